Source: an optimization exercise on an open RTL-to-GDS flow (aim: small area, a short achievable clock period and few clock cycles). Production flows keep margins and buffers that such runs may drop. Where RTL was checked, it was by simulation tests only, not by an equivalence proof against the original. The runs stand in the order in which they began. Some may have run side by side, so a run need not build on the results above it, and the first need not be the original design. Not every run is shown, and edits may drop behaviour that the tests do not exercise. Only the layout flow was run in runs 3 to 5 and 11; the RTL was not checked for function there.

<file path="run.sh">
#!/bin/bash
# synth_recipe.tcl (not shown) runs the flow's synth.tcl, then flattens the netlist and writes it again
# the make line also repeats each setting of config.mk as NAME=value (left out here)
make -C /OpenROAD-flow-scripts/flow DESIGN_CONFIG=/design/flow/config.mk WORK_HOME=/design/flow/orfs CLKGATE_MAP_FILE= SYNTH_SCRIPT=/design/flow/synth_recipe.tcl finish
</file>
<file path="config.mk">
export PLATFORM = sky130hd
export DESIGN_NAME = bfi_decoder
export DESIGN_NICKNAME = bfi_decoder
export VERILOG_FILES = /design/flow/design.v
export SDC_FILE = /design/flow/constraint.sdc
export NUM_CORES = 4
export LEC_CHECK = 0
export CAP_MARGIN = 20
export CORE_MARGIN = 2
export CORE_UTILIZATION = 40
export SLEW_MARGIN = 20
</file>
<file path="constraint.sdc">
create_clock -name core_clock -period 15.0 [get_ports {clk}]
set_input_delay 3.0000 -clock core_clock [delete_from_list [all_inputs] [get_ports {clk}]]
set_output_delay 3.0000 -clock core_clock [all_outputs]
set_load 0.01 [all_outputs]
</file>
<file path="design.v">
module bfi_decoder (
    input  wire         clk,
    input  wire         rst,
    input  wire         req_valid,
    output wire         req_ready,
    input  wire [7:0]   req_cmd,
    input  wire [15:0]  req_len,
    input  wire [39:0]  req_fields,
    input  wire [4:0]   req_p,
    input  wire [127:0] req_widths,
    input  wire [15:0]  req_n,
    input  wire [63:0]  req_ts,
    output wire         mem_req,
    output wire [15:0]  mem_addr,
    input  wire         mem_gnt,
    input  wire [7:0]   mem_rdata,
    output wire         ang_valid,
    input  wire         ang_ready,
    output wire [15:0]  ang_data,
    output reg          resp_valid,
    output reg  [3:0]   resp_status,
    output reg  [63:0]  resp_data,
    output reg  [4:0]   resp_p,
    output reg  [15:0]  resp_n,
    output reg  [127:0] resp_widths,
    output reg  [5:0]   resp_dtn,
    output reg  [23:0]  err_required,
    output reg  [18:0]  err_available,
    output reg  [7:0]   err_given,
    output reg  [3:0]   err_allowed
);
    localparam [3:0] ST_OK      = 4'd0;
    localparam [3:0] ST_INSUFF  = 4'd1;
    localparam [3:0] ST_BADW    = 4'd2;
    localparam [3:0] ST_BADCOMB = 4'd4;
    localparam [3:0] ST_ILLEGAL = 4'd15;
    localparam [3:0] OP_BW_FROM_CODE = 4'd1;
    localparam [3:0] OP_BW_TO_MHZ    = 4'd2;
    localparam [3:0] OP_BW_TO_HZ     = 4'd3;
    localparam [3:0] OP_DECODE_HDR   = 4'd4;
    localparam [3:0] OP_RESOLVE      = 4'd5;
    localparam [3:0] OP_EXTRACT      = 4'd6;
    localparam [3:0] OP_DECODE_FRAME = 4'd7;
    localparam [3:0] S_IDLE      = 4'd0;
    localparam [3:0] S_DISPATCH  = 4'd1;
    localparam [3:0] S_HDR_REQ   = 4'd2;
    localparam [3:0] S_HDR_DATA  = 4'd3;
    localparam [3:0] S_LOOKUP    = 4'd4;
    localparam [3:0] S_CHECK     = 4'd5;
    localparam [3:0] S_CAP       = 4'd6;
    localparam [3:0] S_MUL       = 4'd11;
    localparam [3:0] S_FILL_REQ  = 4'd7;
    localparam [3:0] S_FILL_DATA = 4'd8;
    localparam [3:0] S_FIT       = 4'd9;
    localparam [3:0] S_RESP      = 4'd10;
    reg [3:0]   state;
    reg [7:0]   cmd;
    reg [15:0]  len;
    reg [39:0]  hdr;         
    reg [4:0]   pat_len;     
    reg [127:0] widths;      
    reg [15:0]  nsub;        
    reg [63:0]  ts;
    reg         is_frame;    
    reg [15:0]  plen;        
    reg [2:0]   hb;          
    reg [7:0]   psum;        
    reg [23:0]  total;       
    reg [15:0]  win;         
    reg [4:0]   cur;         
    reg [15:0]  ptr;         
    reg         seeding;     
    reg [15:0]  ci;          
    reg [4:0]   fi;          
    reg [3:0]   st_status;
    reg [23:0]  st_required;
    reg [18:0]  st_available;
    reg [7:0]   st_given;
    wire [3:0] op  = cmd[3:0];
    wire [1:0] arg = cmd[5:4];
    wire       cmd_legal = (cmd[7:6] == 2'b00) &&
                           (op >= 4'd1) && (op <= 4'd7) &&
                           ((op <= 4'd3) || (arg == 2'b00));
    wire [2:0] f_nc  = hdr[2:0];
    wire [2:0] f_nr  = hdr[5:3];
    wire [1:0] f_bw  = hdr[7:6];
    wire       f_grp = hdr[8];
    wire       f_cb  = hdr[9];
    wire [1:0] f_ft  = hdr[11:10];
    reg        lk_w_ok;
    reg [7:0]  lk_phi, lk_psi;
    always @(*) begin
        lk_w_ok = (f_ft[1] == 1'b0);
        case ({f_cb, f_ft[0]})
            2'b00:   begin lk_phi = 8'd4; lk_psi = 8'd2; end
            2'b01:   begin lk_phi = 8'd7; lk_psi = 8'd5; end
            2'b10:   begin lk_phi = 8'd6; lk_psi = 8'd4; end
            default: begin lk_phi = 8'd9; lk_psi = 8'd7; end
        endcase
    end
    reg        lk_o_ok;
    reg [4:0]  lk_len;
    reg [11:0] lk_sym;
    always @(*) begin
        lk_o_ok = 1'b1;
        lk_len  = 5'd0;
        lk_sym  = 12'b0;
        case ({f_nr, f_nc})
            {3'd1, 3'd0},
            {3'd1, 3'd2}: begin lk_len = 5'd2;  lk_sym = 12'b000000000010; end
            {3'd2, 3'd0}: begin lk_len = 5'd4;  lk_sym = 12'b000000001100; end
            {3'd2, 3'd1},
            {3'd2, 3'd2}: begin lk_len = 5'd6;  lk_sym = 12'b000000101100; end
            {3'd3, 3'd0}: begin lk_len = 5'd6;  lk_sym = 12'b000000111000; end
            {3'd3, 3'd1}: begin lk_len = 5'd10; lk_sym = 12'b001100111000; end
            {3'd3, 3'd2},
            {3'd3, 3'd3}: begin lk_len = 5'd12; lk_sym = 12'b101100111000; end
            default:      lk_o_ok = 1'b0;
        endcase
    end
    reg [15:0] lk_nsub;
    always @(*) begin
        case ({f_grp, f_bw})
            3'b000: lk_nsub = 16'd64;
            3'b001: lk_nsub = 16'd122;
            3'b010: lk_nsub = 16'd250;
            3'b011: lk_nsub = 16'd500;
            3'b100: lk_nsub = 16'd50;
            3'b101: lk_nsub = 16'd32;
            3'b110: lk_nsub = 16'd64;
            default: lk_nsub = 16'd160;
        endcase
    end
    reg [127:0] lk_widths;
    integer k;
    always @(*) begin
        lk_widths = 128'b0;
        for (k = 0; k < 12; k = k + 1)
            if (k < lk_len)
                lk_widths[8*k +: 8] = lk_sym[k] ? lk_psi : lk_phi;
    end
    reg        chk_bad;
    reg [7:0]  chk_given;
    reg [7:0]  chk_sum;
    integer j;
    always @(*) begin
        chk_bad   = 1'b0;
        chk_given = 8'd0;
        chk_sum   = 8'd0;
        for (j = 15; j >= 0; j = j - 1) begin
            if (j < pat_len) begin
                if (widths[8*j +: 8] == 8'd0 || widths[8*j +: 8] > 8'd9) begin
                    chk_bad   = 1'b1;
                    chk_given = widths[8*j +: 8];
                end
                chk_sum = chk_sum + widths[8*j +: 8];
            end
        end
    end
    wire [7:0]  cur_w    = widths[8*fi[3:0] +: 8];
    wire        chunk_end = (fi == pat_len);
    wire        need_fill = ({1'b0, cur} + {1'b0, cur_w[4:0]}) > 6'd16;
    wire [15:0] field_mask = (16'd1 << cur_w[3:0]) - 16'd1;
    wire [15:0] field_val  = (win >> cur) & field_mask;
    assign req_ready = (state == S_IDLE);
    assign mem_req  = (state == S_HDR_REQ) || (state == S_FILL_REQ);
    assign mem_addr = (state == S_HDR_REQ) ? {13'd0, hb}
                                           : (ptr + (is_frame ? 16'd7 : 16'd0));
    assign ang_valid = (state == S_FIT) && (ci != nsub) && !chunk_end && !need_fill;
    assign ang_data  = field_val;
    always @(posedge clk) begin
        if (rst) begin
            state      <= S_IDLE;
            resp_valid <= 1'b0;
        end else begin
            case (state)
            S_IDLE: begin
                if (req_valid) begin
                    cmd        <= req_cmd;
                    len        <= req_len;
                    hdr        <= req_fields;
                    pat_len    <= req_p;
                    widths     <= req_widths;
                    nsub       <= req_n;
                    ts         <= req_ts;
                    hb         <= 3'd0;
                    resp_valid <= 1'b0;
                    state      <= S_DISPATCH;
                end
            end
            S_DISPATCH: begin
                st_status    <= ST_OK;
                st_required  <= 24'd0;
                st_available <= 19'd0;
                st_given     <= 8'd0;
                is_frame     <= (op == OP_DECODE_FRAME);
                if (!cmd_legal) begin
                    st_status <= ST_ILLEGAL;
                    state     <= S_RESP;
                end else begin
                    case (op)
                    OP_DECODE_HDR, OP_DECODE_FRAME: begin
                        plen <= (len >= 16'd7) ? len - 16'd7 : 16'd0;
                        if (len < 16'd5) begin
                            st_status    <= ST_INSUFF;
                            st_required  <= 24'd40;
                            st_available <= {len, 3'b000};
                            state        <= S_RESP;
                        end else begin
                            state <= S_HDR_REQ;
                        end
                    end
                    OP_RESOLVE: state <= S_LOOKUP;
                    OP_EXTRACT: begin
                        plen  <= len;
                        state <= S_CHECK;
                    end
                    default: state <= S_RESP;    
                    endcase
                end
            end
            S_HDR_REQ: begin
                if (mem_gnt)
                    state <= S_HDR_DATA;
            end
            S_HDR_DATA: begin
                hdr[8*hb +: 8] <= mem_rdata;
                hb <= hb + 3'd1;
                if (hb == 3'd4)
                    state <= (op == OP_DECODE_HDR) ? S_RESP : S_LOOKUP;
                else
                    state <= S_HDR_REQ;
            end
            S_LOOKUP: begin
                if (!(lk_w_ok && lk_o_ok)) begin
                    st_status <= ST_BADCOMB;
                    state     <= S_RESP;
                end else begin
                    pat_len <= lk_len;
                    widths  <= lk_widths;
                    nsub    <= lk_nsub;
                    state   <= (op == OP_RESOLVE) ? S_RESP : S_CHECK;
                end
            end
            S_CHECK: begin
                psum <= chk_sum;
                if (chk_bad) begin
                    st_status <= ST_BADW;
                    st_given  <= chk_given;
                    state     <= S_RESP;
                end else if (plen < 16'd2) begin
                    st_status    <= ST_INSUFF;
                    st_required  <= 24'd16;
                    st_available <= {plen, 3'b000};
                    state        <= S_RESP;
                end else begin
                    state <= S_MUL;
                end
            end
            S_MUL: begin
                total <= psum * nsub;
                state <= S_CAP;
            end
            S_CAP: begin
                if (total > {5'd0, plen, 3'b000}) begin
                    st_status    <= ST_INSUFF;
                    st_required  <= total;
                    st_available <= {plen, 3'b000};
                    state        <= S_RESP;
                end else begin
                    win     <= 16'd0;
                    cur     <= 5'd16;
                    ptr     <= 16'd0;
                    seeding <= 1'b1;
                    ci      <= 16'd0;
                    fi      <= 5'd0;
                    state   <= S_FILL_REQ;
                end
            end
            S_FILL_REQ: begin
                if (mem_gnt)
                    state <= S_FILL_DATA;
            end
            S_FILL_DATA: begin
                win <= {mem_rdata, win[15:8]};
                cur <= cur - 5'd8;
                ptr <= ptr + 16'd1;
                if (seeding && ptr == 16'd0) begin
                    state <= S_FILL_REQ;
                end else begin
                    seeding <= 1'b0;
                    state   <= S_FIT;
                end
            end
            S_FIT: begin
                if (ci == nsub) begin
                    state <= S_RESP;
                end else if (chunk_end) begin
                    ci <= ci + 16'd1;
                    fi <= 5'd0;
                end else if (need_fill) begin
                    state <= S_FILL_REQ;
                end else if (ang_ready) begin
                    cur <= cur + cur_w[4:0];
                    fi  <= fi + 5'd1;
                end
            end
            S_RESP: begin
                resp_valid    <= 1'b1;
                resp_status   <= st_status;
                resp_data     <= 64'd0;
                resp_p        <= 5'd0;
                resp_n        <= 16'd0;
                resp_widths   <= 128'd0;
                resp_dtn      <= 6'd0;
                err_required  <= 24'd0;
                err_available <= 19'd0;
                err_given     <= 8'd0;
                err_allowed   <= 4'd0;
                case (st_status)
                ST_OK: begin
                    case (op)
                    OP_BW_FROM_CODE: resp_data <= {62'd0, arg};
                    OP_BW_TO_MHZ: begin
                        case (arg)
                        2'd0: resp_data <= 64'd20;
                        2'd1: resp_data <= 64'd40;
                        2'd2: resp_data <= 64'd80;
                        default: resp_data <= 64'd160;
                        endcase
                    end
                    OP_BW_TO_HZ: begin
                        case (arg)
                        2'd0: resp_data <= 64'd20000000;
                        2'd1: resp_data <= 64'd40000000;
                        2'd2: resp_data <= 64'd80000000;
                        default: resp_data <= 64'd160000000;
                        endcase
                    end
                    OP_DECODE_HDR: resp_data <= {24'd0, hdr};
                    OP_RESOLVE: begin
                        resp_p      <= pat_len;
                        resp_n      <= nsub;
                        resp_widths <= widths;
                    end
                    OP_EXTRACT: begin
                        resp_p <= pat_len;
                        resp_n <= nsub;
                    end
                    default: begin   
                        resp_data <= ts;
                        resp_dtn  <= hdr[35:30];
                        resp_p    <= pat_len;
                        resp_n    <= nsub;
                    end
                    endcase
                end
                ST_INSUFF: begin
                    err_required  <= st_required;
                    err_available <= st_available;
                end
                ST_BADW: begin
                    err_given   <= st_given;
                    err_allowed <= 4'd9;
                end
                default: ;
                endcase
                state <= S_IDLE;
            end
            default: state <= S_IDLE;
            endcase
        end
    end
endmodule
</file>
==> flow_metrics.py, run 1 <==
metrics = {
    "clocking": {
        "clock_latency_ns": 0.71,
        "cts_num_sinks": 727,
        "cts_hold_buf": 0,
        "numCtsBuffers": 83,
        "cts_tree": "built",
        "ctsHtreeMaxLevel": 3,
        "postCtsSetupRepairBufs": 0,
        "root_buffer": "clkbuf_16",
        "cts_buffer_depth": 3,
        "ctsResizeCount": 0,
        "cts.reportedPaths.clkPinSlew_ns": 0.06,
    },
    "logic_synthesis": {
        "synth_top_area_share": 0.5059,
        "yosysSeqAreaShare": 0.5130,
        "synthArstFlopShare": 0,
        "ys.flop_type": "edfxtp_1",
        "yosysMostFrequentCell": "edfxtp_1",
        "synth_warnings": 1,
        "yosysTopAreaCell": "edfxtp_1",
        "ys_types": 94,
        "synth_enable_flop_cells": 712,
        "synth_area_um2": 42260,
        "synth_area_per_cell_um2": 11.20,
        "synth_seq_cells": 727,
        "synth_area_leaders": "edfxtp_1, ha_1, and2_1, fa_1, nor2_1",
        "synth_common_cells": "edfxtp_1, and2_1, nor2_1",
        "post_synth_inst_count": 3775,
    },
    "cells_and_area": {
        "final_cell_count_no_fill": 5795,
        "nets": 4910,
        "drive_gt1_frac": 0.05154,
        "synthToLayoutAreaGrowth_pct": 24.08,
    },
    "critical_path": {
        "setup.worst_path.start_class": "flip-flop",
        "crit_type": "flip-flop to flip-flop",
        "crit_arrival_ns": 14.06,
        "critical-path-max-stage-delay_ns": 0.49,
        "end_kind": "flip-flop",
        "worstPathMaxFanout": 24,
        "slowest_stage": "fa_1",
        "crit_required_ns": 15.45,
        "crit_top_cell": "fa_1",
    },
    "global_route": {
        "antenna_found_initial": 31,
        "grt_overflow": 0,
        "grt_max_degree": 91,
        "grt_pass1_wl_um": 201100,
        "gr-usage-all-layers": 0.2506,
        "grt_pass1_vias": 30790,
    },
    "timing": {
        "fin_skew_ns": 0.05182,
        "hold_viol": 0,
        "slew_headroom": 0.2797,
        "period_share": 0.9077,
        "worstMarginPinSlew_ns": 1.073,
        "slew_viol_final": 0,
        "fin_tns_setup_ns": 0,
        "hold_ws_ns": 0.5141,
        "min_period_ns": 13.61,
        "setup_viol": 0,
        "fmax_ghz": 0.07345,
        "rsz0062_at_grt": "no",
    },
    "drt": {
        "wire_per_inst_um": 23.80,
        "dr_total_vias": 31730,
        "drtPass1Iterations": 6,
        "route.detailed.drc": 0,
        "first_iter_violations": 3181,
        "wirelength_um": 137900,
        "vias_per_cell": 5.475,
        "drt.antenna.violating_nets": 0,
    },
    "floorplan": {
        "rows": 119,
        "die_w_um": 329.0,
        "dieHeight_um": 329.0,
        "initial_utilization": 0.4026,
        "pin_count": 604,
        "dieArea_um2": 108300,
        "coreArea_um2": 105000,
    },
    "place": {
        "dpl.cell_count": 5626,
        "hpwl_um": 104100,
        "place.gp.congestion": 0.9128,
        "io_buffers": 597,
    },
    "run": {
        "drv_cap": 0,
    },
    "run_status": {
        "status": "no timing/DRC/antenna violations",
    },
    "worst_hold_path": {
        "min_path_type": "flip-flop to flip-flop",
    },
}
## routing by layer
| metal | part of all wire | vias to the layer above | GRT usage |
|---|---|---|---|
| met1 | 0.42 | 15610 | 0.3346 |
| met2 | 0.48 | 1212 | 0.4118 |
| met5 | 0.00054 | - | 0 |
| met4 | 0.027 | 12 | 0.08199 |
| li1 | - | 14700 | - |
| met3 | 0.076 | 199 | 0.04673 |
## layout by cell type (no fill, tap or decap), types with 12 or more instances in the layout
cell type,synthesis,layout
nor4_1,52,51
and2_1,395,395
ha_1,199,199
and3_1,54,54
o21ai_0,157,156
a21o_1,62,62
nor2b_1,68,68
buf_4,8,44
a22o_1,28,28
or4_1,20,19
clkdlybuf4s50_1,0,597
mux4_2,12,12
a31oi_1,16,15
inv_1,200,199
nor3_1,69,66
clkbuf_16,0,83
nand2_1,267,267
dfxtp_1,15,15
diode_2,0,19
a222oi_1,13,13
xnor2_1,70,70
o41ai_1,16,16
a211oi_1,29,28
mux2i_1,23,23
a21oi_1,157,156
nand3_1,43,43
clkinv_1,2,12
nor2_1,382,380
o211ai_1,12,12
fa_1,101,101
mux4_1,18,18
or3_1,30,30
clkbuf_1,151,27
edfxtp_1,712,712
nand2b_1,35,34
a221oi_1,48,48
xor2_1,100,100
## cells by family (layout without fill, tap and decap cells)
family,count (synthesis),count (layout),share of synthesized area
mux,57,57,0.02410
xor+xnor,173,173,0.03683
compound gates,656,656,0.1034
other cells,1,25,0.00008873
buf+inv,388,993,0.03674
flops,727,727,0.5130
simple gates,1473,1473,0.1791
fa+ha+maj,300,300,0.1068
## critical path: cells and delay by family, from the launching register on
kind / cells / cell delay (ns)
AO/OA/AOI/OAI: 5 / 0.71
XOR/XNOR: 6 / 1.11
adder cells (fa/ha/maj): 16 / 6.79
buffers and inverters: 13 / 1.20
flip-flops: 1 / 0.38
AND/OR/NAND/NOR: 19 / 3.14
## final timing paths
kind	start	endpoint	slack [ns]	cells past startpoint
hold reg to reg	st_available[10]	err_available[10]	0.51	1
setup reg to reg	pat_len[4]	psum[7]	1.39	59
setup / recovery	pat_len[4]	psum[7]	1.39	59
hold / removal	st_available[10]	err_available[10]	0.51	1
## through the flow
| stage | cell area (µm²) | utilization | setup WS (ns) |
|---|---|---|---|
| after floorplan | 42300 | - | 2.227 |
| after global placement | 49640 | 0.4729 | 1.406 |
| after detailed placement | 49650 | 0.4730 | 1.416 |
| after CTS | 52370 | 0.4989 | 1.367 |
| after global routing | 52430 | 0.4994 | 0.4166 |
| final | 52440 | 0.4996 | 1.385 |
## state kept, by name, summed over array words and instances, names as in the netlist, 6 cells and up, named ones only
name / flops
resp_widths: 128
widths: 128
resp_data: 64
ts: 64
hdr: 40
err_required: 24
st_required: 24
total: 24
ci: 16
err_available: 16
len: 16
nsub: 16
plen: 16
ptr: 16
resp_n: 16
st_available: 16
win: 16
cmd: 8
err_given: 8
psum: 8
st_given: 8
resp_dtn: 6
## layout make-up
cell class,instances,area (µm²)
fillers,9530,52530
flip-flops and latches,727,21680
multi-input cells,2665,19180
repair buffers,641,6306
clock buffers,112,2206
well taps,1391,1740
inverters,202,758.2
clock inverters,38,519.2
diodes,19,47.55
Testbench counts, summed over its fixed seeds: cycles 207,907.
Power of run 1 is not shown: the default activity estimate is doubtful for this run.
==> run 2: changes to the inputs <==
==> design.v (replaced) <==
module bfi_decoder (
    input  wire         clk,
    input  wire         rst,
    input  wire         req_valid,
    output wire         req_ready,
    input  wire [7:0]   req_cmd,
    input  wire [15:0]  req_len,
    input  wire [39:0]  req_fields,
    input  wire [4:0]   req_p,
    input  wire [127:0] req_widths,
    input  wire [15:0]  req_n,
    input  wire [63:0]  req_ts,
    output wire         mem_req,
    output wire [15:0]  mem_addr,
    input  wire         mem_gnt,
    input  wire [7:0]   mem_rdata,
    output wire         ang_valid,
    input  wire         ang_ready,
    output wire [15:0]  ang_data,
    output reg          resp_valid,
    output reg  [3:0]   resp_status,
    output reg  [63:0]  resp_data,
    output reg  [4:0]   resp_p,
    output reg  [15:0]  resp_n,
    output wire [127:0] resp_widths,
    output reg  [5:0]   resp_dtn,
    output reg  [23:0]  err_required,
    output wire [18:0]  err_available,
    output reg  [7:0]   err_given,
    output wire [3:0]   err_allowed
);
    localparam [2:0] S_IDLE = 3'd0;
    localparam [2:0] S_HDR  = 3'd1;    
    localparam [2:0] S_LOOK = 3'd2;    
    localparam [2:0] S_SCAN = 3'd3;    
    localparam [2:0] S_MUL  = 3'd4;    
    localparam [2:0] S_CMP  = 3'd5;    
    localparam [2:0] S_STRM = 3'd6;    
    reg [2:0]  state;
    reg        pv;           
    reg        d_bw, d_hdr, d_res, d_ext, d_frm, d_short;
    reg [1:0]  d_arg;
    reg [1:0]  d_bwop;       
    wire [3:0] c_op  = req_cmd[3:0];
    wire [1:0] c_arg = req_cmd[5:4];
    wire       c_rsv = (req_cmd[7:6] == 2'b00);
    wire       c_low = (c_op == 4'd1) || (c_op == 4'd2) || (c_op == 4'd3);
    wire       c_hi  = (c_arg == 2'b00) && c_rsv;
    wire idle   = (state == S_IDLE);
    wire accept = idle && pv;
    wire done;
    assign req_ready = accept;
    always @(posedge clk) begin
        if (rst)
            pv <= 1'b0;
        else
            pv <= req_valid && !accept && (idle || done);
        if (idle || done) begin
            d_bw    <= c_rsv && c_low;
            d_hdr   <= c_hi && (c_op == 4'd4);
            d_res   <= c_hi && (c_op == 4'd5);
            d_ext   <= c_hi && (c_op == 4'd6);
            d_frm   <= c_hi && (c_op == 4'd7);
            d_short <= (req_len[15:3] == 13'd0) && (req_len[2:0] < 3'd5);
            d_arg   <= c_arg;
            d_bwop  <= c_op[1:0];
        end
    end
    reg [63:0] data;         
    reg [63:0] wd;           
    reg [4:0]  pp;           
    reg [15:0] nn;           
    reg [5:0]  dtn;
    reg [15:0] lim;          
    reg [23:0] rem;          
    reg [7:0]  given;
    reg [3:0]  status;
    reg [3:0]  fi;           
    reg [31:0] win;          
    reg [5:0]  off;          
    reg        fl;           
    reg [15:0] ptr;          
    reg        big;          
    reg        av;
    reg [8:0]  ad;
    always @(*) begin
        resp_status  = status;
        resp_data    = data;
        resp_p       = pp;
        resp_n       = nn;
        resp_dtn     = dtn;
        err_required = rem;
        err_given    = given;
    end
    genvar g;
    generate
        for (g = 0; g < 16; g = g + 1) begin : g_rw
            assign resp_widths[8*g +: 8] = {4'd0, wd[4*g +: 4]};
        end
    endgenerate
    assign err_available = {lim, 3'b000};
    assign err_allowed   = (status == 4'd2) ? 4'd9 : 4'd0;
    assign ang_valid = av;
    assign ang_data  = {7'd0, ad};
    assign mem_addr  = ptr;
    wire [2:0] f_nc  = win[18:16];
    wire [2:0] f_nr  = win[21:19];
    wire [1:0] f_bw  = win[23:22];
    wire       f_grp = win[24];
    wire       f_cb  = win[25];
    wire [1:0] f_ft  = win[27:26];
    reg        lk_ok;
    reg [3:0]  lk_phi, lk_psi;
    reg [4:0]  lk_p;
    reg [11:0] lk_sym;
    reg [15:0] lk_n;
    reg [7:0]  lk_sum;
    reg [47:0] lk_w;
    reg [3:0]  lk_half;
    integer k;
    always @(*) begin
        case ({f_cb, f_ft[0]})
            2'b00:   begin lk_phi = 4'd4; lk_psi = 4'd2; end
            2'b01:   begin lk_phi = 4'd7; lk_psi = 4'd5; end
            2'b10:   begin lk_phi = 4'd6; lk_psi = 4'd4; end
            default: begin lk_phi = 4'd9; lk_psi = 4'd7; end
        endcase
        lk_ok  = !f_ft[1];
        lk_p   = 5'd0;
        lk_sym = 12'd0;
        case ({f_nr, f_nc})
            {3'd1, 3'd0},
            {3'd1, 3'd2}: begin lk_p = 5'd2;  lk_sym = 12'b000000000010; end
            {3'd2, 3'd0}: begin lk_p = 5'd4;  lk_sym = 12'b000000001100; end
            {3'd2, 3'd1},
            {3'd2, 3'd2}: begin lk_p = 5'd6;  lk_sym = 12'b000000101100; end
            {3'd3, 3'd0}: begin lk_p = 5'd6;  lk_sym = 12'b000000111000; end
            {3'd3, 3'd1}: begin lk_p = 5'd10; lk_sym = 12'b001100111000; end
            {3'd3, 3'd2},
            {3'd3, 3'd3}: begin lk_p = 5'd12; lk_sym = 12'b101100111000; end
            default:      lk_ok = 1'b0;
        endcase
        case ({f_grp, f_bw})
            3'b000: lk_n = 16'd64;
            3'b001: lk_n = 16'd122;
            3'b010: lk_n = 16'd250;
            3'b011: lk_n = 16'd500;
            3'b100: lk_n = 16'd50;
            3'b101: lk_n = 16'd32;
            3'b110: lk_n = 16'd64;
            default: lk_n = 16'd160;
        endcase
        case ({f_cb, f_ft[0]})
            2'b00:   lk_half = 4'd3;
            2'b01:   lk_half = 4'd6;
            2'b10:   lk_half = 4'd5;
            default: lk_half = 4'd8;
        endcase
        lk_sum = lk_p * lk_half;
        lk_w = 48'd0;
        for (k = 0; k < 12; k = k + 1)
            if (k < lk_p)
                lk_w[4*k +: 4] = lk_sym[k] ? lk_psi : lk_phi;
    end
    wire [3:0]  w      = wd[4*fi +: 4];
    wire [3:0]  hi     = fi[0] ? data[7:4] : data[3:0];
    wire        bad    = (hi != 4'd0) || (w == 4'd0) || (w > 4'd9);
    wire        last_f = ({1'b0, fi} + 5'd1 == pp) || (fi == 4'd15);
    wire [5:0]  vbits  = 6'd32 - off;                 
    wire [5:0]  vq     = vbits + {2'b00, fl, 3'b000};   
    wire        room   = (vq <= 6'd24);
    wire        need   = (rem[23:6] != 18'd0) || (rem[5:0] > vq);
    wire        pf_ok  = big || (vq < 6'd16);
    wire [6:0]  off_w  = {1'b0, off} + {3'd0, w};
    wire        fits   = (off_w <= 7'd32);
    wire        more   = (rem != 24'd0);
    wire        can    = (state == S_STRM) && more && fits;
    wire        produce = can && (!av || ang_ready);
    assign      done   = (state == S_STRM) && !more && (!av || ang_ready);
    wire [31:0] shv    = win >> off[4:0];
    wire [8:0]  mask   = (9'd1 << w) - 9'd1;
    wire [8:0]  fval   = shv[8:0] & mask;
    wire [15:0] lim_m7 = (lim >= 16'd7) ? lim - 16'd7 : 16'd0;
    wire [16:0] macc   = {1'b0, rem[23:8]} + (rem[0] ? {1'b0, nn} : 17'd0);
    wire        t_big  = (rem > {5'd0, lim, 3'b000});
    wire        hdr_b4 = d_frm && fl && (ptr == 16'd7);
    wire        cap    = fl && !hdr_b4 && ((state == S_MUL) || (state == S_CMP) || (state == S_STRM));
    reg mreq;
    always @(*) begin
        mreq = 1'b0;
        case (state)
        S_HDR:  mreq = d_hdr ? (ptr[2:0] != 3'd5) : (ptr[2:0] != 3'd4);
        S_MUL,
        S_CMP:  mreq = (d_frm && ptr[2:0] == 3'd4 && ptr[15:3] == 13'd0) || (ptr[2:0] != 3'd4 || ptr[15:3] != 13'd0 || !d_frm) && room && pf_ok;
        S_STRM: mreq = room && need;
        default: mreq = 1'b0;
        endcase
    end
    assign mem_req = mreq;
    reg [63:0] himap;
    reg [63:0] lomap;
    integer m;
    always @(*) begin
        for (m = 0; m < 16; m = m + 1) begin
            himap[4*m +: 4] = req_widths[8*m+4 +: 4];
            lomap[4*m +: 4] = req_widths[8*m +: 4];
        end
    end
    reg [63:0] bwc;
    always @(*) begin
        case ({d_bwop, d_arg})
            4'b01_00: bwc = 64'd0;
            4'b01_01: bwc = 64'd1;
            4'b01_10: bwc = 64'd2;
            4'b01_11: bwc = 64'd3;
            4'b10_00: bwc = 64'd20;
            4'b10_01: bwc = 64'd40;
            4'b10_10: bwc = 64'd80;
            4'b10_11: bwc = 64'd160;
            4'b11_00: bwc = 64'd20000000;
            4'b11_01: bwc = 64'd40000000;
            4'b11_10: bwc = 64'd80000000;
            default:  bwc = 64'd160000000;
        endcase
    end
    always @(posedge clk) begin
        if (rst) begin
            state      <= S_IDLE;
            resp_valid <= 1'b0;
            av         <= 1'b0;
            fl         <= 1'b0;
        end else begin
            fl <= mreq && mem_gnt;
            if (mreq && mem_gnt) begin
                if (d_frm && ptr[15:3] == 13'd0 && ptr[2:0] == 3'd1)
                    ptr <= 16'd3;
                else if (d_frm && ptr[15:3] == 13'd0 && ptr[2:0] == 3'd4)
                    ptr <= 16'd7;
                else
                    ptr <= ptr + 16'd1;
            end
            if (cap)
                win <= {mem_rdata, win[31:8]};
            if (av && ang_ready)
                av <= 1'b0;
            if (hdr_b4)
                dtn[5:2] <= mem_rdata[3:0];
            case (state)
            S_IDLE: begin
                if (accept) begin
                    resp_valid <= 1'b0;
                    data   <= (d_frm && !d_short) ? req_ts :
                              d_ext ? himap :
                              d_bw ? bwc : 64'd0;
                    wd     <= d_ext ? lomap : 64'd0;
                    pp     <= d_ext ? req_p : 5'd0;
                    nn     <= d_ext ? req_n : 16'd0;
                    dtn    <= 6'd0;
                    lim    <= (d_hdr || d_frm || d_ext) ? req_len : 16'd0;
                    rem    <= ((d_hdr || d_frm) && d_short) ? 24'd40 : 24'd0;
                    given  <= 8'd0;
                    fi     <= 4'd0;
                    off    <= 6'd32;
                    ptr    <= 16'd0;
                    if (d_res)
                        win[31:16] <= req_fields[15:0];
                    if (d_bw) begin
                        status     <= 4'd0;
                        resp_valid <= 1'b1;
                    end else if (d_hdr || d_frm) begin
                        if (d_short) begin
                            status     <= 4'd1;
                            resp_valid <= 1'b1;
                        end else begin
                            status <= 4'd0;
                            state  <= S_HDR;
                        end
                    end else if (d_res) begin
                        status <= 4'd0;
                        state  <= S_LOOK;
                    end else if (d_ext) begin
                        status <= 4'd0;
                        state  <= S_SCAN;
                    end else begin
                        status     <= 4'd15;
                        resp_valid <= 1'b1;
                    end
                end
            end
            S_HDR: begin
                if (fl) begin
                    if (d_hdr)
                        data[39:0] <= {mem_rdata, data[39:8]};
                    else if (ptr[2:0] == 3'd1 || ptr[2:0] == 3'd3)
                        win <= {mem_rdata, win[31:8]};
                    else if (ptr[2:0] == 3'd4)
                        dtn[1:0] <= mem_rdata[7:6];
                end
                if (d_hdr) begin
                    if (fl && ptr[2:0] == 3'd5) begin
                        lim        <= 16'd0;
                        resp_valid <= 1'b1;
                        state      <= S_IDLE;
                    end
                end else if (ptr[2:0] == 3'd4) begin
                    off <= 6'd32;
                    fi  <= 4'd0;
                    big <= (lim_m7[15:2] != 14'd0);
                    if (!lk_ok) begin
                        status     <= 4'd4;
                        data       <= 64'd0;
                        dtn        <= 6'd0;
                        lim        <= 16'd0;
                        resp_valid <= 1'b1;
                        state      <= S_IDLE;
                    end else if (lim_m7[15:1] == 15'd0) begin
                        status     <= 4'd1;
                        rem        <= 24'd16;
                        lim        <= lim_m7;
                        data       <= 64'd0;
                        dtn        <= 6'd0;
                        resp_valid <= 1'b1;
                        state      <= S_IDLE;
                    end else begin
                        pp    <= lk_p;
                        nn    <= lk_n;
                        wd    <= {16'd0, lk_w};
                        rem   <= {16'd0, lk_sum};
                        lim   <= lim_m7;
                        state <= S_MUL;
                    end
                end
            end
            S_LOOK: begin
                if (lk_ok) begin
                    pp <= lk_p;
                    nn <= lk_n;
                    wd <= {16'd0, lk_w};
                end else begin
                    status <= 4'd4;
                end
                resp_valid <= 1'b1;
                state      <= S_IDLE;
            end
            S_SCAN: begin
                big <= (lim[15:2] != 14'd0);
                if (pp != 5'd0 && bad) begin
                    status     <= 4'd2;
                    given      <= {hi, w};
                    rem        <= 24'd0;
                    pp         <= 5'd0;
                    nn         <= 16'd0;
                    wd         <= 64'd0;
                    data       <= 64'd0;
                    lim        <= 16'd0;
                    resp_valid <= 1'b1;
                    state      <= S_IDLE;
                end else if (pp == 5'd0 || last_f) begin
                    if (lim[15:1] == 15'd0) begin
                        status     <= 4'd1;
                        rem        <= 24'd16;
                        pp         <= 5'd0;
                        nn         <= 16'd0;
                        wd         <= 64'd0;
                        data       <= 64'd0;
                        resp_valid <= 1'b1;
                        state      <= S_IDLE;
                    end else begin
                        if (pp != 5'd0)
                            rem <= rem + {20'd0, w};
                        data  <= 64'd0;
                        fi    <= 4'd0;
                        state <= S_MUL;
                    end
                end else begin
                    rem <= rem + {20'd0, w};
                    fi  <= fi + 4'd1;
                    if (fi[0])
                        data <= {8'd0, data[63:8]};
                end
            end
            S_MUL: begin
                rem <= {macc, rem[7:1]};
                fi  <= fi + 4'd1;
                if (fi[2:0] == 3'd7) begin
                    fi    <= 4'd0;
                    state <= S_CMP;
                end
            end
            S_CMP: begin
                if (d_frm && ptr == 16'd4) begin
                end else if (t_big) begin
                    status     <= 4'd1;
                    pp         <= 5'd0;
                    nn         <= 16'd0;
                    wd         <= 64'd0;
                    data       <= 64'd0;
                    dtn        <= 6'd0;
                    resp_valid <= 1'b1;
                    state      <= S_IDLE;
                end else begin
                    lim   <= 16'd0;
                    state <= S_STRM;
                end
            end
            S_STRM: begin
                if (produce) begin
                    ad  <= fval;
                    av  <= 1'b1;
                    rem <= rem - {20'd0, w};
                    fi  <= last_f ? 4'd0 : fi + 4'd1;
                end
                if (done) begin
                    wd         <= 64'd0;
                    resp_valid <= 1'b1;
                    state      <= S_IDLE;
                end
            end
            default: state <= S_IDLE;
            endcase
            if (accept || (state == S_HDR && d_frm && ptr[2:0] == 3'd4))
                off <= 6'd32;
            else
                off <= off + (produce ? w : 4'd0) - (cap ? 6'd8 : 6'd0);
        end
    end
endmodule
==> run 2 against run 1 <==
Effect of this change: routed wire length shrank 43%; clock skew shrank 0.030 ns; sequential share of layout area shrank 8.8 points; via count shrank 39%; global-route usage grew 2.1 points; setup slack gained 5.6 ns; synthesized cell count shrank 42%; non-clock buffer count shrank 105; clock-buffer cell count shrank 63.
==> flow_metrics.py, run 2 <==
metrics = {
    "critical_path": {
        "setup.worst_path.start_class": "flip-flop",
        "crit_arrival_ns": 4.99,
        "cp_cell_sequence": "inv_1 > ha_1 > nor4b_1 > o21ai_0 > xnor2_1 > inv_1 > ha_1 > nand4_1 > a21oi_1 > a211oi_1 > o21ai_0 > o2bb2ai_1 > buf_4 > clkdlybuf4s50_1",
        "worstPathMaxFanout": 16,
        "crit_required_ns": 12.00,
        "slowest_stage": "edfxtp_1",
        "crit_type": "flip-flop to output port",
        "end_kind": "output port",
        "critical-path-max-stage-delay_ns": 0.80,
    },
    "cells_and_area": {
        "n_fill_cell": 4864,
        "multiInputGateArea_um2": 11130,
        "nets": 3016,
        "final_cell_mix": "clkdlybuf4s50_1, edfxtp_1, nand2_1",
        "fin_util": 0.5305,
        "synthToLayoutAreaGrowth_pct": 30.89,
        "regArea_um2": 9099,
        "drive_gt1_frac": 0.07065,
        "top_regs": "data x64, wd x64, win x32",
        "final_common_cell": "clkdlybuf4s50_1",
    },
    "place": {
        "hpwl_um": 59290,
        "place.gp.congestion": 0.9252,
        "io_buffers": 503,
    },
    "logic_synthesis": {
        "synth_adder_area_share": 0.05687,
        "yosysMostFrequentCell": "edfxtp_1",
        "yosysTopAreaCell": "edfxtp_1",
        "synth_xor_area_frac": 0.03224,
        "synth_compound_area_frac": 0.1820,
        "ys_types": 89,
        "synth_area_leaders": "edfxtp_1, ha_1, nand2_1, a21oi_1, o21ai_0",
        "synth_top_area_share": 0.4002,
        "synthSimpleGateAreaFrac": 0.1624,
        "synth_warnings": 1,
        "synth_comb_area_leader": "compound AO/OA/AOI/OAI gates",
        "synth_common_cells": "edfxtp_1, nand2_1, nor2_1",
        "ys.flop_type": "edfxtp_1",
        "muxShareOfSynthArea": 0.06980,
        "synth_enable_flop_cells": 285,
        "yosysSeqAreaShare": 0.4255,
        "synth_area_um2": 21390,
        "synthArstFlopShare": 0,
        "synth_area_per_cell_um2": 9.756,
        "post_synth_inst_count": 2192,
        "synth_seq_cells": 312,
    },
    "timing": {
        "hold_viol": 0,
        "fmax_ghz": 0.1252,
        "min_period_ns": 7.987,
        "slew_viol_final": 0,
        "period_share": 0.5325,
        "setup_viol": 0,
        "fin_skew_ns": 0.02190,
        "worstMarginPinSlew_ns": 1.036,
        "fin_tns_setup_ns": 0,
        "rsz0062_at_grt": "no",
        "slew_headroom": 0.3072,
    },
    "global_route": {
        "grt_max_degree": 67,
        "antenna_found_initial": 3,
        "grt_overflow": 0,
        "grt_pass1_wl_um": 116500,
        "grt_pass1_vias": 18900,
        "gr-usage-all-layers": 0.2719,
    },
    "floorplan": {
        "coreArea_um2": 52760,
        "die_w_um": 235.2,
        "dieHeight_um": 235.2,
        "dieArea_um2": 55330,
        "rows": 84,
        "initial_utilization": 0.4053,
        "pin_count": 604,
    },
    "drt": {
        "route.detailed.drc": 0,
        "wl_met1_um": 31860,
        "first_iter_violations": 1419,
        "dr.max_layer_used": "met5",
        "dr_total_vias": 19310,
        "wirelength_um": 78320,
        "wire_per_inst_um": 23.38,
        "drtPass1Iterations": 6,
        "dr_wl_met2_um": 38190,
        "vias_per_cell": 5.765,
        "dr_wl_met3_um": 5746,
        "drt.antenna.violating_nets": 0,
    },
    "clocking": {
        "ctsHtreeMaxLevel": 2,
        "cts_tree": "built",
        "postCtsSetupRepairBufs": 0,
        "cts_buffer_depth": 3,
        "clock_latency_ns": 0.56,
        "cts_num_sinks": 312,
        "root_buffer": "clkbuf_16",
        "cts.reportedPaths.clkPinSlew_ns": 0.06,
        "numCtsBuffers": 39,
        "cts_hold_buf": 0,
        "ctsResizeCount": 0,
    },
    "run": {
        "drv_cap": 0,
    },
    "worst_hold_path": {
        "min_path_type": "flip-flop to flip-flop",
    },
    "run_status": {
        "status": "no timing/DRC/antenna violations",
    },
}
-- run 2: cell count changes in the layout (fill, tap and decap cells not counted), moves of 63 or more --
| cell | change |
|---|---|
| nor2_1 | -209 |
| clkdlybuf4s50_1 | -94 |
| inv_1 | -105 |
| conb_1 | +70 |
| ha_1 | -113 |
| nand2_1 | -65 |
| fa_1 | -94 |
| edfxtp_1 | -427 |
| xor2_1 | -63 |
| and2_1 | -351 |
-- run 2: layout make-up --
type | count | share of cell area
antenna | 1 | 0.00008940
clock buffer | 49 | 0.03692
clock inverter | 20 | 0.006705
inverter | 102 | 0.01426
multi-input combinational | 1642 | 0.3975
sequential | 312 | 0.3250
tap | 688 | 0.03075
timing repair buffer | 536 | 0.1887
-- run 2: layer usage --
layer / track usage / vias up
met5: 0 / -
met4: 0.08782 / 4
met3: 0.05640 / 121
met2: 0.4689 / 845
met1: 0.3405 / 9412
li1: - / 8932
-- run 2: stage by stage --
step	instance area [µm²]	worst slack, ns	hold WS [ns]	cells
3_3_place_gp	26760	7.576	0.5410	3280
4_1_cts	27990	7.004	0.5587	3349
2_1_floorplan	21670	6.312	0.5116	2267
3_5_place_dp	26770	7.619	0.5421	3280
5_1_grt	27990	6.539	0.5850	3350
6_report	27990	7.013	0.5601	3350
-- run 2: cell families (layout without fill, tap and decap cells) --
family / after synthesis / after routing
and+or+nand+nor: 717 / 717
AOI/OAI and AO/OA: 571 / 571
buffers and inverters: 313 / 707
DFF: 312 / 312
muxes: 108 / 108
adders and majority gates: 93 / 93
xor gates and xnor gates: 77 / 77
other: 1 / 77
-- run 2: critical path, delay by kind of cell (launching register included) --
| kind | cells | cell delay [ns] |
|---|---|---|
| and+or+nand+nor | 2 | 0.34 |
| xor gates and xnor gates | 1 | 0.26 |
| DFF | 1 | 0.80 |
| AOI/OAI and AO/OA | 5 | 0.76 |
| adders and majority gates | 2 | 0.83 |
| buffers and inverters | 4 | 1.43 |
-- run 2: worst paths after layout --
check,startpoint,endpoint,slack (ns),depth (start not counted)
min,data[61],data[53],0.56,2
max reg2reg,fi[0],off[5],8.62,22
max,off[3],mem_req,7.01,14
min reg2reg,data[61],data[53],0.56,2
Testbench counts for the RTL of run 2, summed over its fixed seeds: cycles 66,096.
Power of run 2 is not shown: the default activity estimate is doubtful for this run.
==> run 3: changes to the inputs <==
--- a/design.v
+++ b/design.v
@@ -84,4 +84,7 @@
     reg        av;
     reg [8:0]  ad;
+    reg [3:0]  wc;           
+    reg        hb4;          
+    reg        room_r, need_r, pf_r;
     always @(*) begin
         resp_status  = status;
@@ -93,8 +96,8 @@
         err_given    = given;
     end
-    genvar g;
+    genvar gi;
     generate
-        for (g = 0; g < 16; g = g + 1) begin : g_rw
-            assign resp_widths[8*g +: 8] = {4'd0, wd[4*g +: 4]};
+        for (gi = 0; gi < 16; gi = gi + 1) begin : g_rw
+            assign resp_widths[8*gi +: 8] = {4'd0, wd[4*gi +: 4]};
         end
     endgenerate
@@ -163,37 +166,46 @@
                 lk_w[4*k +: 4] = lk_sym[k] ? lk_psi : lk_phi;
     end
-    wire [3:0]  w      = wd[4*fi +: 4];
+    wire s_hdr  = (state == S_HDR);
+    wire s_scan = (state == S_SCAN);
+    wire s_pre  = (state == S_MUL) || (state == S_CMP);
+    wire s_strm = (state == S_STRM);
+    wire [3:0]  wm     = wd[4*fi +: 4];                  
     wire [3:0]  hi     = fi[0] ? data[7:4] : data[3:0];
-    wire        bad    = (hi != 4'd0) || (w == 4'd0) || (w > 4'd9);
+    wire        bad    = (hi != 4'd0) || (wm == 4'd0) || (wm > 4'd9);
     wire        last_f = ({1'b0, fi} + 5'd1 == pp) || (fi == 4'd15);
-    wire [5:0]  vbits  = 6'd32 - off;                 
-    wire [5:0]  vq     = vbits + {2'b00, fl, 3'b000};   
-    wire        room   = (vq <= 6'd24);
-    wire        need   = (rem[23:6] != 18'd0) || (rem[5:0] > vq);
-    wire        pf_ok  = big || (vq < 6'd16);
-    wire [6:0]  off_w  = {1'b0, off} + {3'd0, w};
+    wire [3:0]  nxt    = last_f ? 4'd0 : fi + 4'd1;
+    wire        cap    = fl && !hb4 && (s_pre || s_strm);
+    wire [6:0]  off_w  = {1'b0, off} + {3'd0, wc};
     wire        fits   = (off_w <= 7'd32);
     wire        more   = (rem != 24'd0);
-    wire        can    = (state == S_STRM) && more && fits;
-    wire        produce = can && (!av || ang_ready);
-    assign      done   = (state == S_STRM) && !more && (!av || ang_ready);
+    wire        take   = !av || ang_ready;
+    wire        produce = s_strm && more && fits && take;
+    assign      done   = s_strm && !more && take;
     wire [31:0] shv    = win >> off[4:0];
-    wire [8:0]  mask   = (9'd1 << w) - 9'd1;
+    wire [8:0]  mask   = (9'd1 << wc) - 9'd1;
     wire [8:0]  fval   = shv[8:0] & mask;
+    wire [5:0]  off_c  = cap ? off - 6'd8 : off;
+    wire [5:0]  off_cw = cap ? off + {2'd0, wc} - 6'd8 : off + {2'd0, wc};
+    wire [5:0]  u      = (6'd32 - off) + (cap ? 6'd8 : 6'd0);
+    wire [5:0]  uw     = u - {2'd0, wc};
+    wire        g      = mreq && mem_gnt;
+    wire        room_n = g ? (produce ? (uw <= 6'd16) : (u <= 6'd16))
+                           : (produce ? (uw <= 6'd24) : (u <= 6'd24));
+    wire        need_n = g ? ((rem[23:6] != 18'd0) || (rem[5:0] > u + 6'd8))
+                           : ((rem[23:6] != 18'd0) || (rem[5:0] > u));
+    wire        pf_n   = g ? (u < 6'd8) : (u < 6'd16);
     wire [15:0] lim_m7 = (lim >= 16'd7) ? lim - 16'd7 : 16'd0;
     wire [16:0] macc   = {1'b0, rem[23:8]} + (rem[0] ? {1'b0, nn} : 17'd0);
     wire        t_big  = (rem > {5'd0, lim, 3'b000});
-    wire        hdr_b4 = d_frm && fl && (ptr == 16'd7);
-    wire        cap    = fl && !hdr_b4 && ((state == S_MUL) || (state == S_CMP) || (state == S_STRM));
+    wire        b4q    = d_frm && (ptr[3:0] == 4'd4);    
     reg mreq;
     always @(*) begin
         mreq = 1'b0;
-        case (state)
-        S_HDR:  mreq = d_hdr ? (ptr[2:0] != 3'd5) : (ptr[2:0] != 3'd4);
-        S_MUL,
-        S_CMP:  mreq = (d_frm && ptr[2:0] == 3'd4 && ptr[15:3] == 13'd0) || (ptr[2:0] != 3'd4 || ptr[15:3] != 13'd0 || !d_frm) && room && pf_ok;
-        S_STRM: mreq = room && need;
-        default: mreq = 1'b0;
-        endcase
+        if (s_hdr)
+            mreq = d_hdr ? (ptr[2:0] != 3'd5) : (ptr[2:0] != 3'd4);
+        else if (s_pre)
+            mreq = b4q || (room_r && (big || pf_r));
+        else if (s_strm)
+            mreq = room_r && need_r;
     end
     assign mem_req = mreq;
@@ -230,6 +242,11 @@
             av         <= 1'b0;
             fl         <= 1'b0;
+            hb4        <= 1'b0;
         end else begin
-            fl <= mreq && mem_gnt;
+            fl     <= g;
+            hb4    <= s_pre && b4q && mem_gnt;
+            room_r <= room_n;
+            need_r <= need_n;
+            pf_r   <= pf_n;
             if (mreq && mem_gnt) begin
                 if (d_frm && ptr[15:3] == 13'd0 && ptr[2:0] == 3'd1)
@@ -244,5 +261,5 @@
             if (av && ang_ready)
                 av <= 1'b0;
-            if (hdr_b4)
+            if (hb4)
                 dtn[5:2] <= mem_rdata[3:0];
             case (state)
@@ -347,5 +364,5 @@
                 if (pp != 5'd0 && bad) begin
                     status     <= 4'd2;
-                    given      <= {hi, w};
+                    given      <= {hi, wm};
                     rem        <= 24'd0;
                     pp         <= 5'd0;
@@ -368,5 +385,5 @@
                     end else begin
                         if (pp != 5'd0)
-                            rem <= rem + {20'd0, w};
+                            rem <= rem + {20'd0, wm};
                         data  <= 64'd0;
                         fi    <= 4'd0;
@@ -374,5 +391,5 @@
                     end
                 end else begin
-                    rem <= rem + {20'd0, w};
+                    rem <= rem + {20'd0, wm};
                     fi  <= fi + 4'd1;
                     if (fi[0])
@@ -389,5 +406,5 @@
             end
             S_CMP: begin
-                if (d_frm && ptr == 16'd4) begin
+                if (b4q) begin
                 end else if (t_big) begin
                     status     <= 4'd1;
@@ -401,4 +418,6 @@
                 end else begin
                     lim   <= 16'd0;
+                    wc    <= wm;
+                    fi    <= nxt;
                     state <= S_STRM;
                 end
@@ -408,6 +427,7 @@
                     ad  <= fval;
                     av  <= 1'b1;
-                    rem <= rem - {20'd0, w};
-                    fi  <= last_f ? 4'd0 : fi + 4'd1;
+                    rem <= rem - {20'd0, wc};
+                    wc  <= wm;
+                    fi  <= nxt;
                 end
                 if (done) begin
@@ -422,5 +442,5 @@
                 off <= 6'd32;
             else
-                off <= off + (produce ? w : 4'd0) - (cap ? 6'd8 : 6'd0);
+                off <= produce ? off_cw : off_c;
         end
     end
==> run 3 against run 2 <==
Effect of this change: still clean on timing, DRC and antenna; highest routed layer unchanged; area after synthesis increased by 2.8%; die area is 2.8% higher; synthesized cell count is 2.5% higher; final cell count up 2.0%.
==> flow_metrics.py, run 3 <==
metrics = {
    "critical_path": {
        "crit_arrival_ns": 3.12,
        "crit_type": "flip-flop to output port",
        "setup.worst_path.start_class": "flip-flop",
        "reg2regPathDepth": 12,
        "worstPathMaxFanout": 26,
        "crit_required_ns": 12.00,
        "end_kind": "output port",
    },
    "floorplan": {
        "rows": 85,
        "dieHeight_um": 238.5,
        "pin_count": 604,
        "coreArea_um2": 54130,
        "die_w_um": 238.5,
        "dieArea_um2": 56860,
        "initial_utilization": 0.4062,
    },
    "timing": {
        "fin_skew_ns": 0.01354,
        "slew_headroom": 0.08570,
        "setup_viol": 0,
        "fin_tns_setup_ns": 0,
        "slew_viol_final": 0,
        "period_share": 0.4079,
        "worstMarginPinSlew_ns": 1.359,
        "rsz0062_at_grt": "no",
        "hold_viol": 0,
        "fmax_ghz": 0.1634,
        "min_period_ns": 6.118,
        "worst_slack_ns": 8.882,
    },
    "place": {
        "place.gp.congestion": 0.9288,
        "place_ws_ns": 8.998,
        "io_buffers": 503,
        "dpl.cell_count": 3343,
        "hpwl_um": 63330,
    },
    "cells_and_area": {
        "fin_util": 0.5305,
        "final_cell_count_no_fill": 3418,
        "nets": 3077,
        "synthToLayoutAreaGrowth_pct": 30.59,
        "top_regs": "data x64, wd x64, win x32",
        "final_common_cell": "clkdlybuf4s50_1",
        "drive_gt1_frac": 0.07463,
        "final_cell_mix": "clkdlybuf4s50_1, edfxtp_1, nand2_1",
    },
    "drt": {
        "first_iter_violations": 1851,
        "drtPass1Iterations": 8,
        "vias_per_cell": 5.774,
        "dr_total_vias": 19740,
        "drt.antenna.violating_nets": 0,
        "wire_per_inst_um": 24.14,
        "wirelength_um": 82520,
        "route.detailed.drc": 0,
    },
    "logic_synthesis": {
        "yosysTopAreaCell": "edfxtp_1",
        "synth_common_cells": "edfxtp_1, nand2_1, nor2_1",
        "synthArstFlopShare": 0,
        "synth_area_leaders": "edfxtp_1, ha_1, mux4_2, nand2_1, a21oi_1",
        "synth_area_um2": 21990,
        "synth_seq_cells": 320,
        "post_synth_inst_count": 2246,
        "ys_types": 88,
        "synth_area_per_cell_um2": 9.790,
        "yosysMostFrequentCell": "edfxtp_1",
        "synth_top_area_share": 0.3988,
        "yosysSeqAreaShare": 0.4243,
        "synth_warnings": 1,
        "synth_enable_flop_cells": 292,
        "ys.flop_type": "edfxtp_1",
    },
    "clocking": {
        "clock_latency_ns": 0.57,
        "ctsHtreeMaxLevel": 2,
        "root_buffer": "clkbuf_16",
        "cts.reportedPaths.clkPinSlew_ns": 0.06,
        "cts_buffer_depth": 3,
        "cts_hold_buf": 0,
        "numCtsBuffers": 40,
        "ctsResizeCount": 0,
        "cts_num_sinks": 320,
        "postCtsSetupRepairBufs": 0,
        "cts_tree": "built",
    },
    "worst_hold_path": {
        "min_path_type": "flip-flop to flip-flop",
        "holdPathStages": 2,
    },
    "global_route": {
        "grt_pass1_vias": 19150,
        "grt_overflow": 0,
        "antenna_found_initial": 7,
        "grt_max_degree": 90,
        "gr-usage-all-layers": 0.2798,
        "grt_pass1_wl_um": 120600,
    },
    "run": {
        "drv_cap": 0,
    },
    "run_status": {
        "status": "no timing/DRC/antenna violations",
    },
}
==> run 3: area by class of cell <==
class / instances / area (µm²)
Antenna cell: 2 / 5.005
Clock buffer: 50 / 1049
Clock inverter: 23 / 279.0
Fill cell: 4913 / 25420
Inverter: 96 / 360.3
Multi-Input combinational cell: 1693 / 11520
Sequential cell: 320 / 9329
Tap cell: 696 / 870.8
Timing Repair Buffer: 538 / 5298
==> run 3: worst paths after layout <==
check                           slack, ns      from        to
worst max-delay path                 8.88  state[0]   mem_req
worst min-delay path                 0.56  data[60]  data[52]
worst max register to register       9.66     fi[0]    wd[56]
worst min register to register       0.56  data[60]  data[52]
==> run 3: critical path, stage by stage (launching register included) <==
cell and delay, ns:
dfxtp_1 0.30, buf_4 0.31, nor3b_1 0.94, nand4_1 0.24, o31a_1 0.19, clkdlybuf4s50_1 0.56
==> run 3: through the flow <==
stage	hold WS, ns	cell area (µm²)
after floorplan	0.5374	22270
after global placement	0.5345	27370
after detailed placement	0.5500	27370
after CTS	0.5673	28700
after global routing	0.5950	28710
final	0.5637	28720
==> run 3: cell families (layout without fill, tap and decap cells) <==
logic type / after synthesis / count (layout) / synth area share
AOI/OAI and AO/OA: 552 / 552 / 0.1633
adders and majority gates: 100 / 100 / 0.05906
other: 1 / 78 / 0.0001705
xor gates and xnor gates: 107 / 107 / 0.04330
DFF: 320 / 320 / 0.4243
buffers and inverters: 308 / 707 / 0.06817
muxes: 101 / 101 / 0.07136
and+or+nand+nor: 757 / 757 / 0.1704
==> run 3: layer usage <==
| metal | global-route usage | vias up | part of all wire |
|---|---|---|---|
| li1 | - | 9100 | - |
| met4 | 0.06970 | 10 | 0.023 |
| met3 | 0.06131 | 114 | 0.076 |
| met2 | 0.4750 | 771 | 0.49 |
| met1 | 0.3627 | 9741 | 0.41 |
| met5 | 0 | - | 0.00090 |
Power of run 3 is not shown: the default activity estimate is doubtful for this run.
==> run 4: changes to the inputs <==
--- a/config.mk
+++ b/config.mk
@@ -8,4 +8,4 @@
 export CAP_MARGIN = 20
 export CORE_MARGIN = 2
-export CORE_UTILIZATION = 40
+export CORE_UTILIZATION = 65
 export SLEW_MARGIN = 20
==> run 4 against run 3 <==
Effect of this change: setup slack better by 0.082 ns; core utilization increased by 31 points; final cell count down 7.5%; first-iteration DRC count is 84% higher; synthesized cell count did not move; critical path depth unchanged; global-route usage rose by 18 points; register-to-register slack improved by 0.12 ns; sequential share of layout area rose by 0.51 points; maximum frequency up 1.4%; largest cell class unchanged.
==> flow_metrics.py, run 4 <==
metrics = {
    "timing": {
        "hold_viol": 0,
        "fmax_ghz": 0.1657,
        "worstMarginPinSlew_ns": 1.197,
        "fin_tns_setup_ns": 0,
        "fin_skew_ns": 0.01116,
        "period_share": 0.4024,
        "min_period_ns": 6.036,
        "slew_headroom": 0.1945,
        "rsz0062_at_grt": "no",
        "slew_viol_final": 0,
        "setup_viol": 0,
    },
    "logic_synthesis": {
        "synthSimpleGateAreaFrac": 0.1704,
        "yosysMostFrequentCell": "edfxtp_1",
        "yosysSeqAreaShare": 0.4243,
        "synth_enable_flop_cells": 292,
        "post_synth_inst_count": 2246,
        "synth_compound_area_frac": 0.1633,
        "synth_area_leaders": "edfxtp_1, ha_1, mux4_2, nand2_1, a21oi_1",
        "yosysTopAreaCell": "edfxtp_1",
        "synthArstFlopShare": 0,
        "synth_area_um2": 21990,
        "synth_warnings": 1,
        "muxShareOfSynthArea": 0.07136,
        "ys_types": 88,
        "synth_adder_area_share": 0.05906,
        "synth_top_area_share": 0.3988,
        "synth_seq_cells": 320,
        "synth_xor_area_frac": 0.04330,
        "ys.flop_type": "edfxtp_1",
        "synth_common_cells": "edfxtp_1, nand2_1, nor2_1",
        "synth_area_per_cell_um2": 9.790,
        "synth_comb_area_leader": "simple AND/OR/NAND/NOR gates",
    },
    "global_route": {
        "grt_pass1_wl_um": 123100,
        "antenna_found_initial": 4,
        "gr-usage-all-layers": 0.4579,
        "grt_pass1_vias": 20170,
        "grt_max_degree": 90,
        "grt_overflow": 0,
    },
    "clocking": {
        "numCtsBuffers": 37,
        "cts_num_sinks": 320,
        "cts_hold_buf": 0,
        "ctsHtreeMaxLevel": 2,
        "postCtsSetupRepairBufs": 0,
        "cts_buffer_depth": 3,
        "clock_latency_ns": 0.55,
        "cts.reportedPaths.clkPinSlew_ns": 0.07,
        "ctsResizeCount": 0,
        "root_buffer": "clkbuf_16",
        "cts_tree": "built",
    },
    "critical_path": {
        "critPathTopFamily": "simple AND/OR/NAND/NOR gates",
        "setup.worst_path.start_class": "flip-flop",
        "crit_arrival_ns": 3.04,
        "reg2regPathDepth": 10,
        "crit_required_ns": 12.00,
        "slowest_stage": "nor3b_1",
        "critical-path-max-stage-delay_ns": 0.82,
        "worst-path-buf-inv": 2,
        "cp_cell_sequence": "buf_4 > nor3b_1 > nand4_1 > o31a_1 > clkdlybuf4s50_1",
        "worstPathMaxFanout": 26,
        "crit_type": "flip-flop to output port",
        "end_kind": "output port",
        "cp_num_cells": 5,
    },
    "floorplan": {
        "dieArea_um2": 35320,
        "coreArea_um2": 33450,
        "dieHeight_um": 187.9,
        "initial_utilization": 0.6574,
        "pin_count": 604,
        "rows": 67,
        "die_w_um": 187.9,
    },
    "drt": {
        "wl_met1_um": 28390,
        "dr.max_layer_used": "met5",
        "drt.antenna.violating_nets": 0,
        "wire_per_inst_um": 26.61,
        "route.detailed.drc": 0,
        "dr_total_vias": 21910,
        "first_iter_violations": 3414,
        "dr_wl_met2_um": 37410,
        "dr_wl_met3_um": 12510,
        "wirelength_um": 84150,
        "drtPass1Iterations": 7,
        "vias_per_cell": 6.930,
    },
    "place": {
        "hpwl_um": 62090,
        "io_buffers": 503,
        "place.gp.congestion": 0.9659,
        "dpl.cell_count": 3093,
        "dpl_cell_area_um2": 27040,
    },
    "worst_hold_path": {
        "holdPathStages": 2,
        "min_path_type": "flip-flop to flip-flop",
    },
    "cells_and_area": {
        "fin_util": 0.8452,
        "top_regs": "data x64, wd x64, win x32",
        "final_cell_mix": "clkdlybuf4s50_1, edfxtp_1, nand2_1",
        "nets": 3073,
        "drive_gt1_frac": 0.07519,
        "design_area_um2": 28270,
        "final_common_cell": "clkdlybuf4s50_1",
        "final_cell_count_no_fill": 3162,
        "synthToLayoutAreaGrowth_pct": 28.56,
    },
    "run_status": {
        "status": "no timing/DRC/antenna violations",
    },
    "run": {
        "drv_cap": 0,
    },
}
==> run 4: cell counts after synthesis <==
Identical to the previous run, type by type.
==> run 4: per-stage QoR <==
stage / worst slack, ns / hold slack, ns
2_1_floorplan: 6.526 / 0.5374
3_3_place_gp: 8.876 / 0.5328
3_5_place_dp: 8.756 / 0.5439
4_1_cts: 9.090 / 0.5642
5_1_grt: 8.904 / 0.5964
6_report: 8.964 / 0.5624
==> run 4: cells by family after synthesis <==
kind of cell | Yosys count
XOR/XNOR | 107
flip-flops | 320
other | 1
adder cells (fa/ha/maj) | 100
multiplexers | 101
buffers and inverters | 308
AND/OR/NAND/NOR | 757
AO/OA/AOI/OAI | 552
==> run 4: cell type report <==
class,count,area (µm²)
diodes,1,2.502
clock buffers,46,1011
clock inverters,21,197.7
fillers,1811,5179
inverters,96,362.8
multi-input cells,1693,11510
flip-flops and latches,320,9329
well taps,448,560.5
repair buffers,537,5296
==> run 4: routing by layer <==
layer | global-route usage | vias to the layer above
li1 | - | 9067
met1 | 0.5955 | 10200
met2 | 0.7184 | 2209
met3 | 0.1155 | 436
met4 | 0.2259 | 2
met5 | 0 | -
==> run 4: worst paths after layout <==
kind / end / start / slack, ns
worst min-delay path: data[45] / data[53] / 0.56
worst max-delay path: mem_req / state[0] / 8.96
worst max register to register: data[48] / fi[1] / 9.78
worst min register to register: data[45] / data[53] / 0.56
==> run 4: worst register-to-register path: stages (launching register included) <==
cell      delay [ns]
edfxtp_1        0.96
mux4_2          0.47
a22o_1          0.23
a221oi_1        0.61
inv_1           0.34
nor4_4          0.32
nor2_1          0.09
a21oi_1         0.19
o31a_2          0.15
buf_4           0.45
and2_1          1.00
Power of run 4 is not shown: the default activity estimate is doubtful for this run.
==> run 5: changes to the inputs <==
==> flow/run.sh (new file) <==
#!/bin/bash
# Standard ORFS layout, with timing repair aimed past the 15 ns clock:
# repair_timing keeps working until the setup slack reaches the margin.
set -euo pipefail
bash standard.sh SETUP_SLACK_MARGIN=${MARGIN:-10} finish > standard.log 2>&1
==> standard.sh (new file) <==
#!/bin/bash
# synth_recipe.tcl (not shown) runs the flow's synth.tcl, then flattens the netlist and writes it again
# the make line also repeats each setting of config.mk as NAME=value (left out here)
make -C /OpenROAD-flow-scripts/flow DESIGN_CONFIG=/design/flow/config.mk WORK_HOME=/design/flow/orfs CLKGATE_MAP_FILE= SYNTH_SCRIPT=/design/flow/synth_recipe.tcl "${@:-finish}"
--- a/config.mk
+++ b/config.mk
@@ -8,4 +8,4 @@
 export CAP_MARGIN = 20
 export CORE_MARGIN = 2
-export CORE_UTILIZATION = 65
+export CORE_UTILIZATION = 40
 export SLEW_MARGIN = 20
removed: run.sh
==> run 5 against run 4 <==
Effect of this change: setup slack better by 1.0 ns; die area is 61% higher; critical path depth increased by 1; design area grew 2.4%; synthesized cell count unchanged; area after synthesis stayed put; register-to-register slack improved by 0.40 ns; hold slack worse by 0.010 ns; first-iteration DRC count shrank 48%; critical path type unchanged.
==> flow_metrics.py, run 5 <==
metrics = {
    "timing": {
        "fin_skew_ns": 0.01719,
        "period_share": 0.3357,
        "slew_headroom": 0.1666,
        "fin_tns_setup_ns": 0,
        "setup_viol": 0,
        "slew_viol_final": 0,
        "fmax_ghz": 0.1986,
        "rsz0062_at_grt": "yes",
        "min_period_ns": 5.036,
        "hold_viol": 0,
        "worstMarginPinSlew_ns": 1.239,
    },
    "logic_synthesis": {
        "synth_seq_cells": 320,
        "post_synth_inst_count": 2246,
        "yosysSeqAreaShare": 0.4243,
        "synth_area_leaders": "edfxtp_1, ha_1, mux4_2, nand2_1, a21oi_1",
        "ys.flop_type": "edfxtp_1",
        "synth_enable_flop_cells": 292,
        "yosysTopAreaCell": "edfxtp_1",
        "synth_common_cells": "edfxtp_1, nand2_1, nor2_1",
        "synth_top_area_share": 0.3988,
        "synthArstFlopShare": 0,
        "yosysMostFrequentCell": "edfxtp_1",
        "synth_area_um2": 21990,
        "synth_area_per_cell_um2": 9.790,
        "synth_warnings": 1,
        "ys_types": 88,
    },
    "critical_path": {
        "worst-path-buf-inv": 2,
        "r2r-start": "fi[0]",
        "worstPathMaxFanout": 4,
        "end_kind": "output port",
        "reg2reg_to": "wd[62]",
        "reg2regPathDepth": 12,
        "slowest_stage": "edfxtp_1",
        "crit_arrival_ns": 2.04,
        "cp_cell_sequence": "inv_2 > ha_4 > and4b_2 > and3_4 > o31a_1 > buf_6",
        "setup.worst_path.start_class": "flip-flop",
        "critPathTopFamily": "simple AND/OR/NAND/NOR gates",
        "crit_type": "flip-flop to output port",
        "crit_required_ns": 12.00,
        "r2r_slack_ns": 10.18,
        "critical-path-max-stage-delay_ns": 0.38,
    },
    "clocking": {
        "root_buffer": "clkbuf_16",
        "cts_tree": "built",
        "ctsHtreeMaxLevel": 2,
        "cts.reportedPaths.clkPinSlew_ns": 0.06,
        "cts_num_sinks": 320,
        "numCtsBuffers": 39,
        "cts_hold_buf": 0,
        "cts_buffer_depth": 3,
        "clock_latency_ns": 0.56,
    },
    "global_route": {
        "grt_pass1_wl_um": 122700,
        "grt_max_degree": 89,
        "antenna_found_initial": 4,
        "grt_pass1_vias": 19290,
        "gr-usage-all-layers": 0.2844,
        "grt_overflow": 0,
    },
    "drt": {
        "vias_per_cell": 5.821,
        "drtPass1Iterations": 8,
        "dr_total_vias": 19960,
        "drt.antenna.violating_nets": 0,
        "route.detailed.drc": 0,
        "first_iter_violations": 1772,
        "wire_per_inst_um": 24.43,
        "wirelength_um": 83740,
    },
    "floorplan": {
        "die_w_um": 238.5,
        "coreArea_um2": 54130,
        "dieHeight_um": 238.5,
        "rows": 85,
        "pin_count": 604,
        "dieArea_um2": 56860,
        "initial_utilization": 0.4062,
    },
    "cells_and_area": {
        "final_common_cell": "clkdlybuf4s50_1",
        "synthToLayoutAreaGrowth_pct": 31.62,
        "nets": 3090,
        "final_cell_mix": "clkdlybuf4s50_1, edfxtp_1, nand2_1",
        "regArea_um2": 9329,
        "top_regs": "data x64, wd x64, win x32",
        "drive_gt1_frac": 0.08605,
        "multiInputGateArea_um2": 11620,
        "n_fill_cell": 4846,
    },
    "run": {
        "drv_cap": 0,
    },
    "place": {
        "io_buffers": 503,
        "place.gp.congestion": 0.9368,
        "hpwl_um": 63590,
    },
    "worst_hold_path": {
        "min_to": "av",
        "holdPathStages": 2,
        "min_path_type": "flip-flop to flip-flop",
        "worstHoldStart": "av",
    },
    "run_status": {
        "status": "no timing/DRC/antenna violations",
    },
}
-- run 5: cell counts after synthesis --
No cell type changed its count.
-- run 5: cell families after synthesis --
kind of cell    count (synthesis)  share of synthesized area
flops                         320                     0.4243
simple gates                  757                     0.1704
other cells                     1                  0.0001705
compound gates                552                     0.1633
fa+ha+maj                     100                    0.05906
mux                           101                    0.07136
xor+xnor                      107                    0.04330
buf+inv                       308                    0.06817
-- run 5: worst reg2reg max path, delay by kind of cell (launching register included) --
family          cells  cell delay [ns]
compound gates      2             0.79
buf+inv             4             1.25
flops               1             0.55
mux                 1             0.59
simple gates        5             1.25
-- run 5: how the worst max path moves through the flow --
stage	from	endpoint	slack, ns	depth (start not counted)
finish	ptr[1]	mem_req	9.96	6
global route	state[1]	mem_req	9.89	5
CTS	state[2]	mem_req	9.91	5
detailed placement	rst	data[57]	8.96	7
global placement	rst	data[62]	9.01	7
floorplan	ang_ready	wd[0]	9.46	6
-- run 5: area by class of cell --
cell class,count,area share
Sequential cell,320,0.3223
Tap cell,696,0.03009
Clock buffer,52,0.03683
Multi-Input combinational cell,1694,0.4014
Antenna cell,1,0.00008646
Clock inverter,18,0.008819
Inverter,96,0.01258
Timing Repair Buffer,551,0.1878
-- run 5: layer usage --
metal / global-route usage / share of wire / vias to the layer above / wire length, µm
met2: 0.4806 / 0.49 / 896 / 40660
met5: 0 / 0.00049 / - / 41
li1: - / - / 9120 / -
met3: 0.06398 / 0.081 / 120 / 6782
met4: 0.07500 / 0.026 / 6 / 2173
met1: 0.3676 / 0.41 / 9814 / 34080
-- run 5: through the flow --
| stage | cell area, µm² | hold slack, ns | instances | worst slack (ns) | util |
|---|---|---|---|---|---|
| 2_1_floorplan | 22300 | 0.5249 | 2321 | 9.464 | - |
| 3_3_place_gp | 27390 | 0.5329 | 3342 | 9.013 | 0.5059 |
| 3_5_place_dp | 27400 | 0.5417 | 3343 | 8.955 | 0.5061 |
| 4_1_cts | 28860 | 0.5510 | 3424 | 9.911 | 0.5331 |
| 5_1_grt | 28940 | 0.5618 | 3428 | 9.891 | 0.5346 |
| 6_report | 28940 | 0.5521 | 3428 | 9.964 | 0.5346 |
-- run 5: what timing repair did --
action,CTS,global route
hold endpoints to repair,0,0
resized for setup,25,13
setup buffers,10,3
setup endpoints to repair,97,94
pin swaps,2,3
gates cloned,1,0
Power of run 5 is not shown: the default activity estimate is doubtful for this run.
==> run 6: changes to the inputs <==
==> design.v (replaced) <==
module bfi_decoder (
    input  wire         clk,
    input  wire         rst,
    input  wire         req_valid,
    output wire         req_ready,
    input  wire [7:0]   req_cmd,
    input  wire [15:0]  req_len,
    input  wire [39:0]  req_fields,
    input  wire [4:0]   req_p,
    input  wire [127:0] req_widths,
    input  wire [15:0]  req_n,
    input  wire [63:0]  req_ts,
    output wire         mem_req,
    output wire [15:0]  mem_addr,
    input  wire         mem_gnt,
    input  wire [7:0]   mem_rdata,
    output wire         ang_valid,
    input  wire         ang_ready,
    output wire [15:0]  ang_data,
    output reg          resp_valid,
    output wire [3:0]   resp_status,
    output wire [63:0]  resp_data,
    output wire [4:0]   resp_p,
    output wire [15:0]  resp_n,
    output wire [127:0] resp_widths,
    output wire [5:0]   resp_dtn,
    output wire [23:0]  err_required,
    output wire [18:0]  err_available,
    output wire [7:0]   err_given,
    output wire [3:0]   err_allowed
);
    localparam I_IDLE = 0;
    localparam I_HDR  = 1;    
    localparam I_LOOK = 2;    
    localparam I_SCAN = 3;    
    localparam I_MUL  = 4;    
    localparam I_CMP  = 5;    
    localparam I_STRM = 6;    
    localparam [6:0] S_IDLE = 7'b0000001;
    localparam [6:0] S_HDR  = 7'b0000010;
    localparam [6:0] S_LOOK = 7'b0000100;
    localparam [6:0] S_SCAN = 7'b0001000;
    localparam [6:0] S_MUL  = 7'b0010000;
    localparam [6:0] S_CMP  = 7'b0100000;
    localparam [6:0] S_STRM = 7'b1000000;
    reg [6:0]  state;
    wire idle   = state[I_IDLE];
    wire s_hdr  = state[I_HDR];
    wire s_look = state[I_LOOK];
    wire s_scan = state[I_SCAN];
    wire s_mul  = state[I_MUL];
    wire s_cmp  = state[I_CMP];
    wire s_strm = state[I_STRM];
    wire s_pre  = s_mul || s_cmp;
    reg        pv;           
    reg        d_bw, d_hdr, d_res, d_ext, d_frm, d_short;
    reg [1:0]  d_arg;
    reg [1:0]  d_bwop;       
    wire [3:0] c_op  = req_cmd[3:0];
    wire [1:0] c_arg = req_cmd[5:4];
    wire       c_rsv = (req_cmd[7:6] == 2'b00);
    wire       c_low = (c_op == 4'd1) || (c_op == 4'd2) || (c_op == 4'd3);
    wire       c_hi  = (c_arg == 2'b00) && c_rsv;
    wire accept = idle && pv;
    wire done;
    wire dec_en = idle || done;
    assign req_ready = accept;
    always @(posedge clk) begin
        if (dec_en) begin
            d_bw    <= c_rsv && c_low;
            d_hdr   <= c_hi && (c_op == 4'd4);
            d_res   <= c_hi && (c_op == 4'd5);
            d_ext   <= c_hi && (c_op == 4'd6);
            d_frm   <= c_hi && (c_op == 4'd7);
            d_short <= (req_len[15:3] == 13'd0) && (req_len[2:0] < 3'd5);
            d_arg   <= c_arg;
            d_bwop  <= c_op[1:0];
        end
    end
    reg [63:0] data;         
    reg [63:0] wd;           
    reg [4:0]  pp;           
    reg [15:0] nn;           
    reg [5:0]  dtn;
    reg [15:0] lim;          
    reg [23:0] rem;          
    reg [7:0]  given;
    reg [3:0]  status;
    reg [3:0]  fi;           
    reg [31:0] win;          
    reg [5:0]  off;          
    reg        fl;           
    reg        hb4;          
    reg [15:0] ptr;          
    reg        big;          
    reg        av;
    reg [8:0]  ad;
    reg [3:0]  wc;           
    reg        room_r, need_r, pf_r;
    assign resp_status  = status;
    assign resp_data    = data;
    assign resp_p       = pp;
    assign resp_n       = nn;
    assign resp_dtn     = dtn;
    assign err_required = rem;
    assign err_given    = given;
    genvar gi;
    generate
        for (gi = 0; gi < 16; gi = gi + 1) begin : g_rw
            assign resp_widths[8*gi +: 8] = {4'd0, wd[4*gi +: 4]};
        end
    endgenerate
    assign err_available = {lim, 3'b000};
    wire   st2 = status[1] && !status[0];       
    assign err_allowed   = {st2, 2'b00, st2};
    assign ang_valid = av;
    assign ang_data  = {7'd0, ad};
    assign mem_addr  = ptr;
    wire [2:0] f_nc  = win[18:16];
    wire [2:0] f_nr  = win[21:19];
    wire [1:0] f_bw  = win[23:22];
    wire       f_grp = win[24];
    wire       f_cb  = win[25];
    wire [1:0] f_ft  = win[27:26];
    reg        lk_ok;
    reg [3:0]  lk_phi, lk_psi;
    reg [4:0]  lk_p;
    reg [11:0] lk_sym;
    reg [15:0] lk_n;
    reg [7:0]  lk_sum;
    reg [47:0] lk_w;
    reg [3:0]  lk_half;
    integer k;
    always @(*) begin
        case ({f_cb, f_ft[0]})
            2'b00:   begin lk_phi = 4'd4; lk_psi = 4'd2; lk_half = 4'd3; end
            2'b01:   begin lk_phi = 4'd7; lk_psi = 4'd5; lk_half = 4'd6; end
            2'b10:   begin lk_phi = 4'd6; lk_psi = 4'd4; lk_half = 4'd5; end
            default: begin lk_phi = 4'd9; lk_psi = 4'd7; lk_half = 4'd8; end
        endcase
        lk_ok  = !f_ft[1];
        lk_p   = 5'd0;
        lk_sym = 12'd0;
        case ({f_nr, f_nc})
            {3'd1, 3'd0},
            {3'd1, 3'd2}: begin lk_p = 5'd2;  lk_sym = 12'b000000000010; end
            {3'd2, 3'd0}: begin lk_p = 5'd4;  lk_sym = 12'b000000001100; end
            {3'd2, 3'd1},
            {3'd2, 3'd2}: begin lk_p = 5'd6;  lk_sym = 12'b000000101100; end
            {3'd3, 3'd0}: begin lk_p = 5'd6;  lk_sym = 12'b000000111000; end
            {3'd3, 3'd1}: begin lk_p = 5'd10; lk_sym = 12'b001100111000; end
            {3'd3, 3'd2},
            {3'd3, 3'd3}: begin lk_p = 5'd12; lk_sym = 12'b101100111000; end
            default:      lk_ok = 1'b0;
        endcase
        case ({f_grp, f_bw})
            3'b000: lk_n = 16'd64;
            3'b001: lk_n = 16'd122;
            3'b010: lk_n = 16'd250;
            3'b011: lk_n = 16'd500;
            3'b100: lk_n = 16'd50;
            3'b101: lk_n = 16'd32;
            3'b110: lk_n = 16'd64;
            default: lk_n = 16'd160;
        endcase
        lk_sum = lk_p * lk_half;
        lk_w = 48'd0;
        for (k = 0; k < 12; k = k + 1)
            if (k < lk_p)
                lk_w[4*k +: 4] = lk_sym[k] ? lk_psi : lk_phi;
    end
    wire [3:0]  wm     = wd[4*fi +: 4];                  
    wire [3:0]  hi     = fi[0] ? data[7:4] : data[3:0];
    wire        bad    = (hi != 4'd0) || (wm == 4'd0) || (wm > 4'd9);
    wire        last_f = ({1'b0, fi} + 5'd1 == pp) || (fi == 4'd15);
    wire [3:0]  nxt    = last_f ? 4'd0 : fi + 4'd1;
    wire        cap    = fl && !hb4 && (s_pre || s_strm);
    wire [6:0]  off_w  = {1'b0, off} + {3'd0, wc};
    wire        fits   = (off_w <= 7'd32);
    wire        more   = (rem != 24'd0);
    wire        take   = !av || ang_ready;
    wire        can    = s_strm && more && fits;
    wire        produce = can && take;
    assign      done   = s_strm && !more && take;
    wire [31:0] shv    = win >> off[4:0];
    wire [8:0]  mask   = (9'd1 << wc) - 9'd1;
    wire [8:0]  fval   = shv[8:0] & mask;
    wire [5:0]  off_c  = cap ? off - 6'd8 : off;
    wire [5:0]  off_cw = cap ? off + {2'd0, wc} - 6'd8 : off + {2'd0, wc};
    wire [5:0]  u      = (6'd32 - off) + (cap ? 6'd8 : 6'd0);
    wire [5:0]  uw     = u - {2'd0, wc};
    wire        mreq;
    wire        g      = mreq && mem_gnt;
    wire        room_g1 = can ? (uw <= 6'd16) : (u <= 6'd16);
    wire        room_g0 = can ? (uw <= 6'd24) : (u <= 6'd24);
    wire        room_n = g ? (take ? room_g1 : (u <= 6'd16))
                           : (take ? room_g0 : (u <= 6'd24));
    wire        rem_hi = (rem[23:6] != 18'd0);
    wire        need_n = g ? (rem_hi || (rem[5:0] > u + 6'd8))
                           : (rem_hi || (rem[5:0] > u));
    wire        pf_n   = g ? (u < 6'd8) : (u < 6'd16);
    wire [15:0] lim_m7 = (lim >= 16'd7) ? lim - 16'd7 : 16'd0;
    wire [16:0] macc   = {1'b0, rem[23:8]} + (rem[0] ? {1'b0, nn} : 17'd0);
    wire        t_big  = (rem > {5'd0, lim, 3'b000});
    wire [7:0]  sacc   = rem[7:0] + {4'd0, wm};           
    wire        b4q    = d_frm && (ptr[3:0] == 4'd4);    
    wire        hq     = d_hdr ? (ptr[2:0] != 3'd5) : (ptr[2:0] != 3'd4);
    assign mreq = (s_hdr && hq) || (s_pre && (b4q || (room_r && (big || pf_r)))) ||
                  (s_strm && room_r && need_r);
    assign mem_req = mreq;
    reg [63:0] himap;
    reg [63:0] lomap;
    integer m;
    always @(*) begin
        for (m = 0; m < 16; m = m + 1) begin
            himap[4*m +: 4] = req_widths[8*m+4 +: 4];
            lomap[4*m +: 4] = req_widths[8*m +: 4];
        end
    end
    wire [63:0] bwc = ((d_bwop == 2'd1) ? {62'd0, d_arg} : 64'd0) |
                      ((d_bwop == 2'd2) ? (64'd20 << d_arg) : 64'd0) |
                      ((d_bwop == 2'd3) ? (64'd20000000 << d_arg) : 64'd0);
    always @(posedge clk) begin
        pv     <= req_valid && !accept && dec_en;
        fl     <= g;
        hb4    <= s_pre && b4q && mem_gnt;
        room_r <= room_n;
        need_r <= need_n;
        pf_r   <= pf_n;
        if (g) begin
            if (d_frm && ptr[15:3] == 13'd0 && ptr[2:0] == 3'd1)
                ptr <= 16'd3;
            else if (d_frm && ptr[15:3] == 13'd0 && ptr[2:0] == 3'd4)
                ptr <= 16'd7;
            else
                ptr <= ptr + 16'd1;
        end
        if (cap)
            win <= {mem_rdata, win[31:8]};
        if (av && ang_ready)
            av <= 1'b0;
        if (hb4)
            dtn[5:2] <= mem_rdata[3:0];
        if (accept || (s_hdr && d_frm && ptr[2:0] == 3'd4))
            off <= 6'd32;
        else
            off <= produce ? off_cw : off_c;
        case (1'b1)
        idle: begin
            if (accept) begin
                resp_valid <= 1'b0;
                data   <= (d_frm && !d_short) ? req_ts :
                          d_ext ? himap :
                          d_bw ? bwc : 64'd0;
                wd     <= d_ext ? lomap : 64'd0;
                pp     <= d_ext ? req_p : 5'd0;
                nn     <= d_ext ? req_n : 16'd0;
                dtn    <= 6'd0;
                lim    <= (d_hdr || d_frm || d_ext) ? req_len : 16'd0;
                rem    <= ((d_hdr || d_frm) && d_short) ? 24'd40 : 24'd0;
                given  <= 8'd0;
                fi     <= 4'd0;
                ptr    <= 16'd0;
                if (d_res)
                    win[31:16] <= req_fields[15:0];
                if (d_bw) begin
                    status     <= 4'd0;
                    resp_valid <= 1'b1;
                end else if (d_hdr || d_frm) begin
                    if (d_short) begin
                        status     <= 4'd1;
                        resp_valid <= 1'b1;
                    end else begin
                        status <= 4'd0;
                        state  <= S_HDR;
                    end
                end else if (d_res) begin
                    status <= 4'd0;
                    state  <= S_LOOK;
                end else if (d_ext) begin
                    status <= 4'd0;
                    state  <= S_SCAN;
                end else begin
                    status     <= 4'd15;
                    resp_valid <= 1'b1;
                end
            end
        end
        s_hdr: begin
            if (fl) begin
                if (d_hdr)
                    data[39:0] <= {mem_rdata, data[39:8]};
                else if (ptr[2:0] == 3'd1 || ptr[2:0] == 3'd3)
                    win <= {mem_rdata, win[31:8]};
                else if (ptr[2:0] == 3'd4)
                    dtn[1:0] <= mem_rdata[7:6];
            end
            if (d_hdr) begin
                if (fl && ptr[2:0] == 3'd5) begin
                    lim        <= 16'd0;
                    resp_valid <= 1'b1;
                    state      <= S_IDLE;
                end
            end else if (ptr[2:0] == 3'd4) begin
                fi  <= 4'd0;
                big <= (lim_m7[15:2] != 14'd0);
                if (!lk_ok) begin
                    status     <= 4'd4;
                    data       <= 64'd0;
                    dtn        <= 6'd0;
                    lim        <= 16'd0;
                    resp_valid <= 1'b1;
                    state      <= S_IDLE;
                end else if (lim_m7[15:1] == 15'd0) begin
                    status     <= 4'd1;
                    rem        <= 24'd16;
                    lim        <= lim_m7;
                    data       <= 64'd0;
                    dtn        <= 6'd0;
                    resp_valid <= 1'b1;
                    state      <= S_IDLE;
                end else begin
                    pp    <= lk_p;
                    nn    <= lk_n;
                    wd    <= {16'd0, lk_w};
                    rem   <= {16'd0, lk_sum};
                    lim   <= lim_m7;
                    state <= S_MUL;
                end
            end
        end
        s_look: begin
            if (lk_ok) begin
                pp <= lk_p;
                nn <= lk_n;
                wd <= {16'd0, lk_w};
            end else begin
                status <= 4'd4;
            end
            resp_valid <= 1'b1;
            state      <= S_IDLE;
        end
        s_scan: begin
            big <= (lim[15:2] != 14'd0);
            if (pp != 5'd0 && bad) begin
                status     <= 4'd2;
                given      <= {hi, wm};
                rem        <= 24'd0;
                pp         <= 5'd0;
                nn         <= 16'd0;
                wd         <= 64'd0;
                data       <= 64'd0;
                lim        <= 16'd0;
                resp_valid <= 1'b1;
                state      <= S_IDLE;
            end else if (pp == 5'd0 || last_f) begin
                if (lim[15:1] == 15'd0) begin
                    status     <= 4'd1;
                    rem        <= 24'd16;
                    pp         <= 5'd0;
                    nn         <= 16'd0;
                    wd         <= 64'd0;
                    data       <= 64'd0;
                    resp_valid <= 1'b1;
                    state      <= S_IDLE;
                end else begin
                    if (pp != 5'd0)
                        rem[7:0] <= sacc;
                    data  <= 64'd0;
                    fi    <= 4'd0;
                    state <= S_MUL;
                end
            end else begin
                rem[7:0] <= sacc;
                fi       <= fi + 4'd1;
                if (fi[0])
                    data <= {8'd0, data[63:8]};
            end
        end
        s_mul: begin
            rem <= {macc, rem[7:1]};
            fi  <= fi + 4'd1;
            if (fi[2:0] == 3'd7) begin
                fi    <= 4'd0;
                state <= S_CMP;
            end
        end
        s_cmp: begin
            if (b4q) begin
            end else if (t_big) begin
                status     <= 4'd1;
                pp         <= 5'd0;
                nn         <= 16'd0;
                wd         <= 64'd0;
                data       <= 64'd0;
                dtn        <= 6'd0;
                resp_valid <= 1'b1;
                state      <= S_IDLE;
            end else begin
                lim   <= 16'd0;
                wc    <= wm;
                fi    <= nxt;
                state <= S_STRM;
            end
        end
        s_strm: begin
            if (produce) begin
                ad  <= fval;
                av  <= 1'b1;
                rem <= rem - {20'd0, wc};
                wc  <= wm;
                fi  <= nxt;
            end
            if (done) begin
                wd         <= 64'd0;
                resp_valid <= 1'b1;
                state      <= S_IDLE;
            end
        end
        default: ;
        endcase
        if (rst) begin
            state      <= S_IDLE;
            resp_valid <= 1'b0;
            av         <= 1'b0;
            fl         <= 1'b0;
            hb4        <= 1'b0;
            pv         <= 1'b0;
        end
    end
endmodule
==> flow/run.sh (replaced) <==
#!/bin/bash
# Standard ORFS layout, with timing repair aimed past the 15 ns clock:
# repair_timing keeps working until the setup slack reaches the margin.
set -euo pipefail
bash standard.sh SETUP_SLACK_MARGIN=${MARGIN:-11} finish > standard.log 2>&1
==> run 6 against run 5 <==
Effect of this change: clock skew is 0.0016 ns lower; highest routed layer unchanged; die area down 6.4%; largest cell class unchanged; flip-flop and latch count down 16; critical path type unchanged; first-iteration DRC count is 1.9% higher; register-to-register slack better by 0.92 ns.
==> flow_metrics.py, run 6 <==
metrics = {
    "run_status": {
        "status": "no timing/DRC/antenna violations",
    },
    "logic_synthesis": {
        "yosysMostFrequentCell": "edfxtp_1",
        "synth_warnings": 1,
        "synth_common_cells": "edfxtp_1, nand2_1, nor2_1",
        "ys.flop_type": "edfxtp_1",
        "yosysSeqAreaShare": 0.4086,
        "post_synth_inst_count": 2128,
        "synth_area_um2": 20550,
        "synth_area_per_cell_um2": 9.657,
        "synth_seq_cells": 304,
        "synthArstFlopShare": 0,
        "yosysTopAreaCell": "edfxtp_1",
        "synth_enable_flop_cells": 231,
        "synth_area_leaders": "edfxtp_1, dfxtp_1, ha_1, mux4_2, nand2_1",
        "synth_top_area_share": 0.3375,
        "ys_types": 88,
    },
    "cells_and_area": {
        "fin_util": 0.5680,
        "nets": 3186,
        "top_regs": "data x64, wd x64, win x32",
        "final_common_cell": "clkdlybuf4s50_1",
        "final_cell_mix": "clkdlybuf4s50_1, buf_4, edfxtp_1",
        "drive_gt1_frac": 0.2610,
        "n_fill_cell": 4666,
        "regArea_um2": 8478,
        "multiInputGateArea_um2": 11330,
        "synthToLayoutAreaGrowth_pct": 41.21,
    },
    "floorplan": {
        "dieArea_um2": 53210,
        "coreArea_um2": 51090,
        "die_w_um": 230.7,
        "dieHeight_um": 230.7,
        "rows": 83,
        "initial_utilization": 0.4022,
        "pin_count": 604,
    },
    "critical_path": {
        "setup.worst_path.start_class": "flip-flop",
        "crit_required_ns": 12.00,
        "critical_path.startpoint": "ptr[1]",
        "worstPathMaxFanout": 3,
        "cp_cell_sequence": "clkinv_4 > ha_4 > nand4b_1 > a21o_1 > nand3_2 > buf_6",
        "crit_arrival_ns": 1.82,
        "r2r-start": "fi[0]",
        "critical-path-max-stage-delay_ns": 0.35,
        "slowest_stage": "dfxtp_4",
        "crit_type": "flip-flop to output port",
        "end_kind": "output port",
    },
    "timing": {
        "fin_tns_setup_ns": 0,
        "worstMarginPinSlew_ns": 1.058,
        "min_period_ns": 4.822,
        "slew_headroom": 0.2923,
        "fin_skew_ns": 0.01559,
        "hold_ws_ns": 0.5029,
        "rsz0062_at_grt": "yes",
        "hold_viol": 0,
        "period_share": 0.3215,
        "setup_viol": 0,
        "slew_viol_final": 0,
        "fmax_ghz": 0.2074,
    },
    "worst_hold_path": {
        "min_path_type": "flip-flop to flip-flop",
        "worstHoldStart": "resp_valid",
    },
    "global_route": {
        "gr-usage-all-layers": 0.3119,
        "grt_max_degree": 86,
        "antenna_found_initial": 7,
        "grt_pass1_vias": 19490,
        "grt_pass1_wl_um": 124800,
        "grt_overflow": 0,
    },
    "clocking": {
        "numCtsBuffers": 39,
        "ctsHtreeMaxLevel": 2,
        "cts_num_sinks": 304,
        "clock_latency_ns": 0.56,
        "cts_buffer_depth": 3,
        "cts.reportedPaths.clkPinSlew_ns": 0.06,
        "root_buffer": "clkbuf_16",
        "cts_tree": "built",
        "cts_hold_buf": 0,
    },
    "drt": {
        "wire_per_inst_um": 24.62,
        "vias_per_cell": 5.702,
        "drt.antenna.violating_nets": 0,
        "dr_total_vias": 20030,
        "drtPass1Iterations": 7,
        "first_iter_violations": 1806,
        "wirelength_um": 86460,
        "route.detailed.drc": 0,
    },
    "run": {
        "drv_cap": 0,
    },
    "place": {
        "hpwl_um": 62210,
        "io_buffers": 503,
        "place.gp.congestion": 0.9151,
    },
}
==> run 6: path summary, 6_finish.rpt <==
path                 to  slack [ns]  cells after the start
max             mem_req       10.18                      6
min          resp_valid        0.50                      1
max reg2reg      wd[46]       11.10                     13
min reg2reg  resp_valid        0.50                      1
==> run 6: through the flow <==
| stage | worst slack, ns | cell area, µm² | cells |
|---|---|---|---|
| 3_3_place_gp | 9.221 | 26030 | 3203 |
| 4_1_cts | 10.18 | 28280 | 3448 |
| 5_1_grt | 10.14 | 29020 | 3510 |
| 2_1_floorplan | 9.828 | 21050 | 2203 |
| 6_report | 10.18 | 29020 | 3512 |
| 3_5_place_dp | 9.239 | 26030 | 3203 |
==> run 6: worst max-delay path, delay by kind of cell (launching register included) <==
family / cells / cell delay [ns]
simple gates: 2 / 0.33
flops: 1 / 0.35
compound gates: 1 / 0.27
buf+inv: 2 / 0.17
fa+ha+maj: 1 / 0.13
==> run 6: cells by family after synthesis <==
family | after synthesis | share of synthesized area
AND/OR/NAND/NOR | 679 | 0.1616
AO/OA/AOI/OAI | 538 | 0.1756
buffers and inverters | 305 | 0.07251
flip-flops | 304 | 0.4086
multiplexers | 108 | 0.07842
adder cells (fa/ha/maj) | 100 | 0.06332
XOR/XNOR | 93 | 0.03963
other | 1 | 0.0001825
==> run 6: final cells by class <==
type | instances | area share
multi-input combinational | 1595 | 0.3903
sequential | 304 | 0.2921
timing repair buffer | 762 | 0.2298
clock buffer | 55 | 0.03893
tap | 680 | 0.02932
inverter | 95 | 0.01341
clock inverter | 17 | 0.005691
antenna | 4 | 0.0003449
==> run 6: what timing repair did <==
| item | 4_1_cts | 5_1_grt |
|---|---|---|
| setup buffers | 165 | 59 |
| gates cloned | 8 | 0 |
| resized for setup | 1159 | 70 |
| setup endpoints to repair | 526 | 458 |
| pin swaps | 14 | 8 |
==> run 6: per-layer routing <==
layer	vias up	routed length, µm	share of wire	global-route usage
li1	9120	-	-	-
met1	9941	35030	0.41	0.3901
met2	814	41800	0.48	0.5327
met3	144	6547	0.076	0.07028
met4	6	3053	0.035	0.1020
met5	-	35	0.00040	0
Testbench counts for the RTL of run 6, summed over its fixed seeds: cycles 66,096.
Power of run 6 is not shown: the default activity estimate is doubtful for this run.
==> run 7: changes to the inputs <==
==> run.sh (new file) <==
#!/bin/bash
# synth_recipe.tcl (not shown) runs the flow's synth.tcl, then flattens the netlist and writes it again
# the make line also repeats each setting of config.mk as NAME=value (left out here)
make -C /OpenROAD-flow-scripts/flow DESIGN_CONFIG=/design/flow/config.mk WORK_HOME=/design/flow/orfs CLKGATE_MAP_FILE= SYNTH_SCRIPT=/design/flow/synth_recipe.tcl finish
removed: flow/run.sh
removed: standard.sh
==> run 7 against run 6 <==
Effect of this change: synthesized cell count unchanged; global-route usage down 2.6 points; non-clock buffer count down 230; highest routed layer unchanged; die area unchanged; first-iteration DRC count down 4.6%; final cell count down 6.7%.
==> flow_metrics.py, run 7 <==
metrics = {
    "critical_path": {
        "endpoint": "req_ready",
        "cp_cell_sequence": "buf_4 > nand2_1 > inv_1 > clkdlybuf4s50_1",
        "slowest_stage": "clkdlybuf4s50_1",
        "reg2regPathDepth": 10,
        "worstPathMaxFanout": 72,
        "critical_path.startpoint": "state[0]",
        "crit_required_ns": 12.00,
        "r2r-start": "lim[0]",
        "critical-path-max-stage-delay_ns": 0.70,
        "crit_arrival_ns": 2.83,
        "r2r_slack_ns": 10.41,
        "setup.worst_path.start_class": "flip-flop",
        "crit_type": "flip-flop to output port",
        "reg2reg_to": "data[44]",
        "end_kind": "output port",
    },
    "timing": {
        "fin_tns_setup_ns": 0,
        "slew_viol_final": 0,
        "fin_skew_ns": 0.02660,
        "period_share": 0.3885,
        "fmax_ghz": 0.1716,
        "min_period_ns": 5.827,
        "worstMarginPinSlew_ns": 1.092,
        "slew_headroom": 0.2643,
        "setup_viol": 0,
        "hold_viol": 0,
        "rsz0062_at_grt": "no",
    },
    "logic_synthesis": {
        "synth_top_area_share": 0.3375,
        "synth_common_cells": "edfxtp_1, nand2_1, nor2_1",
        "synthArstFlopShare": 0,
        "yosysTopAreaCell": "edfxtp_1",
        "synth_area_um2": 20550,
        "post_synth_inst_count": 2128,
        "synth_seq_cells": 304,
        "yosysSeqAreaShare": 0.4086,
        "synth_warnings": 1,
        "ys_types": 88,
        "yosysMostFrequentCell": "edfxtp_1",
        "synth_area_leaders": "edfxtp_1, dfxtp_1, ha_1, mux4_2, nand2_1",
        "synth_enable_flop_cells": 231,
        "ys.flop_type": "edfxtp_1",
        "synth_area_per_cell_um2": 9.657,
    },
    "clocking": {
        "cts_num_sinks": 304,
        "cts.reportedPaths.clkPinSlew_ns": 0.06,
        "postCtsSetupRepairBufs": 0,
        "numCtsBuffers": 37,
        "cts_buffer_depth": 3,
        "root_buffer": "clkbuf_16",
        "ctsResizeCount": 0,
        "cts_hold_buf": 0,
        "ctsHtreeMaxLevel": 2,
        "clock_latency_ns": 0.56,
        "cts_tree": "built",
    },
    "run": {
        "drv_cap": 0,
    },
    "cells_and_area": {
        "top_regs": "data x64, wd x64, win x32",
        "nets": 2953,
        "final_cell_mix": "clkdlybuf4s50_1, edfxtp_1, nand2_1",
        "regArea_um2": 8399,
        "multiInputGateArea_um2": 11000,
        "n_fill_cell": 4692,
        "synthToLayoutAreaGrowth_pct": 31.75,
        "drive_gt1_frac": 0.07485,
        "fin_util": 0.5299,
        "final_common_cell": "clkdlybuf4s50_1",
    },
    "floorplan": {
        "initial_utilization": 0.4022,
        "coreArea_um2": 51090,
        "rows": 83,
        "dieHeight_um": 230.7,
        "dieArea_um2": 53210,
        "pin_count": 604,
        "die_w_um": 230.7,
    },
    "global_route": {
        "grt_overflow": 0,
        "antenna_found_initial": 3,
        "grt_pass1_vias": 18110,
        "grt_max_degree": 73,
        "gr-usage-all-layers": 0.2861,
        "grt_pass1_wl_um": 115600,
    },
    "drt": {
        "route.detailed.drc": 0,
        "drt.antenna.violating_nets": 0,
        "wirelength_um": 78840,
        "wire_per_inst_um": 24.07,
        "vias_per_cell": 5.762,
        "drtPass1Iterations": 7,
        "dr_total_vias": 18870,
        "first_iter_violations": 1723,
    },
    "place": {
        "io_buffers": 503,
        "hpwl_um": 60810,
        "place.gp.congestion": 0.9096,
    },
    "worst_hold_path": {
        "min_path_type": "flip-flop to flip-flop",
    },
    "run_status": {
        "status": "no timing/DRC/antenna violations",
    },
}
==> run 7: cell counts after synthesis <==
Identical to the previous run, type by type.
==> run 7: worst min path at each step <==
stage | start | endpoint | slack, ns | depth (start not counted)
3_5_place_dp | win[0] | win[0] | 0.47 | 1
4_1_cts | win[0] | win[0] | 0.49 | 1
3_3_place_gp | win[0] | win[0] | 0.47 | 1
6_report | win[0] | win[0] | 0.49 | 1
2_1_floorplan | win[0] | win[0] | 0.45 | 1
5_1_grt | win[0] | win[0] | 0.51 | 1
==> run 7: area by class of cell <==
type,count,area share
Clock buffer,50,0.03960
Sequential cell,304,0.3102
Tap cell,680,0.03142
Multi-Input combinational cell,1594,0.4063
Antenna cell,3,0.0002773
Timing Repair Buffer,532,0.1940
Clock inverter,17,0.004991
Inverter,95,0.01317
==> run 7: routing by layer <==
metal / vias up / global-route usage / share of wire
li1: 8642 / - / -
met1: 9282 / 0.3604 / 0.40
met2: 824 / 0.4910 / 0.49
met3: 119 / 0.06201 / 0.078
met4: 2 / 0.08569 / 0.030
met5: - / 0 / 0.00016
==> run 7: critical path: cells and delay by family (launching register included) <==
kind / cells / cell delay [ns]
simple gates: 1 / 0.35
flops: 1 / 0.31
buf+inv: 3 / 1.58
==> run 7: kinds of logic (layout without fill, tap and decap cells) <==
family,Yosys count,count (layout),synth area share
simple gates,679,679,0.1616
buf+inv,305,694,0.07251
other cells,1,79,0.0001825
compound gates,538,538,0.1756
flops,304,304,0.4086
fa+ha+maj,100,100,0.06332
xor+xnor,93,93,0.03963
mux,108,108,0.07842
==> run 7: metrics by stage <==
step	area, µm²	setup WS, ns	hold WS (ns)	cells
floorplan	20830	7.958	0.4530	2203
global placement	25860	8.994	0.4738	3205
detailed placement	25860	8.991	0.4744	3205
CTS	27060	9.142	0.4901	3272
global route	27070	9.053	0.5107	3274
finish	27080	9.173	0.4895	3275
Power of run 7 is not shown: the default activity estimate is doubtful for this run.
==> run 8: changes to the inputs <==
--- a/design.v
+++ b/design.v
@@ -53,5 +53,5 @@
     wire s_strm = state[I_STRM];
     wire s_pre  = s_mul || s_cmp;
-    reg        pv;           
+    reg        rdy;          
     reg        d_bw, d_hdr, d_res, d_ext, d_frm, d_short;
     reg [1:0]  d_arg;
@@ -62,8 +62,9 @@
     wire       c_low = (c_op == 4'd1) || (c_op == 4'd2) || (c_op == 4'd3);
     wire       c_hi  = (c_arg == 2'b00) && c_rsv;
-    wire accept = idle && pv;
+    wire accept = rdy;
     wire done;
-    wire dec_en = idle || done;
-    assign req_ready = accept;
+    wire more;
+    wire dec_en = idle || (s_strm && !more);
+    assign req_ready = rdy;
     always @(posedge clk) begin
         if (dec_en) begin
@@ -98,4 +99,6 @@
     reg [3:0]  wc;           
     reg        room_r, need_r, pf_r;
+    reg        mreq_r;       
+    reg        st2;          
     assign resp_status  = status;
     assign resp_data    = data;
@@ -112,5 +115,4 @@
     endgenerate
     assign err_available = {lim, 3'b000};
-    wire   st2 = status[1] && !status[0];       
     assign err_allowed   = {st2, 2'b00, st2};
     assign ang_valid = av;
@@ -178,5 +180,5 @@
     wire [6:0]  off_w  = {1'b0, off} + {3'd0, wc};
     wire        fits   = (off_w <= 7'd32);
-    wire        more   = (rem != 24'd0);
+    assign      more   = (rem != 24'd0);
     wire        take   = !av || ang_ready;
     wire        can    = s_strm && more && fits;
@@ -190,5 +192,5 @@
     wire [5:0]  u      = (6'd32 - off) + (cap ? 6'd8 : 6'd0);
     wire [5:0]  uw     = u - {2'd0, wc};
-    wire        mreq;
+    wire        mreq   = mreq_r;
     wire        g      = mreq && mem_gnt;
     wire        room_g1 = can ? (uw <= 6'd16) : (u <= 6'd16);
@@ -205,8 +207,23 @@
     wire [7:0]  sacc   = rem[7:0] + {4'd0, wm};           
     wire        b4q    = d_frm && (ptr[3:0] == 4'd4);    
-    wire        hq     = d_hdr ? (ptr[2:0] != 3'd5) : (ptr[2:0] != 3'd4);
-    assign mreq = (s_hdr && hq) || (s_pre && (b4q || (room_r && (big || pf_r)))) ||
-                  (s_strm && room_r && need_r);
-    assign mem_req = mreq;
+    wire [15:0] ptr_g  = (d_frm && ptr[15:3] == 13'd0 && ptr[2:0] == 3'd1) ? 16'd3 :
+                         (d_frm && ptr[15:3] == 13'd0 && ptr[2:0] == 3'd4) ? 16'd7 :
+                         ptr + 16'd1;
+    wire        hq_0   = d_hdr ? (ptr[2:0]   != 3'd5) : (ptr[2:0]   != 3'd4);
+    wire        hq_1   = d_hdr ? (ptr_g[2:0] != 3'd5) : (ptr_g[2:0] != 3'd4);
+    wire        hdr_end  = d_hdr ? (fl && ptr[2:0] == 3'd5) : (ptr[2:0] == 3'd4);
+    wire        plen_lt2 = (lim_m7[15:1] == 15'd0);
+    wire        to_mul_f = s_hdr && !d_hdr && (ptr[2:0] == 3'd4) && lk_ok && !plen_lt2;
+    wire        scan_end = (pp == 5'd0) || last_f;
+    wire        to_mul_x = s_scan && !(pp != 5'd0 && bad) && scan_end && (lim[15:1] != 15'd0);
+    wire        pre_keep = (b4q && !g) || (room_n && (big || pf_n));
+    wire        strm_rq  = room_n && need_n;
+    wire        mreq_n = (accept && (d_hdr || d_frm) && !d_short) ||
+                         (s_hdr && !hdr_end && (g ? hq_1 : hq_0)) ||
+                         to_mul_f || to_mul_x ||
+                         (s_mul && pre_keep) ||
+                         (s_cmp && (b4q ? pre_keep : (!t_big && strm_rq))) ||
+                         (s_strm && strm_rq);
+    assign mem_req = mreq_r;
     reg [63:0] himap;
     reg [63:0] lomap;
@@ -222,18 +239,13 @@
                       ((d_bwop == 2'd3) ? (64'd20000000 << d_arg) : 64'd0);
     always @(posedge clk) begin
-        pv     <= req_valid && !accept && dec_en;
+        rdy    <= req_valid && ((idle && !rdy) || done);
+        mreq_r <= mreq_n;
         fl     <= g;
-        hb4    <= s_pre && b4q && mem_gnt;
+        hb4    <= s_pre && b4q && g;
         room_r <= room_n;
         need_r <= need_n;
         pf_r   <= pf_n;
-        if (g) begin
-            if (d_frm && ptr[15:3] == 13'd0 && ptr[2:0] == 3'd1)
-                ptr <= 16'd3;
-            else if (d_frm && ptr[15:3] == 13'd0 && ptr[2:0] == 3'd4)
-                ptr <= 16'd7;
-            else
-                ptr <= ptr + 16'd1;
-        end
+        if (g)
+            ptr <= ptr_g;
         if (cap)
             win <= {mem_rdata, win[31:8]};
@@ -250,4 +262,5 @@
             if (accept) begin
                 resp_valid <= 1'b0;
+                st2    <= 1'b0;
                 data   <= (d_frm && !d_short) ? req_ts :
                           d_ext ? himap :
@@ -345,4 +358,5 @@
             if (pp != 5'd0 && bad) begin
                 status     <= 4'd2;
+                st2        <= 1'b1;
                 given      <= {hi, wm};
                 rem        <= 24'd0;
@@ -412,6 +426,7 @@
                 fi  <= nxt;
             end
+            if (!more)
+                wd <= 64'd0;
             if (done) begin
-                wd         <= 64'd0;
                 resp_valid <= 1'b1;
                 state      <= S_IDLE;
@@ -426,5 +441,6 @@
             fl         <= 1'b0;
             hb4        <= 1'b0;
-            pv         <= 1'b0;
+            rdy        <= 1'b0;
+            mreq_r     <= 1'b0;
         end
     end
==> flow/run.sh (new file) <==
#!/bin/bash
# Standard ORFS layout, with timing repair aimed past the 15 ns clock:
# repair_timing keeps working until the setup slack reaches the margin.
set -euo pipefail
bash standard.sh SETUP_SLACK_MARGIN=${MARGIN:-11} finish > standard.log 2>&1
==> standard.sh (new file) <==
#!/bin/bash
# synth_recipe.tcl (not shown) runs the flow's synth.tcl, then flattens the netlist and writes it again
# the make line also repeats each setting of config.mk as NAME=value (left out here)
make -C /OpenROAD-flow-scripts/flow DESIGN_CONFIG=/design/flow/config.mk WORK_HOME=/design/flow/orfs CLKGATE_MAP_FILE= SYNTH_SCRIPT=/design/flow/synth_recipe.tcl "${@:-finish}"
removed: run.sh
==> run 8 against run 7 <==
Effect of this change: routed wire length increased by 7.4%; design area is 6.3% higher; core utilization is 3.2 points higher; die area increased by 0.73%; highest routed layer unchanged.
==> flow_metrics.py, run 8 <==
metrics = {
    "logic_synthesis": {
        "ys.flop_type": "edfxtp_1",
        "post_synth_inst_count": 2200,
        "synth_seq_cells": 303,
        "synthArstFlopShare": 0,
        "synth_top_area_share": 0.3365,
        "yosysTopAreaCell": "edfxtp_1",
        "synth_enable_flop_cells": 232,
        "yosysMostFrequentCell": "edfxtp_1",
        "synth_warnings": 1,
        "synth_area_um2": 20700,
        "synth_common_cells": "edfxtp_1, nand2_1, nor2_1",
        "synth_area_per_cell_um2": 9.411,
        "yosysSeqAreaShare": 0.4051,
        "synth_area_leaders": "edfxtp_1, dfxtp_1, ha_1, nand2_1, a21oi_1",
        "ys_types": 92,
    },
    "timing": {
        "min_period_ns": 4.245,
        "fin_tns_setup_ns": 0,
        "setup_viol": 0,
        "fin_skew_ns": 0.01068,
        "hold_viol": 0,
        "rsz0062_at_grt": "yes",
        "slew_headroom": 0.2033,
        "fmax_ghz": 0.2356,
        "worstMarginPinSlew_ns": 1.184,
        "slew_viol_final": 0,
        "period_share": 0.2830,
    },
    "floorplan": {
        "coreArea_um2": 51200,
        "rows": 83,
        "dieHeight_um": 231.5,
        "die_w_um": 231.5,
        "pin_count": 604,
        "dieArea_um2": 53590,
        "initial_utilization": 0.4044,
    },
    "cells_and_area": {
        "synthToLayoutAreaGrowth_pct": 38.97,
        "final_common_cell": "clkdlybuf4s50_1",
        "nets": 3225,
        "top_regs": "data x64, wd x64, win x32",
        "drive_gt1_frac": 0.2428,
        "final_cell_mix": "clkdlybuf4s50_1, edfxtp_1, nand2_1",
    },
    "clocking": {
        "root_buffer": "clkbuf_16",
        "cts_hold_buf": 0,
        "cts_tree": "built",
        "cts.reportedPaths.clkPinSlew_ns": 0.06,
        "cts_buffer_depth": 3,
        "clock_latency_ns": 0.55,
        "numCtsBuffers": 38,
        "ctsHtreeMaxLevel": 2,
        "cts_num_sinks": 303,
    },
    "drt": {
        "drtPass1Iterations": 7,
        "wire_per_inst_um": 23.87,
        "drt.antenna.violating_nets": 0,
        "wirelength_um": 84680,
        "vias_per_cell": 5.729,
        "first_iter_violations": 1817,
        "route.detailed.drc": 0,
        "dr_total_vias": 20320,
    },
    "worst_hold_path": {
        "min_path_type": "flip-flop to flip-flop",
    },
    "critical_path": {
        "setup.worst_path.start_class": "flip-flop",
        "cp_cell_sequence": "buf_6",
        "worstPathMaxFanout": 2,
        "critPathTopFamily": "flip-flops",
        "crit_type": "flip-flop to output port",
        "crit_arrival_ns": 1.25,
        "end_kind": "output port",
        "critical-path-max-stage-delay_ns": 0.51,
        "worst-path-buf-inv": 1,
        "crit_required_ns": 12.00,
        "slowest_stage": "edfxtp_1",
    },
    "global_route": {
        "grt_pass1_wl_um": 122600,
        "grt_max_degree": 100,
        "grt_pass1_vias": 19330,
        "antenna_found_initial": 7,
        "gr-usage-all-layers": 0.3038,
        "grt_overflow": 0,
    },
    "run_status": {
        "status": "no timing/DRC/antenna violations",
    },
    "place": {
        "io_buffers": 503,
        "place.gp.congestion": 0.9510,
        "hpwl_um": 63040,
    },
    "run": {
        "drv_cap": 0,
    },
}
[run 8: cell types whose count changed in the layout (fill, tap and decap cells not counted), moves of 14 or more]
cell / delta
buf_2: +145
buf_4: +189
buf_6: +96
clkdlybuf4s50_1: -247
dfxtp_1: -33
dfxtp_4: +19
mux2i_1: -14
mux4_2: -14
nand2_1: +33
nor2_1: +24
[run 8: per-stage QoR]
stage / hold slack, ns / instance area (µm²) / util / setup WS (ns) / instances
4_1_cts: 0.5023 / 28130 / 0.5495 / 10.73 / 3491
6_report: 0.4998 / 28770 / 0.5620 / 10.75 / 3547
2_1_floorplan: 0.4530 / 21210 / - / 10.08 / 2275
3_3_place_gp: 0.4829 / 26190 / 0.5114 / 9.794 / 3272
5_1_grt: 0.5301 / 28770 / 0.5619 / 10.71 / 3545
3_5_place_dp: 0.4901 / 26190 / 0.5116 / 9.789 / 3272
[run 8: layout make-up]
type	instances	area, µm²
clock inverters	13	143.9
clock buffers	53	1112
multi-input cells	1665	11520
inverters	96	367.9
diodes	5	12.51
flip-flops and latches	303	8476
repair buffers	732	6285
well taps	680	850.8
fillers	4604	22430
[run 8: repair_timing]
action,CTS,global route
endpoints found under the setup margin,509,403
setup buffers,151,50
gates cloned,2,0
hold endpoints to repair,0,0
gates resized for setup,1158,59
pin swaps,9,6
[run 8: worst register-to-register path, stage by stage (launching register included)]
cell	delay, ns
dfxtp_1	0.49
o311ai_1	0.36
buf_4	0.22
inv_1	0.08
ha_1	0.34
xor2_1	0.58
ha_1	0.37
nand2b_1	0.15
o21ai_0	0.17
or4b_4	0.49
o2111ai_2	0.10
o22ai_1	0.11
a22o_1	0.23
a31oi_1	0.14
[run 8: cells by family after synthesis]
| family | synth area share |
|---|---|
| AOI/OAI and AO/OA | 0.1797 |
| xor gates and xnor gates | 0.03680 |
| adders and majority gates | 0.06237 |
| buffers and inverters | 0.07137 |
| DFF | 0.4051 |
| muxes | 0.06889 |
| other | 0.0001811 |
| and+or+nand+nor | 0.1755 |
[run 8: layer usage]
layer	track usage	share of wire	up-vias
met5	0	0.00028	-
met4	0.09315	0.031	4
met3	0.05906	0.080	142
met2	0.5241	0.49	923
met1	0.3828	0.40	9961
li1	-	-	9289
[run 8: final timing paths]
| check | startpoint | slack [ns] | to | cells after the start |
|---|---|---|---|---|
| worst max-delay path | data[28] | 10.75 | resp_data[28] | 1 |
| worst max register to register | state[5] | 11.08 | mreq_r | 13 |
| worst min-delay path | dtn[2] | 0.50 | dtn[2] | 2 |
| worst min register to register | dtn[2] | 0.50 | dtn[2] | 2 |
Testbench counts for the RTL of run 8, summed over its fixed seeds: cycles 66,096.
Power of run 8 is not shown: the default activity estimate is doubtful for this run.
==> run 9: changes to the inputs <==
==> flow/run.sh (replaced) <==
#!/bin/bash
# Standard ORFS layout, with two changes to how it is made:
#  - the I/O ports are buffered with buf_1 (then resized by repair) instead of
#    the default delay-buffer cell;
#  - timing repair keeps working until the setup slack reaches the margin, past
#    the 15 ns clock.
set -euo pipefail
bash standard.sh "BUFFER_PORTS_ARGS=-buffer_cell sky130_fd_sc_hd__buf_1" \
    SETUP_SLACK_MARGIN=${MARGIN:-11} finish > standard.log 2>&1
==> run 9 against run 8 <==
Effect of this change: critical path depth grew 1; die area unchanged; non-clock buffer count up 25; flip-flop and latch count unchanged; routed wire length fell by 2.2%; highest routed layer unchanged; design area is 5.9% lower; critical endpoint is now err_required[0]; clock skew grew 0.013 ns.
==> flow_metrics.py, run 9 <==
metrics = {
    "run_status": {
        "status": "no timing/DRC/antenna violations",
    },
    "logic_synthesis": {
        "post_synth_inst_count": 2200,
        "synthSimpleGateAreaFrac": 0.1755,
        "synth_top_area_share": 0.3365,
        "ys_types": 92,
        "yosysSeqAreaShare": 0.4051,
        "synth_comb_area_leader": "compound AO/OA/AOI/OAI gates",
        "synth_compound_area_frac": 0.1797,
        "muxShareOfSynthArea": 0.06889,
        "synth_enable_flop_cells": 232,
        "synth_warnings": 1,
        "synth_area_per_cell_um2": 9.411,
        "synth_xor_area_frac": 0.03680,
        "synth_area_leaders": "edfxtp_1, dfxtp_1, ha_1, nand2_1, a21oi_1",
        "synth_seq_cells": 303,
        "yosysTopAreaCell": "edfxtp_1",
        "synth_area_um2": 20700,
        "yosysMostFrequentCell": "edfxtp_1",
        "synth_adder_area_share": 0.06237,
        "ys.flop_type": "edfxtp_1",
        "synth_common_cells": "edfxtp_1, nand2_1, nor2_1",
        "synthArstFlopShare": 0,
    },
    "clocking": {
        "ctsHtreeMaxLevel": 2,
        "clock_latency_ns": 0.57,
        "numCtsBuffers": 38,
        "cts_buffer_depth": 3,
        "root_buffer": "clkbuf_16",
        "cts_num_sinks": 303,
        "cts_hold_buf": 0,
        "cts_tree": "built",
        "cts.reportedPaths.clkPinSlew_ns": 0.06,
    },
    "global_route": {
        "gr-usage-all-layers": 0.2967,
        "grt_overflow": 0,
        "antenna_found_initial": 4,
        "grt_pass1_wl_um": 120800,
        "grt_pass1_vias": 19520,
        "grt_max_degree": 100,
    },
    "cells_and_area": {
        "top_regs": "data x64, wd x64, win x32",
        "fin_util": 0.5290,
        "drive_gt1_frac": 0.2383,
        "final_common_cell": "buf_1",
        "nets": 3250,
        "final_cell_mix": "buf_1, buf_4, edfxtp_1",
        "synthToLayoutAreaGrowth_pct": 30.82,
    },
    "drt": {
        "drt.antenna.violating_nets": 0,
        "vias_per_cell": 5.742,
        "wirelength_um": 82810,
        "wire_per_inst_um": 23.18,
        "first_iter_violations": 1825,
        "drtPass1Iterations": 8,
        "dr_total_vias": 20520,
        "route.detailed.drc": 0,
    },
    "floorplan": {
        "die_w_um": 231.5,
        "pin_count": 604,
        "dieArea_um2": 53590,
        "dieHeight_um": 231.5,
        "coreArea_um2": 51200,
        "rows": 83,
        "initial_utilization": 0.4044,
    },
    "timing": {
        "slew_viol_final": 0,
        "fin_tns_setup_ns": 0,
        "fmax_ghz": 0.2352,
        "worstMarginPinSlew_ns": 1.104,
        "slew_headroom": 0.2573,
        "rsz0062_at_grt": "yes",
        "min_period_ns": 4.251,
        "hold_ws_ns": 0.4956,
        "setup_viol": 0,
        "hold_viol": 0,
        "fin_skew_ns": 0.02409,
        "period_share": 0.2834,
    },
    "critical_path": {
        "worst-path-buf-inv": 2,
        "setup.worst_path.start_class": "flip-flop",
        "crit_type": "flip-flop to output port",
        "critPathTopFamily": "flip-flops",
        "slowest_stage": "edfxtp_1",
        "end_kind": "output port",
        "worstPathMaxFanout": 2,
        "critical-path-max-stage-delay_ns": 0.42,
        "r2r_slack_ns": 11.10,
        "cp_cell_sequence": "buf_8 > buf_6",
        "crit_required_ns": 12.00,
        "crit_arrival_ns": 1.25,
    },
    "place": {
        "place.gp.congestion": 0.9492,
        "io_buffers": 503,
        "hpwl_um": 61060,
    },
    "run": {
        "drv_cap": 0,
    },
    "worst_hold_path": {
        "min_path_type": "flip-flop to flip-flop",
    },
}
run 9: kinds of logic after synthesis:
kind of cell               after synthesis
and+or+nand+nor                        753
AOI/OAI and AO/OA                      560
buffers and inverters                  307
DFF                                    303
adders and majority gates               99
muxes                                   90
xor gates and xnor gates                87
other                                    1
run 9: worst min-delay path, delay by kind of cell, from the launching register on:
family           cells  cell delay (ns)
AND/OR/NAND/NOR      1             0.07
flip-flops           1             0.33
multiplexers         1             0.06
run 9: stage by stage:
stage	instances	setup WS [ns]	instance area, µm²
global route	3572	10.73	27080
finish	3573	10.75	27080
global placement	3276	9.767	23070
detailed placement	3277	10.07	23080
CTS	3501	10.73	26230
floorplan	2275	10.08	21210
run 9: final cells by class:
| cell class | instances | area [µm²] |
|---|---|---|
| Antenna cell | 2 | 5.005 |
| Clock buffer | 51 | 1062 |
| Clock inverter | 19 | 236.5 |
| Fill cell | 4779 | 24110 |
| Inverter | 96 | 371.6 |
| Multi-Input combinational cell | 1665 | 11510 |
| Sequential cell | 303 | 8474 |
| Tap cell | 680 | 850.8 |
| Timing Repair Buffer | 757 | 4576 |
run 9: routing by layer:
metal | track usage | vias up | wire (µm)
li1 | - | 9334 | -
met1 | 0.3802 | 10010 | 33500
met2 | 0.5008 | 1000 | 39880
met3 | 0.04712 | 169 | 6210
met4 | 0.1161 | 4 | 3193
met5 | 0 | - | 25
run 9: final timing paths:
path          start               to  cells past startpoint
max          rem[0]  err_required[0]                      2
min          dtn[2]           dtn[2]                      2
max reg2reg  lim[1]            wd[8]                     12
min reg2reg  dtn[2]           dtn[2]                      2
run 9: what timing repair did:
action / in CTS / in global routing
pin swaps: 3 / 6
gates cloned: 1 / 1
endpoints found under the hold margin: 0 / 0
resized for setup: 244 / 164
setup buffers: 153 / 69
endpoints found under the setup margin: 490 / 442
Power of run 9 is not shown: the default activity estimate is doubtful for this run.
==> run 10: changes to the inputs <==
--- a/config.mk
+++ b/config.mk
@@ -9,3 +9,4 @@
 export CORE_MARGIN = 2
 export CORE_UTILIZATION = 40
+export CTS_BUF_LIST = sky130_fd_sc_hd__clkbuf_4 sky130_fd_sc_hd__clkbuf_8
 export SLEW_MARGIN = 20
==> run 10 against run 9 <==
Effect of this change: clock-buffer cell count is 18 higher; sequential share of layout area increased by 0.19 points; critical path depth unchanged; setup slack worse by 0.098 ns; register-to-register slack worse by 0.02 ns; maximum frequency decreased by 2.3%; hold slack lost 0.00067 ns; area after synthesis stayed put; routed wire length increased by 0.21%; global-route usage fell by 0.061 points; via count rose by 0.86%; critical path type unchanged.
==> flow_metrics.py, run 10 <==
metrics = {
    "logic_synthesis": {
        "ys_types": 92,
        "yosysMostFrequentCell": "edfxtp_1",
        "synth_comb_area_leader": "compound AO/OA/AOI/OAI gates",
        "muxShareOfSynthArea": 0.06889,
        "ys.flop_type": "edfxtp_1",
        "yosysTopAreaCell": "edfxtp_1",
        "synth_warnings": 1,
        "synth_compound_area_frac": 0.1797,
        "synth_seq_cells": 303,
        "synth_area_um2": 20700,
        "post_synth_inst_count": 2200,
        "synth_area_per_cell_um2": 9.411,
        "synth_top_area_share": 0.3365,
        "synthSimpleGateAreaFrac": 0.1755,
        "yosysSeqAreaShare": 0.4051,
        "synth_common_cells": "edfxtp_1, nand2_1, nor2_1",
        "synth_enable_flop_cells": 232,
        "synth_adder_area_share": 0.06237,
        "synth_area_leaders": "edfxtp_1, dfxtp_1, ha_1, nand2_1, a21oi_1",
        "synthArstFlopShare": 0,
        "synth_xor_area_frac": 0.03680,
    },
    "timing": {
        "fin_tns_setup_ns": 0,
        "hold_viol": 0,
        "fin_skew_ns": 0.05022,
        "period_share": 0.2900,
        "setup_viol": 0,
        "slew_headroom": 0.2461,
        "rsz0062_at_grt": "yes",
        "min_period_ns": 4.349,
        "fmax_ghz": 0.2299,
        "slew_viol_final": 0,
        "worstMarginPinSlew_ns": 1.120,
    },
    "cells_and_area": {
        "synthToLayoutAreaGrowth_pct": 30.04,
        "multiInputGateArea_um2": 11510,
        "fin_util": 0.5258,
        "top_regs": "data x64, wd x64, win x32",
        "regArea_um2": 8474,
        "nets": 3260,
        "final_common_cell": "buf_1",
        "design_area_um2": 26920,
        "drive_gt1_frac": 0.2443,
        "n_fill_cell": 4832,
        "final_cell_mix": "buf_1, buf_4, edfxtp_1",
    },
    "critical_path": {
        "r2r-start": "fi[0]",
        "worstPathMaxFanout": 2,
        "slowest_stage": "edfxtp_1",
        "reg2regPathDepth": 11,
        "critical-path-max-stage-delay_ns": 0.42,
        "cp_num_cells": 2,
        "endpoint": "err_required[0]",
        "worst-path-buf-inv": 2,
        "crit_arrival_ns": 1.35,
        "crit_required_ns": 12.00,
        "critical_path.startpoint": "rem[0]",
        "end_kind": "output port",
        "critPathTopFamily": "flip-flops",
        "setup.worst_path.start_class": "flip-flop",
        "reg2reg_to": "wd[29]",
        "cp_cell_sequence": "buf_8 > buf_6",
        "crit_type": "flip-flop to output port",
        "r2r_slack_ns": 11.08,
    },
    "clocking": {
        "cts.reportedPaths.clkPinSlew_ns": 0.07,
        "cts_hold_buf": 0,
        "ctsHtreeMaxLevel": 2,
        "cts_num_sinks": 303,
        "cts_tree": "built",
        "clock_latency_ns": 0.69,
        "root_buffer": "clkbuf_8",
        "numCtsBuffers": 57,
        "cts_buffer_depth": 3,
    },
    "place": {
        "place.gp.congestion": 0.9492,
        "dpl_cell_area_um2": 23080,
        "io_buffers": 503,
        "hpwl_um": 61060,
    },
    "run_status": {
        "status": "no timing/DRC/antenna violations",
    },
    "run": {
        "drv_cap": 0,
    },
    "floorplan": {
        "initial_utilization": 0.4044,
        "dieHeight_um": 231.5,
        "coreArea_um2": 51200,
        "rows": 83,
        "pin_count": 604,
        "dieArea_um2": 53590,
        "die_w_um": 231.5,
    },
    "global_route": {
        "grt_pass1_vias": 19680,
        "antenna_found_initial": 5,
        "grt_pass1_wl_um": 120500,
        "gr-usage-all-layers": 0.2961,
        "grt_overflow": 0,
        "grt_max_degree": 100,
    },
    "drt": {
        "drtPass1Iterations": 6,
        "wire_per_inst_um": 23.04,
        "dr_total_vias": 20690,
        "vias_per_cell": 5.746,
        "first_iter_violations": 1692,
        "route.detailed.drc": 0,
        "wirelength_um": 82990,
        "drt.antenna.violating_nets": 0,
    },
    "worst_hold_path": {
        "min_path_type": "flip-flop to flip-flop",
    },
}
==> run 10: worst min-delay path, delay by kind of cell (launching register included) <==
kind / cells / cell delay, ns
DFF: 1 / 0.33
and+or+nand+nor: 1 / 0.07
muxes: 1 / 0.06
==> run 10: worst min-delay path by stage <==
stage,startpoint,to,depth (start not counted)
CTS,win[0],win[0],1
global route,win[0],win[0],1
floorplan,win[0],win[0],1
global placement,win[0],win[0],1
detailed placement,win[0],win[0],1
finish,dtn[2],dtn[2],2
==> run 10: per-layer routing <==
layer / GRT usage / vias up / routed length [µm]
li1: - / 9374 / -
met1: 0.3788 / 10090 / 33430
met2: 0.5015 / 1042 / 40080
met3: 0.04921 / 179 / 6317
met4: 0.1103 / 4 / 3136
met5: 0 / - / 23
==> run 10: cells by family (layout without fill, tap and decap cells) <==
kind of cell / Yosys count / count (layout)
xor+xnor: 87 / 87
mux: 90 / 90
flops: 303 / 303
buf+inv: 307 / 949
compound gates: 560 / 560
fa+ha+maj: 99 / 99
other cells: 1 / 79
simple gates: 753 / 754
==> run 10: timing repair <==
| action | in CTS | in global routing |
|---|---|---|
| setup endpoints to repair | 489 | 394 |
| pin swaps | 2 | 6 |
| setup buffers | 151 | 61 |
| gates resized for setup | 245 | 165 |
| cloned | 1 | 2 |
==> run 10: metrics by stage <==
step,hold slack [ns],instances,setup WS (ns)
floorplan,0.4530,2275,10.08
global placement,0.4810,3276,9.767
detailed placement,0.4715,3277,10.07
CTS,0.4937,3535,10.63
global route,0.5224,3600,10.61
finish,0.4949,3601,10.65
==> run 10: area by class of cell <==
type	instances	area share
antenna	3	0.0002788
multi-input combinational	1666	0.4276
clock inverter	37	0.01088
timing repair buffer	747	0.1683
clock buffer	69	0.03295
sequential	303	0.3148
tap	680	0.03160
inverter	96	0.01366
Power of run 10 is not shown: the default activity estimate is doubtful for this run.
==> run 11: changes to the inputs <==
--- a/design.v
+++ b/design.v
@@ -190,20 +190,25 @@
     wire [5:0]  off_c  = cap ? off - 6'd8 : off;
     wire [5:0]  off_cw = cap ? off + {2'd0, wc} - 6'd8 : off + {2'd0, wc};
-    wire [5:0]  u      = (6'd32 - off) + (cap ? 6'd8 : 6'd0);
-    wire [5:0]  uw     = u - {2'd0, wc};
     wire        mreq   = mreq_r;
     wire        g      = mreq && mem_gnt;
-    wire        room_g1 = can ? (uw <= 6'd16) : (u <= 6'd16);
-    wire        room_g0 = can ? (uw <= 6'd24) : (u <= 6'd24);
-    wire        room_n = g ? (take ? room_g1 : (u <= 6'd16))
-                           : (take ? room_g0 : (u <= 6'd24));
+    wire        c16    = off_c[5] || off_c[4];               
+    wire        c8     = c16 || off_c[3];                    
+    wire        w16    = off_cw[5] || off_cw[4];
+    wire        w8     = w16 || off_cw[3];
+    wire        room_g1 = can ? w16 : c16;
+    wire        room_g0 = can ? w8 : c8;
+    wire        room_n = g ? (take ? room_g1 : c16)
+                           : (take ? room_g0 : c8);
     wire        rem_hi = (rem[23:6] != 18'd0);
-    wire        need_n = g ? (rem_hi || (rem[5:0] > u + 6'd8))
-                           : (rem_hi || (rem[5:0] > u));
-    wire        pf_n   = g ? (u < 6'd8) : (u < 6'd16);
+    wire [6:0]  rs     = {1'b0, rem[5:0]} + {1'b0, off_c};   
+    wire        need_n = rem_hi || (g ? (rs > 7'd40) : (rs > 7'd32));
+    wire        pf_n   = g ? (off_c > 6'd24) : (off_c > 6'd16);
     wire [15:0] lim_m7 = (lim >= 16'd7) ? lim - 16'd7 : 16'd0;
-    wire [16:0] macc   = {1'b0, rem[23:8]} + (rem[0] ? {1'b0, nn} : 17'd0);
-    wire        t_big  = (rem > {5'd0, lim, 3'b000});
-    wire [7:0]  sacc   = rem[7:0] + {4'd0, wm};           
+    wire [23:0] ad_y   = s_mul  ? {(rem[0] ? nn : 16'd0), 8'd0} :
+                         s_strm ? {20'hfffff, ~wc} :
+                         s_cmp  ? ~{5'd0, lim, 3'b000} :
+                                  {20'd0, wm};
+    wire [24:0] ad_s   = {1'b0, rem} + {1'b0, ad_y} + {24'd0, s_strm};
+    wire        t_big  = ad_s[24];
     wire        b4q    = d_frm && (ptr[3:0] == 4'd4);    
     wire [15:0] ptr_g  = (d_frm && ptr[15:3] == 13'd0 && ptr[2:0] == 3'd1) ? 16'd3 :
@@ -380,5 +385,5 @@
                 end else begin
                     if (pp != 5'd0)
-                        rem[7:0] <= sacc;
+                        rem <= ad_s[23:0];
                     data  <= 64'd0;
                     fi    <= 4'd0;
@@ -386,5 +391,5 @@
                 end
             end else begin
-                rem[7:0] <= sacc;
+                rem      <= ad_s[23:0];
                 fi       <= fi + 4'd1;
                 if (fi[0])
@@ -393,5 +398,5 @@
         end
         s_mul: begin
-            rem <= {macc, rem[7:1]};
+            rem <= {ad_s[24:8], rem[7:1]};
             fi  <= fi + 4'd1;
             if (fi[2:0] == 3'd7) begin
@@ -422,5 +427,5 @@
                 ad  <= fval;
                 av  <= 1'b1;
-                rem <= rem - {20'd0, wc};
+                rem <= ad_s[23:0];
                 wc  <= wm;
                 fi  <= nxt;
--- a/config.mk
+++ b/config.mk
@@ -9,4 +9,3 @@
 export CORE_MARGIN = 2
 export CORE_UTILIZATION = 40
-export CTS_BUF_LIST = sky130_fd_sc_hd__clkbuf_4 sky130_fd_sc_hd__clkbuf_8
 export SLEW_MARGIN = 20
==> run 11 against run 10 <==
Effect of this change: final cell count fell by 3.0%; critical path depth rose by 14; design area fell by 0.36%; core utilization rose by 1.2 points; maximum frequency fell by 4.3%; synthesized cell count fell by 4.2%; hold slack got worse by 0.019 ns; register-to-register slack got worse by 0.62 ns; largest cell class unchanged; highest routed layer is now met4.
==> flow_metrics.py, run 11 <==
metrics = {
    "place": {
        "hpwl_um": 60520,
        "place.gp.congestion": 0.9495,
        "io_buffers": 503,
    },
    "logic_synthesis": {
        "synth_area_leaders": "edfxtp_1, dfxtp_1, o21ai_0, nand2_1, ha_1",
        "yosysSeqAreaShare": 0.4177,
        "post_synth_inst_count": 2107,
        "ys_types": 95,
        "synth_seq_cells": 303,
        "synth_area_per_cell_um2": 9.531,
        "yosysTopAreaCell": "edfxtp_1",
        "synth_warnings": 1,
        "synth_enable_flop_cells": 232,
        "synth_area_um2": 20080,
        "yosysMostFrequentCell": "nand2_1",
        "synth_top_area_share": 0.3469,
        "ys.flop_type": "edfxtp_1",
        "synthArstFlopShare": 0,
        "synth_common_cells": "nand2_1, edfxtp_1, o21ai_0",
    },
    "critical_path": {
        "crit_type": "flip-flop to flip-flop",
        "crit_required_ns": 15.30,
        "r2r_slack_ns": 10.46,
        "worstPathMaxFanout": 8,
        "r2r-start": "fi[0]",
        "end_kind": "flip-flop",
        "reg2regPathDepth": 16,
        "reg2reg_to": "wd[9]",
        "setup.worst_path.start_class": "flip-flop",
        "crit_arrival_ns": 4.84,
    },
    "drt": {
        "drtPass1Iterations": 6,
        "wirelength_um": 85450,
        "dr_total_vias": 20400,
        "drt.antenna.violating_nets": 0,
        "vias_per_cell": 5.839,
        "wire_per_inst_um": 24.46,
        "route.detailed.drc": 0,
        "first_iter_violations": 2267,
    },
    "global_route": {
        "grt_overflow": 0,
        "grt_pass1_wl_um": 123400,
        "grt_pass1_vias": 19520,
        "grt_max_degree": 71,
        "antenna_found_initial": 4,
        "gr-usage-all-layers": 0.3129,
    },
    "floorplan": {
        "dieHeight_um": 228.1,
        "initial_utilization": 0.4027,
        "die_w_um": 228.1,
        "rows": 82,
        "coreArea_um2": 49860,
        "dieArea_um2": 52010,
        "pin_count": 604,
    },
    "worst_hold_path": {
        "min_path_type": "flip-flop to flip-flop",
        "worstHoldStart": "win[17]",
        "holdPathStages": 2,
        "min_to": "win[17]",
    },
    "cells_and_area": {
        "top_regs": "data x64, wd x64, win x32",
        "synthToLayoutAreaGrowth_pct": 33.58,
        "multiInputGateArea_um2": 11290,
        "n_fill_cell": 4619,
        "drive_gt1_frac": 0.2569,
        "nets": 3153,
        "final_cell_mix": "buf_1, nand2_1, edfxtp_1",
        "regArea_um2": 8461,
        "final_common_cell": "buf_1",
    },
    "timing": {
        "hold_ws_ns": 0.4762,
        "min_period_ns": 4.544,
        "slew_headroom": 0.1999,
        "setup_viol": 0,
        "fin_tns_setup_ns": 0,
        "worstMarginPinSlew_ns": 1.192,
        "rsz0062_at_grt": "yes",
        "slew_viol_final": 0,
        "hold_viol": 0,
        "period_share": 0.3029,
        "fin_skew_ns": 0.01422,
        "fmax_ghz": 0.2201,
    },
    "clocking": {
        "root_buffer": "clkbuf_16",
        "ctsHtreeMaxLevel": 2,
        "cts_tree": "built",
        "cts_num_sinks": 303,
        "clock_latency_ns": 0.56,
        "cts.reportedPaths.clkPinSlew_ns": 0.06,
        "cts_buffer_depth": 3,
        "numCtsBuffers": 37,
        "cts_hold_buf": 0,
    },
    "run": {
        "drv_cap": 0,
    },
    "run_status": {
        "status": "no timing/DRC/antenna violations",
    },
}
[run 11: cell types whose count changed in the layout (fill, tap and decap cells not counted), moves of 18 or more]
cell	before	now
xor2_1	44	24
a221o_1	35	17
nor2_1	179	147
clkbuf_16	1	40
o21ai_1	4	31
ha_1	90	62
a22oi_1	6	27
mux2i_1	30	50
clkbuf_2	123	105
clkbuf_8	59	3
o21ai_0	140	167
[run 11: worst max-delay path by stage]
stage | slack, ns | from | end | depth (start not counted)
after floorplan | 10.70 | ang_ready | rem[0] | 4
after global placement | 9.82 | fi[0] | wd[32] | 15
after detailed placement | 9.74 | fi[0] | wd[15] | 15
after CTS | 10.54 | fi[0] | lim[14] | 16
after global routing | 10.32 | fi[0] | rem[22] | 15
final | 10.46 | fi[0] | wd[9] | 16
[run 11: kinds of logic after synthesis]
logic type / after synthesis / synth area share
other: 1 / 0.0001867
XOR/XNOR: 64 / 0.02928
AND/OR/NAND/NOR: 663 / 0.1561
flip-flops: 303 / 0.4177
multiplexers: 114 / 0.08355
AO/OA/AOI/OAI: 605 / 0.1935
adder cells (fa/ha/maj): 71 / 0.04636
buffers and inverters: 286 / 0.07340
[run 11: area by class of cell]
class / instances / share of cell area
diodes: 4 / 0.0003731
clock buffers: 52 / 0.04011
clock inverters: 12 / 0.003685
inverters: 78 / 0.01091
multi-input cells: 1613 / 0.4209
flip-flops and latches: 303 / 0.3154
well taps: 672 / 0.03134
repair buffers: 760 / 0.1773
[run 11: what timing repair did]
item                       in CTS  in global routing
setup endpoints to repair     479                514
setup buffers                 183                 44
resized for setup             296                160
cloned                         24                  0
pin swaps                      35                 26
[run 11: routing by layer]
layer / up-vias / part of all wire / global-route usage / wire (µm)
li1: 9130 / - / - / -
met1: 9833 / 0.38 / 0.3940 / 32720
met2: 1229 / 0.48 / 0.5212 / 40930
met3: 210 / 0.085 / 0.05325 / 7232
met4: 0 / 0.054 / 0.1528 / 4573
met5: - / 0 / 0 / 0
[run 11: worst max-delay path: stages, from the launching register on]
cell       delay (ns)
edfxtp_1         0.44
buf_12           0.18
mux4_2           0.54
mux4_2           0.62
o31ai_4          0.24
fa_2             0.27
fa_2             0.22
nand2b_4         0.13
a21oi_2          0.07
o211a_1          0.25
o2111ai_2        0.23
a21oi_4          0.13
buf_4            0.17
o21ai_4          0.18
buf_6            0.14
nand2_4          0.08
o211a_4          0.36
[run 11: per-stage QoR]
step,std cells,setup slack (ns),util,area [µm²]
2_1_floorplan,2182,10.70,-,20560
3_3_place_gp,3173,9.818,0.4470,22290
3_5_place_dp,3173,9.740,0.4471,22290
4_1_cts,3444,10.54,0.5236,26110
5_1_grt,3492,10.32,0.5379,26820
6_report,3494,10.46,0.5380,26830
Power of run 11 is not shown: the default activity estimate is doubtful for this run.
==> run 12: changes to the inputs <==
--- a/design.v
+++ b/design.v
@@ -37,12 +37,14 @@
     localparam I_CMP  = 5;    
     localparam I_STRM = 6;    
-    localparam [6:0] S_IDLE = 7'b0000001;
-    localparam [6:0] S_HDR  = 7'b0000010;
-    localparam [6:0] S_LOOK = 7'b0000100;
-    localparam [6:0] S_SCAN = 7'b0001000;
-    localparam [6:0] S_MUL  = 7'b0010000;
-    localparam [6:0] S_CMP  = 7'b0100000;
-    localparam [6:0] S_STRM = 7'b1000000;
-    reg [6:0]  state;
+    localparam I_CLR  = 7;    
+    localparam [7:0] S_IDLE = 8'b00000001;
+    localparam [7:0] S_HDR  = 8'b00000010;
+    localparam [7:0] S_LOOK = 8'b00000100;
+    localparam [7:0] S_SCAN = 8'b00001000;
+    localparam [7:0] S_MUL  = 8'b00010000;
+    localparam [7:0] S_CMP  = 8'b00100000;
+    localparam [7:0] S_STRM = 8'b01000000;
+    localparam [7:0] S_CLR  = 8'b10000000;
+    reg [7:0]  state;
     wire idle   = state[I_IDLE];
     wire s_hdr  = state[I_HDR];
@@ -52,4 +54,5 @@
     wire s_cmp  = state[I_CMP];
     wire s_strm = state[I_STRM];
+    wire s_clr  = state[I_CLR];
     wire s_pre  = s_mul || s_cmp;
     reg        rdy;          
@@ -101,4 +104,5 @@
     reg        mreq_r;       
     reg        st2;          
+    reg        sdn;          
     assign resp_status  = status;
     assign resp_data    = data;
@@ -174,5 +178,8 @@
     wire [3:0]  wm     = wd[4*fi +: 4];                  
     wire [3:0]  hi     = fi[0] ? data[7:4] : data[3:0];
-    wire        bad    = (hi != 4'd0) || (wm == 4'd0) || (wm > 4'd9);
+    wire        sv     = (fi != 4'd0) || sdn;
+    wire        bad_g  = (given[7:4] != 4'd0) || (given[3:0] == 4'd0) || (given[3:0] > 4'd9);
+    wire        s_rd   = (pp != 5'd0) && !sdn;
+    wire        s_fin  = (pp == 5'd0) || (sdn && !bad_g);
     wire        last_f = ({1'b0, fi} + 5'd1 == pp) || (fi == 4'd15);
     wire [3:0]  nxt    = last_f ? 4'd0 : fi + 4'd1;
@@ -208,5 +215,5 @@
                          s_strm ? {20'hfffff, ~wc} :
                          s_cmp  ? ~{5'd0, lim, 3'b000} :
-                                  {20'd0, wm};
+                                  {20'd0, given[3:0]};
     wire [24:0] ad_s   = {1'b0, rem} + {1'b0, ad_y} + {24'd0, s_strm};
     wire        t_big  = ad_s[24];
@@ -220,6 +227,5 @@
     wire        plen_lt2 = (lim_m7[15:1] == 15'd0);
     wire        to_mul_f = s_hdr && !d_hdr && (ptr[2:0] == 3'd4) && lk_ok && !plen_lt2;
-    wire        scan_end = (pp == 5'd0) || last_f;
-    wire        to_mul_x = s_scan && !(pp != 5'd0 && bad) && scan_end && (lim[15:1] != 15'd0);
+    wire        to_mul_x = s_scan && !(sv && bad_g) && s_fin && (lim[15:1] != 15'd0);
     wire        pre_keep = (b4q && !g) || (room_n && (big || pf_n));
     wire        strm_rq  = room_n && need_n;
@@ -278,4 +284,5 @@
                 rem    <= ((d_hdr || d_frm) && d_short) ? 24'd40 : 24'd0;
                 given  <= 8'd0;
+                sdn    <= 1'b0;
                 fi     <= 4'd0;
                 ptr    <= 16'd0;
@@ -323,26 +330,17 @@
                 fi  <= 4'd0;
                 big <= (lim_m7[15:2] != 14'd0);
+                pp  <= lk_p;
+                nn  <= lk_n;
+                wd  <= {16'd0, lk_w};
+                rem <= plen_lt2 ? 24'd16 : {16'd0, lk_sum};
+                lim <= lim_m7;
                 if (!lk_ok) begin
-                    status     <= 4'd4;
-                    data       <= 64'd0;
-                    dtn        <= 6'd0;
-                    lim        <= 16'd0;
-                    resp_valid <= 1'b1;
-                    state      <= S_IDLE;
-                end else if (lim_m7[15:1] == 15'd0) begin
-                    status     <= 4'd1;
-                    rem        <= 24'd16;
-                    lim        <= lim_m7;
-                    data       <= 64'd0;
-                    dtn        <= 6'd0;
-                    resp_valid <= 1'b1;
-                    state      <= S_IDLE;
+                    status <= 4'd4;
+                    state  <= S_CLR;
+                end else if (plen_lt2) begin
+                    status <= 4'd1;
+                    state  <= S_CLR;
                 end else begin
-                    pp    <= lk_p;
-                    nn    <= lk_n;
-                    wd    <= {16'd0, lk_w};
-                    rem   <= {16'd0, lk_sum};
-                    lim   <= lim_m7;
-                    state <= S_MUL;
+                    state  <= S_MUL;
                 end
             end
@@ -361,38 +359,30 @@
         s_scan: begin
             big <= (lim[15:2] != 14'd0);
-            if (pp != 5'd0 && bad) begin
-                status     <= 4'd2;
-                st2        <= 1'b1;
-                given      <= {hi, wm};
-                rem        <= 24'd0;
-                pp         <= 5'd0;
-                nn         <= 16'd0;
-                wd         <= 64'd0;
-                data       <= 64'd0;
-                lim        <= 16'd0;
-                resp_valid <= 1'b1;
-                state      <= S_IDLE;
-            end else if (pp == 5'd0 || last_f) begin
-                if (lim[15:1] == 15'd0) begin
-                    status     <= 4'd1;
-                    rem        <= 24'd16;
-                    pp         <= 5'd0;
-                    nn         <= 16'd0;
-                    wd         <= 64'd0;
-                    data       <= 64'd0;
-                    resp_valid <= 1'b1;
-                    state      <= S_IDLE;
-                end else begin
-                    if (pp != 5'd0)
-                        rem <= ad_s[23:0];
-                    data  <= 64'd0;
-                    fi    <= 4'd0;
-                    state <= S_MUL;
-                end
+            if (sv && bad_g) begin
+                status <= 4'd2;
+                st2    <= 1'b1;
+                state  <= S_CLR;
             end else begin
-                rem      <= ad_s[23:0];
-                fi       <= fi + 4'd1;
-                if (fi[0])
-                    data <= {8'd0, data[63:8]};
+                if (sv)
+                    rem <= ad_s[23:0];
+                if (s_rd) begin
+                    given <= {hi, wm};
+                    fi    <= fi + 4'd1;
+                    sdn   <= last_f;
+                    if (fi[0])
+                        data <= {8'd0, data[63:8]};
+                end
+                if (s_fin) begin
+                    given <= 8'd0;
+                    if (lim[15:1] == 15'd0) begin
+                        status <= 4'd1;
+                        rem    <= 24'd16;
+                        state  <= S_CLR;
+                    end else begin
+                        data  <= 64'd0;
+                        fi    <= 4'd0;
+                        state <= S_MUL;
+                    end
+                end
             end
         end
@@ -407,21 +397,30 @@
         s_cmp: begin
             if (b4q) begin
-            end else if (t_big) begin
-                status     <= 4'd1;
-                pp         <= 5'd0;
-                nn         <= 16'd0;
-                wd         <= 64'd0;
-                data       <= 64'd0;
-                dtn        <= 6'd0;
-                resp_valid <= 1'b1;
-                state      <= S_IDLE;
             end else begin
-                lim   <= 16'd0;
-                wc    <= wm;
-                fi    <= nxt;
-                state <= S_STRM;
+                wc <= wm;
+                fi <= nxt;
+                if (t_big) begin
+                    status <= 4'd1;
+                    state  <= S_CLR;
+                end else begin
+                    state  <= S_STRM;
+                end
             end
         end
+        s_clr: begin
+            pp   <= 5'd0;
+            nn   <= 16'd0;
+            wd   <= 64'd0;
+            data <= 64'd0;
+            dtn  <= 6'd0;
+            if (!status[0]) begin        
+                rem <= 24'd0;
+                lim <= 16'd0;
+            end
+            resp_valid <= 1'b1;
+            state      <= S_IDLE;
+        end
         s_strm: begin
+            lim <= 16'd0;
             if (produce) begin
                 ad  <= fval;
==> run 12 against run 11 <==
Effect of this change: still clean on timing, DRC and antenna; clock skew up 0.0029 ns; first-iteration DRC count down 9.2%; setup slack better by 0.27 ns; area after synthesis up 2.7%; core utilization down 1.3 points; global-route usage down 0.37 points; design area up 0.20%; hold slack better by 0.026 ns; routed wire length up 0.92%; synthesized cell count up 3.9%; die area up 2.7%; largest cell class unchanged; highest routed layer is now met5.
==> flow_metrics.py, run 12 <==
metrics = {
    "run_status": {
        "status": "no timing/DRC/antenna violations",
    },
    "place": {
        "place_ws_ns": 9.611,
        "io_buffers": 503,
        "hpwl_um": 63340,
        "place.gp.congestion": 0.9961,
        "dpl_cell_area_um2": 22890,
    },
    "global_route": {
        "grt_util_met1": 0.3869,
        "gr-usage-all-layers": 0.3092,
        "grt_overflow": 0,
        "grt_max_degree": 84,
        "grt_pass1_wl_um": 124400,
        "busiest_layer": "met2",
        "grt_util_met3": 0.06459,
        "grt_pass1_vias": 19720,
        "antenna_found_initial": 7,
        "grtUsageMet2": 0.5263,
    },
    "logic_synthesis": {
        "synth_xor_area_frac": 0.02838,
        "ys.flop_type": "edfxtp_1",
        "synth_area_per_cell_um2": 9.426,
        "yosysMostFrequentCell": "edfxtp_1",
        "ys_types": 91,
        "synth_area_um2": 20630,
        "yosysSeqAreaShare": 0.4090,
        "synth_comb_area_leader": "compound AO/OA/AOI/OAI gates",
        "synth_area_leaders": "edfxtp_1, dfxtp_1, a21oi_1, nand2_1, o21ai_0",
        "synth_compound_area_frac": 0.1906,
        "synth_enable_flop_cells": 233,
        "synth_seq_cells": 305,
        "synthSimpleGateAreaFrac": 0.1671,
        "synth_top_area_share": 0.3391,
        "synthArstFlopShare": 0,
        "synth_warnings": 1,
        "muxShareOfSynthArea": 0.08817,
        "synth_common_cells": "edfxtp_1, nand2_1, nor2_1",
        "synth_adder_area_share": 0.04572,
        "yosysTopAreaCell": "edfxtp_1",
        "post_synth_inst_count": 2189,
    },
    "cells_and_area": {
        "design_area_um2": 26880,
        "final_cell_mix": "buf_1, buf_4, edfxtp_1",
        "final_common_cell": "buf_1",
        "regArea_um2": 8504,
        "synthToLayoutAreaGrowth_pct": 30.27,
        "fin_util": 0.5250,
        "drive_gt1_frac": 0.2493,
        "n_fill_cell": 4863,
        "nets": 3221,
        "multiInputGateArea_um2": 11300,
        "top_regs": "data x64, wd x64, win x32",
    },
    "floorplan": {
        "rows": 83,
        "initial_utilization": 0.4030,
        "dieHeight_um": 231.1,
        "dieArea_um2": 53420,
        "pin_count": 604,
        "die_w_um": 231.1,
        "coreArea_um2": 51200,
    },
    "drt": {
        "wirelength_um": 86240,
        "dr_total_vias": 20800,
        "wire_per_inst_um": 24.14,
        "drt.antenna.violating_nets": 0,
        "route.detailed.drc": 0,
        "vias_per_cell": 5.823,
        "first_iter_violations": 2059,
        "drtPass1Iterations": 13,
    },
    "critical_path": {
        "cp_num_cells": 1,
        "slowest_stage": "edfxtp_1",
        "critPathTopFamily": "flip-flops",
        "crit_arrival_ns": 1.27,
        "critical_path.startpoint": "st2",
        "critical-path-max-stage-delay_ns": 0.53,
        "crit_required_ns": 12.00,
        "worst-path-buf-inv": 1,
        "end_kind": "output port",
        "reg2reg_to": "rem[5]",
        "setup.worst_path.start_class": "flip-flop",
        "worstPathMaxFanout": 2,
        "crit_type": "flip-flop to output port",
        "r2r-start": "given[1]",
        "cp_cell_sequence": "buf_1",
        "reg2regPathDepth": 10,
        "endpoint": "err_allowed[0]",
        "r2r_slack_ns": 11.15,
    },
    "timing": {
        "min_period_ns": 4.271,
        "slew_headroom": 0.2535,
        "fmax_ghz": 0.2341,
        "fin_tns_setup_ns": 0,
        "worst_slack_ns": 10.73,
        "worstMarginPinSlew_ns": 1.112,
        "rsz0062_at_grt": "yes",
        "slew_viol_final": 0,
        "fin_skew_ns": 0.01715,
        "period_share": 0.2847,
        "setup_viol": 0,
        "hold_viol": 0,
    },
    "clocking": {
        "cts_tree": "built",
        "root_buffer": "clkbuf_16",
        "cts.reportedPaths.clkPinSlew_ns": 0.06,
        "cts_buffer_depth": 3,
        "cts_num_sinks": 305,
        "ctsHtreeMaxLevel": 2,
        "clock_latency_ns": 0.56,
        "numCtsBuffers": 38,
    },
    "run": {
        "drv_cap": 0,
    },
    "worst_hold_path": {
        "min_path_type": "flip-flop to flip-flop",
    },
}
==> run 12: logic make-up after synthesis <==
family	Yosys count
simple gates	714
compound gates	602
flops	305
buf+inv	296
mux	133
fa+ha+maj	72
xor+xnor	66
other cells	1
==> run 12: repair_timing <==
action / 4_1_cts / 5_1_grt
gates resized for setup: 276 / 143
hold buffers: 0 / 0
cloned: 2 / 1
setup endpoints to repair: 290 / 307
pin swaps: 11 / 8
setup buffers: 173 / 64
==> run 12: worst min-delay path by stage <==
stage | cells past startpoint | from | end | slack, ns
final | 2 | dtn[4] | dtn[4] | 0.50
after global routing | 1 | win[0] | win[0] | 0.52
after CTS | 2 | dtn[4] | dtn[4] | 0.51
after detailed placement | 1 | win[0] | win[0] | 0.48
after global placement | 1 | win[0] | win[0] | 0.48
after floorplan | 1 | win[0] | win[0] | 0.45
==> run 12: metrics by stage <==
step | hold slack, ns | instances
after floorplan | 0.4530 | 2264
after global placement | 0.4757 | 3260
after detailed placement | 0.4842 | 3260
after CTS | 0.5058 | 3503
after global routing | 0.5209 | 3572
final | 0.5021 | 3572
==> run 12: final cells by class <==
| class | instances | share of cell area |
|---|---|---|
| Inverter | 79 | 0.01150 |
| Sequential cell | 305 | 0.3164 |
| Clock inverter | 23 | 0.005493 |
| Timing Repair Buffer | 771 | 0.1771 |
| Clock buffer | 45 | 0.03715 |
| Antenna cell | 4 | 0.0003724 |
| Tap cell | 680 | 0.03165 |
| Multi-Input combinational cell | 1665 | 0.4204 |
==> run 12: metal layers <==
| layer | vias to the layer above | wire, µm |
|---|---|---|
| met2 | 1094 | 41300 |
| li1 | 9360 | - |
| met3 | 183 | 7239 |
| met1 | 10160 | 34290 |
| met4 | 6 | 3368 |
| met5 | - | 39 |
Testbench counts for the RTL of run 12, summed over its fixed seeds: cycles 66,096.
Power of run 12 is not shown: the default activity estimate is doubtful for this run.
==> run 13: changes to the inputs <==
--- a/config.mk
+++ b/config.mk
@@ -9,3 +9,5 @@
 export CORE_MARGIN = 2
 export CORE_UTILIZATION = 40
+export CTS_CLUSTER_DIAMETER = 80
+export CTS_CLUSTER_SIZE = 20
 export SLEW_MARGIN = 20
==> run 13 against run 12 <==
Effect of this change: global-route usage down 0.18 points; routed wire length is 0.18% lower; flip-flop and latch count did not move; via count decreased by 0.69%; maximum frequency fell by 1.2%; register-to-register slack worse by 0.06 ns; first-iteration DRC count is 0.44% higher; core utilization fell by 0.45 points; non-clock buffer count shrank 6; setup slack got worse by 0.050 ns; critical path depth did not move; hold slack better by 0.0046 ns.
==> flow_metrics.py, run 13 <==
metrics = {
    "timing": {
        "slew_viol_final": 0,
        "fmax_ghz": 0.2314,
        "period_share": 0.2881,
        "worst_slack_ns": 10.68,
        "setup_viol": 0,
        "fin_skew_ns": 0.03521,
        "rsz0062_at_grt": "yes",
        "hold_ws_ns": 0.5067,
        "worstMarginPinSlew_ns": 1.129,
        "min_period_ns": 4.321,
        "slew_headroom": 0.2423,
        "fin_tns_setup_ns": 0,
        "hold_viol": 0,
    },
    "floorplan": {
        "dieArea_um2": 53420,
        "die_w_um": 231.1,
        "coreArea_um2": 51200,
        "dieHeight_um": 231.1,
        "rows": 83,
        "pin_count": 604,
        "initial_utilization": 0.4030,
    },
    "critical_path": {
        "reg2reg_to": "rem[5]",
        "reg2regPathDepth": 10,
        "crit_required_ns": 12.00,
        "worst-path-buf-inv": 1,
        "setup.worst_path.start_class": "flip-flop",
        "slowest_stage": "edfxtp_1",
        "cp_num_cells": 1,
        "critical-path-max-stage-delay_ns": 0.54,
        "crit_type": "flip-flop to output port",
        "r2r-start": "given[2]",
        "r2r_slack_ns": 11.09,
        "critPathTopFamily": "flip-flops",
        "crit_arrival_ns": 1.32,
        "cp_cell_sequence": "buf_1",
        "end_kind": "output port",
        "worstPathMaxFanout": 2,
    },
    "run_status": {
        "status": "no timing/DRC/antenna violations",
    },
    "logic_synthesis": {
        "synth_area_leaders": "edfxtp_1, dfxtp_1, a21oi_1, nand2_1, o21ai_0",
        "synth_compound_area_frac": 0.1906,
        "synth_warnings": 1,
        "yosysSeqAreaShare": 0.4090,
        "yosysTopAreaCell": "edfxtp_1",
        "synth_area_um2": 20630,
        "ys_types": 91,
        "synth_common_cells": "edfxtp_1, nand2_1, nor2_1",
        "synthSimpleGateAreaFrac": 0.1671,
        "yosysMostFrequentCell": "edfxtp_1",
        "post_synth_inst_count": 2189,
        "synth_enable_flop_cells": 233,
        "synth_comb_area_leader": "compound AO/OA/AOI/OAI gates",
        "synth_seq_cells": 305,
        "muxShareOfSynthArea": 0.08817,
        "synth_adder_area_share": 0.04572,
        "synth_xor_area_frac": 0.02838,
        "synth_top_area_share": 0.3391,
        "synthArstFlopShare": 0,
        "ys.flop_type": "edfxtp_1",
        "synth_area_per_cell_um2": 9.426,
    },
    "cells_and_area": {
        "n_fill_cell": 4919,
        "drive_gt1_frac": 0.2462,
        "design_area_um2": 26650,
        "top_regs": "data x64, wd x64, win x32",
        "nets": 3204,
        "synthToLayoutAreaGrowth_pct": 29.14,
        "final_cell_mix": "buf_1, buf_4, edfxtp_1",
        "final_common_cell": "buf_1",
    },
    "place": {
        "hpwl_um": 63340,
        "io_buffers": 503,
        "place.gp.congestion": 0.9961,
        "dpl_cell_area_um2": 22890,
        "place_ws_ns": 9.611,
    },
    "clocking": {
        "ctsHtreeMaxLevel": 1,
        "cts.reportedPaths.clkPinSlew_ns": 0.08,
        "cts_buffer_depth": 3,
        "cts_tree": "built",
        "cts_hold_buf": 0,
        "clock_latency_ns": 0.62,
        "cts_num_sinks": 305,
        "root_buffer": "clkbuf_16",
        "numCtsBuffers": 27,
    },
    "global_route": {
        "grt_max_degree": 84,
        "gr-usage-all-layers": 0.3073,
        "grt_pass1_vias": 19650,
        "grt_util_met3": 0.05315,
        "grtUsageMet2": 0.5269,
        "busiest_layer": "met2",
        "grt_overflow": 0,
        "antenna_found_initial": 7,
        "grt_pass1_wl_um": 124500,
        "grt_util_met1": 0.3946,
    },
    "drt": {
        "drtPass1Iterations": 9,
        "dr_total_vias": 20660,
        "vias_per_cell": 5.822,
        "wire_per_inst_um": 24.26,
        "first_iter_violations": 2068,
        "route.detailed.drc": 0,
        "wirelength_um": 86080,
        "drt.antenna.violating_nets": 0,
    },
    "worst_hold_path": {
        "worstHoldStart": "dtn[4]",
        "min_to": "dtn[4]",
        "holdPathStages": 2,
        "min_path_type": "flip-flop to flip-flop",
    },
    "run": {
        "drv_cap": 0,
    },
}
[run 13: cell counts after synthesis]
No cell type changed its count.
[run 13: how the worst max path moves through the flow]
stage / start / to / slack [ns]
floorplan: ang_ready / rem[0] / 10.37
global placement: ang_ready / rem[14] / 9.65
detailed placement: ang_ready / rem[16] / 9.61
CTS: st2 / err_allowed[3] / 10.67
global route: st2 / err_allowed[3] / 10.67
finish: st2 / err_allowed[3] / 10.68
[run 13: area by class of cell]
type,instances,area [µm²],area share
clock buffer,31,733.2,0.02752
timing repair buffer,765,4671,0.1753
sequential,305,8507,0.3192
clock inverter,18,267.8,0.01005
tap,680,850.8,0.03193
multi-input combinational,1665,11300,0.4239
inverter,79,309.0,0.01160
antenna,5,12.51,0.0004695
[run 13: layer usage]
layer / share of wire / wire length [µm]
met5: 0.00029 / 25
met4: 0.036 / 3128
met3: 0.087 / 7503
met2: 0.48 / 41600
met1: 0.39 / 33820
[run 13: logic make-up after synthesis]
| logic type | count (synthesis) |
|---|---|
| adders and majority gates | 72 |
| muxes | 133 |
| xor gates and xnor gates | 66 |
| other | 1 |
| DFF | 305 |
| and+or+nand+nor | 714 |
| buffers and inverters | 296 |
| AOI/OAI and AO/OA | 602 |
[run 13: timing repair]
action / 4_1_cts / 5_1_grt
endpoints found under the setup margin: 288 / 307
setup buffers: 176 / 56
pin swaps: 8 / 7
gates cloned: 1 / 1
resized for setup: 264 / 147
[run 13: stage by stage]
| step | std cells | util |
|---|---|---|
| 6_report | 3548 | 0.5205 |
| 5_1_grt | 3548 | 0.5205 |
| 4_1_cts | 3486 | 0.5062 |
| 3_5_place_dp | 3260 | 0.4470 |
| 3_3_place_gp | 3260 | 0.4470 |
| 2_1_floorplan | 2264 | - |
Power of run 13 is not shown: the default activity estimate is doubtful for this run.
==> run 14: changes to the inputs <==
--- a/flow/run.sh
+++ b/flow/run.sh
@@ -7,3 +7,3 @@
 set -euo pipefail
 bash standard.sh "BUFFER_PORTS_ARGS=-buffer_cell sky130_fd_sc_hd__buf_1" \
-    SETUP_SLACK_MARGIN=${MARGIN:-11} finish > standard.log 2>&1
+    SETUP_SLACK_MARGIN=${MARGIN:-10.7} finish > standard.log 2>&1
--- a/config.mk
+++ b/config.mk
@@ -9,5 +9,3 @@
 export CORE_MARGIN = 2
 export CORE_UTILIZATION = 40
-export CTS_CLUSTER_DIAMETER = 80
-export CTS_CLUSTER_SIZE = 20
 export SLEW_MARGIN = 20
==> run 14 against run 13 <==
Effect of this change: clock skew decreased by 0.013 ns; die area unchanged; sequential share of layout area is 2.8 points higher; critical endpoint is now err_available[12]; flip-flop and latch count did not move; hold slack worse by 0.022 ns; largest cell class unchanged.
==> flow_metrics.py, run 14 <==
metrics = {
    "drt": {
        "first_iter_violations": 1900,
        "drt.antenna.violating_nets": 0,
        "dr.max_layer_used": "met4",
        "wire_per_inst_um": 24.17,
        "dr_wl_met3_um": 6085,
        "vias_per_cell": 5.872,
        "wirelength_um": 81150,
        "dr_total_vias": 19720,
        "route.detailed.drc": 0,
        "drtPass1Iterations": 6,
        "wl_met1_um": 32860,
        "dr_wl_met2_um": 39200,
    },
    "floorplan": {
        "coreArea_um2": 51200,
        "die_w_um": 231.1,
        "dieHeight_um": 231.1,
        "pin_count": 604,
        "dieArea_um2": 53420,
        "rows": 83,
        "initial_utilization": 0.4030,
    },
    "logic_synthesis": {
        "synth_area_um2": 20630,
        "ys_types": 91,
        "synth_common_cells": "edfxtp_1, nand2_1, nor2_1",
        "yosysTopAreaCell": "edfxtp_1",
        "synthArstFlopShare": 0,
        "post_synth_inst_count": 2189,
        "yosysMostFrequentCell": "edfxtp_1",
        "synth_area_per_cell_um2": 9.426,
        "synth_enable_flop_cells": 233,
        "synth_area_leaders": "edfxtp_1, dfxtp_1, a21oi_1, nand2_1, o21ai_0",
        "ys.flop_type": "edfxtp_1",
        "synth_top_area_share": 0.3391,
        "yosysSeqAreaShare": 0.4090,
        "synth_seq_cells": 305,
        "synth_warnings": 1,
    },
    "cells_and_area": {
        "top_regs": "data x64, wd x64, win x32",
        "multiInputGateArea_um2": 11160,
        "final_cell_mix": "buf_1, edfxtp_1, nand2_1",
        "regArea_um2": 8448,
        "n_fill_cell": 5069,
        "nets": 3009,
        "synthToLayoutAreaGrowth_pct": 18.03,
        "drive_gt1_frac": 0.09454,
        "final_common_cell": "buf_1",
    },
    "critical_path": {
        "worstPathMaxFanout": 5,
        "critical_path.startpoint": "lim[9]",
        "cp_num_cells": 1,
        "cp_cell_sequence": "buf_1",
        "end_kind": "output port",
        "crit_required_ns": 12.00,
        "worst-path-buf-inv": 1,
        "crit_type": "flip-flop to output port",
        "r2r_slack_ns": 10.93,
        "r2r-start": "wc[0]",
        "critical-path-max-stage-delay_ns": 0.48,
        "reg2reg_to": "status[0]",
        "reg2regPathDepth": 12,
        "critPathTopFamily": "flip-flops",
        "slowest_stage": "edfxtp_1",
        "crit_arrival_ns": 1.28,
        "setup.worst_path.start_class": "flip-flop",
        "endpoint": "err_available[12]",
    },
    "timing": {
        "min_period_ns": 4.284,
        "fmax_ghz": 0.2334,
        "hold_viol": 0,
        "fin_skew_ns": 0.02254,
        "fin_tns_setup_ns": 0,
        "worstMarginPinSlew_ns": 1.178,
        "period_share": 0.2856,
        "rsz0062_at_grt": "yes",
        "slew_viol_final": 0,
        "slew_headroom": 0.2095,
        "setup_viol": 0,
    },
    "worst_hold_path": {
        "min_path_type": "flip-flop to flip-flop",
        "worstHoldStart": "win[0]",
    },
    "clocking": {
        "cts_buffer_depth": 3,
        "root_buffer": "clkbuf_16",
        "ctsHtreeMaxLevel": 2,
        "cts_num_sinks": 305,
        "clock_latency_ns": 0.57,
        "cts.reportedPaths.clkPinSlew_ns": 0.06,
        "cts_tree": "built",
        "numCtsBuffers": 39,
        "cts_hold_buf": 0,
    },
    "place": {
        "place.gp.congestion": 0.9337,
        "hpwl_um": 61860,
        "io_buffers": 503,
    },
    "global_route": {
        "grt_overflow": 0,
        "antenna_found_initial": 3,
        "gr-usage-all-layers": 0.2951,
        "grt_pass1_vias": 18630,
        "grt_pass1_wl_um": 119200,
        "grt_max_degree": 68,
    },
    "run": {
        "drv_cap": 0,
    },
    "run_status": {
        "status": "no timing/DRC/antenna violations",
    },
}
## run 14: cell types whose count changed in the layout (fill, tap and decap cells not counted), sizes merged
cell / before / now
inv: 88 / 80
clkinv: 6 / 14
diode: 5 / 2
clkbuf: 139 / 54
a21oi: 175 / 174
buf: 657 / 556
## run 14: cells by family after synthesis
kind of cell / Yosys count / synth area share
fa+ha+maj: 72 / 0.04572
xor+xnor: 66 / 0.02838
other cells: 1 / 0.0001817
buf+inv: 296 / 0.07089
mux: 133 / 0.08817
flops: 305 / 0.4090
compound gates: 602 / 0.1906
simple gates: 714 / 0.1671
## run 14: per-layer routing
| metal | up-vias | GRT usage |
|---|---|---|
| met5 | - | 0 |
| met4 | 0 | 0.1115 |
| met3 | 139 | 0.04798 |
| met2 | 955 | 0.4945 |
| met1 | 9720 | 0.3827 |
| li1 | 8904 | - |
## run 14: through the flow
step / worst slack (ns) / instances / hold WS [ns] / util / instance area, µm²
after floorplan: 10.37 / 2264 / 0.4530 / - / 21000
after global placement: 9.628 / 3262 / 0.4642 / 0.4464 / 22860
after detailed placement: 9.639 / 3262 / 0.4783 / 0.4464 / 22860
after CTS: 10.70 / 3354 / 0.4905 / 0.4749 / 24310
after global routing: 10.69 / 3357 / 0.5068 / 0.4756 / 24350
final: 10.72 / 3358 / 0.4849 / 0.4757 / 24350
## run 14: final cells by class
cell class                      instances  share of cell area
Multi-Input combinational cell       1664              0.4582
Sequential cell                       305              0.3469
Timing Repair Buffer                  559             0.09674
Clock buffer                           51             0.04367
Tap cell                              680             0.03493
Inverter                               79             0.01269
Clock inverter                         18            0.006679
Antenna cell                            2           0.0002055
## run 14: worst min-delay path by stage
stage,end,slack [ns],depth (start not counted)
finish,win[0],0.48,1
global route,win[0],0.51,1
CTS,win[0],0.49,1
detailed placement,win[0],0.48,1
global placement,win[0],0.46,1
floorplan,win[0],0.45,1
## run 14: repair_timing
| item | in CTS | in global routing |
|---|---|---|
| resized for setup | 10 | 7 |
| cloned | 1 | 0 |
| setup endpoints to repair | 53 | 15 |
| pin swaps | 3 | 0 |
| setup buffers | 22 | 2 |
Power of run 14 is not shown: the default activity estimate is doubtful for this run.
==> run 15: changes to the inputs <==
--- a/flow/run.sh
+++ b/flow/run.sh
@@ -7,3 +7,3 @@
 set -euo pipefail
 bash standard.sh "BUFFER_PORTS_ARGS=-buffer_cell sky130_fd_sc_hd__buf_1" \
-    SETUP_SLACK_MARGIN=${MARGIN:-10.7} finish > standard.log 2>&1
+    SETUP_SLACK_MARGIN=${MARGIN:-10.5} finish > standard.log 2>&1
--- a/config.mk
+++ b/config.mk
@@ -9,3 +9,5 @@
 export CORE_MARGIN = 2
 export CORE_UTILIZATION = 40
+export CTS_CLUSTER_DIAMETER = 80
+export CTS_CLUSTER_SIZE = 20
 export SLEW_MARGIN = 20
==> run 15 against run 14 <==
Effect of this change: flip-flop and latch count is the same; synthesized cell count is the same; routed wire length grew 0.52%; via count shrank 1.3%; largest cell class unchanged; highest routed layer unchanged.
==> flow_metrics.py, run 15 <==
metrics = {
    "run_status": {
        "status": "no timing/DRC/antenna violations",
    },
    "global_route": {
        "grt_pass1_vias": 18690,
        "antenna_found_initial": 1,
        "gr-usage-all-layers": 0.2941,
        "grt_pass1_wl_um": 119500,
        "grt_max_degree": 97,
        "grt_overflow": 0,
    },
    "drt": {
        "wire_per_inst_um": 24.55,
        "dr_wl_met2_um": 38950,
        "drtPass1Iterations": 9,
        "vias_per_cell": 5.856,
        "dr.max_layer_used": "met4",
        "dr_wl_met3_um": 6881,
        "first_iter_violations": 1862,
        "wl_met1_um": 33130,
        "drt.antenna.violating_nets": 0,
        "route.detailed.drc": 0,
        "wirelength_um": 81570,
        "dr_total_vias": 19460,
    },
    "logic_synthesis": {
        "synth_xor_area_frac": 0.02838,
        "muxShareOfSynthArea": 0.08817,
        "synth_adder_area_share": 0.04572,
        "post_synth_inst_count": 2189,
        "ys.flop_type": "edfxtp_1",
        "ys_types": 91,
        "yosysTopAreaCell": "edfxtp_1",
        "yosysMostFrequentCell": "edfxtp_1",
        "synth_common_cells": "edfxtp_1, nand2_1, nor2_1",
        "synthArstFlopShare": 0,
        "synth_area_um2": 20630,
        "synth_warnings": 1,
        "synth_area_leaders": "edfxtp_1, dfxtp_1, a21oi_1, nand2_1, o21ai_0",
        "synthSimpleGateAreaFrac": 0.1671,
        "synth_area_per_cell_um2": 9.426,
        "synth_top_area_share": 0.3391,
        "synth_comb_area_leader": "compound AO/OA/AOI/OAI gates",
        "yosysSeqAreaShare": 0.4090,
        "synth_seq_cells": 305,
        "synth_compound_area_frac": 0.1906,
        "synth_enable_flop_cells": 233,
    },
    "clocking": {
        "cts_num_sinks": 305,
        "root_buffer": "clkbuf_16",
        "cts_hold_buf": 0,
        "ctsHtreeMaxLevel": 1,
        "clock_latency_ns": 0.60,
        "cts_buffer_depth": 3,
        "numCtsBuffers": 28,
        "cts_tree": "built",
        "cts.reportedPaths.clkPinSlew_ns": 0.08,
    },
    "timing": {
        "slew_viol_final": 0,
        "setup_viol": 0,
        "fmax_ghz": 0.2263,
        "min_period_ns": 4.419,
        "hold_viol": 0,
        "period_share": 0.2946,
        "rsz0062_at_grt": "no",
        "slew_headroom": 0.2258,
        "worstMarginPinSlew_ns": 1.154,
        "fin_tns_setup_ns": 0,
        "fin_skew_ns": 0.02002,
    },
    "critical_path": {
        "worst-path-buf-inv": 1,
        "slowest_stage": "edfxtp_1",
        "r2r_slack_ns": 10.82,
        "setup.worst_path.start_class": "flip-flop",
        "worstPathMaxFanout": 7,
        "crit_required_ns": 12.00,
        "end_kind": "output port",
        "r2r-start": "wc[0]",
        "cp_num_cells": 1,
        "reg2regPathDepth": 12,
        "reg2reg_to": "status[1]",
        "cp_cell_sequence": "buf_1",
        "critPathTopFamily": "flip-flops",
        "critical-path-max-stage-delay_ns": 0.62,
        "endpoint": "err_available[7]",
        "critical_path.startpoint": "lim[4]",
        "crit_type": "flip-flop to output port",
        "crit_arrival_ns": 1.42,
    },
    "floorplan": {
        "rows": 83,
        "pin_count": 604,
        "coreArea_um2": 51200,
        "dieHeight_um": 231.1,
        "dieArea_um2": 53420,
        "initial_utilization": 0.4030,
        "die_w_um": 231.1,
    },
    "worst_hold_path": {
        "min_path_type": "flip-flop to flip-flop",
    },
    "cells_and_area": {
        "nets": 2983,
        "drive_gt1_frac": 0.08062,
        "regArea_um2": 8443,
        "final_cell_mix": "buf_1, edfxtp_1, nand2_1",
        "synthToLayoutAreaGrowth_pct": 16.00,
        "top_regs": "data x64, wd x64, win x32",
        "multiInputGateArea_um2": 11100,
        "n_fill_cell": 5058,
        "final_common_cell": "buf_1",
    },
    "place": {
        "place.gp.congestion": 0.9892,
        "io_buffers": 503,
        "hpwl_um": 62620,
    },
    "run": {
        "drv_cap": 0,
    },
}
-- run 15: cell types whose count changed in the layout (fill, tap and decap cells not counted), moves of 4 or more --
cell       previous run  this run
buf_1               495       503
buf_2                 5         0
buf_4                53        39
clkbuf_1             10         1
clkbuf_16            41        29
clkinv_2              5         0
dfxtp_1              66        70
dfxtp_2               5         1
-- run 15: cell type report --
cell class	instances	share of cell area
multi-input cells	1664	0.4639
flip-flops and latches	305	0.3528
repair buffers	544	0.09279
well taps	680	0.03555
clock buffers	31	0.03105
inverters	79	0.01291
clock inverters	19	0.01098
diodes	1	0.0001046
-- run 15: timing repair --
item                                    CTS  global route
setup buffers                             6             3
pin swaps                                 3             0
endpoints found under the setup margin   26             4
gates cloned                              1             0
gates resized for setup                   1             1
-- run 15: stage by stage --
stage	hold WS (ns)	setup slack [ns]	std cells	cell area, µm²	utilization
floorplan	0.4530	10.37	2264	20940	-
global placement	0.4757	9.665	3262	22810	0.4455
detailed placement	0.4888	9.611	3262	22810	0.4455
CTS	0.5095	10.53	3319	23900	0.4668
global route	0.5405	10.54	3322	23930	0.4674
finish	0.5043	10.58	3323	23930	0.4675
-- run 15: cell families (layout without fill, tap and decap cells) --
| family | count (synthesis) | count (layout) |
|---|---|---|
| xor+xnor | 66 | 66 |
| flops | 305 | 305 |
| other cells | 1 | 77 |
| fa+ha+maj | 72 | 72 |
| mux | 133 | 133 |
| compound gates | 602 | 602 |
| simple gates | 714 | 715 |
| buf+inv | 296 | 673 |
-- run 15: worst min-delay path by stage --
| stage | start | endpoint | cells past startpoint |
|---|---|---|---|
| 2_1_floorplan | win[0] | win[0] | 1 |
| 3_3_place_gp | dtn[2] | dtn[2] | 2 |
| 3_5_place_dp | win[0] | win[0] | 1 |
| 4_1_cts | win[0] | win[0] | 1 |
| 5_1_grt | dtn[2] | dtn[2] | 2 |
| 6_report | dtn[2] | dtn[2] | 2 |
-- run 15: layer usage --
layer  vias up  global-route usage
li1       8855                   -
met1      9538              0.3870
met2       925              0.4935
met3       140             0.05290
met4         0             0.08710
met5         -                   0
-- run 15: worst min-delay path, delay by kind of cell, from the launching register on --
family | cells | cell delay, ns
simple gates | 1 | 0.08
mux | 1 | 0.06
flops | 1 | 0.33
Power of run 15 is not shown: the default activity estimate is doubtful for this run.
==> run 16: changes to the inputs <==
--- a/flow/run.sh
+++ b/flow/run.sh
@@ -7,3 +7,3 @@
 set -euo pipefail
 bash standard.sh "BUFFER_PORTS_ARGS=-buffer_cell sky130_fd_sc_hd__buf_1" \
-    SETUP_SLACK_MARGIN=${MARGIN:-10.5} finish > standard.log 2>&1
+    SETUP_SLACK_MARGIN=${MARGIN:-10.85} finish > standard.log 2>&1
==> run 16 against run 15 <==
Effect of this change: flip-flop and latch count unchanged; routed wire length increased by 3.4%; critical endpoint is now resp_data[31]; area after synthesis unchanged; largest cell class unchanged; hold slack improved by 0.0019 ns; setup slack improved by 0.11 ns.
==> flow_metrics.py, run 16 <==
metrics = {
    "run_status": {
        "status": "no timing/DRC/antenna violations",
    },
    "place": {
        "hpwl_um": 62430,
        "place_ws_ns": 9.626,
        "io_buffers": 503,
        "dpl.cell_count": 3262,
        "place.gp.congestion": 0.9588,
    },
    "cells_and_area": {
        "final_common_cell": "buf_1",
        "drive_gt1_frac": 0.2243,
        "final_cell_count_no_fill": 3519,
        "final_cell_mix": "buf_1, buf_4, edfxtp_1",
        "synthToLayoutAreaGrowth_pct": 26.81,
        "top_regs": "data x64, wd x64, win x32",
        "n_fill_cell": 4886,
        "nets": 3178,
    },
    "global_route": {
        "antenna_found_initial": 6,
        "grt_pass1_vias": 19380,
        "grt_overflow": 0,
        "grt_max_degree": 103,
        "gr-usage-all-layers": 0.3024,
        "grt_pass1_wl_um": 122600,
    },
    "critical_path": {
        "setup.worst_path.start_class": "flip-flop",
        "crit_type": "flip-flop to output port",
        "critical-path-max-stage-delay_ns": 0.53,
        "crit_required_ns": 12.00,
        "worst-path-buf-inv": 1,
        "critical_path.startpoint": "data[31]",
        "cp_cell_sequence": "clkbuf_2",
        "worstPathMaxFanout": 2,
        "end_kind": "output port",
        "slowest_stage": "edfxtp_1",
        "crit_arrival_ns": 1.31,
        "critPathTopFamily": "flip-flops",
        "r2r-start": "win[25]",
    },
    "floorplan": {
        "coreArea_um2": 51200,
        "dieHeight_um": 231.1,
        "pin_count": 604,
        "rows": 83,
        "dieArea_um2": 53420,
        "die_w_um": 231.1,
        "initial_utilization": 0.4030,
    },
    "logic_synthesis": {
        "ys.flop_type": "edfxtp_1",
        "ys_types": 91,
        "yosysSeqAreaShare": 0.4090,
        "yosysMostFrequentCell": "edfxtp_1",
        "synth_area_um2": 20630,
        "synth_area_per_cell_um2": 9.426,
        "synth_common_cells": "edfxtp_1, nand2_1, nor2_1",
        "synth_enable_flop_cells": 233,
        "post_synth_inst_count": 2189,
        "yosysTopAreaCell": "edfxtp_1",
        "synth_seq_cells": 305,
        "synth_warnings": 1,
        "synthArstFlopShare": 0,
        "synth_area_leaders": "edfxtp_1, dfxtp_1, a21oi_1, nand2_1, o21ai_0",
        "synth_top_area_share": 0.3391,
    },
    "clocking": {
        "cts_num_sinks": 305,
        "clock_latency_ns": 0.59,
        "ctsHtreeMaxLevel": 1,
        "root_buffer": "clkbuf_16",
        "cts_hold_buf": 0,
        "cts_buffer_depth": 3,
        "numCtsBuffers": 26,
        "cts.reportedPaths.clkPinSlew_ns": 0.09,
        "cts_tree": "built",
    },
    "timing": {
        "hold_viol": 0,
        "min_period_ns": 4.306,
        "rsz0062_at_grt": "yes",
        "slew_viol_final": 0,
        "fmax_ghz": 0.2322,
        "worst_slack_ns": 10.69,
        "fin_tns_setup_ns": 0,
        "worstMarginPinSlew_ns": 1.112,
        "setup_viol": 0,
        "slew_headroom": 0.2540,
        "fin_skew_ns": 0.03998,
        "period_share": 0.2871,
    },
    "drt": {
        "drtPass1Iterations": 9,
        "route.detailed.drc": 0,
        "wire_per_inst_um": 23.97,
        "first_iter_violations": 1985,
        "vias_per_cell": 5.831,
        "wirelength_um": 84360,
        "drt.antenna.violating_nets": 0,
        "dr_total_vias": 20520,
    },
    "run": {
        "drv_cap": 0,
    },
    "worst_hold_path": {
        "min_path_type": "flip-flop to flip-flop",
        "worstHoldStart": "dtn[3]",
    },
}
## run 16: changes by cell type in the layout (fill, tap and decap cells not counted), moves of 20 or more
| cell | change |
|---|---|
| buf_4 | +201 |
| buf_1 | -192 |
| clkbuf_2 | +101 |
| buf_6 | +57 |
| buf_2 | +29 |
| dfxtp_1 | -20 |
## run 16: cell families (layout without fill, tap and decap cells)
group | Yosys count | after routing | share of synthesized area
flops | 305 | 305 | 0.4090
fa+ha+maj | 72 | 72 | 0.04572
simple gates | 714 | 715 | 0.1671
mux | 133 | 133 | 0.08817
buf+inv | 296 | 865 | 0.07089
other cells | 1 | 80 | 0.0001817
xor+xnor | 66 | 66 | 0.02838
compound gates | 602 | 603 | 0.1906
## run 16: timing repair
action / in CTS / in global routing
resized for setup: 196 / 142
setup buffers: 149 / 55
cloned: 1 / 1
pin swaps: 4 / 5
setup endpoints to repair: 247 / 273
## run 16: through the flow
stage | area [µm²] | hold WS [ns] | util
5_1_grt | 26160 | 0.5323 | 0.5110
6_report | 26170 | 0.5063 | 0.5111
4_1_cts | 25450 | 0.4985 | 0.4972
3_5_place_dp | 22870 | 0.4868 | 0.4468
3_3_place_gp | 22870 | 0.4748 | 0.4468
2_1_floorplan | 21020 | 0.4530 | -
## run 16: layout make-up
class                      count  area [µm²]  area share
multi-input combinational   1665       11230      0.4293
tap                          680       850.8     0.03252
antenna                        4       10.01   0.0003825
clock inverter                17       264.0     0.01009
inverter                      79       309.0     0.01181
clock buffer                  29       704.4     0.02692
sequential                   305        8493      0.3246
timing repair buffer         740        4302      0.1644
## run 16: metal layers
| layer | share of wire | vias to the layer above | GRT usage |
|---|---|---|---|
| met4 | 0.036 | 4 | 0.09516 |
| met5 | 0.00034 | - | 0 |
| met3 | 0.092 | 153 | 0.06607 |
| met1 | 0.39 | 10040 | 0.3859 |
| li1 | - | 9249 | - |
| met2 | 0.48 | 1071 | 0.5102 |
## run 16: final timing paths
kind	end	depth (start not counted)	slack [ns]
worst min-delay path	dtn[3]	2	0.51
worst min register to register	dtn[3]	2	0.51
worst max register to register	rem[7]	11	11.03
worst max-delay path	resp_data[31]	1	10.69
Power of run 16 is not shown: the default activity estimate is doubtful for this run.
==> run 17: changes to the inputs <==
--- a/design.v
+++ b/design.v
@@ -97,5 +97,4 @@
     reg        hb4;          
     reg [15:0] ptr;          
-    reg        big;          
     reg        av;
     reg [8:0]  ad;
@@ -210,5 +209,5 @@
     wire [6:0]  rs     = {1'b0, rem[5:0]} + {1'b0, off_c};   
     wire        need_n = rem_hi || (g ? (rs > 7'd40) : (rs > 7'd32));
-    wire        pf_n   = g ? (off_c > 6'd24) : (off_c > 6'd16);
+    wire        pf_n   = g ? (off_c > 6'd24) : (off_c > 6'd16);    
     wire [15:0] lim_m7 = (lim >= 16'd7) ? lim - 16'd7 : 16'd0;
     wire [23:0] ad_y   = s_mul  ? {(rem[0] ? nn : 16'd0), 8'd0} :
@@ -228,5 +227,5 @@
     wire        to_mul_f = s_hdr && !d_hdr && (ptr[2:0] == 3'd4) && lk_ok && !plen_lt2;
     wire        to_mul_x = s_scan && !(sv && bad_g) && s_fin && (lim[15:1] != 15'd0);
-    wire        pre_keep = (b4q && !g) || (room_n && (big || pf_n));
+    wire        pre_keep = (b4q && !g) || (room_n && pf_n);
     wire        strm_rq  = room_n && need_n;
     wire        mreq_n = (accept && (d_hdr || d_frm) && !d_short) ||
@@ -329,5 +328,4 @@
             end else if (ptr[2:0] == 3'd4) begin
                 fi  <= 4'd0;
-                big <= (lim_m7[15:2] != 14'd0);
                 pp  <= lk_p;
                 nn  <= lk_n;
@@ -358,5 +356,4 @@
         end
         s_scan: begin
-            big <= (lim[15:2] != 14'd0);
             if (sv && bad_g) begin
                 status <= 4'd2;
--- a/flow/run.sh
+++ b/flow/run.sh
@@ -7,3 +7,3 @@
 set -euo pipefail
 bash standard.sh "BUFFER_PORTS_ARGS=-buffer_cell sky130_fd_sc_hd__buf_1" \
-    SETUP_SLACK_MARGIN=${MARGIN:-10.85} finish > standard.log 2>&1
+    SETUP_SLACK_MARGIN=${MARGIN:-10.7} finish > standard.log 2>&1
==> run 17 against run 16 <==
Effect of this change: area after synthesis increased by 0.58%; maximum frequency decreased by 0.22%; still clean; highest routed layer is now met4; flip-flop and latch count decreased by 1.
==> flow_metrics.py, run 17 <==
metrics = {
    "clocking": {
        "root_buffer": "clkbuf_16",
        "ctsHtreeMaxLevel": 1,
        "cts_num_sinks": 304,
        "clock_latency_ns": 0.62,
        "cts_buffer_depth": 3,
        "numCtsBuffers": 29,
        "cts_tree": "built",
        "cts.reportedPaths.clkPinSlew_ns": 0.08,
    },
    "timing": {
        "min_period_ns": 4.316,
        "fmax_ghz": 0.2317,
        "slew_headroom": 0.2874,
        "rsz0062_at_grt": "yes",
        "setup_viol": 0,
        "worstMarginPinSlew_ns": 1.059,
        "fin_tns_setup_ns": 0,
        "hold_viol": 0,
        "slew_viol_final": 0,
        "period_share": 0.2877,
        "fin_skew_ns": 0.04657,
    },
    "global_route": {
        "antenna_found_initial": 1,
        "gr-usage-all-layers": 0.2872,
        "grt_max_degree": 67,
        "grt_pass1_wl_um": 117600,
        "grt_pass1_vias": 19050,
        "grt_overflow": 0,
    },
    "critical_path": {
        "crit_type": "flip-flop to output port",
        "slowest_stage": "edfxtp_1",
        "critPathTopFamily": "flip-flops",
        "end_kind": "output port",
        "worst-path-buf-inv": 1,
        "worstPathMaxFanout": 4,
        "crit_required_ns": 12.00,
        "setup.worst_path.start_class": "flip-flop",
        "r2r-start": "state[4]",
        "critical-path-max-stage-delay_ns": 0.52,
        "crit_arrival_ns": 1.32,
        "reg2reg_to": "rem[22]",
        "cp_cell_sequence": "clkbuf_2",
        "reg2regPathDepth": 13,
        "r2r_slack_ns": 10.98,
    },
    "logic_synthesis": {
        "synthArstFlopShare": 0,
        "yosysTopAreaCell": "edfxtp_1",
        "synth_area_um2": 20750,
        "ys.flop_type": "edfxtp_1",
        "synth_area_leaders": "edfxtp_1, dfxtp_1, nand2_1, o21ai_0, a21oi_1",
        "synth_enable_flop_cells": 232,
        "synth_seq_cells": 304,
        "yosysMostFrequentCell": "nand2_1",
        "yosysSeqAreaShare": 0.4051,
        "ys_types": 95,
        "synth_warnings": 1,
        "synth_top_area_share": 0.3357,
        "synth_common_cells": "nand2_1, edfxtp_1, nor2_1",
        "post_synth_inst_count": 2229,
        "synth_area_per_cell_um2": 9.311,
    },
    "cells_and_area": {
        "antenna_cells": 0,
        "final_cell_count_no_fill": 3385,
        "final_cell_mix": "buf_1, nand2_1, edfxtp_1",
        "synthToLayoutAreaGrowth_pct": 17.66,
        "nets": 3043,
        "final_common_cell": "buf_1",
        "drive_gt1_frac": 0.1087,
        "top_regs": "data x64, wd x64, win x32",
    },
    "worst_hold_path": {
        "worstHoldStart": "win[0]",
        "min_path_type": "flip-flop to flip-flop",
        "min_to": "win[0]",
        "holdPathStages": 1,
    },
    "drt": {
        "dr_total_vias": 19780,
        "first_iter_violations": 1839,
        "drt.antenna.violating_nets": 0,
        "wire_per_inst_um": 23.65,
        "drtPass1Iterations": 9,
        "vias_per_cell": 5.845,
        "wirelength_um": 80070,
        "route.detailed.drc": 0,
    },
    "floorplan": {
        "coreArea_um2": 51300,
        "die_w_um": 231.8,
        "pin_count": 604,
        "rows": 83,
        "dieHeight_um": 231.8,
        "dieArea_um2": 53720,
        "initial_utilization": 0.4045,
    },
    "place": {
        "hpwl_um": 61350,
        "place.gp.congestion": 0.9456,
        "dpl.cell_count": 3283,
        "io_buffers": 503,
    },
    "run": {
        "drv_cap": 0,
    },
    "run_status": {
        "status": "no timing/DRC/antenna violations",
    },
}
[run 17: changes by cell type in the layout (fill, tap and decap cells not counted), sizes merged, moves of 14 or more]
cell and change:
clkbuf -88, buf -72, nand2 +23, o21ai +18, nor3 +17, mux2i +14
[run 17: cell type report]
class | instances | area (µm²)
multi-input cells | 1695 | 11320
fillers | 5069 | 26880
clock inverters | 22 | 287.8
clock buffers | 32 | 737.0
inverters | 75 | 281.5
repair buffers | 577 | 2516
flip-flops and latches | 304 | 8427
well taps | 680 | 850.8
[run 17: through the flow]
| stage | utilization | hold WS, ns | instance area [µm²] | setup WS [ns] |
|---|---|---|---|---|
| floorplan | - | 0.4530 | 21130 | 10.47 |
| global placement | 0.4463 | 0.4691 | 22890 | 9.918 |
| detailed placement | 0.4464 | 0.4944 | 22900 | 9.916 |
| CTS | 0.4713 | 0.5148 | 24180 | 10.60 |
| global route | 0.4760 | 0.5305 | 24420 | 10.65 |
| finish | 0.4760 | 0.4972 | 24420 | 10.68 |
[run 17: layer usage]
layer / vias up / wire length, µm / track usage
met4: 0 / 3155 / 0.1064
met5: - / 0 / 0
met3: 129 / 6010 / 0.04003
met1: 9645 / 32580 / 0.3709
met2: 999 / 38320 / 0.4884
li1: 9011 / - / -
[run 17: cells by family (layout without fill, tap and decap cells)]
kind of cell             count (synthesis)  after routing  synth area share
flip-flops                             304            304            0.4051
buffers and inverters                  306            706           0.07265
AO/OA/AOI/OAI                          591            592            0.1834
multiplexers                           151            151           0.09604
adder cells (fa/ha/maj)                 71             71           0.04498
AND/OR/NAND/NOR                        742            742            0.1710
XOR/XNOR                                63             63           0.02659
other                                    1             76         0.0001807
[run 17: how the worst max path moves through the flow]
stage,depth (start not counted),slack [ns],endpoint,start
after floorplan,6,10.47,rem[0],ang_ready
after global placement,7,9.92,rem[20],ang_ready
after detailed placement,7,9.92,rem[21],ang_ready
after CTS,1,10.60,req_ready,rdy
after global routing,1,10.65,err_given[3],given[3]
final,1,10.68,err_given[3],given[3]
[run 17: repair_timing]
action	CTS	global route
hold buffers	0	0
pin swaps	1	4
gates cloned	1	0
endpoints found under the setup margin	75	56
gates resized for setup	24	21
setup buffers	27	20
[run 17: worst reg2reg max path, delay by kind of cell, from the launching register on]
family | cells | cell delay [ns]
adder cells (fa/ha/maj) | 1 | 0.35
AO/OA/AOI/OAI | 8 | 2.06
buffers and inverters | 2 | 0.63
AND/OR/NAND/NOR | 1 | 0.06
flip-flops | 1 | 0.49
XOR/XNOR | 1 | 0.20
Testbench counts for the RTL of run 17, summed over its fixed seeds: cycles 66,115.
Power of run 17 is not shown: the default activity estimate is doubtful for this run.
==> run 18: changes to the inputs <==
--- a/config.mk
+++ b/config.mk
@@ -8,5 +8,5 @@
 export CAP_MARGIN = 20
 export CORE_MARGIN = 2
-export CORE_UTILIZATION = 40
+export CORE_UTILIZATION = 55
 export CTS_CLUSTER_DIAMETER = 80
 export CTS_CLUSTER_SIZE = 20
==> run 18 against run 17 <==
Effect of this change: synthesized cell count is the same; critical path type unchanged; final cell count shrank 6.4%; non-clock buffer count shrank 29; critical endpoint is now err_given[2].
==> flow_metrics.py, run 18 <==
metrics = {
    "run_status": {
        "status": "no timing/DRC/antenna violations",
    },
    "drt": {
        "wire_per_inst_um": 23.86,
        "drt.antenna.violating_nets": 0,
        "route.detailed.drc": 0,
        "dr_total_vias": 19750,
        "first_iter_violations": 2092,
        "drtPass1Iterations": 8,
        "wirelength_um": 75650,
        "vias_per_cell": 6.230,
    },
    "clocking": {
        "cts_tree": "built",
        "cts_hold_buf": 0,
        "ctsHtreeMaxLevel": 1,
        "clock_latency_ns": 0.57,
        "cts_buffer_depth": 3,
        "cts_num_sinks": 304,
        "cts.reportedPaths.clkPinSlew_ns": 0.09,
        "numCtsBuffers": 20,
        "root_buffer": "clkbuf_16",
    },
    "cells_and_area": {
        "nets": 3005,
        "fin_util": 0.6298,
        "synthToLayoutAreaGrowth_pct": 13.50,
        "final_cell_mix": "buf_1, nand2_1, edfxtp_1",
        "final_common_cell": "buf_1",
        "design_area_um2": 23560,
        "top_regs": "data x64, wd x64, win x32",
        "drive_gt1_frac": 0.08129,
    },
    "critical_path": {
        "crit_type": "flip-flop to output port",
        "r2r_slack_ns": 10.94,
        "worst-path-buf-inv": 1,
        "cp_cell_sequence": "buf_1",
        "crit_required_ns": 12.00,
        "worstPathMaxFanout": 4,
        "critical-path-max-stage-delay_ns": 0.56,
        "r2r-start": "win[26]",
        "crit_arrival_ns": 1.32,
        "slowest_stage": "edfxtp_1",
        "critPathTopFamily": "flip-flops",
        "setup.worst_path.start_class": "flip-flop",
        "end_kind": "output port",
        "critical_path.startpoint": "given[2]",
    },
    "timing": {
        "fin_skew_ns": 0.03130,
        "worstMarginPinSlew_ns": 1.062,
        "fmax_ghz": 0.2313,
        "hold_ws_ns": 0.5041,
        "period_share": 0.2882,
        "rsz0062_at_grt": "yes",
        "hold_viol": 0,
        "setup_viol": 0,
        "slew_viol_final": 0,
        "slew_headroom": 0.2844,
        "fin_tns_setup_ns": 0,
        "min_period_ns": 4.323,
    },
    "floorplan": {
        "pin_count": 604,
        "rows": 71,
        "initial_utilization": 0.5549,
        "die_w_um": 198.3,
        "dieArea_um2": 39300,
        "coreArea_um2": 37400,
        "dieHeight_um": 198.3,
    },
    "logic_synthesis": {
        "synth_area_per_cell_um2": 9.311,
        "yosysTopAreaCell": "edfxtp_1",
        "synth_top_area_share": 0.3357,
        "synth_area_um2": 20750,
        "yosysSeqAreaShare": 0.4051,
        "synth_enable_flop_cells": 232,
        "synth_area_leaders": "edfxtp_1, dfxtp_1, nand2_1, o21ai_0, a21oi_1",
        "yosysMostFrequentCell": "nand2_1",
        "synth_seq_cells": 304,
        "ys_types": 95,
        "ys.flop_type": "edfxtp_1",
        "synth_warnings": 1,
        "synthArstFlopShare": 0,
        "synth_common_cells": "nand2_1, edfxtp_1, nor2_1",
        "post_synth_inst_count": 2229,
    },
    "place": {
        "place.gp.congestion": 0.9693,
        "dpl_cell_area_um2": 22700,
        "hpwl_um": 58550,
        "io_buffers": 503,
    },
    "worst_hold_path": {
        "worstHoldStart": "dtn[3]",
        "min_path_type": "flip-flop to flip-flop",
    },
    "global_route": {
        "gr-usage-all-layers": 0.3714,
        "grt_max_degree": 82,
        "antenna_found_initial": 4,
        "grt_pass1_wl_um": 109800,
        "grt_pass1_vias": 17840,
        "grt_overflow": 0,
    },
    "run": {
        "drv_cap": 0,
    },
}
==> run 18: changes by cell type in the layout (fill, tap and decap cells not counted), moves of 5 or more <==
cell / change
buf_4: -28
buf_1: +20
buf_2: -11
clkbuf_16: -9
clkbuf_2: -8
dfxtp_1: +5
dfxtp_2: -5
inv_6: -5
==> run 18: through the flow <==
step | cells | worst slack [ns]
2_1_floorplan | 2304 | 10.47
3_3_place_gp | 3116 | 10.04
3_5_place_dp | 3116 | 9.979
4_1_cts | 3162 | 10.69
5_1_grt | 3169 | 10.66
6_report | 3170 | 10.68
==> run 18: worst reg2reg max path: cells and delay by family, from the launching register on <==
family	cells	cell delay, ns
flip-flops	1	0.47
XOR/XNOR	1	0.17
AND/OR/NAND/NOR	1	0.36
buffers and inverters	2	0.34
adder cells (fa/ha/maj)	4	1.80
AO/OA/AOI/OAI	4	0.65
==> run 18: area by class of cell <==
class / count / area, µm²
Clock inverter: 9 / 110.1
Tap cell: 511 / 639.4
Clock buffer: 26 / 523.0
Antenna cell: 2 / 5.005
Fill cell: 3315 / 13840
Multi-Input combinational cell: 1695 / 11330
Sequential cell: 304 / 8421
Timing Repair Buffer: 548 / 2246
Inverter: 75 / 285.3
==> run 18: cells by family after synthesis <==
logic type	synth area share
XOR/XNOR	0.02659
adder cells (fa/ha/maj)	0.04498
AND/OR/NAND/NOR	0.1710
buffers and inverters	0.07265
AO/OA/AOI/OAI	0.1834
other	0.0001807
flip-flops	0.4051
multiplexers	0.09604
==> run 18: what timing repair did <==
action                     in CTS  in global routing
setup buffers                  10                  5
pin swaps                       1                  1
resized for setup              12                 10
setup endpoints to repair      54                 41
gates cloned                    1                  0
==> run 18: final timing paths <==
check,end,depth (start not counted)
worst min-delay path,dtn[3],2
worst max register to register,rem[7],12
worst max-delay path,err_given[2],1
worst min register to register,dtn[3],2
==> run 18: layer usage <==
layer / GRT usage / wire length (µm)
met5: 0 / 27
met4: 0.1565 / 3781
met3: 0.06115 / 7433
met2: 0.5961 / 34830
met1: 0.4993 / 29580
Power of run 18 is not shown: the default activity estimate is doubtful for this run.
==> run 19: changes to the inputs <==
--- a/design.v
+++ b/design.v
@@ -97,4 +97,5 @@
     reg        hb4;          
     reg [15:0] ptr;          
+    reg        big;          
     reg        av;
     reg [8:0]  ad;
@@ -209,5 +210,5 @@
     wire [6:0]  rs     = {1'b0, rem[5:0]} + {1'b0, off_c};   
     wire        need_n = rem_hi || (g ? (rs > 7'd40) : (rs > 7'd32));
-    wire        pf_n   = g ? (off_c > 6'd24) : (off_c > 6'd16);    
+    wire        pf_n   = g ? (off_c > 6'd24) : (off_c > 6'd16);
     wire [15:0] lim_m7 = (lim >= 16'd7) ? lim - 16'd7 : 16'd0;
     wire [23:0] ad_y   = s_mul  ? {(rem[0] ? nn : 16'd0), 8'd0} :
@@ -227,5 +228,5 @@
     wire        to_mul_f = s_hdr && !d_hdr && (ptr[2:0] == 3'd4) && lk_ok && !plen_lt2;
     wire        to_mul_x = s_scan && !(sv && bad_g) && s_fin && (lim[15:1] != 15'd0);
-    wire        pre_keep = (b4q && !g) || (room_n && pf_n);
+    wire        pre_keep = (b4q && !g) || (room_n && (big || pf_n));
     wire        strm_rq  = room_n && need_n;
     wire        mreq_n = (accept && (d_hdr || d_frm) && !d_short) ||
@@ -328,4 +329,5 @@
             end else if (ptr[2:0] == 3'd4) begin
                 fi  <= 4'd0;
+                big <= (lim_m7[15:2] != 14'd0);
                 pp  <= lk_p;
                 nn  <= lk_n;
@@ -356,4 +358,5 @@
         end
         s_scan: begin
+            big <= (lim[15:2] != 14'd0);
             if (sv && bad_g) begin
                 status <= 4'd2;
--- a/config.mk
+++ b/config.mk
@@ -8,5 +8,5 @@
 export CAP_MARGIN = 20
 export CORE_MARGIN = 2
-export CORE_UTILIZATION = 55
+export CORE_UTILIZATION = 40
 export CTS_CLUSTER_DIAMETER = 80
 export CTS_CLUSTER_SIZE = 20
==> run 19 against run 18 <==
Effect of this change: global-route usage fell by 7.9 points; flip-flop and latch count rose by 1; final cell count rose by 5.6%; non-clock buffer count rose by 22; setup slack improved by 0.046 ns; design area rose by 2.6%; register-to-register slack barely moved; sequential share of layout area fell by 0.80 points; still clean.
==> flow_metrics.py, run 19 <==
metrics = {
    "place": {
        "place_ws_ns": 9.639,
        "io_buffers": 503,
        "hpwl_um": 61860,
        "dpl.cell_count": 3262,
        "place.gp.congestion": 0.9337,
    },
    "drt": {
        "wirelength_um": 80830,
        "first_iter_violations": 1977,
        "vias_per_cell": 5.846,
        "route.detailed.drc": 0,
        "drt.antenna.violating_nets": 0,
        "wire_per_inst_um": 24.14,
        "drtPass1Iterations": 6,
        "dr_total_vias": 19570,
    },
    "critical_path": {
        "slowest_stage": "edfxtp_1",
        "cp_num_cells": 1,
        "critical-path-max-stage-delay_ns": 0.51,
        "crit_arrival_ns": 1.28,
        "endpoint": "resp_data[36]",
        "r2r_slack_ns": 10.93,
        "reg2reg_to": "status[0]",
        "crit_type": "flip-flop to output port",
        "reg2regPathDepth": 12,
        "setup.worst_path.start_class": "flip-flop",
        "end_kind": "output port",
        "worstPathMaxFanout": 3,
        "r2r-start": "wc[0]",
        "worst-path-buf-inv": 1,
        "critical_path.startpoint": "data[36]",
        "crit_required_ns": 12.00,
        "cp_cell_sequence": "buf_1",
        "critPathTopFamily": "flip-flops",
    },
    "worst_hold_path": {
        "min_path_type": "flip-flop to flip-flop",
        "holdPathStages": 1,
    },
    "timing": {
        "period_share": 0.2851,
        "slew_viol_final": 0,
        "fin_skew_ns": 0.02106,
        "setup_viol": 0,
        "worstMarginPinSlew_ns": 1.072,
        "worst_slack_ns": 10.72,
        "fmax_ghz": 0.2338,
        "rsz0062_at_grt": "no",
        "slew_headroom": 0.2807,
        "hold_viol": 0,
        "fin_tns_setup_ns": 0,
        "min_period_ns": 4.277,
        "hold_ws_ns": 0.4927,
    },
    "logic_synthesis": {
        "synthSimpleGateAreaFrac": 0.1671,
        "ys_types": 91,
        "yosysSeqAreaShare": 0.4090,
        "synth_seq_cells": 305,
        "post_synth_inst_count": 2189,
        "synth_compound_area_frac": 0.1906,
        "synth_xor_area_frac": 0.02838,
        "synthArstFlopShare": 0,
        "synth_common_cells": "edfxtp_1, nand2_1, nor2_1",
        "synth_warnings": 1,
        "muxShareOfSynthArea": 0.08817,
        "synth_area_leaders": "edfxtp_1, dfxtp_1, a21oi_1, nand2_1, o21ai_0",
        "synth_area_um2": 20630,
        "yosysMostFrequentCell": "edfxtp_1",
        "synth_enable_flop_cells": 233,
        "synth_comb_area_leader": "compound AO/OA/AOI/OAI gates",
        "synth_area_per_cell_um2": 9.426,
        "synth_top_area_share": 0.3391,
        "ys.flop_type": "edfxtp_1",
        "yosysTopAreaCell": "edfxtp_1",
        "synth_adder_area_share": 0.04572,
    },
    "cells_and_area": {
        "top_regs": "data x64, wd x64, win x32",
        "final_cell_mix": "buf_1, edfxtp_1, nand2_1",
        "nets": 3008,
        "drive_gt1_frac": 0.09865,
        "synthToLayoutAreaGrowth_pct": 17.15,
        "final_common_cell": "buf_1",
        "final_cell_count_no_fill": 3348,
        "n_fill_cell": 5089,
    },
    "global_route": {
        "grt_util_met1": 0.3847,
        "grt_max_degree": 68,
        "grtUsageMet2": 0.4988,
        "grt_overflow": 0,
        "grt_pass1_wl_um": 118900,
        "grt_pass1_vias": 18520,
        "busiest_layer": "met2",
        "antenna_found_initial": 3,
        "gr-usage-all-layers": 0.2929,
        "grt_util_met3": 0.04318,
    },
    "floorplan": {
        "die_w_um": 231.1,
        "coreArea_um2": 51200,
        "rows": 83,
        "dieHeight_um": 231.1,
        "dieArea_um2": 53420,
        "initial_utilization": 0.4030,
        "pin_count": 604,
    },
    "clocking": {
        "cts_tree": "built",
        "ctsHtreeMaxLevel": 1,
        "clock_latency_ns": 0.58,
        "cts.reportedPaths.clkPinSlew_ns": 0.08,
        "cts_buffer_depth": 3,
        "cts_num_sinks": 305,
        "cts_hold_buf": 0,
        "root_buffer": "clkbuf_16",
        "numCtsBuffers": 27,
    },
    "run_status": {
        "status": "no timing/DRC/antenna violations",
    },
    "run": {
        "drv_cap": 0,
    },
}
## run 19: cell count changes after synthesis, moves of 6 or more
cell	change
a22oi_1	+13
buf_4	-7
mux2i_1	-14
buf_1	+6
o21bai_1	-6
and3_1	+12
clkbuf_1	-15
o21a_1	+9
nand2_1	-25
nand3_1	+6
nor3_1	-15
o21ai_0	-15
nand2b_1	-8
or2_2	+6
## run 19: what timing repair did
| action | CTS | global route |
|---|---|---|
| pin swaps | 3 | 0 |
| endpoints found under the setup margin | 67 | 9 |
| cloned | 1 | 0 |
| gates resized for setup | 16 | 9 |
| setup buffers | 30 | 5 |
## run 19: worst register-to-register path: stages (launching register included)
cell and delay (ns):
edfxtp_1 0.57, a21oi_1 0.23, o31ai_1 0.11, fa_1 0.43, fa_1 0.44, nand2b_1 0.19, a21o_1 0.21, a21o_1 0.20
a21oi_1 0.35, o311ai_1 0.22, buf_4 0.21, a31oi_1 0.25, o221a_1 0.37
## run 19: cells by family after synthesis
logic type      Yosys count
flops                   305
xor+xnor                 66
compound gates          602
simple gates            714
other cells               1
mux                     133
buf+inv                 296
fa+ha+maj                72
## run 19: routing by layer
layer	part of all wire	up-vias
li1	-	8894
met1	0.41	9646
met2	0.49	916
met3	0.074	118
met4	0.031	0
met5	0	-
## run 19: stage by stage
stage,cell area [µm²],util
after global routing,24170,0.4721
final,24170,0.4722
after global placement,22860,0.4464
after floorplan,21000,-
after CTS,24100,0.4708
after detailed placement,22860,0.4464
## run 19: final cells by class
class | instances | area (µm²) | area share
multi-input combinational | 1664 | 11160 | 0.4616
sequential | 305 | 8449 | 0.3495
timing repair buffer | 570 | 2435 | 0.1007
tap | 680 | 850.8 | 0.03520
clock buffer | 28 | 689.4 | 0.02852
inverter | 79 | 309.0 | 0.01278
clock inverter | 20 | 275.3 | 0.01139
antenna | 2 | 5.005 | 0.0002070
## run 19: how the worst min path moves through the flow
stage          slack (ns)  endpoint  startpoint
2_1_floorplan        0.45    win[0]      win[0]
3_3_place_gp         0.46    win[0]      win[0]
3_5_place_dp         0.48    win[0]      win[0]
4_1_cts              0.50    win[0]      win[0]
5_1_grt              0.51    win[0]      win[0]
6_report             0.49    win[0]      win[0]
Testbench counts for the RTL of run 19, summed over its fixed seeds: cycles 66,096.
Power of run 19 is not shown: the default activity estimate is doubtful for this run.
==> run 20: changes to the inputs <==
--- a/design.v
+++ b/design.v
@@ -97,5 +97,4 @@
     reg        hb4;          
     reg [15:0] ptr;          
-    reg        big;          
     reg        av;
     reg [8:0]  ad;
@@ -210,5 +209,5 @@
     wire [6:0]  rs     = {1'b0, rem[5:0]} + {1'b0, off_c};   
     wire        need_n = rem_hi || (g ? (rs > 7'd40) : (rs > 7'd32));
-    wire        pf_n   = g ? (off_c > 6'd24) : (off_c > 6'd16);
+    wire        pf_n   = g ? (off_c > 6'd24) : (off_c > 6'd16);    
     wire [15:0] lim_m7 = (lim >= 16'd7) ? lim - 16'd7 : 16'd0;
     wire [23:0] ad_y   = s_mul  ? {(rem[0] ? nn : 16'd0), 8'd0} :
@@ -228,5 +227,5 @@
     wire        to_mul_f = s_hdr && !d_hdr && (ptr[2:0] == 3'd4) && lk_ok && !plen_lt2;
     wire        to_mul_x = s_scan && !(sv && bad_g) && s_fin && (lim[15:1] != 15'd0);
-    wire        pre_keep = (b4q && !g) || (room_n && (big || pf_n));
+    wire        pre_keep = (b4q && !g) || (room_n && pf_n);
     wire        strm_rq  = room_n && need_n;
     wire        mreq_n = (accept && (d_hdr || d_frm) && !d_short) ||
@@ -329,5 +328,4 @@
             end else if (ptr[2:0] == 3'd4) begin
                 fi  <= 4'd0;
-                big <= (lim_m7[15:2] != 14'd0);
                 pp  <= lk_p;
                 nn  <= lk_n;
@@ -358,5 +356,4 @@
         end
         s_scan: begin
-            big <= (lim[15:2] != 14'd0);
             if (sv && bad_g) begin
                 status <= 4'd2;
--- a/flow/run.sh
+++ b/flow/run.sh
@@ -7,3 +7,3 @@
 set -euo pipefail
 bash standard.sh "BUFFER_PORTS_ARGS=-buffer_cell sky130_fd_sc_hd__buf_1" \
-    SETUP_SLACK_MARGIN=${MARGIN:-10.7} finish > standard.log 2>&1
+    SETUP_SLACK_MARGIN=${MARGIN:-11} finish > standard.log 2>&1
--- a/config.mk
+++ b/config.mk
@@ -12,2 +12,3 @@
 export CTS_CLUSTER_SIZE = 20
 export SLEW_MARGIN = 20
+export TNS_END_PERCENT = 5
==> run 20 against run 19 <==
Effect of this change: still clean; synthesized cell count increased by 1.8%; sequential share of layout area decreased by 0.21 points; setup slack got worse by 0.025 ns; flip-flop and latch count decreased by 1; critical path depth unchanged; via count increased by 0.20%; area after synthesis increased by 0.58%; critical endpoint is now resp_data[47]; highest routed layer is now met5.
==> flow_metrics.py, run 20 <==
metrics = {
    "run_status": {
        "status": "no timing/DRC/antenna violations",
    },
    "cells_and_area": {
        "drive_gt1_frac": 0.1001,
        "top_regs": "data x64, wd x64, win x32",
        "fin_util": 0.4733,
        "final_cell_count_no_fill": 3373,
        "nets": 3031,
        "synthToLayoutAreaGrowth_pct": 16.99,
        "final_common_cell": "buf_1",
        "final_cell_mix": "buf_1, nand2_1, edfxtp_1",
    },
    "logic_synthesis": {
        "synth_enable_flop_cells": 232,
        "yosysSeqAreaShare": 0.4051,
        "synth_area_leaders": "edfxtp_1, dfxtp_1, nand2_1, o21ai_0, a21oi_1",
        "ys_types": 95,
        "post_synth_inst_count": 2229,
        "synth_top_area_share": 0.3357,
        "synth_seq_cells": 304,
        "yosysTopAreaCell": "edfxtp_1",
        "synth_common_cells": "nand2_1, edfxtp_1, nor2_1",
        "synth_area_per_cell_um2": 9.311,
        "synthArstFlopShare": 0,
        "ys.flop_type": "edfxtp_1",
        "synth_warnings": 1,
        "yosysMostFrequentCell": "nand2_1",
        "synth_area_um2": 20750,
    },
    "clocking": {
        "ctsHtreeMaxLevel": 1,
        "cts_buffer_depth": 3,
        "cts.reportedPaths.clkPinSlew_ns": 0.08,
        "cts_tree": "built",
        "root_buffer": "clkbuf_16",
        "cts_num_sinks": 304,
        "numCtsBuffers": 24,
        "clock_latency_ns": 0.58,
    },
    "worst_hold_path": {
        "min_path_type": "flip-flop to flip-flop",
    },
    "drt": {
        "first_iter_violations": 1831,
        "wirelength_um": 80440,
        "drtPass1Iterations": 6,
        "drt.antenna.violating_nets": 0,
        "vias_per_cell": 5.815,
        "wire_per_inst_um": 23.85,
        "dr_total_vias": 19610,
        "route.detailed.drc": 0,
    },
    "global_route": {
        "grt_overflow": 0,
        "gr-usage-all-layers": 0.2870,
        "antenna_found_initial": 4,
        "grt_pass1_vias": 18530,
        "grt_max_degree": 99,
        "grt_pass1_wl_um": 116800,
    },
    "timing": {
        "fin_skew_ns": 0.02560,
        "min_period_ns": 4.302,
        "slew_viol_final": 0,
        "hold_viol": 0,
        "rsz0062_at_grt": "yes",
        "slew_headroom": 0.1383,
        "fin_tns_setup_ns": 0,
        "period_share": 0.2868,
        "setup_viol": 0,
        "fmax_ghz": 0.2325,
        "worstMarginPinSlew_ns": 1.281,
    },
    "critical_path": {
        "crit_arrival_ns": 1.30,
        "end_kind": "output port",
        "worst-path-buf-inv": 1,
        "slowest_stage": "edfxtp_1",
        "cp_cell_sequence": "buf_1",
        "critPathTopFamily": "flip-flops",
        "critical-path-max-stage-delay_ns": 0.52,
        "crit_required_ns": 12.00,
        "worstPathMaxFanout": 2,
        "setup.worst_path.start_class": "flip-flop",
        "crit_type": "flip-flop to output port",
    },
    "place": {
        "io_buffers": 503,
        "hpwl_um": 61450,
        "place.gp.congestion": 0.9741,
        "dpl.cell_count": 3281,
    },
    "floorplan": {
        "dieHeight_um": 231.8,
        "initial_utilization": 0.4045,
        "rows": 83,
        "die_w_um": 231.8,
        "pin_count": 604,
        "coreArea_um2": 51300,
        "dieArea_um2": 53720,
    },
    "run": {
        "drv_cap": 0,
    },
}
run 20: worst paths after layout:
| kind | start | end | slack (ns) | cells past startpoint |
|---|---|---|---|---|
| worst max-delay path | data[47] | resp_data[47] | 10.70 | 1 |
| worst min register to register | win[0] | win[0] | 0.48 | 1 |
| worst min-delay path | win[0] | win[0] | 0.48 | 1 |
| worst max register to register | win[18] | rem[7] | 10.89 | 12 |
run 20: timing repair:
| action | CTS | global route |
|---|---|---|
| setup buffers | 26 | 16 |
| hold buffers | 0 | 0 |
| pin swaps | 3 | 13 |
| setup endpoints to repair | 301 | 301 |
| resized for setup | 33 | 54 |
run 20: metrics by stage:
step / hold slack, ns / worst slack (ns) / cell area [µm²]
after floorplan: 0.4530 / 10.10 / 21060
final: 0.4846 / 10.70 / 24280
after global placement: 0.4704 / 9.774 / 22820
after detailed placement: 0.4754 / 9.744 / 22820
after CTS: 0.4901 / 10.69 / 23930
after global routing: 0.5219 / 10.68 / 24270
run 20: cell families (layout without fill, tap and decap cells):
logic type | after synthesis | in the layout | share of synthesized area
buffers and inverters | 306 | 690 | 0.07265
flip-flops | 304 | 304 | 0.4051
XOR/XNOR | 63 | 63 | 0.02659
other | 1 | 81 | 0.0001807
multiplexers | 151 | 151 | 0.09604
AO/OA/AOI/OAI | 591 | 591 | 0.1834
adder cells (fa/ha/maj) | 71 | 71 | 0.04498
AND/OR/NAND/NOR | 742 | 742 | 0.1710
run 20: final cells by class:
type | count | area, µm²
Inverter | 75 | 281.5
Tap cell | 680 | 850.8
Clock inverter | 16 | 188.9
Multi-Input combinational cell | 1694 | 11370
Fill cell | 5076 | 27020
Clock buffer | 28 | 615.6
Timing Repair Buffer | 571 | 2529
Antenna cell | 5 | 12.51
Sequential cell | 304 | 8434
run 20: routing by layer:
layer	vias up	part of all wire	GRT usage
li1	8974	-	-
met1	9518	0.40	0.3677
met2	974	0.48	0.4762
met3	144	0.076	0.04138
met4	4	0.050	0.1372
met5	-	0.00071	0
Testbench counts for the RTL of run 20, summed over its fixed seeds: cycles 66,115.
Power of run 20 is not shown: the default activity estimate is doubtful for this run.
==> run 21: changes to the inputs <==
--- a/flow/run.sh
+++ b/flow/run.sh
@@ -7,3 +7,3 @@
 set -euo pipefail
 bash standard.sh "BUFFER_PORTS_ARGS=-buffer_cell sky130_fd_sc_hd__buf_1" \
-    SETUP_SLACK_MARGIN=${MARGIN:-11} finish > standard.log 2>&1
+    SETUP_SLACK_MARGIN=${MARGIN:-10.7} finish > standard.log 2>&1
--- a/config.mk
+++ b/config.mk
@@ -8,7 +8,6 @@
 export CAP_MARGIN = 20
 export CORE_MARGIN = 2
-export CORE_UTILIZATION = 40
+export CORE_UTILIZATION = 65
 export CTS_CLUSTER_DIAMETER = 80
 export CTS_CLUSTER_SIZE = 20
 export SLEW_MARGIN = 20
-export TNS_END_PERCENT = 5
==> run 21 against run 20 <==
Effect of this change: still clean on timing, DRC and antenna; critical path depth up 3; maximum frequency is 1.3% lower; synthesized cell count stayed put; clock skew rose by 0.0061 ns; global-route usage grew 18 points; setup slack worse by 0.057 ns; core utilization up 27 points; flip-flop and latch count unchanged.
==> flow_metrics.py, run 21 <==
metrics = {
    "drt": {
        "wire_per_inst_um": 26.12,
        "wirelength_um": 80230,
        "first_iter_violations": 2789,
        "route.detailed.drc": 0,
        "drt.antenna.violating_nets": 0,
        "drtPass1Iterations": 10,
        "vias_per_cell": 6.805,
        "dr_total_vias": 20900,
    },
    "floorplan": {
        "rows": 65,
        "dieArea_um2": 33370,
        "coreArea_um2": 31470,
        "pin_count": 604,
        "initial_utilization": 0.6594,
        "die_w_um": 182.7,
        "dieHeight_um": 182.7,
    },
    "clocking": {
        "cts_buffer_depth": 3,
        "cts_num_sinks": 304,
        "ctsHtreeMaxLevel": 1,
        "numCtsBuffers": 20,
        "root_buffer": "clkbuf_16",
        "cts_hold_buf": 0,
        "cts.reportedPaths.clkPinSlew_ns": 0.09,
        "clock_latency_ns": 0.55,
        "cts_tree": "built",
    },
    "cells_and_area": {
        "final_cell_count_no_fill": 3071,
        "synthToLayoutAreaGrowth_pct": 13.20,
        "top_regs": "data x64, wd x64, win x32",
        "drive_gt1_frac": 0.08630,
        "final_common_cell": "buf_1",
        "nets": 3012,
        "n_fill_cell": 2249,
        "final_cell_mix": "buf_1, nand2_1, edfxtp_1",
    },
    "logic_synthesis": {
        "synthArstFlopShare": 0,
        "synth_common_cells": "nand2_1, edfxtp_1, nor2_1",
        "synth_area_um2": 20750,
        "synth_warnings": 1,
        "yosysMostFrequentCell": "nand2_1",
        "ys_types": 95,
        "synth_seq_cells": 304,
        "ys.flop_type": "edfxtp_1",
        "synth_area_leaders": "edfxtp_1, dfxtp_1, nand2_1, o21ai_0, a21oi_1",
        "yosysTopAreaCell": "edfxtp_1",
        "synth_area_per_cell_um2": 9.311,
        "yosysSeqAreaShare": 0.4051,
        "synth_top_area_share": 0.3357,
        "synth_enable_flop_cells": 232,
        "post_synth_inst_count": 2229,
    },
    "timing": {
        "fin_tns_setup_ns": 0,
        "worst_slack_ns": 10.64,
        "hold_viol": 0,
        "period_share": 0.2906,
        "slew_headroom": 0.1666,
        "fin_skew_ns": 0.03172,
        "slew_viol_final": 0,
        "fmax_ghz": 0.2294,
        "min_period_ns": 4.359,
        "setup_viol": 0,
        "rsz0062_at_grt": "yes",
        "worstMarginPinSlew_ns": 1.239,
    },
    "run": {
        "drv_cap": 0,
    },
    "critical_path": {
        "reg2reg_to": "rem[7]",
        "end_kind": "flip-flop",
        "r2r-start": "win[26]",
        "crit_top_cell": "nor4_1",
        "slowest_stage": "nor4_1",
        "r2r_slack_ns": 10.86,
        "cp_num_cells": 4,
        "critical-path-max-stage-delay_ns": 0.95,
        "worst-path-buf-inv": 1,
        "cp_cell_sequence": "buf_1 > nor4_1 > nand4_1 > nor4_1",
        "crit_required_ns": 15.18,
        "crit_type": "primary input to flip-flop",
        "worstPathMaxFanout": 2,
        "critPathTopFamily": "simple AND/OR/NAND/NOR gates",
        "reg2regPathDepth": 12,
        "setup.worst_path.start_class": "primary input",
        "crit_arrival_ns": 4.54,
    },
    "run_status": {
        "status": "no timing/DRC/antenna violations",
    },
    "place": {
        "hpwl_um": 61470,
        "place_ws_ns": 9.834,
        "dpl.cell_count": 3005,
        "place.gp.congestion": 1.028,
        "io_buffers": 503,
    },
    "global_route": {
        "gr-usage-all-layers": 0.4623,
        "grt_pass1_vias": 19000,
        "grt_pass1_wl_um": 116200,
        "antenna_found_initial": 7,
        "grt_overflow": 0,
        "grt_max_degree": 90,
    },
    "worst_hold_path": {
        "min_to": "dtn[2]",
        "worstHoldStart": "dtn[2]",
        "holdPathStages": 2,
        "min_path_type": "flip-flop to flip-flop",
    },
}
run 21: worst reg2reg max path: cells and delay by family (launching register included):
| family | cells | cell delay [ns] |
|---|---|---|
| XOR/XNOR | 1 | 0.19 |
| adder cells (fa/ha/maj) | 4 | 1.82 |
| AND/OR/NAND/NOR | 1 | 0.37 |
| flip-flops | 1 | 0.47 |
| AO/OA/AOI/OAI | 4 | 0.70 |
| buffers and inverters | 2 | 0.34 |
run 21: cell type report:
cell class	count	area [µm²]	area share
multi-input combinational	1695	11320	0.4819
sequential	304	8423	0.3585
timing repair buffer	555	2336	0.09943
clock buffer	32	566.8	0.02413
tap	402	503.0	0.02141
inverter	75	285.3	0.01214
clock inverter	4	48.80	0.002077
antenna	4	10.01	0.0004261
run 21: what timing repair did:
item	CTS	global route
endpoints found under the setup margin	56	40
hold endpoints to repair	0	0
pin swaps	2	2
gates cloned	1	0
gates resized for setup	15	20
setup buffers	14	10
run 21: kinds of logic after synthesis:
logic type	synth area share
AO/OA/AOI/OAI	0.1834
XOR/XNOR	0.02659
other	0.0001807
multiplexers	0.09604
adder cells (fa/ha/maj)	0.04498
flip-flops	0.4051
AND/OR/NAND/NOR	0.1710
buffers and inverters	0.07265
run 21: per-layer routing:
layer  vias up  track usage  part of all wire
li1       8956            -                 -
met1      9785       0.5729              0.34
met2      1779       0.7045              0.44
met3       373       0.1365              0.14
met4         4       0.3052             0.083
met5         -            0           0.00034
run 21: worst max path at each step:
stage | startpoint | endpoint | slack (ns)
finish | req_len[14] | d_short | 10.64
global route | ang_ready | ad[1] | 10.68
CTS | ptr[0] | mem_addr[0] | 10.71
detailed placement | ang_ready | rem[12] | 9.83
global placement | ang_ready | rem[11] | 9.98
floorplan | ang_ready | rem[0] | 10.47
run 21: through the flow:
step	hold WS (ns)	util	area, µm²
final	0.5167	0.7465	23490
after global routing	0.5435	0.7465	23490
after CTS	0.5110	0.7410	23320
after detailed placement	0.4895	0.7164	22550
after global placement	0.4690	0.7164	22550
after floorplan	0.4530	-	21130
Power of run 21 is not shown: the default activity estimate is doubtful for this run.
==> run 22: changes to the inputs <==
--- a/config.mk
+++ b/config.mk
@@ -6,8 +6,8 @@
 export NUM_CORES = 4
 export LEC_CHECK = 0
-export CAP_MARGIN = 20
+export CAP_MARGIN = 0
 export CORE_MARGIN = 2
-export CORE_UTILIZATION = 65
+export CORE_UTILIZATION = 55
 export CTS_CLUSTER_DIAMETER = 80
 export CTS_CLUSTER_SIZE = 20
-export SLEW_MARGIN = 20
+export SLEW_MARGIN = 0
==> run 22 against run 21 <==
Effect of this change: core utilization decreased by 12 points; critical path type is now flip-flop to output port; register-to-register slack improved by 0.06 ns; sequential share of layout area down 0.093 points; highest routed layer unchanged.
==> flow_metrics.py, run 22 <==
metrics = {
    "clocking": {
        "cts_num_sinks": 304,
        "cts_buffer_depth": 3,
        "ctsHtreeMaxLevel": 1,
        "cts_tree": "built",
        "root_buffer": "clkbuf_16",
        "cts.reportedPaths.clkPinSlew_ns": 0.09,
        "clock_latency_ns": 0.57,
        "numCtsBuffers": 20,
    },
    "floorplan": {
        "coreArea_um2": 37400,
        "initial_utilization": 0.5549,
        "pin_count": 604,
        "dieHeight_um": 198.3,
        "die_w_um": 198.3,
        "rows": 71,
        "dieArea_um2": 39300,
    },
    "cells_and_area": {
        "regArea_um2": 8421,
        "final_cell_mix": "buf_1, nand2_1, edfxtp_1",
        "multiInputGateArea_um2": 11320,
        "drive_gt1_frac": 0.08095,
        "design_area_um2": 23550,
        "synthToLayoutAreaGrowth_pct": 13.46,
        "n_fill_cell": 3313,
        "nets": 3004,
        "final_cell_count_no_fill": 3170,
        "final_common_cell": "buf_1",
        "fin_util": 0.6296,
        "top_regs": "data x64, wd x64, win x32",
    },
    "critical_path": {
        "r2r_slack_ns": 10.92,
        "worst-path-buf-inv": 1,
        "crit_arrival_ns": 1.33,
        "slowest_stage": "edfxtp_1",
        "crit_required_ns": 12.00,
        "cp_cell_sequence": "buf_1",
        "cp_num_cells": 1,
        "end_kind": "output port",
        "r2r-start": "win[18]",
        "critical-path-max-stage-delay_ns": 0.57,
        "setup.worst_path.start_class": "flip-flop",
        "crit_type": "flip-flop to output port",
        "reg2regPathDepth": 12,
        "critPathTopFamily": "flip-flops",
        "worstPathMaxFanout": 4,
        "reg2reg_to": "rem[7]",
    },
    "drt": {
        "dr_total_vias": 19700,
        "wirelength_um": 75650,
        "wire_per_inst_um": 23.86,
        "route.detailed.drc": 0,
        "drt.antenna.violating_nets": 0,
        "vias_per_cell": 6.215,
        "drtPass1Iterations": 9,
        "first_iter_violations": 2037,
    },
    "global_route": {
        "grt_overflow": 0,
        "grt_pass1_wl_um": 109800,
        "grt_pass1_vias": 17840,
        "gr-usage-all-layers": 0.3714,
        "antenna_found_initial": 4,
        "grt_max_degree": 82,
    },
    "logic_synthesis": {
        "post_synth_inst_count": 2229,
        "ys.flop_type": "edfxtp_1",
        "synth_seq_cells": 304,
        "ys_types": 95,
        "yosysSeqAreaShare": 0.4051,
        "yosysMostFrequentCell": "nand2_1",
        "synth_area_per_cell_um2": 9.311,
        "synth_enable_flop_cells": 232,
        "synthArstFlopShare": 0,
        "synth_area_leaders": "edfxtp_1, dfxtp_1, nand2_1, o21ai_0, a21oi_1",
        "synth_area_um2": 20750,
        "yosysTopAreaCell": "edfxtp_1",
        "synth_common_cells": "nand2_1, edfxtp_1, nor2_1",
        "synth_warnings": 1,
        "synth_top_area_share": 0.3357,
    },
    "timing": {
        "hold_viol": 0,
        "fin_skew_ns": 0.02909,
        "setup_viol": 0,
        "slew_headroom": 0.2514,
        "fin_tns_setup_ns": 0,
        "min_period_ns": 4.327,
        "slew_viol_final": 0,
        "worstMarginPinSlew_ns": 1.123,
        "period_share": 0.2885,
        "fmax_ghz": 0.2311,
        "rsz0062_at_grt": "yes",
    },
    "place": {
        "place.gp.congestion": 0.9693,
        "io_buffers": 503,
        "dpl.cell_count": 3116,
        "hpwl_um": 58550,
        "dpl_cell_area_um2": 22700,
    },
    "worst_hold_path": {
        "holdPathStages": 2,
        "min_path_type": "flip-flop to flip-flop",
        "min_to": "dtn[3]",
        "worstHoldStart": "dtn[3]",
    },
    "run_status": {
        "status": "no timing/DRC/antenna violations",
    },
    "run": {
        "drv_cap": 0,
    },
}
-- run 22: through the flow --
stage	setup WS, ns	hold WS, ns
2_1_floorplan	10.47	0.4530
3_3_place_gp	10.04	0.4684
3_5_place_dp	9.979	0.4838
4_1_cts	10.69	0.5055
5_1_grt	10.66	0.5359
6_report	10.67	0.5052
-- run 22: area by class of cell --
class / count / area share
clock inverters: 9 / 0.004676
well taps: 511 / 0.02715
clock buffers: 26 / 0.02221
inverters: 75 / 0.01211
repair buffers: 547 / 0.09516
flip-flops and latches: 304 / 0.3576
multi-input cells: 1695 / 0.4808
diodes: 3 / 0.0003188
-- run 22: routing by layer --
layer | global-route usage | share of wire | up-vias
li1 | - | - | 8924
met1 | 0.4993 | 0.40 | 9416
met2 | 0.5961 | 0.46 | 1184
met3 | 0.06115 | 0.092 | 173
met4 | 0.1565 | 0.049 | 4
met5 | 0 | 0.00036 | -
-- run 22: how the worst max path moves through the flow --
stage,start,endpoint,slack [ns]
after floorplan,ang_ready,rem[0],10.47
after global placement,ang_ready,rem[12],10.04
after CTS,given[2],err_given[2],10.69
after detailed placement,ang_ready,rem[12],9.98
final,given[2],err_given[2],10.67
after global routing,given[2],err_given[2],10.66
-- run 22: cell families after synthesis --
logic type / share of synthesized area
flops: 0.4051
mux: 0.09604
buf+inv: 0.07265
fa+ha+maj: 0.04498
xor+xnor: 0.02659
simple gates: 0.1710
other cells: 0.0001807
compound gates: 0.1834
-- run 22: what timing repair did --
| item | 4_1_cts | 5_1_grt |
|---|---|---|
| gates resized for setup | 12 | 11 |
| hold buffers | 0 | 0 |
| hold endpoints to repair | 0 | 0 |
| setup endpoints to repair | 54 | 42 |
| setup buffers | 10 | 5 |
| pin swaps | 1 | 1 |
| cloned | 1 | 0 |
Power of run 22 is not shown: the default activity estimate is doubtful for this run.
==> run 23: changes to the inputs <==
--- a/config.mk
+++ b/config.mk
@@ -6,8 +6,8 @@
 export NUM_CORES = 4
 export LEC_CHECK = 0
-export CAP_MARGIN = 0
+export CAP_MARGIN = 20
 export CORE_MARGIN = 2
 export CORE_UTILIZATION = 55
-export CTS_CLUSTER_DIAMETER = 80
-export CTS_CLUSTER_SIZE = 20
-export SLEW_MARGIN = 0
+export CTS_CLUSTER_DIAMETER = 90
+export CTS_CLUSTER_SIZE = 24
+export SLEW_MARGIN = 20
==> run 23 against run 22 <==
Effect of this change: still clean on timing, DRC and antenna; synthesized cell count unchanged; via count up 0.17%; maximum frequency up 0.45%; global-route usage down 0.19 points; hold slack better by 0.0039 ns; clock-buffer cell count down 2; flip-flop and latch count unchanged; non-clock buffer count up 2; sequential share of layout area up 0.15 points; final cell count down 0.16%; register-to-register slack better by 0.03 ns; area after synthesis unchanged; largest cell class unchanged; highest routed layer unchanged.
==> flow_metrics.py, run 23 <==
metrics = {
    "run_status": {
        "status": "no timing/DRC/antenna violations",
    },
    "worst_hold_path": {
        "holdPathStages": 2,
        "worstHoldStart": "dtn[3]",
        "min_to": "dtn[3]",
        "min_path_type": "flip-flop to flip-flop",
    },
    "clocking": {
        "clock_latency_ns": 0.53,
        "cts_tree": "built",
        "ctsHtreeMaxLevel": 1,
        "cts_hold_buf": 0,
        "cts_buffer_depth": 3,
        "numCtsBuffers": 17,
        "root_buffer": "clkbuf_16",
        "cts.reportedPaths.clkPinSlew_ns": 0.10,
        "cts_num_sinks": 304,
    },
    "critical_path": {
        "crit_type": "flip-flop to output port",
        "worstPathMaxFanout": 2,
        "crit_arrival_ns": 1.31,
        "r2r-start": "win[18]",
        "worst-path-buf-inv": 1,
        "reg2regPathDepth": 12,
        "critical-path-max-stage-delay_ns": 0.41,
        "crit_required_ns": 12.00,
        "end_kind": "output port",
        "setup.worst_path.start_class": "flip-flop",
        "cp_cell_sequence": "buf_1",
        "critPathTopFamily": "buffers and inverters",
        "r2r_slack_ns": 10.95,
        "slowest_stage": "buf_1",
        "reg2reg_to": "rem[7]",
    },
    "timing": {
        "fin_skew_ns": 0.02594,
        "fin_tns_setup_ns": 0,
        "slew_viol_final": 0,
        "min_period_ns": 4.308,
        "fmax_ghz": 0.2321,
        "worstMarginPinSlew_ns": 1.088,
        "hold_viol": 0,
        "rsz0062_at_grt": "yes",
        "slew_headroom": 0.2667,
        "setup_viol": 0,
        "period_share": 0.2872,
    },
    "logic_synthesis": {
        "yosysTopAreaCell": "edfxtp_1",
        "synth_adder_area_share": 0.04497,
        "post_synth_inst_count": 2229,
        "synth_compound_area_frac": 0.1834,
        "synth_top_area_share": 0.3357,
        "synth_comb_area_leader": "compound AO/OA/AOI/OAI gates",
        "synth_seq_cells": 304,
        "synth_enable_flop_cells": 232,
        "synth_area_um2": 20750,
        "ys.flop_type": "edfxtp_1",
        "synthSimpleGateAreaFrac": 0.1710,
        "synthArstFlopShare": 0,
        "yosysMostFrequentCell": "nand2_1",
        "synth_area_leaders": "edfxtp_1, dfxtp_1, nand2_1, o21ai_0, a21oi_1",
        "muxShareOfSynthArea": 0.09604,
        "ys_types": 95,
        "synth_common_cells": "nand2_1, edfxtp_1, nor2_1",
        "synth_area_per_cell_um2": 9.311,
        "synth_xor_area_frac": 0.02659,
        "yosysSeqAreaShare": 0.4051,
        "synth_warnings": 1,
    },
    "cells_and_area": {
        "final_cell_count_no_fill": 3165,
        "drive_gt1_frac": 0.07878,
        "multiInputGateArea_um2": 11340,
        "nets": 3004,
        "top_regs": "data x64, wd x64, win x32",
        "regArea_um2": 8419,
        "final_cell_mix": "buf_1, nand2_1, edfxtp_1",
        "fin_util": 0.6268,
        "synthToLayoutAreaGrowth_pct": 12.96,
        "n_fill_cell": 3335,
        "final_common_cell": "buf_1",
    },
    "drt": {
        "drtPass1Iterations": 8,
        "route.detailed.drc": 0,
        "vias_per_cell": 6.235,
        "wirelength_um": 75570,
        "dr_total_vias": 19730,
        "first_iter_violations": 2011,
        "drt.antenna.violating_nets": 0,
        "wire_per_inst_um": 23.88,
    },
    "floorplan": {
        "coreArea_um2": 37400,
        "dieHeight_um": 198.3,
        "dieArea_um2": 39300,
        "rows": 71,
        "pin_count": 604,
        "die_w_um": 198.3,
        "initial_utilization": 0.5549,
    },
    "global_route": {
        "grt_pass1_vias": 17940,
        "grt_pass1_wl_um": 109700,
        "grt_overflow": 0,
        "gr-usage-all-layers": 0.3695,
        "grt_max_degree": 82,
        "antenna_found_initial": 4,
    },
    "place": {
        "hpwl_um": 58550,
        "dpl.cell_count": 3116,
        "io_buffers": 503,
        "place.gp.congestion": 0.9693,
    },
    "run": {
        "drv_cap": 0,
    },
}
run 23: cell families (layout without fill, tap and decap cells):
family,after synthesis,in the layout
compound gates,591,592
xor+xnor,63,63
fa+ha+maj,71,71
buf+inv,306,653
flops,304,304
mux,151,151
other cells,1,77
simple gates,742,743
run 23: how the worst max path moves through the flow:
stage / startpoint / endpoint / cells past startpoint
after floorplan: ang_ready / rem[0] / 6
after global placement: ang_ready / rem[12] / 7
after detailed placement: ang_ready / rem[12] / 7
after CTS: wd[51] / resp_widths[99] / 1
after global routing: ang_ready / mreq_r / 9
final: wd[51] / resp_widths[99] / 1
run 23: per-stage QoR:
step                worst slack, ns  area, µm²  hold WS (ns)
finish                        10.69      23440        0.5091
global route                  10.68      23440        0.5381
CTS                           10.72      23290        0.5097
detailed placement            9.979      22700        0.4838
global placement              10.04      22700        0.4684
floorplan                     10.47      21130        0.4530
run 23: area by class of cell:
type / count / share of cell area
multi-input cells: 1696 / 0.4836
flip-flops and latches: 304 / 0.3591
repair buffers: 549 / 0.09650
well taps: 511 / 0.02727
clock buffers: 24 / 0.01927
inverters: 75 / 0.01217
clock inverters: 5 / 0.001921
diodes: 1 / 0.0001067
run 23: timing repair:
| item | CTS | global route |
|---|---|---|
| endpoints found under the hold margin | 0 | 0 |
| resized for setup | 7 | 12 |
| endpoints found under the setup margin | 46 | 38 |
| cloned | 1 | 1 |
| pin swaps | 1 | 3 |
| setup buffers | 8 | 8 |
run 23: layer usage:
layer	global-route usage	vias up	share of wire	wire (µm)
met4	0.1429	4	0.045	3432
met2	0.6003	1150	0.47	35280
met5	0	-	0.00029	22
met3	0.06319	182	0.097	7338
met1	0.4942	9476	0.39	29500
li1	-	8922	-	-
Power of run 23 is not shown: the default activity estimate is doubtful for this run.
==> run 24: changes to the inputs <==
--- a/flow/run.sh
+++ b/flow/run.sh
@@ -7,3 +7,3 @@
 set -euo pipefail
 bash standard.sh "BUFFER_PORTS_ARGS=-buffer_cell sky130_fd_sc_hd__buf_1" \
-    SETUP_SLACK_MARGIN=${MARGIN:-10.7} finish > standard.log 2>&1
+    SETUP_SLACK_MARGIN=${MARGIN:-10.65} finish > standard.log 2>&1
==> run 24 against run 23 <==
Effect of this change: hold slack improved by 0.0028 ns; register-to-register slack got worse by 0.03 ns; synthesized cell count did not move; highest routed layer is now met4; routed wire length fell by 1.3%; core utilization fell by 0.29 points; design area fell by 0.46%; sequential share of layout area rose by 0.17 points; global-route usage fell by 0.23 points; via count fell by 0.54%; critical path type is now primary input to flip-flop; die area did not move; largest cell class unchanged.
==> flow_metrics.py, run 24 <==
metrics = {
    "clocking": {
        "cts_hold_buf": 0,
        "cts.reportedPaths.clkPinSlew_ns": 0.10,
        "cts_num_sinks": 304,
        "cts_buffer_depth": 3,
        "root_buffer": "clkbuf_16",
        "numCtsBuffers": 17,
        "ctsHtreeMaxLevel": 1,
        "cts_tree": "built",
        "clock_latency_ns": 0.54,
    },
    "global_route": {
        "antenna_found_initial": 2,
        "grt_pass1_wl_um": 109100,
        "grt_overflow": 0,
        "grt_max_degree": 83,
        "grt_pass1_vias": 17600,
        "gr-usage-all-layers": 0.3672,
    },
    "worst_hold_path": {
        "holdPathStages": 2,
        "min_to": "dtn[2]",
        "min_path_type": "flip-flop to flip-flop",
        "worstHoldStart": "dtn[2]",
    },
    "timing": {
        "worstMarginPinSlew_ns": 1.243,
        "hold_viol": 0,
        "rsz0062_at_grt": "no",
        "setup_viol": 0,
        "period_share": 0.2919,
        "worst_slack_ns": 10.62,
        "fmax_ghz": 0.2284,
        "fin_skew_ns": 0.02351,
        "slew_headroom": 0.1639,
        "min_period_ns": 4.378,
        "slew_viol_final": 0,
        "fin_tns_setup_ns": 0,
    },
    "cells_and_area": {
        "top_regs": "data x64, wd x64, win x32",
        "final_cell_mix": "buf_1, nand2_1, edfxtp_1",
        "drive_gt1_frac": 0.07094,
        "synthToLayoutAreaGrowth_pct": 12.43,
        "n_fill_cell": 3333,
        "final_common_cell": "buf_1",
        "nets": 2989,
    },
    "critical_path": {
        "worstPathMaxFanout": 2,
        "r2r-start": "state[4]",
        "reg2regPathDepth": 13,
        "crit_type": "primary input to flip-flop",
        "end_kind": "flip-flop",
        "reg2reg_to": "rem[22]",
        "r2r_slack_ns": 10.92,
        "setup.worst_path.start_class": "primary input",
        "crit_arrival_ns": 4.53,
        "crit_required_ns": 15.15,
    },
    "place": {
        "place_ws_ns": 9.941,
        "place.gp.congestion": 0.9859,
        "hpwl_um": 57740,
        "io_buffers": 503,
    },
    "run_status": {
        "status": "no timing/DRC/antenna violations",
    },
    "floorplan": {
        "dieHeight_um": 198.3,
        "die_w_um": 198.3,
        "pin_count": 604,
        "dieArea_um2": 39300,
        "initial_utilization": 0.5549,
        "rows": 71,
        "coreArea_um2": 37400,
    },
    "drt": {
        "drtPass1Iterations": 10,
        "wirelength_um": 74610,
        "dr_total_vias": 19630,
        "wire_per_inst_um": 23.70,
        "drt.antenna.violating_nets": 0,
        "first_iter_violations": 2141,
        "vias_per_cell": 6.235,
        "route.detailed.drc": 0,
    },
    "logic_synthesis": {
        "synth_seq_cells": 304,
        "post_synth_inst_count": 2229,
        "yosysSeqAreaShare": 0.4051,
        "ys_types": 95,
        "synth_area_leaders": "edfxtp_1, dfxtp_1, nand2_1, o21ai_0, a21oi_1",
        "synth_enable_flop_cells": 232,
        "synthArstFlopShare": 0,
        "yosysMostFrequentCell": "nand2_1",
        "synth_area_um2": 20750,
        "synth_common_cells": "nand2_1, edfxtp_1, nor2_1",
        "synth_top_area_share": 0.3357,
        "yosysTopAreaCell": "edfxtp_1",
        "synth_area_per_cell_um2": 9.311,
        "synth_warnings": 1,
        "ys.flop_type": "edfxtp_1",
    },
    "run": {
        "drv_cap": 0,
    },
}
==> run 24: cell counts after synthesis <==
Identical to the previous run, type by type.
==> run 24: final cells by class <==
| cell class | instances | area (µm²) | area share |
|---|---|---|---|
| clock inverter | 5 | 88.84 | 0.003807 |
| multi-input combinational | 1695 | 11300 | 0.4842 |
| antenna | 1 | 2.502 | 0.0001072 |
| tap | 511 | 639.4 | 0.02740 |
| sequential | 304 | 8419 | 0.3608 |
| clock buffer | 22 | 444.2 | 0.01904 |
| inverter | 75 | 281.5 | 0.01207 |
| timing repair buffer | 535 | 2161 | 0.09261 |
==> run 24: routing by layer <==
layer | GRT usage | vias up | part of all wire
met5 | 0 | - | 0
met4 | 0.1409 | 0 | 0.047
met3 | 0.06575 | 168 | 0.10
met2 | 0.5914 | 1177 | 0.46
met1 | 0.4937 | 9377 | 0.39
li1 | - | 8905 | -
==> run 24: metrics by stage <==
stage               hold WS (ns)  std cells  utilization  instance area, µm²
floorplan                 0.4530       2304            -               21090
global placement          0.4645       3108       0.6045               22610
detailed placement        0.4880       3108       0.6045               22610
CTS                       0.5131       3142       0.6208               23220
global route              0.5402       3148       0.6239               23330
finish                    0.5119       3148       0.6239               23330
==> run 24: timing repair <==
action                                  in CTS  in global routing
endpoints found under the setup margin      40                 28
gates cloned                                 1                  0
pin swaps                                    1                  1
endpoints found under the hold margin        0                  0
setup buffers                                6                  4
resized for setup                            5                  7
==> run 24: logic make-up (layout without fill, tap and decap cells) <==
| logic type | after synthesis | after routing | synth area share |
|---|---|---|---|
| adder cells (fa/ha/maj) | 71 | 71 | 0.04498 |
| XOR/XNOR | 63 | 63 | 0.02659 |
| buffers and inverters | 306 | 637 | 0.07265 |
| flip-flops | 304 | 304 | 0.4051 |
| AO/OA/AOI/OAI | 591 | 592 | 0.1834 |
| multiplexers | 151 | 151 | 0.09604 |
| AND/OR/NAND/NOR | 742 | 742 | 0.1710 |
| other | 1 | 77 | 0.0001807 |
==> run 24: critical path, cell delays in order <==
cell	delay (ns)
buf_1	0.08
nor4_1	0.33
nand4_1	0.15
nor4_1	0.95
==> run 24: worst max path at each step <==
stage | depth (start not counted) | to | start
2_1_floorplan | 6 | rem[0] | ang_ready
3_3_place_gp | 7 | rem[18] | ang_ready
3_5_place_dp | 7 | ptr[15] | mem_gnt
4_1_cts | 7 | rem[19] | ang_ready
5_1_grt | 1 | resp_widths[96] | wd[48]
6_report | 4 | d_short | req_len[14]
Power of run 24 is not shown: the default activity estimate is doubtful for this run.
==> run 25: changes to the inputs <==
--- a/flow/run.sh
+++ b/flow/run.sh
@@ -7,3 +7,3 @@
 set -euo pipefail
 bash standard.sh "BUFFER_PORTS_ARGS=-buffer_cell sky130_fd_sc_hd__buf_1" \
-    SETUP_SLACK_MARGIN=${MARGIN:-10.65} finish > standard.log 2>&1
+    SETUP_SLACK_MARGIN=${MARGIN:-10.7} finish > standard.log 2>&1
--- a/config.mk
+++ b/config.mk
@@ -8,5 +8,5 @@
 export CAP_MARGIN = 20
 export CORE_MARGIN = 2
-export CORE_UTILIZATION = 55
+export CORE_UTILIZATION = 50
 export CTS_CLUSTER_DIAMETER = 90
 export CTS_CLUSTER_SIZE = 24
==> run 25 against run 24 <==
Effect of this change: still clean on timing, DRC and antenna; hold slack got worse by 0.0039 ns; register-to-register slack got worse by 0.06 ns; design area increased by 0.91%; die area increased by 9.8%; clock skew decreased by 0.0057 ns; flip-flop and latch count unchanged.
==> flow_metrics.py, run 25 <==
metrics = {
    "run_status": {
        "status": "no timing/DRC/antenna violations",
    },
    "cells_and_area": {
        "drive_gt1_frac": 0.08035,
        "nets": 3000,
        "n_fill_cell": 3842,
        "final_cell_count_no_fill": 3187,
        "fin_util": 0.5753,
        "top_regs": "data x64, wd x64, win x32",
        "final_common_cell": "buf_1",
        "synthToLayoutAreaGrowth_pct": 13.45,
        "final_cell_mix": "buf_1, nand2_1, edfxtp_1",
    },
    "timing": {
        "slew_viol_final": 0,
        "fmax_ghz": 0.2321,
        "fin_tns_setup_ns": 0,
        "setup_viol": 0,
        "fin_skew_ns": 0.01784,
        "hold_viol": 0,
        "rsz0062_at_grt": "no",
        "period_share": 0.2873,
        "slew_headroom": 0.2664,
        "worstMarginPinSlew_ns": 1.089,
        "min_period_ns": 4.309,
    },
    "logic_synthesis": {
        "synth_adder_area_share": 0.04497,
        "synth_common_cells": "nand2_1, edfxtp_1, nor2_1",
        "muxShareOfSynthArea": 0.09604,
        "synth_enable_flop_cells": 232,
        "yosysSeqAreaShare": 0.4051,
        "yosysMostFrequentCell": "nand2_1",
        "ys_types": 95,
        "yosysTopAreaCell": "edfxtp_1",
        "synth_comb_area_leader": "compound AO/OA/AOI/OAI gates",
        "synth_seq_cells": 304,
        "synth_area_per_cell_um2": 9.311,
        "synthSimpleGateAreaFrac": 0.1710,
        "post_synth_inst_count": 2229,
        "synth_xor_area_frac": 0.02659,
        "synth_compound_area_frac": 0.1834,
        "synthArstFlopShare": 0,
        "ys.flop_type": "edfxtp_1",
        "synth_top_area_share": 0.3357,
        "synth_area_leaders": "edfxtp_1, dfxtp_1, nand2_1, o21ai_0, a21oi_1",
        "synth_warnings": 1,
        "synth_area_um2": 20750,
    },
    "critical_path": {
        "critPathTopFamily": "flip-flops",
        "crit_arrival_ns": 1.31,
        "cp_num_cells": 1,
        "critical-path-max-stage-delay_ns": 0.46,
        "crit_required_ns": 12.00,
        "reg2reg_to": "rem[7]",
        "worstPathMaxFanout": 3,
        "slowest_stage": "edfxtp_1",
        "setup.worst_path.start_class": "flip-flop",
        "worst-path-buf-inv": 1,
        "crit_type": "flip-flop to output port",
        "reg2regPathDepth": 12,
        "r2r_slack_ns": 10.86,
        "r2r-start": "win[18]",
        "end_kind": "output port",
        "cp_cell_sequence": "buf_1",
    },
    "global_route": {
        "grt_overflow": 0,
        "gr-usage-all-layers": 0.3438,
        "antenna_found_initial": 8,
        "grt_max_degree": 101,
        "grt_pass1_vias": 18250,
        "grt_pass1_wl_um": 114200,
    },
    "drt": {
        "drt.antenna.violating_nets": 0,
        "route.detailed.drc": 0,
        "drtPass1Iterations": 7,
        "wirelength_um": 77930,
        "dr_total_vias": 19650,
        "first_iter_violations": 2262,
        "wire_per_inst_um": 24.45,
        "vias_per_cell": 6.166,
    },
    "clocking": {
        "cts_tree": "built",
        "clock_latency_ns": 0.54,
        "cts.reportedPaths.clkPinSlew_ns": 0.11,
        "cts_num_sinks": 304,
        "cts_buffer_depth": 3,
        "root_buffer": "clkbuf_16",
        "ctsHtreeMaxLevel": 1,
        "numCtsBuffers": 18,
    },
    "worst_hold_path": {
        "holdPathStages": 2,
        "min_to": "dtn[4]",
        "min_path_type": "flip-flop to flip-flop",
        "worstHoldStart": "dtn[4]",
    },
    "run": {
        "drv_cap": 0,
    },
    "floorplan": {
        "coreArea_um2": 40920,
        "pin_count": 604,
        "initial_utilization": 0.5071,
        "rows": 74,
        "dieArea_um2": 43150,
        "dieHeight_um": 207.7,
        "die_w_um": 207.7,
    },
    "place": {
        "io_buffers": 503,
        "hpwl_um": 60440,
        "place.gp.congestion": 0.9623,
        "dpl.cell_count": 3130,
    },
}
[run 25: cell counts after synthesis]
Identical to the previous run, type by type.
[run 25: through the flow]
| step | setup slack (ns) | hold WS, ns | cell area, µm² |
|---|---|---|---|
| floorplan | 10.47 | 0.4530 | 21130 |
| global placement | 9.958 | 0.4741 | 22670 |
| detailed placement | 9.952 | 0.4842 | 22680 |
| CTS | 10.70 | 0.5082 | 23380 |
| global route | 10.70 | 0.5265 | 23540 |
| finish | 10.69 | 0.5080 | 23550 |
[run 25: layout make-up]
cell class	instances	area, µm²	share of cell area
multi-input combinational	1695	11340	0.4817
sequential	304	8422	0.3577
timing repair buffer	545	2246	0.09539
tap	532	665.6	0.02827
clock buffer	25	508.0	0.02158
inverter	75	285.3	0.01212
clock inverter	7	67.56	0.002870
antenna	4	10.01	0.0004251
[run 25: how the worst max path moves through the flow]
stage	from	endpoint	slack, ns
global route	given[0]	err_given[0]	10.70
CTS	wd[49]	resp_widths[97]	10.70
floorplan	ang_ready	rem[0]	10.47
finish	given[0]	err_given[0]	10.69
global placement	ang_ready	rem[21]	9.96
detailed placement	ang_ready	rem[23]	9.95
[run 25: logic make-up (layout without fill, tap and decap cells)]
kind of cell / count (synthesis) / in the layout
AND/OR/NAND/NOR: 742 / 742
AO/OA/AOI/OAI: 591 / 592
buffers and inverters: 306 / 652
flip-flops: 304 / 304
multiplexers: 151 / 151
adder cells (fa/ha/maj): 71 / 71
XOR/XNOR: 63 / 63
other: 1 / 80
[run 25: timing repair]
item | in CTS | in global routing
cloned | 1 | 0
resized for setup | 14 | 10
pin swaps | 1 | 2
hold buffers | 0 | 0
setup buffers | 11 | 7
endpoints found under the setup margin | 55 | 39
[run 25: per-layer routing]
layer	global-route usage	wire, µm	vias to the layer above	part of all wire
met1	0.4649	31190	9514	0.40
met2	0.5622	36360	1082	0.47
met4	0.1225	3158	2	0.041
met5	0	13	-	0.00017
li1	-	-	8910	-
met3	0.05325	7199	143	0.092
Power of run 25 is not shown: the default activity estimate is doubtful for this run.
==> run 26: changes to the inputs <==
--- a/config.mk
+++ b/config.mk
@@ -8,5 +8,5 @@
 export CAP_MARGIN = 20
 export CORE_MARGIN = 2
-export CORE_UTILIZATION = 50
+export CORE_UTILIZATION = 60
 export CTS_CLUSTER_DIAMETER = 90
 export CTS_CLUSTER_SIZE = 24
==> run 26 against run 25 <==
Effect of this change: largest cell class unchanged; synthesized cell count unchanged; still clean on timing, DRC and antenna; final cell count decreased by 2.8%; flip-flop and latch count unchanged; clock skew about the same; routed wire length decreased by 4.4%; critical path depth unchanged; die area decreased by 16%; via count increased by 1.3%; non-clock buffer count decreased by 1; global-route usage increased by 5.4 points.
==> flow_metrics.py, run 26 <==
metrics = {
    "logic_synthesis": {
        "synth_enable_flop_cells": 232,
        "post_synth_inst_count": 2229,
        "synth_warnings": 1,
        "synth_area_per_cell_um2": 9.311,
        "synth_area_um2": 20750,
        "synth_compound_area_frac": 0.1834,
        "synth_common_cells": "nand2_1, edfxtp_1, nor2_1",
        "synthSimpleGateAreaFrac": 0.1710,
        "ys.flop_type": "edfxtp_1",
        "synth_seq_cells": 304,
        "muxShareOfSynthArea": 0.09604,
        "synth_area_leaders": "edfxtp_1, dfxtp_1, nand2_1, o21ai_0, a21oi_1",
        "yosysMostFrequentCell": "nand2_1",
        "yosysSeqAreaShare": 0.4051,
        "synth_top_area_share": 0.3357,
        "synthArstFlopShare": 0,
        "synth_adder_area_share": 0.04497,
        "synth_xor_area_frac": 0.02659,
        "yosysTopAreaCell": "edfxtp_1",
        "ys_types": 95,
        "synth_comb_area_leader": "compound AO/OA/AOI/OAI gates",
    },
    "critical_path": {
        "reg2regPathDepth": 12,
        "critPathTopFamily": "buffers and inverters",
        "end_kind": "output port",
        "slowest_stage": "buf_1",
        "cp_cell_sequence": "buf_1",
        "crit_required_ns": 12.00,
        "crit_arrival_ns": 1.32,
        "crit_type": "flip-flop to output port",
        "reg2reg_to": "rem[7]",
        "worst-path-buf-inv": 1,
        "r2r-start": "win[26]",
        "critical-path-max-stage-delay_ns": 0.41,
        "setup.worst_path.start_class": "flip-flop",
        "r2r_slack_ns": 10.91,
        "worstPathMaxFanout": 2,
    },
    "global_route": {
        "grt_util_met3": 0.08430,
        "grt_util_met1": 0.5220,
        "grt_max_degree": 65,
        "grt_pass1_vias": 18350,
        "grtUsageMet2": 0.6206,
        "grt_pass1_wl_um": 109200,
        "gr-usage-all-layers": 0.3978,
        "busiest_layer": "met2",
        "antenna_found_initial": 2,
        "grt_overflow": 0,
    },
    "cells_and_area": {
        "nets": 2998,
        "synthToLayoutAreaGrowth_pct": 12.12,
        "drive_gt1_frac": 0.07643,
        "top_regs": "data x64, wd x64, win x32",
        "final_cell_count_no_fill": 3099,
        "final_common_cell": "buf_1",
        "final_cell_mix": "buf_1, nand2_1, edfxtp_1",
        "n_fill_cell": 2767,
    },
    "clocking": {
        "cts.reportedPaths.clkPinSlew_ns": 0.10,
        "ctsHtreeMaxLevel": 1,
        "cts_buffer_depth": 3,
        "cts_hold_buf": 0,
        "root_buffer": "clkbuf_16",
        "cts_tree": "built",
        "cts_num_sinks": 304,
        "numCtsBuffers": 17,
        "clock_latency_ns": 0.53,
    },
    "drt": {
        "wirelength_um": 74510,
        "wire_per_inst_um": 24.04,
        "drt.antenna.violating_nets": 0,
        "vias_per_cell": 6.421,
        "route.detailed.drc": 0,
        "first_iter_violations": 2163,
        "dr_total_vias": 19900,
        "drtPass1Iterations": 9,
    },
    "floorplan": {
        "pin_count": 604,
        "die_w_um": 190.0,
        "rows": 68,
        "dieArea_um2": 36090,
        "initial_utilization": 0.6053,
        "coreArea_um2": 34290,
        "dieHeight_um": 190.0,
    },
    "timing": {
        "setup_viol": 0,
        "fin_skew_ns": 0.01780,
        "hold_viol": 0,
        "fin_tns_setup_ns": 0,
        "fmax_ghz": 0.2315,
        "slew_viol_final": 0,
        "period_share": 0.2880,
        "worstMarginPinSlew_ns": 1.059,
        "min_period_ns": 4.319,
        "slew_headroom": 0.2940,
        "rsz0062_at_grt": "yes",
    },
    "run_status": {
        "status": "no timing/DRC/antenna violations",
    },
    "place": {
        "dpl.cell_count": 3060,
        "io_buffers": 503,
        "hpwl_um": 57750,
        "place.gp.congestion": 1.011,
    },
    "worst_hold_path": {
        "worstHoldStart": "win[0]",
        "holdPathStages": 1,
        "min_path_type": "flip-flop to flip-flop",
        "min_to": "win[0]",
    },
    "run": {
        "drv_cap": 0,
    },
}
-- run 26: layer usage --
metal | share of wire | routed length, µm | vias to the layer above
met5 | 0.00036 | 27 | -
met4 | 0.061 | 4527 | 4
met3 | 0.12 | 8799 | 215
met2 | 0.45 | 33690 | 1307
met1 | 0.37 | 27460 | 9468
li1 | - | - | 8906
-- run 26: metrics by stage --
stage | util | area (µm²) | hold WS [ns] | worst slack, ns
after CTS | 0.6769 | 23210 | 0.5150 | 10.70
final | 0.6786 | 23270 | 0.5123 | 10.68
after global routing | 0.6786 | 23270 | 0.5336 | 10.68
after floorplan | - | 21130 | 0.4530 | 10.47
after detailed placement | 0.6600 | 22630 | 0.4897 | 10.08
after global placement | 0.6600 | 22630 | 0.4697 | 10.10
-- run 26: kinds of logic after synthesis --
logic type | Yosys count
fa+ha+maj | 71
flops | 304
simple gates | 742
other cells | 1
buf+inv | 306
mux | 151
compound gates | 591
xor+xnor | 63
-- run 26: cell type report --
cell class | instances | area (µm²) | share of cell area
antenna | 1 | 2.502 | 0.0001075
multi-input combinational | 1695 | 11320 | 0.4866
sequential | 304 | 8414 | 0.3616
clock inverter | 5 | 38.79 | 0.001667
inverter | 75 | 281.5 | 0.01210
clock buffer | 20 | 436.7 | 0.01877
tap | 455 | 569.3 | 0.02447
timing repair buffer | 544 | 2202 | 0.09464
-- run 26: repair_timing --
action                                  in CTS  in global routing
hold endpoints to repair                     0                  0
endpoints found under the setup margin      43                 13
setup buffers                               10                  2
pin swaps                                    1                  1
gates cloned                                 1                  0
resized for setup                            5                 11
-- run 26: worst max-delay path by stage --
| stage | startpoint | to | slack (ns) | cells after the start |
|---|---|---|---|---|
| 2_1_floorplan | ang_ready | rem[0] | 10.47 | 6 |
| 3_3_place_gp | ang_ready | rem[20] | 10.10 | 7 |
| 3_5_place_dp | ang_ready | rem[20] | 10.08 | 7 |
| 4_1_cts | data[42] | resp_data[42] | 10.70 | 1 |
| 5_1_grt | ang_ready | mreq_r | 10.68 | 9 |
| 6_report | wd[49] | resp_widths[97] | 10.68 | 1 |
Power of run 26 is not shown: the default activity estimate is doubtful for this run.

static timing again, ports no longer ideal:
No port has a modelled driver above. Below, the same layouts with a new extraction and two added sets of constraints.
Step 1 sets driving cells, clkbuf_16 on the clock port and buf_2 on the other inputs (assumed; they add their load-dependent delay and slew).
Step 2 times the ports against the registers' clock, not the clock port: input delays grow and output delays shrink by t, the midpoint of the rising clock arrivals with the driver on.
a / b / c = ideal ports / drivers / drivers and shift; a / b = the first two.
run	t, ns	setup WS [ns]	slew at the worst register clock pin (ns)	worst data-port slew with drivers (ns)	cell pins on the clock port's net
run 1	0.763	1.385 / 1.385 / 1.385	0.07 / 0.07	0.18	1
run 2	0.601	7.013 / 6.958 / 7.558	0.06 / 0.06	0.13	1
run 3	0.631	8.882 / 8.815 / 9.099	0.07 / 0.07	0.11	1
run 4	0.599	8.964 / 8.904 / 8.599	0.07 / 0.07	0.09	1
run 5	0.619	9.964 / 9.898 / 9.359	0.07 / 0.07	0.12	1
run 6	0.618	10.178 / 10.115 / 10.083	0.06 / 0.06	0.10	1
run 7	0.613	9.173 / 9.112 / 8.886	0.07 / 0.07	0.08	1
run 8	0.605	10.755 / 10.697 / 10.431	0.06 / 0.06	0.10	1
run 9	0.618	10.749 / 10.689 / 10.458	0.07 / 0.07	0.09	1
run 10	0.720	10.651 / 10.592 / 10.366	0.07 / 0.07	0.09	1
run 11	0.611	10.456 / 10.456 / 10.229	0.06 / 0.06	0.09	1
run 12	0.616	10.729 / 10.669 / 10.270	0.06 / 0.06	0.14	1
run 13	0.657	10.679 / 10.620 / 10.333	0.10 / 0.10	0.14	1
run 14	0.621	10.716 / 10.655 / 10.169	0.06 / 0.06	0.11	1
run 15	0.647	10.581 / 10.521 / 10.016	0.09 / 0.09	0.11	1
run 16	0.639	10.694 / 10.629 / 10.278	0.09 / 0.09	0.09	1
run 17	0.656	10.684 / 10.623 / 10.159	0.09 / 0.09	0.14	1
run 18	0.616	10.677 / 10.616 / 10.202	0.10 / 0.10	0.10	1
run 19	0.633	10.723 / 10.658 / 10.168	0.09 / 0.09	0.09	1
run 20	0.633	10.698 / 10.636 / 10.112	0.10 / 0.10	0.11	1
run 21	0.595	10.641 / 10.628 / 10.081	0.10 / 0.10	0.11	1
run 22	0.615	10.673 / 10.612 / 10.193	0.09 / 0.09	0.11	1
run 23	0.572	10.692 / 10.634 / 10.282	0.11 / 0.11	0.11	1
run 24	0.581	10.622 / 10.636 / 10.074	0.11 / 0.11	0.10	1
run 25	0.589	10.691 / 10.634 / 10.187	0.11 / 0.11	0.08	1
run 26	0.577	10.681 / 10.621 / 10.189	0.10 / 0.10	0.08	1
After both steps every run listed still meets setup and hold. The setup slack of run 5, which loses most, moves by -0.066 ns with the drivers and by -0.605 ns with both steps.
